What follows belongs to an exercise in optimizing a design on an open flow for small area; a production flow would make more cautious choices. RTL that was checked went through simulation tests only; none was proved equivalent to the original. Runs are listed by start time; runs that overlapped did not see each other's results, and the first one shown may already differ from the original design. Some runs may be left out. An edit can pass the tests and still lose a function that they never use. The RTL of runs 3 to 5 was laid out without a check of its function. The clock port is modelled as an ideal driver; clocking choices that lean on that would not hold on a real chip. No activity file was given, so power comes from the tool's default toggle rates.

==> design.v <==
module x10_ctrl (
    input  wire       clk,
    input  wire       load,
    input  wire [2:0] cfg_sel,
    input  wire [2:0] cfg_max,
    input  wire [2:0] cfg_mult,
    input  wire [1:0] cfg_idle,
    input  wire       init_od,
    input  wire       act_valid,
    input  wire [4:0] act_unit,
    input  wire       act_on,
    input  wire       slow_tick,
    output reg        od_valid,
    output reg  [2:0] od_slot,
    output reg  [2:0] mux_slot
);
    localparam IDLE_SCAN = 2'd0;
    localparam IDLE_PRIO = 2'd1;
    localparam [7:0] INACTIVITY_THRESHOLD = 8'd12;
    reg [2:0] max_camera;
    reg [2:0] scan_mult;
    reg [1:0] idle_mode;
    reg [2:0] current_camera;
    reg       scan_active;
    reg [7:0] scan_cycle_counter;
    reg [7:0] inactivity_counter;
    function [2:0] prev_cam(input [2:0] c, input [2:0] m);
        prev_cam = (c <= 3'd1) ? m : c - 3'd1;
    endfunction
    function [2:0] next_cam(input [2:0] c, input [2:0] m);
        next_cam = (c >= m) ? 3'd1 : c + 3'd1;
    endfunction
    wire [7:0] scan_threshold = {5'd0, scan_mult} + 8'd1;
    wire [7:0] scan_cnt_inc  = scan_cycle_counter + 8'd1;
    wire [7:0] inact_cnt_inc = inactivity_counter + 8'd1;
    wire act_row = (act_unit != 5'd0) && (act_unit <= 5'd6) &&
                   !((act_unit <= 5'd4) && (act_unit > {2'b00, max_camera}));
    reg [2:0] nx_cam;
    reg       nx_scan;
    reg [7:0] nx_scan_cnt;
    reg [7:0] nx_inact;
    reg       nx_od;
    task automatic do_select(input [2:0] c);
        begin
            nx_scan = 1'b0;
            if (c != current_camera) begin
                nx_cam = c;
                nx_od  = 1'b1;
            end
        end
    endtask
    task automatic do_enable_scan;
        begin
            if (!scan_active) begin
                nx_scan     = 1'b1;
                nx_scan_cnt = 8'd0;
            end
        end
    endtask
    task automatic do_idle_policy;
        begin
            case (idle_mode)
                IDLE_SCAN: do_enable_scan();
                IDLE_PRIO: do_select(3'd1);
                default:   ;
            endcase
        end
    endtask
    always @(*) begin
        nx_cam      = current_camera;
        nx_scan     = scan_active;
        nx_scan_cnt = scan_cycle_counter;
        nx_inact    = inactivity_counter;
        nx_od       = 1'b0;
        if (act_valid) begin
            if (act_row) begin
                nx_inact = 8'd0;
                case ({act_unit[2:0], act_on})
                    {3'd5, 1'b1}: do_enable_scan();
                    {3'd5, 1'b0}: do_select(3'd0);
                    {3'd6, 1'b1}: do_select(prev_cam(current_camera, max_camera));
                    {3'd6, 1'b0}: do_select(next_cam(current_camera, max_camera));
                    default: begin
                        if (act_on)
                            do_select(act_unit[2:0]);
                        else if (current_camera == act_unit[2:0])
                            do_idle_policy();
                    end
                endcase
            end
        end else if (slow_tick) begin
            if (scan_active) begin
                nx_scan_cnt = scan_cnt_inc;
                if (scan_cnt_inc >= scan_threshold) begin
                    nx_cam      = next_cam(current_camera, max_camera);
                    nx_od       = 1'b1;
                    nx_scan_cnt = 8'd0;
                end
            end else begin
                nx_inact = inact_cnt_inc;
                if (inact_cnt_inc > INACTIVITY_THRESHOLD) begin
                    do_idle_policy();
                    nx_inact = 8'd0;
                end
            end
        end
    end
    always @(posedge clk) begin
        if (load) begin
            max_camera         <= cfg_max;
            scan_mult          <= cfg_mult;
            idle_mode          <= cfg_idle;
            scan_cycle_counter <= 8'd0;
            inactivity_counter <= 8'd0;
            current_camera     <= (cfg_idle == IDLE_PRIO) ? 3'd1 : cfg_sel;
            scan_active        <= (cfg_idle == IDLE_SCAN);
            od_valid           <= 1'b0;
        end else begin
            current_camera     <= nx_cam;
            scan_active        <= nx_scan;
            scan_cycle_counter <= nx_scan_cnt;
            inactivity_counter <= nx_inact;
            od_valid           <= nx_od | init_od;
            if (nx_od | init_od) begin
                od_slot  <= nx_cam;
                mux_slot <= nx_cam;
            end
        end
    end
endmodule
module x10_core (
    input  wire       clk,
    input  wire       rst,             
    input  wire       cfg_variant_b,   
    input  wire [2:0] cfg_sel,         
    input  wire [2:0] cfg_max,         
    input  wire [2:0] cfg_mult,        
    input  wire [3:0] cfg_house,       
    input  wire [1:0] cfg_idle,        
    input  wire       ev_valid,
    input  wire [1:0] ev_kind,         
    input  wire [7:0] ev_data,
    output wire       ev_ready,
    output reg        tx_valid,
    output reg  [7:0] tx_data,
    input  wire       tx_ready,
    output wire       od_valid,
    output wire [2:0] od_slot,
    output wire [2:0] mux_slot,
    output reg        rep_valid,
    output reg  [7:0] rep_byte,
    output reg        want_resync
);
    localparam EV_BYTE   = 2'd0;
    localparam EV_TICK   = 2'd1;
    localparam EV_RESYNC = 2'd2;
    localparam EV_RESUME = 2'd3;
    localparam S_INIT  = 2'd0;    
    localparam S_IDLE  = 2'd1;    
    localparam S_FRAME = 2'd2;    
    localparam S_TX    = 2'd3;    
    localparam A_IDLE    = 2'd0;
    localparam A_COLLECT = 2'd1;
    localparam A_DISCARD = 2'd2;
    localparam [7:0] RECOVERY_WINDOW  = 8'd10;
    localparam [7:0] RESYNC_THRESHOLD = 8'd60;
    localparam [2:0] PRESCALE         = 3'd5;
    localparam [3:0] FUNC_ON_A        = 4'h2;
    localparam [3:0] FUNC_OFF_A       = 4'h3;
    function [3:0] house_a(input [3:0] raw);
        case (raw)
            4'h0: house_a = 4'd12;  
            4'h1: house_a = 4'd4;   
            4'h2: house_a = 4'd2;   
            4'h3: house_a = 4'd10;  
            4'h4: house_a = 4'd14;  
            4'h5: house_a = 4'd6;   
            4'h6: house_a = 4'd0;   
            4'h7: house_a = 4'd8;   
            4'h8: house_a = 4'd13;  
            4'h9: house_a = 4'd5;   
            4'hA: house_a = 4'd3;   
            4'hB: house_a = 4'd11;  
            4'hC: house_a = 4'd15;  
            4'hD: house_a = 4'd7;   
            4'hE: house_a = 4'd1;   
            default: house_a = 4'd9;  
        endcase
    endfunction
    function [4:0] device_a(input [3:0] raw);
        case (raw)
            4'h0: device_a = 5'd13;
            4'h1: device_a = 5'd5;
            4'h2: device_a = 5'd3;
            4'h3: device_a = 5'd11;
            4'h4: device_a = 5'd15;
            4'h5: device_a = 5'd7;
            4'h6: device_a = 5'd1;
            4'h7: device_a = 5'd9;
            4'h8: device_a = 5'd14;
            4'h9: device_a = 5'd6;
            4'hA: device_a = 5'd4;
            4'hB: device_a = 5'd12;
            4'hC: device_a = 5'd16;
            4'hD: device_a = 5'd8;
            4'hE: device_a = 5'd2;
            default: device_a = 5'd10;
        endcase
    endfunction
    function [3:0] house_b(input [3:0] raw);
        case (raw)
            4'h0: house_b = 4'd12;  
            4'h1: house_b = 4'd13;  
            4'h2: house_b = 4'd14;  
            4'h3: house_b = 4'd15;  
            4'h4: house_b = 4'd2;   
            4'h5: house_b = 4'd3;   
            4'h6: house_b = 4'd0;   
            4'h7: house_b = 4'd1;   
            4'h8: house_b = 4'd4;   
            4'h9: house_b = 4'd5;   
            4'hA: house_b = 4'd6;   
            4'hB: house_b = 4'd7;   
            4'hC: house_b = 4'd10;  
            4'hD: house_b = 4'd11;  
            4'hE: house_b = 4'd8;   
            default: house_b = 4'd9;  
        endcase
    endfunction
    function [4:0] unit_b(input [7:0] raw);
        case (raw)
            8'h00: unit_b = {1'b1, 1'b1, 3'd1};
            8'h10: unit_b = {1'b1, 1'b1, 3'd2};
            8'h08: unit_b = {1'b1, 1'b1, 3'd3};
            8'h18: unit_b = {1'b1, 1'b1, 3'd4};
            8'h40: unit_b = {1'b1, 1'b1, 3'd5};
            8'h50: unit_b = {1'b1, 1'b1, 3'd6};
            8'h20: unit_b = {1'b1, 1'b0, 3'd1};
            8'h30: unit_b = {1'b1, 1'b0, 3'd2};
            8'h28: unit_b = {1'b1, 1'b0, 3'd3};
            8'h38: unit_b = {1'b1, 1'b0, 3'd4};
            8'h60: unit_b = {1'b1, 1'b0, 3'd5};
            8'h70: unit_b = {1'b1, 1'b0, 3'd6};
            default: unit_b = 5'd0;
        endcase
    endfunction
    reg       variant_b;
    reg [3:0] house_code;
    reg [1:0] state;
    reg [1:0] a_state;
    reg [3:0] a_len;
    reg [3:0] a_idx;
    reg [7:0] a_discard_rem;
    reg [7:0] a_buf [0:8];
    reg [3:0] f_idx;            
    reg [4:0] last_unit;        
    reg [7:0] resync_counter;
    reg [2:0] b_idx;
    reg [3:0] b_letter;         
    reg [7:0] b_u;
    reg       dup_valid;
    reg [7:0] dup_value;
    reg [2:0] prescale_counter;
    reg [2:0] tx_left;
    assign ev_ready = (state == S_IDLE);
    wire accept = ev_valid && ev_ready;
    reg       act_valid;
    reg [4:0] act_unit;
    reg       act_on;
    reg       slow_tick;
    wire [7:0] pay      = a_buf[f_idx];
    wire [3:0] pay_bit  = f_idx - 4'd1;
    wire       pay_func = a_buf[0][pay_bit[2:0]];
    wire       pay_mine = (house_a(pay[7:4]) == house_code);
    wire [4:0] ub       = unit_b(b_u);
    wire       b_mine   = (b_letter == house_code);
    wire       b_dup    = dup_valid && (dup_value == b_u);
    wire       b_emit   = accept && (ev_kind == EV_BYTE) && variant_b &&
                          (b_idx == 3'd4) && (ev_data == 8'hAD);
    always @(*) begin
        act_valid = 1'b0;
        act_unit  = 5'd0;
        act_on    = 1'b0;
        slow_tick = 1'b0;
        if (state == S_FRAME) begin
            if (pay_mine && pay_func &&
                (pay[3:0] == FUNC_ON_A || pay[3:0] == FUNC_OFF_A)) begin
                act_valid = 1'b1;
                act_unit  = last_unit;
                act_on    = (pay[3:0] == FUNC_ON_A);
            end
        end else if (b_emit) begin
            if (b_mine && !b_dup && ub[4]) begin
                act_valid = 1'b1;
                act_unit  = {2'b00, ub[2:0]};
                act_on    = ub[3];
            end
        end else if (accept && ev_kind == EV_TICK) begin
            slow_tick = variant_b ? (prescale_counter == PRESCALE - 3'd1) : 1'b1;
        end
    end
    wire load_cfg = rst || (accept && ev_kind == EV_RESUME);
    x10_ctrl u_ctrl (
        .clk       (clk),
        .load      (load_cfg),
        .cfg_sel   (cfg_sel),
        .cfg_max   (cfg_max),
        .cfg_mult  (cfg_mult),
        .cfg_idle  (cfg_idle),
        .init_od   (state == S_INIT),
        .act_valid (act_valid),
        .act_unit  (act_unit),
        .act_on    (act_on),
        .slow_tick (slow_tick),
        .od_valid  (od_valid),
        .od_slot   (od_slot),
        .mux_slot  (mux_slot)
    );
    always @(posedge clk) begin
        if (load_cfg) begin
            variant_b        <= cfg_variant_b;
            house_code       <= cfg_house;
            state            <= S_INIT;
            a_state          <= A_IDLE;
            a_len            <= 4'd0;
            a_idx            <= 4'd0;
            a_discard_rem    <= 8'd0;
            f_idx            <= 4'd0;
            last_unit        <= 5'd0;
            resync_counter   <= 8'd0;
            want_resync      <= 1'b0;
            b_idx            <= 3'd0;
            dup_valid        <= 1'b0;
            prescale_counter <= 3'd0;
            tx_valid         <= 1'b0;
            tx_left          <= 3'd0;
            rep_valid        <= 1'b0;
        end else begin
            rep_valid <= 1'b0;
            case (state)
                S_INIT: state <= S_IDLE;
                S_IDLE: if (ev_valid) begin
                    case (ev_kind)
                        EV_BYTE: if (!variant_b) begin
                            case (a_state)
                                A_IDLE: begin
                                    if (ev_data == 8'h5A) begin
                                        tx_valid <= 1'b1;
                                        tx_data  <= 8'hC3;
                                        tx_left  <= 3'd1;
                                        state    <= S_TX;
                                    end else if (ev_data == 8'h00) begin
                                        tx_valid <= 1'b1;
                                        tx_data  <= 8'h00;
                                        tx_left  <= 3'd1;
                                        state    <= S_TX;
                                    end else if (ev_data == 8'hA5) begin
                                        tx_valid <= 1'b1;
                                        tx_data  <= 8'h9B;
                                        tx_left  <= 3'd7;
                                        state    <= S_TX;
                                    end else if (ev_data == 8'h55) begin
                                    end else if (ev_data <= 8'd9) begin
                                        a_len   <= ev_data[3:0];
                                        a_idx   <= 4'd0;
                                        a_state <= A_COLLECT;
                                    end else begin
                                        rep_valid     <= 1'b1;
                                        rep_byte      <= ev_data;
                                        a_discard_rem <= RECOVERY_WINDOW;
                                        a_state       <= (RECOVERY_WINDOW == 8'd0) ? A_IDLE : A_DISCARD;
                                    end
                                end
                                A_COLLECT: begin
                                    a_buf[a_idx] <= ev_data;
                                    a_idx        <= a_idx + 4'd1;
                                    if (a_idx + 4'd1 == a_len) begin
                                        a_state <= A_IDLE;
                                        if (a_len > 4'd1) begin
                                            f_idx <= 4'd1;
                                            state <= S_FRAME;
                                        end
                                    end
                                end
                                default: begin
                                    a_discard_rem <= a_discard_rem - 8'd1;
                                    if (a_discard_rem == 8'd1)
                                        a_state <= A_IDLE;
                                end
                            endcase
                        end else begin
                            case (b_idx)
                                3'd0: b_idx <= (ev_data == 8'hD5) ? 3'd1 : 3'd0;
                                3'd1: b_idx <= (ev_data == 8'hAA) ? 3'd2 : 3'd0;
                                3'd2: begin b_letter <= house_b(ev_data[7:4]); b_idx <= 3'd3; end
                                3'd3: begin b_u <= ev_data; b_idx <= 3'd4; end
                                default: begin
                                    b_idx <= 3'd0;
                                    if (ev_data == 8'hAD && b_mine && !b_dup) begin
                                        dup_valid <= 1'b1;
                                        dup_value <= b_u;
                                    end
                                end
                            endcase
                        end
                        EV_TICK: begin
                            if (variant_b) begin
                                dup_valid <= 1'b0;
                                if (prescale_counter == PRESCALE - 3'd1)
                                    prescale_counter <= 3'd0;
                                else
                                    prescale_counter <= prescale_counter + 3'd1;
                            end else begin
                                if (resync_counter + 8'd1 >= RESYNC_THRESHOLD) begin
                                    want_resync    <= 1'b1;
                                    resync_counter <= 8'd0;
                                end else begin
                                    resync_counter <= resync_counter + 8'd1;
                                end
                            end
                        end
                        EV_RESYNC: begin
                            if (!variant_b && want_resync && a_state == A_IDLE)
                                want_resync <= 1'b0;
                        end
                        default: ;  
                    endcase
                end
                S_FRAME: begin
                    if (pay_mine && !pay_func)
                        last_unit <= device_a(pay[3:0]);
                    if (f_idx + 4'd1 == a_len)
                        state <= S_IDLE;
                    else
                        f_idx <= f_idx + 4'd1;
                end
                S_TX: if (tx_ready) begin
                    tx_data <= 8'h00;
                    tx_left <= tx_left - 3'd1;
                    if (tx_left == 3'd1) begin
                        tx_valid <= 1'b0;
                        state    <= S_IDLE;
                    end
                end
            endcase
        end
    end
endmodule
==> run.sh <==
#!/bin/bash
# synth_recipe.tcl (not shown) runs the flow's synth.tcl, then flattens the netlist and writes it again
# the make line also repeats each setting of config.mk as NAME=value (left out here)
make -C /OpenROAD-flow-scripts/flow DESIGN_CONFIG=/design/flow/config.mk WORK_HOME=/design/flow/orfs CLKGATE_MAP_FILE= SYNTH_SCRIPT=/design/flow/synth_recipe.tcl finish
==> config.mk <==
export PLATFORM = sky130hd
export DESIGN_NAME = x10_core
export DESIGN_NICKNAME = x10_core
export VERILOG_FILES = /design/flow/design.v
export SDC_FILE = /design/flow/constraint.sdc
export NUM_CORES = 4
export LEC_CHECK = 0
export CAP_MARGIN = 20
export CORE_MARGIN = 2
export CORE_UTILIZATION = 40
export SLEW_MARGIN = 20
==> constraint.sdc <==
create_clock -name core_clock -period 10.0 [get_ports {clk}]
set_input_delay 2.0000 -clock core_clock [delete_from_list [all_inputs] [get_ports {clk}]]
set_output_delay 2.0000 -clock core_clock [all_outputs]
set_load 0.01 [all_outputs]
==> report_table.html, run 1 <==
<table>
<tr><th>Metric</th><th>Value</th></tr>
<tr><th colspan="2">Yosys</th></tr>
<tr><td>Library cell with the largest summed area after synthesis</td><td>sky130_fd_sc_hd__edfxtp_1</td></tr>
<tr><td>Cell count after synthesis</td><td>948</td></tr>
<tr><td>Sequential share of the synthesized area</td><td>about half</td></tr>
<tr><td>Unique masters post-synth</td><td>79</td></tr>
<tr><td>Synthesized flop and latch total</td><td>~190</td></tr>
<tr><td>Most used DFF post-synth</td><td>sky130_fd_sc_hd__edfxtp_1</td></tr>
<tr><td>YS warnings</td><td>2</td></tr>
<tr><td>Post-synth top area share</td><td>a little over a third</td></tr>
<tr><td>Proportion of synthesized flip-flops having asynchronous set or reset</td><td>0%</td></tr>
<tr><td>Mean cell area of the mapped netlist</td><td>~11 um^2</td></tr>
<tr><td>Area contributors post-synth</td><td>sky130_fd_sc_hd__edfxtp_1, sky130_fd_sc_hd__dfxtp_1, sky130_fd_sc_hd__ha_1</td></tr>
<tr><td>Count of flip-flops with a built-in enable after synthesis</td><td>120</td></tr>
<tr><td>Cell area after synthesis</td><td>10000 um^2</td></tr>
<tr><th colspan="2">Route</th></tr>
<tr><td>Vias per inst</td><td>5.54</td></tr>
<tr><td>Iteration count of the initial detailed-routing pass</td><td>5</td></tr>
<tr><td>Antenna viol nets, final</td><td>0</td></tr>
<tr><td>DRC violation count after routing</td><td>0</td></tr>
<tr><td>Total via count after detailed routing</td><td>7370</td></tr>
<tr><td>Average wire per standard cell</td><td>17.6 um</td></tr>
<tr><td>DRT iter0 DRCs</td><td>552</td></tr>
<tr><td>Total Wirelength</td><td>23400 um</td></tr>
<tr><th colspan="2">Clocking</th></tr>
<tr><td>Number of sinks driven by the clock tree</td><td>around 190</td></tr>
<tr><td>CTS tree</td><td>built</td></tr>
<tr><td>CTS root buffer</td><td>sky130_fd_sc_hd__clkbuf_16</td></tr>
<tr><td>Clock transition at the register clock pins on the worst setup and hold paths after CTS</td><td>~0.07 ns</td></tr>
<tr><td>Largest buffer count on any clock path</td><td>2</td></tr>
<tr><td>Number of gates resized after CTS</td><td>0</td></tr>
<tr><td>Total of hold buffers inserted after clock tree synthesis</td><td>0</td></tr>
<tr><td>Clock buffer count from CTS</td><td>17</td></tr>
<tr><td>Number of setup buffers added after CTS</td><td>0</td></tr>
<tr><td>Skew-Pair Late Insertion Delay</td><td>0.44 ns</td></tr>
<tr><td>Maximum level of the CTS H-tree</td><td>4</td></tr>
<tr><th colspan="2">Placement</th></tr>
<tr><td>Area after detailed placement</td><td>10900 um^2</td></tr>
<tr><td>Detailed placer's ending HPWL</td><td>16200 um</td></tr>
<tr><td>Routability Congestion</td><td>0.832</td></tr>
<tr><td>IO Port Bufs</td><td>54</td></tr>
<tr><th colspan="2">Hold path</th></tr>
<tr><td>Min-Delay Path Class</td><td>flop to flop</td></tr>
<tr><th colspan="2">STA</th></tr>
<tr><td>Setup TNS</td><td>0 ns</td></tr>
<tr><td>Slew of the pin with the lowest slew margin</td><td>1.07 ns</td></tr>
<tr><td>Number of hold violations in the final report</td><td>0</td></tr>
<tr><td>Worst slew margin relative to its limit</td><td>approximately 28%</td></tr>
<tr><td>Tcrit/Tclk final</td><td>65.4%</td></tr>
<tr><td>Max frequency</td><td>0.153 GHz</td></tr>
<tr><td>Worst clock skew</td><td>0.0136 ns</td></tr>
<tr><td>Final count of negative-setup-slack endpoints</td><td>0</td></tr>
<tr><td>Final count of pins violating max slew</td><td>0</td></tr>
<tr><td>Shortest clock period the worst path allows after layout</td><td>6.54 ns</td></tr>
<tr><td>RSZ-0062 raised after global routing</td><td>no</td></tr>
<tr><th colspan="2">Floorplanning</th></tr>
<tr><td>Starting density of the core</td><td>41.0%</td></tr>
<tr><td>Row count</td><td>57</td></tr>
<tr><td>Total I/O pin count</td><td>57</td></tr>
<tr><td>Core Area</td><td>24500 um^2</td></tr>
<tr><td>Horizontal extent of the die</td><td>~160 um</td></tr>
<tr><td>Die Area</td><td>26400 um^2</td></tr>
<tr><td>Y dimension of the die</td><td>about 160 um</td></tr>
<tr><th colspan="2">Global route</th></tr>
<tr><td>Maximum number of pins on one net before global-route repair</td><td>62</td></tr>
<tr><td>Number of antenna violations at the first check in global routing</td><td>0</td></tr>
<tr><td>Total congestion overflow</td><td>0</td></tr>
<tr><td>Wire length of the first global-routing pass</td><td>37700 um</td></tr>
<tr><td>Number of global-route vias before repair</td><td>7023</td></tr>
<tr><td>GRT Resource Usage Total</td><td>between 10% and 20%</td></tr>
<tr><th colspan="2">Power and ir drop</th></tr>
<tr><td>Power, Total</td><td>1920 uW</td></tr>
<tr><td>Static leakage</td><td>0.00400 uW</td></tr>
<tr><td>Maximum vdd ir drop</td><td>around 0.088 mV</td></tr>
<tr><td>Pwr/cell area</td><td>167 nW/um^2</td></tr>
<tr><th colspan="2">Layout</th></tr>
<tr><td>Finished layout cell area</td><td>11500 um^2</td></tr>
<tr><td>Post-layout net count</td><td>1068</td></tr>
<tr><td>Top library cells by usage in the layout, fill and taps aside</td><td>sky130_fd_sc_hd__edfxtp_1, sky130_fd_sc_hd__nor2_1, sky130_fd_sc_hd__dfxtp_1</td></tr>
<tr><td>Syn-to-layout area delta</td><td>14.3%</td></tr>
<tr><td>Antenna cell count</td><td>0</td></tr>
<tr><td>Fraction of layout instances using a drive strength above 1</td><td>between 7 and 8%</td></tr>
<tr><td>Most frequent standard cell in the layout excluding fill and tap cells</td><td>sky130_fd_sc_hd__edfxtp_1</td></tr>
<tr><td>Post-Route Utilization</td><td>46.9%</td></tr>
<tr><th colspan="2">Setup path</th></tr>
<tr><td>Worst R2R Path Depth</td><td>20</td></tr>
<tr><td>Required @ worst endpoint</td><td>10.33 ns</td></tr>
<tr><td>Type of the setup path with the least slack</td><td>primary input to flop</td></tr>
<tr><td>Critical path launch point</td><td>ev_data[7]</td></tr>
<tr><td>Largest stage delay on the critical path</td><td>0.81 ns</td></tr>
<tr><td>Worst path arrival time</td><td>6.87 ns</td></tr>
<tr><td>Cell breakdown of the critical path</td><td>clkdlybuf4s50_1 &gt; ha_1 &gt; nand3b_1 &gt; or2_2 &gt; nor4b_1 &gt; nand4_1 &gt; and2_1 &gt; inv_1 &gt; ha_1 &gt; a21oi_1 &gt; a31oi_1 &gt; a211oi_1 &gt; a2bb2oi_4 &gt; o221ai_2 &gt; or2_1 &gt; a31o_1</td></tr>
<tr><td>Worst setup endpoint</td><td>u_ctrl.scan_cycle_counter[2]$_SDFFE_PN0P_</td></tr>
<tr><td>R2R Path End</td><td>u_ctrl.scan_cycle_counter[2]$_SDFFE_PN0P_</td></tr>
<tr><td>Largest fanout on the critical path</td><td>14</td></tr>
<tr><td>Type of destination of the critical path</td><td>flop</td></tr>
<tr><td>Crit-path most repeated cell</td><td>sky130_fd_sc_hd__ha_1</td></tr>
<tr><td>Cell type of the slowest stage on the worst timing path</td><td>sky130_fd_sc_hd__clkdlybuf4s50_1</td></tr>
<tr><td>Flop2flop setup slack</td><td>4.35 ns</td></tr>
<tr><td>Critical path launch point type</td><td>primary input</td></tr>
<tr><th colspan="2">Run status</th></tr>
<tr><td>Status</td><td>no timing/DRC/antenna violations</td></tr>
<tr><th colspan="2">Flow run</th></tr>
<tr><td>Max-cap violations</td><td>0</td></tr>
</table>
## per-layer routing
| layer | global-route usage, % | vias to the layer above | wire (um) | share of wire [%] |
|---|---|---|---|---|
| met5 | 0 | - | 0 | 0 |
| met4 | 4.18 | 0 | 262 | 1.1 |
| met3 | 3.41 | 24 | 1010 | 4.3 |
| met2 | 28.5 | 161 | 10700 | 46 |
| met1 | 25.9 | 3604 | 11500 | 49 |
| li1 | - | 3581 | - | - |
## stage by stage
stage | setup slack (ns) | hold slack [ns] | cells
5_1_grt | 3.00 | 0.495 | 1331
3_5_place_dp | 3.03 | 0.479 | 1299
6_report | 3.46 | 0.488 | 1331
2_1_floorplan | 4.44 | 0.436 | 949
3_3_place_gp | 3.13 | 0.455 | 1299
4_1_cts | 3.49 | 0.491 | 1331
## flip-flops by register name, indices dropped and copies added, names as in the netlist, 5 cells and up, named ones only
register,flops
a_buf,72
a_discard_rem,8
b_u,8
dup_value,8
last_unit,5
rep_byte,8
resync_counter,8
u_ctrl.inactivity_counter,8
u_ctrl.scan_cycle_counter,8
## how the worst min path moves through the flow
| stage | startpoint | cells past startpoint | end |
|---|---|---|---|
| 2_1_floorplan | dup_valid$_SDFFE_PN0P_ | 2 | dup_valid$_SDFFE_PN0P_ |
| 3_3_place_gp | dup_valid$_SDFFE_PN0P_ | 2 | dup_valid$_SDFFE_PN0P_ |
| 3_5_place_dp | resync_counter[5]$_SDFFE_PN0P_ | 2 | resync_counter[5]$_SDFFE_PN0P_ |
| 4_1_cts | dup_valid$_SDFFE_PN0P_ | 2 | dup_valid$_SDFFE_PN0P_ |
| 5_1_grt | dup_valid$_SDFFE_PN0P_ | 2 | dup_valid$_SDFFE_PN0P_ |
| 6_report | dup_valid$_SDFFE_PN0P_ | 2 | dup_valid$_SDFFE_PN0P_ |
## area by class of cell
| class | count | area [um^2] |
|---|---|---|
| Fill cell | 2267 | 13000 |
| Clock inverter | 15 | 179 |
| Multi-Input combinational cell | 674 | 4600 |
| Sequential cell | 194 | 5080 |
| Clock buffer | 17 | 425 |
| Tap cell | 324 | 405 |
| Inverter | 43 | 161 |
| Timing Repair Buffer | 64 | 616 |
## critical path, delay by kind of cell
family / cells / cell delay, ns
AO/OA/AOI/OAI: 6 / 1.36
buffers and inverters: 2 / 1.01
adder cells (fa/ha/maj): 2 / 0.53
AND/OR/NAND/NOR: 6 / 1.95
## cell families after synthesis
group | after synthesis | synth area share, %
AOI/OAI and AO/OA | 191 | 12.6
xor gates and xnor gates | 45 | 3.93
adders and majority gates | 44 | 5.48
buffers and inverters | 81 | 3.66
DFF | 194 | 50.7
muxes | 47 | 6.49
other | 1 | 0.0374
and+or+nand+nor | 345 | 17.2
## cell usage after synthesis, types with 9 or more instances
cell type                  number
sky130_fd_sc_hd__nor4_1         9
sky130_fd_sc_hd__a211oi_1      12
sky130_fd_sc_hd__nand2_1       68
sky130_fd_sc_hd__mux4_2        14
sky130_fd_sc_hd__xor2_1        19
sky130_fd_sc_hd__nand4_1       12
sky130_fd_sc_hd__a21oi_1       54
sky130_fd_sc_hd__ha_1          44
sky130_fd_sc_hd__inv_1         43
sky130_fd_sc_hd__edfxtp_1     120
sky130_fd_sc_hd__xnor2_1       26
sky130_fd_sc_hd__nor3_1        28
sky130_fd_sc_hd__and3_1        16
sky130_fd_sc_hd__and2_1        12
sky130_fd_sc_hd__nor2_1       105
sky130_fd_sc_hd__nand3_1       28
sky130_fd_sc_hd__dfxtp_1       74
sky130_fd_sc_hd__nand2b_1      11
sky130_fd_sc_hd__mux2i_1       31
sky130_fd_sc_hd__clkbuf_1      22
sky130_fd_sc_hd__o21ai_0       43
sky130_fd_sc_hd__buf_4         10
## power breakdown
group	switching, uW	internal [uW]	leakage (uW)
combinational	181	130	0.00203
sequential	31.1	874	0.00169
clock	358	341	0.000286
total	570	1350	0.00400
==> run 2, diff against run 1 <==
==> design.v (replaced) <==
module x10_ctrl (
    input  wire       clk,
    input  wire       load,
    input  wire [2:0] cfg_sel,
    input  wire [2:0] cfg_max,
    input  wire [2:0] cfg_mult,
    input  wire [1:0] cfg_idle,
    input  wire       act_valid,
    input  wire [2:0] act_unit,
    input  wire       act_on,
    input  wire       slow_tick,
    output reg        od_valid,
    output wire [2:0] od_slot,
    output wire [2:0] mux_slot
);
    reg [2:0] max_camera;
    reg [2:0] scan_mult;
    reg [1:0] idle_mode;
    reg [2:0] cam;
    reg       scan;
    reg [3:0] tcnt;
    assign od_slot  = cam;
    assign mux_slot = cam;
    wire idle_scan = (idle_mode == 2'd0);
    wire idle_prio = (idle_mode == 2'd1);
    wire [2:0] prev_c = (cam <= 3'd1) ? max_camera : cam - 3'd1;
    wire [2:0] next_c = (cam >= max_camera) ? 3'd1 : cam + 3'd1;
    wire act_row = act_valid && (act_unit != 3'd0) &&
                   !((act_unit <= 3'd4) && (act_unit > max_camera));
    reg [2:0] nx_cam;
    reg       nx_scan;
    reg [3:0] nx_tcnt;
    always @(*) begin
        nx_cam  = cam;
        nx_scan = scan;
        nx_tcnt = tcnt;
        if (act_row) begin
            case ({act_unit, act_on})
                {3'd5, 1'b1}: nx_scan = 1'b1;
                {3'd5, 1'b0}: begin nx_scan = 1'b0; nx_cam = 3'd0; end
                {3'd6, 1'b1}: begin nx_scan = 1'b0; nx_cam = prev_c; end
                {3'd6, 1'b0}: begin nx_scan = 1'b0; nx_cam = next_c; end
                default:
                    if (act_on) begin
                        nx_scan = 1'b0;
                        nx_cam  = act_unit;
                    end else if (cam == act_unit) begin
                        if (idle_scan) nx_scan = 1'b1;
                        else if (idle_prio) begin nx_scan = 1'b0; nx_cam = 3'd1; end
                    end
            endcase
            if (!(nx_scan && scan))
                nx_tcnt = 4'd0;
        end else if (slow_tick) begin
            if (scan ? (tcnt[2:0] == scan_mult) : (tcnt == 4'd12)) begin
                nx_tcnt = 4'd0;
                if (scan)
                    nx_cam = next_c;
                else if (idle_scan)
                    nx_scan = 1'b1;
                else if (idle_prio)
                    nx_cam = 3'd1;
            end else begin
                nx_tcnt = tcnt + 4'd1;
            end
        end
    end
    always @(posedge clk) begin
        if (load) begin
            max_camera <= cfg_max;
            scan_mult  <= cfg_mult;
            idle_mode  <= cfg_idle;
            tcnt       <= 4'd0;
            cam        <= (cfg_idle == 2'd1) ? 3'd1 : cfg_sel;
            scan       <= (cfg_idle == 2'd0);
            od_valid   <= 1'b1;
        end else begin
            cam        <= nx_cam;
            scan       <= nx_scan;
            tcnt       <= nx_tcnt;
            od_valid   <= (nx_cam != cam);
        end
    end
endmodule
module x10_core (
    input  wire       clk,
    input  wire       rst,             
    input  wire       cfg_variant_b,
    input  wire [2:0] cfg_sel,
    input  wire [2:0] cfg_max,
    input  wire [2:0] cfg_mult,
    input  wire [3:0] cfg_house,
    input  wire [1:0] cfg_idle,
    input  wire       ev_valid,
    input  wire [1:0] ev_kind,         
    input  wire [7:0] ev_data,
    output wire       ev_ready,
    output wire       tx_valid,
    output wire [7:0] tx_data,
    input  wire       tx_ready,
    output wire       od_valid,
    output wire [2:0] od_slot,
    output wire [2:0] mux_slot,
    output reg        rep_valid,
    output wire [7:0] rep_byte,
    output reg        want_resync
);
    localparam [2:0] M_IDLE  = 3'd0;    
    localparam [2:0] M_MASK  = 3'd1;    
    localparam [2:0] M_PAY   = 3'd2;    
    localparam [2:0] M_DISC  = 3'd3;    
    localparam [2:0] M_TX    = 3'd4;    
    localparam [2:0] M_RUN   = 3'd6;    
    localparam [2:0] M_FLUSH = 3'd7;    
    function [3:0] house_a(input [3:0] raw);
        case (raw)
            4'h0: house_a = 4'd12; 4'h1: house_a = 4'd4;
            4'h2: house_a = 4'd2;  4'h3: house_a = 4'd10;
            4'h4: house_a = 4'd14; 4'h5: house_a = 4'd6;
            4'h6: house_a = 4'd0;  4'h7: house_a = 4'd8;
            4'h8: house_a = 4'd13; 4'h9: house_a = 4'd5;
            4'hA: house_a = 4'd3;  4'hB: house_a = 4'd11;
            4'hC: house_a = 4'd15; 4'hD: house_a = 4'd7;
            4'hE: house_a = 4'd1;  default: house_a = 4'd9;
        endcase
    endfunction
    function [2:0] device_a(input [3:0] raw);
        case (raw)
            4'h6: device_a = 3'd1;
            4'hE: device_a = 3'd2;
            4'h2: device_a = 3'd3;
            4'hA: device_a = 3'd4;
            4'h1: device_a = 3'd5;
            4'h9: device_a = 3'd6;
            default: device_a = 3'd0;
        endcase
    endfunction
    function [3:0] house_b(input [3:0] raw);
        case (raw)
            4'h0: house_b = 4'd12; 4'h1: house_b = 4'd13;
            4'h2: house_b = 4'd14; 4'h3: house_b = 4'd15;
            4'h4: house_b = 4'd2;  4'h5: house_b = 4'd3;
            4'h6: house_b = 4'd0;  4'h7: house_b = 4'd1;
            4'h8: house_b = 4'd4;  4'h9: house_b = 4'd5;
            4'hA: house_b = 4'd6;  4'hB: house_b = 4'd7;
            4'hC: house_b = 4'd10; 4'hD: house_b = 4'd11;
            4'hE: house_b = 4'd8;  default: house_b = 4'd9;
        endcase
    endfunction
    localparam [3:0] B_NONE = 4'b1001;
    function [3:0] code_b(input [7:0] u);
        code_b = (!u[7] && u[2:0] == 3'd0 && !(u[6] && u[3])) ? u[6:3] : B_NONE;
    endfunction
    reg       variant_b;
    reg [3:0] house_code;
    reg [2:0] mode;
    reg [3:0] cnt;           
    reg [31:0] q;            
    reg [2:0] last_unit;     
    reg [5:0] tk;            
    reg       b_mine;
    reg [3:0] b_code;
    reg [3:0] token;         
    assign ev_ready = !mode[2];
    wire accept    = ev_valid && !mode[2];
    wire acc_byte  = accept && (ev_kind == 2'd0);
    wire acc_tick  = accept && (ev_kind == 2'd1);
    wire acc_sync  = accept && (ev_kind == 2'd2);
    wire load      = rst || (accept && (ev_kind == 2'd3));
    assign tx_valid = (mode == M_TX);
    assign tx_data  = cnt[3] ? 8'hC3 : (cnt[2:0] == 3'd7) ? 8'h9B : 8'h00;
    assign rep_byte = {q[28], q[24], q[20], q[16], q[12], q[8], q[4], q[0]};
    wire       pay_mine = (house_a(ev_data[7:4]) == house_code);
    wire       pay_func = q[0];
    wire [3:0] pay_act  = {(pay_mine && pay_func && ev_data[3:1] == 3'b001) ?
                           last_unit : 3'd0, !ev_data[0]};
    wire b_go = acc_byte && variant_b && (cnt == 3'd4) && (ev_data == 8'hAD) &&
                b_mine && (token != b_code);
    wire tk_wrap   = variant_b ? tk[2] : (tk == 6'd59);
    wire slow_tick = acc_tick && (!variant_b || tk_wrap);
    wire       act_valid = (mode == M_RUN) || b_go;
    wire [2:0] act_unit  = (mode == M_RUN) ? q[3:1] :
                           (b_code[3] ? (b_code[1] ? 3'd6 : 3'd5) : {1'b0, b_code[0], b_code[1]} + 3'd1);
    wire       act_on    = (mode == M_RUN) ? q[0] : !b_code[2];
    x10_ctrl u_ctrl (
        .clk       (clk),
        .load      (load),
        .cfg_sel   (cfg_sel),
        .cfg_max   (cfg_max),
        .cfg_mult  (cfg_mult),
        .cfg_idle  (cfg_idle),
        .act_valid (act_valid && !(b_go && b_code[3] && b_code[0])),
        .act_unit  (act_unit),
        .act_on    (act_on),
        .slow_tick (slow_tick),
        .od_valid  (od_valid),
        .od_slot   (od_slot),
        .mux_slot  (mux_slot)
    );
    wire cnt_end = (cnt == 4'd1);
    always @(posedge clk) begin
        rep_valid <= 1'b0;
        if (load) begin
            variant_b   <= cfg_variant_b;
            house_code  <= cfg_house;
            mode        <= M_FLUSH;
            cnt         <= 4'd8;
            last_unit   <= 3'd0;
            tk          <= 6'd0;
            want_resync <= 1'b0;
            token       <= B_NONE;
        end else begin
            case (mode)
                M_IDLE: if (acc_byte) begin
                    if (!variant_b) begin
                        if (ev_data == 8'h5A) begin
                            mode <= M_TX; cnt <= 4'd9;
                        end else if (ev_data == 8'h00) begin
                            mode <= M_TX; cnt <= 4'd1;
                        end else if (ev_data == 8'hA5) begin
                            mode <= M_TX; cnt <= 4'd7;
                        end else if (ev_data == 8'h55) begin
                        end else if (ev_data <= 8'd9) begin
                            mode <= M_MASK; cnt <= ev_data[3:0];
                        end else begin
                            rep_valid <= 1'b1;
                            {q[28], q[24], q[20], q[16], q[12], q[8], q[4], q[0]} <= ev_data;
                            mode <= M_DISC; cnt <= 4'd10;
                        end
                    end else begin
                        case (cnt)
                            4'd0: cnt <= (ev_data == 8'hD5) ? 4'd1 : 4'd0;
                            4'd1: cnt <= (ev_data == 8'hAA) ? 4'd2 : 4'd0;
                            4'd2: begin
                                b_mine <= (house_b(ev_data[7:4]) == house_code);
                                cnt <= 4'd3;
                            end
                            4'd3: begin
                                b_code <= code_b(ev_data);
                                cnt <= 4'd4;
                            end
                            default: begin
                                cnt <= 4'd0;
                                if (b_go) token <= b_code;
                            end
                        endcase
                    end
                end
                M_MASK, M_PAY, M_DISC: if (acc_byte) begin
                    if (mode == M_MASK)
                        {q[28], q[24], q[20], q[16], q[12], q[8], q[4], q[0]} <= ev_data;
                    if (mode == M_PAY) begin
                        q <= {pay_act, q[31:4]};
                        if (pay_mine && !pay_func)
                            last_unit <= device_a(ev_data[3:0]);
                    end
                    if (cnt_end) begin
                        mode <= (mode == M_DISC) ? M_IDLE : M_RUN;
                        cnt  <= 4'd8;
                    end else begin
                        if (mode == M_MASK) mode <= M_PAY;
                        cnt <= cnt - 4'd1;
                    end
                end
                M_TX: if (tx_ready) begin
                    cnt <= cnt - 4'd1;
                    if (cnt[2:0] == 3'd1)
                        mode <= M_IDLE;
                end
                default: begin
                    q   <= {4'd0, q[31:4]};
                    cnt <= cnt - 4'd1;
                    if (cnt_end) begin
                        mode <= M_IDLE;
                        cnt  <= 4'd0;
                    end
                end
            endcase
            if (acc_tick) begin
                if (variant_b) token <= B_NONE;
                if (tk_wrap) begin
                    tk <= 6'd0;
                    if (!variant_b) want_resync <= 1'b1;
                end else begin
                    tk <= tk + 6'd1;
                end
            end
            if (acc_sync && mode == M_IDLE)
                want_resync <= 1'b0;
        end
    end
endmodule
==> report_table.html, run 2 <==
<table>
<tr><th>Metric</th><th>Value</th></tr>
<tr><th colspan="2">STA</th></tr>
<tr><td>Number of hold violations in the final report</td><td>0 (unchanged)</td></tr>
<tr><td>Worst clock skew</td><td>0.00803 ns (was 0.0136 ns)</td></tr>
<tr><td>Worst slew margin relative to its limit</td><td>32.0% (was 28.3%)</td></tr>
<tr><td>Tcrit/Tclk final</td><td>46.4% (was 65.4%)</td></tr>
<tr><td>Shortest clock period the worst path allows after layout</td><td>4.64 ns (was 6.54 ns)</td></tr>
<tr><td>Final count of pins violating max slew</td><td>0 (unchanged)</td></tr>
<tr><td>Max frequency</td><td>0.215 GHz (was 0.153 GHz)</td></tr>
<tr><td>Post-route worst setup slack</td><td>5.36 ns (was 3.46 ns)</td></tr>
<tr><td>Slew of the pin with the lowest slew margin</td><td>0.992 ns (was 1.07 ns)</td></tr>
<tr><td>RSZ-0062 raised after global routing</td><td>no (unchanged)</td></tr>
<tr><td>Setup TNS</td><td>0 ns (unchanged)</td></tr>
<tr><td>Final count of negative-setup-slack endpoints</td><td>0 (unchanged)</td></tr>
<tr><th colspan="2">Setup path</th></tr>
<tr><td>Worst R2R Path Depth</td><td>11 (was 20)</td></tr>
<tr><td>Cell type of the slowest stage on the worst timing path</td><td>sky130_fd_sc_hd__a21oi_1 (was sky130_fd_sc_hd__clkdlybuf4s50_1)</td></tr>
<tr><td>Worst path arrival time</td><td>4.63 ns (was 6.87 ns)</td></tr>
<tr><td>R2R Path End</td><td>u_ctrl.cam[2]$_DFF_P_ (was u_ctrl.scan_cycle_counter[2]$_SDFFE_PN0P_)</td></tr>
<tr><td>Type of the setup path with the least slack</td><td>primary input to flop (unchanged)</td></tr>
<tr><td>Largest fanout on the critical path</td><td>8 (was 14)</td></tr>
<tr><td>Type of destination of the critical path</td><td>flop (unchanged)</td></tr>
<tr><td>Critical path launch point type</td><td>primary input (unchanged)</td></tr>
<tr><td>Flop2flop setup slack</td><td>6.45 ns (was 4.35 ns)</td></tr>
<tr><td>Required @ worst endpoint</td><td>9.98 ns (was 10.33 ns)</td></tr>
<tr><td>Largest stage delay on the critical path</td><td>0.63 ns (was 0.81 ns)</td></tr>
<tr><td>Cell breakdown of the critical path</td><td>clkdlybuf4s50_1 &gt; inv_1 &gt; ha_1 &gt; nor2b_1 &gt; a32o_1 &gt; nor2_1 &gt; nand3_1 &gt; or3_1 &gt; a21oi_1 (was clkdlybuf4s50_1 &gt; ha_1 &gt; nand3b_1 &gt; or2_2 &gt; nor4b_1 &gt; nand4_1 &gt; and2_1 &gt; inv_1 &gt; ha_1 &gt; a21oi_1 &gt; a31oi_1 &gt; a211oi_1 &gt; a2bb2oi_4 &gt; o221ai_2 &gt; or2_1 &gt; a31o_1)</td></tr>
<tr><td>Reg2Reg Launch Point</td><td>mode[0]$_SDFFE_PN1P_</td></tr>
<tr><th colspan="2">Yosys</th></tr>
<tr><td>Library cell with the largest summed area after synthesis</td><td>sky130_fd_sc_hd__edfxtp_1 (unchanged)</td></tr>
<tr><td>Most common cell in the netlist</td><td>sky130_fd_sc_hd__edfxtp_1 (unchanged)</td></tr>
<tr><td>Xor-xnor portion of the synthesized cell area</td><td>3.07% (was 3.93%)</td></tr>
<tr><td>Area contributors post-synth</td><td>sky130_fd_sc_hd__edfxtp_1, sky130_fd_sc_hd__dfxtp_1, sky130_fd_sc_hd__ha_1 (unchanged)</td></tr>
<tr><td>Sequential share of the synthesized area</td><td>41.6% (was 50.7%)</td></tr>
<tr><td>Count of flip-flops with a built-in enable after synthesis</td><td>51 (was 120)</td></tr>
<tr><td>Synthesized-area fraction occupied by ao, oa, aoi and oai cells</td><td>17.9% (was 12.6%)</td></tr>
<tr><td>Top post-synthesis cells by count</td><td>sky130_fd_sc_hd__edfxtp_1, sky130_fd_sc_hd__nor2_1, sky130_fd_sc_hd__a21oi_1, sky130_fd_sc_hd__nand2_1 (was sky130_fd_sc_hd__edfxtp_1, sky130_fd_sc_hd__nor2_1, sky130_fd_sc_hd__dfxtp_1)</td></tr>
<tr><td>Unique masters post-synth</td><td>78 (was 79)</td></tr>
<tr><td>Portion of netlist area occupied by mux cells</td><td>4.73% (was 6.49%)</td></tr>
<tr><td>Adder-Cell Fraction of Synth Area</td><td>6.56% (was 5.48%)</td></tr>
<tr><td>Largest family of logic cells by synthesized area</td><td>simple AND/OR/NAND/NOR gates (unchanged)</td></tr>
<tr><td>Mean cell area of the mapped netlist</td><td>9.51 um^2 (was 10.6 um^2)</td></tr>
<tr><td>YS warnings</td><td>2 (unchanged)</td></tr>
<tr><td>Synthesized flop and latch total</td><td>81 (was 194)</td></tr>
<tr><td>Most used DFF post-synth</td><td>sky130_fd_sc_hd__edfxtp_1 (unchanged)</td></tr>
<tr><td>Simple-gate portion of the synthesized area</td><td>19.1% (was 17.2%)</td></tr>
<tr><td>Cell count after synthesis</td><td>539 (was 948)</td></tr>
<tr><td>Post-synth top area share</td><td>29.9% (was 35.9%)</td></tr>
<tr><td>Proportion of synthesized flip-flops having asynchronous set or reset</td><td>0% (unchanged)</td></tr>
<tr><td>Cell area after synthesis</td><td>5130 um^2 (was 10000 um^2)</td></tr>
<tr><th colspan="2">Layout</th></tr>
<tr><td>Syn-to-layout area delta</td><td>16.0% (was 14.3%)</td></tr>
<tr><td>Largest register FFs</td><td>32 (was 72)</td></tr>
<tr><td>Post-layout net count</td><td>622 (was 1068)</td></tr>
<tr><td>Register with the most flip-flops</td><td>q (was a_buf)</td></tr>
<tr><td>Finished layout cell area</td><td>5950 um^2 (was 11500 um^2)</td></tr>
<tr><td>Largest registers ranked by flip-flop count</td><td>q x32, tk x6</td></tr>
<tr><td>Area of combinational cells with multiple inputs</td><td>2650 um^2 (was 4600 um^2)</td></tr>
<tr><td>Most frequent standard cell in the layout excluding fill and tap cells</td><td>sky130_fd_sc_hd__clkdlybuf4s50_1 (was sky130_fd_sc_hd__edfxtp_1)</td></tr>
<tr><td>Fraction of layout instances using a drive strength above 1</td><td>7.71% (was 7.94%)</td></tr>
<tr><td>Filler cells</td><td>1173 (was 2267)</td></tr>
<tr><td>Antenna cell count</td><td>0 (unchanged)</td></tr>
<tr><td>Top library cells by usage in the layout, fill and taps aside</td><td>sky130_fd_sc_hd__clkdlybuf4s50_1, sky130_fd_sc_hd__edfxtp_1, sky130_fd_sc_hd__nor2_1 (was sky130_fd_sc_hd__edfxtp_1, sky130_fd_sc_hd__nor2_1, sky130_fd_sc_hd__dfxtp_1)</td></tr>
<tr><td>Sequential cell area</td><td>2130 um^2 (was 5080 um^2)</td></tr>
<tr><th colspan="2">Clocking</th></tr>
<tr><td>Skew-Pair Late Insertion Delay</td><td>0.35 ns (was 0.44 ns)</td></tr>
<tr><td>CTS tree</td><td>built (unchanged)</td></tr>
<tr><td>Largest buffer count on any clock path</td><td>2 (unchanged)</td></tr>
<tr><td>Number of sinks driven by the clock tree</td><td>81 (was 194)</td></tr>
<tr><td>Number of setup buffers added after CTS</td><td>0 (unchanged)</td></tr>
<tr><td>CTS root buffer</td><td>sky130_fd_sc_hd__clkbuf_16 (unchanged)</td></tr>
<tr><td>Number of gates resized after CTS</td><td>0 (unchanged)</td></tr>
<tr><td>Total of hold buffers inserted after clock tree synthesis</td><td>0 (unchanged)</td></tr>
<tr><td>Clock buffer count from CTS</td><td>9 (was 17)</td></tr>
<tr><td>Clock transition at the register clock pins on the worst setup and hold paths after CTS</td><td>0.07 ns (about the same)</td></tr>
<tr><td>Maximum level of the CTS H-tree</td><td>3 (was 4)</td></tr>
<tr><th colspan="2">Placement</th></tr>
<tr><td>Routability Congestion</td><td>0.919 (was 0.832)</td></tr>
<tr><td>Detailed placer's ending HPWL</td><td>9030 um (was 16200 um)</td></tr>
<tr><td>Area after detailed placement</td><td>5660 um^2 (was 10900 um^2)</td></tr>
<tr><td>IO Port Bufs</td><td>54 (unchanged)</td></tr>
<tr><td>Post-Place Worst Slack</td><td>5.00 ns (was 3.03 ns)</td></tr>
<tr><th colspan="2">Floorplanning</th></tr>
<tr><td>Starting density of the core</td><td>40.8% (was 41.0%)</td></tr>
<tr><td>Horizontal extent of the die</td><td>117 um (was 162 um)</td></tr>
<tr><td>Die Area</td><td>13700 um^2 (was 26400 um^2)</td></tr>
<tr><td>Total I/O pin count</td><td>57 (unchanged)</td></tr>
<tr><td>Core Area</td><td>12600 um^2 (was 24500 um^2)</td></tr>
<tr><td>Y dimension of the die</td><td>117 um (was 162 um)</td></tr>
<tr><td>Row count</td><td>41 (was 57)</td></tr>
<tr><th colspan="2">Route</th></tr>
<tr><td>Antenna viol nets, final</td><td>0 (unchanged)</td></tr>
<tr><td>DRC violation count after routing</td><td>0 (unchanged)</td></tr>
<tr><td>Vias per inst</td><td>5.69 (was 5.54)</td></tr>
<tr><td>DRT iter0 DRCs</td><td>490 (was 552)</td></tr>
<tr><td>Iteration count of the initial detailed-routing pass</td><td>5 (unchanged)</td></tr>
<tr><td>Average wire per standard cell</td><td>17.0 um (was 17.6 um)</td></tr>
<tr><td>Total via count after detailed routing</td><td>4225 (was 7370)</td></tr>
<tr><td>Total Wirelength</td><td>12700 um (was 23400 um)</td></tr>
<tr><th colspan="2">Hold path</th></tr>
<tr><td>Destination of the worst hold path</td><td>q[17]$_DFFE_PP_ (was dup_valid$_SDFFE_PN0P_)</td></tr>
<tr><td>Cell depth of the worst min-delay path</td><td>0 (was 2)</td></tr>
<tr><td>Start point of the worst min-delay path</td><td>q[21]$_DFFE_PP_ (was dup_valid$_SDFFE_PN0P_)</td></tr>
<tr><td>Min-Delay Path Class</td><td>flop to flop (unchanged)</td></tr>
<tr><th colspan="2">Flow run</th></tr>
<tr><td>Max-cap violations</td><td>0 (unchanged)</td></tr>
<tr><th colspan="2">Global route</th></tr>
<tr><td>GRT Resource Usage Total</td><td>19.0% (was 18.0%)</td></tr>
<tr><td>Number of global-route vias before repair</td><td>4057 (was 7023)</td></tr>
<tr><td>Total congestion overflow</td><td>0 (unchanged)</td></tr>
<tr><td>Number of antenna violations at the first check in global routing</td><td>0 (unchanged)</td></tr>
<tr><td>Maximum number of pins on one net before global-route repair</td><td>28 (was 62)</td></tr>
<tr><td>Wire length of the first global-routing pass</td><td>20100 um (was 37700 um)</td></tr>
<tr><th colspan="2">Power and ir drop</th></tr>
<tr><td>Static leakage</td><td>0.00218 uW (was 0.00400 uW)</td></tr>
<tr><td>Pwr/cell area</td><td>171 nW/um^2 (was 167 nW/um^2)</td></tr>
<tr><td>Maximum vdd ir drop</td><td>0.0722 mV (was 0.0879 mV)</td></tr>
<tr><th colspan="2">Run status</th></tr>
<tr><td>Status</td><td>no timing/DRC/antenna violations (unchanged)</td></tr>
</table>
run 2: worst max path at each step:
stage | end | slack (ns) | startpoint
2_1_floorplan | q[10]$_DFFE_PP_ | 5.73 | ev_valid
3_3_place_gp | q[12]$_DFFE_PP_ | 5.10 | ev_data[6]
3_5_place_dp | q[8]$_DFFE_PP_ | 5.00 | ev_data[6]
4_1_cts | q[8]$_DFFE_PP_ | 5.36 | ev_data[6]
5_1_grt | q[20]$_DFFE_PP_ | 5.11 | ev_data[6]
6_report | q[4]$_DFFE_PP_ | 5.36 | ev_data[6]
run 2: where the power goes:
part / total (uW) / leakage, uW / internal (uW) / switching (uW)
sequential: 438 / 0.000743 / 398 / 40.1
combinational: 260 / 0.00130 / 121 / 139
clock: 320 / 0.000135 / 172 / 148
total: 1020 / 0.00218 / 691 / 327
run 2: through the flow:
stage,power [uW],util [%],std cells,hold slack (ns)
floorplan,624,-,540,0.400
global placement,699,45.1,727,0.403
detailed placement,702,45.1,727,0.406
CTS,1030,47.3,743,0.418
global route,1070,47.3,743,0.424
finish,1020,47.3,743,0.416
run 2: cells by family after synthesis:
family                   count (synthesis)
adder cells (fa/ha/maj)                 27
buffers and inverters                   69
flip-flops                              81
AND/OR/NAND/NOR                        185
AO/OA/AOI/OAI                          139
multiplexers                            19
other                                    1
XOR/XNOR                                18
run 2: final cells by class:
class | instances | share of cell area [%]
multi-input cells | 390 | 44.6
flip-flops and latches | 81 | 35.8
repair buffers | 58 | 9.59
clock buffers | 10 | 3.85
well taps | 172 | 3.62
inverters | 26 | 1.68
clock inverters | 6 | 0.841
run 2: critical path: cells and delay by family:
kind	cells	cell delay, ns
buffers and inverters	2	0.74
AND/OR/NAND/NOR	4	0.70
adder cells (fa/ha/maj)	1	0.28
AO/OA/AOI/OAI	2	0.90
run 2: metal layers:
layer	part of all wire [%]	GRT usage [%]	wire length [um]
met1	44	22.8	5590
met5	0	0	0
met2	47	31.6	5980
met4	3.7	10.1	474
met3	4.9	4.74	622
==> run 3, diff against run 2 <==
--- a/design.v
+++ b/design.v
@@ -14,19 +14,22 @@
     output wire [2:0] mux_slot
 );
-    reg [2:0] max_camera;
+    reg       m3, m4;
     reg [2:0] scan_mult;
     reg [1:0] idle_mode;
-    reg [2:0] cam;
+    reg [4:1] cam;
     reg       scan;
     reg [3:0] tcnt;
-    assign od_slot  = cam;
-    assign mux_slot = cam;
+    assign mux_slot = {cam[4], cam[2] | cam[3], cam[1] | cam[3]};
+    assign od_slot  = mux_slot;
     wire idle_scan = (idle_mode == 2'd0);
     wire idle_prio = (idle_mode == 2'd1);
-    wire [2:0] prev_c = (cam <= 3'd1) ? max_camera : cam - 3'd1;
-    wire [2:0] next_c = (cam >= max_camera) ? 3'd1 : cam + 3'd1;
+    wire       low   = !(cam[4] | cam[3] | cam[2]);           
+    wire [4:1] prev_c = {low & m4, cam[4] | (low & m3 & !m4), cam[3] | (low & !m3), cam[2]};
+    wire [4:1] next_c = {cam[3] & m4, cam[2] & m3, cam[1],
+                         !(cam[1] | cam[2] | cam[3]) | (cam[2] & !m3) | (cam[3] & !m4)};
+    wire [4:1] u_hot = {act_unit == 3'd4, act_unit == 3'd3, act_unit == 3'd2, act_unit == 3'd1};
     wire act_row = act_valid && (act_unit != 3'd0) &&
-                   !((act_unit <= 3'd4) && (act_unit > max_camera));
-    reg [2:0] nx_cam;
+                   !(u_hot[3] && !m3) && !(u_hot[4] && !m4);
+    reg [4:1] nx_cam;
     reg       nx_scan;
     reg [3:0] nx_tcnt;
@@ -38,5 +41,5 @@
             case ({act_unit, act_on})
                 {3'd5, 1'b1}: nx_scan = 1'b1;
-                {3'd5, 1'b0}: begin nx_scan = 1'b0; nx_cam = 3'd0; end
+                {3'd5, 1'b0}: begin nx_scan = 1'b0; nx_cam = 4'b0000; end
                 {3'd6, 1'b1}: begin nx_scan = 1'b0; nx_cam = prev_c; end
                 {3'd6, 1'b0}: begin nx_scan = 1'b0; nx_cam = next_c; end
@@ -44,8 +47,8 @@
                     if (act_on) begin
                         nx_scan = 1'b0;
-                        nx_cam  = act_unit;
-                    end else if (cam == act_unit) begin
+                        nx_cam  = u_hot;
+                    end else if (cam == u_hot) begin
                         if (idle_scan) nx_scan = 1'b1;
-                        else if (idle_prio) begin nx_scan = 1'b0; nx_cam = 3'd1; end
+                        else if (idle_prio) begin nx_scan = 1'b0; nx_cam = 4'b0001; end
                     end
             endcase
@@ -60,5 +63,5 @@
                     nx_scan = 1'b1;
                 else if (idle_prio)
-                    nx_cam = 3'd1;
+                    nx_cam = 4'b0001;
             end else begin
                 nx_tcnt = tcnt + 4'd1;
@@ -68,16 +71,18 @@
     always @(posedge clk) begin
         if (load) begin
-            max_camera <= cfg_max;
-            scan_mult  <= cfg_mult;
-            idle_mode  <= cfg_idle;
-            tcnt       <= 4'd0;
-            cam        <= (cfg_idle == 2'd1) ? 3'd1 : cfg_sel;
-            scan       <= (cfg_idle == 2'd0);
-            od_valid   <= 1'b1;
+            m3        <= cfg_max[2] | cfg_max[0];
+            m4        <= cfg_max[2];
+            scan_mult <= cfg_mult;
+            idle_mode <= cfg_idle;
+            tcnt      <= 4'd0;
+            cam       <= (cfg_idle == 2'd1) ? 4'b0001 :
+                         {cfg_sel == 3'd4, cfg_sel == 3'd3, cfg_sel == 3'd2, cfg_sel == 3'd1};
+            scan      <= (cfg_idle == 2'd0);
+            od_valid  <= 1'b1;
         end else begin
-            cam        <= nx_cam;
-            scan       <= nx_scan;
-            tcnt       <= nx_tcnt;
-            od_valid   <= (nx_cam != cam);
+            cam       <= nx_cam;
+            scan      <= nx_scan;
+            tcnt      <= nx_tcnt;
+            od_valid  <= (nx_cam != cam);
         end
     end
@@ -102,5 +107,5 @@
     output wire [2:0] od_slot,
     output wire [2:0] mux_slot,
-    output reg        rep_valid,
+    output wire       rep_valid,
     output wire [7:0] rep_byte,
     output reg        want_resync
@@ -111,16 +116,25 @@
     localparam [2:0] M_DISC  = 3'd3;    
     localparam [2:0] M_TX    = 3'd4;    
+    localparam [2:0] M_REP   = 3'd5;    
     localparam [2:0] M_RUN   = 3'd6;    
     localparam [2:0] M_FLUSH = 3'd7;    
-    function [3:0] house_a(input [3:0] raw);
-        case (raw)
-            4'h0: house_a = 4'd12; 4'h1: house_a = 4'd4;
-            4'h2: house_a = 4'd2;  4'h3: house_a = 4'd10;
-            4'h4: house_a = 4'd14; 4'h5: house_a = 4'd6;
-            4'h6: house_a = 4'd0;  4'h7: house_a = 4'd8;
-            4'h8: house_a = 4'd13; 4'h9: house_a = 4'd5;
-            4'hA: house_a = 4'd3;  4'hB: house_a = 4'd11;
-            4'hC: house_a = 4'd15; 4'hD: house_a = 4'd7;
-            4'hE: house_a = 4'd1;  default: house_a = 4'd9;
+    function [3:0] raw_house(input vb, input [3:0] h);
+        case ({vb, h})
+            5'h00: raw_house = 4'h6; 5'h01: raw_house = 4'hE;
+            5'h02: raw_house = 4'h2; 5'h03: raw_house = 4'hA;
+            5'h04: raw_house = 4'h1; 5'h05: raw_house = 4'h9;
+            5'h06: raw_house = 4'h5; 5'h07: raw_house = 4'hD;
+            5'h08: raw_house = 4'h7; 5'h09: raw_house = 4'hF;
+            5'h0A: raw_house = 4'h3; 5'h0B: raw_house = 4'hB;
+            5'h0C: raw_house = 4'h0; 5'h0D: raw_house = 4'h8;
+            5'h0E: raw_house = 4'h4; 5'h0F: raw_house = 4'hC;
+            5'h10: raw_house = 4'h6; 5'h11: raw_house = 4'h7;
+            5'h12: raw_house = 4'h4; 5'h13: raw_house = 4'h5;
+            5'h14: raw_house = 4'h8; 5'h15: raw_house = 4'h9;
+            5'h16: raw_house = 4'hA; 5'h17: raw_house = 4'hB;
+            5'h18: raw_house = 4'hE; 5'h19: raw_house = 4'hF;
+            5'h1A: raw_house = 4'hC; 5'h1B: raw_house = 4'hD;
+            5'h1C: raw_house = 4'h0; 5'h1D: raw_house = 4'h1;
+            5'h1E: raw_house = 4'h2; default: raw_house = 4'h3;
         endcase
     endfunction
@@ -136,16 +150,4 @@
         endcase
     endfunction
-    function [3:0] house_b(input [3:0] raw);
-        case (raw)
-            4'h0: house_b = 4'd12; 4'h1: house_b = 4'd13;
-            4'h2: house_b = 4'd14; 4'h3: house_b = 4'd15;
-            4'h4: house_b = 4'd2;  4'h5: house_b = 4'd3;
-            4'h6: house_b = 4'd0;  4'h7: house_b = 4'd1;
-            4'h8: house_b = 4'd4;  4'h9: house_b = 4'd5;
-            4'hA: house_b = 4'd6;  4'hB: house_b = 4'd7;
-            4'hC: house_b = 4'd10; 4'hD: house_b = 4'd11;
-            4'hE: house_b = 4'd8;  default: house_b = 4'd9;
-        endcase
-    endfunction
     localparam [3:0] B_NONE = 4'b1001;
     function [3:0] code_b(input [7:0] u);
@@ -153,5 +155,5 @@
     endfunction
     reg       variant_b;
-    reg [3:0] house_code;
+    reg [3:0] house_raw;     
     reg [2:0] mode;
     reg [3:0] cnt;           
@@ -160,6 +162,6 @@
     reg [5:0] tk;            
     reg       b_mine;
-    reg [3:0] b_code;
     reg [3:0] token;         
+    wire [7:0] q_byte = {q[28], q[24], q[20], q[16], q[12], q[8], q[4], q[0]};
     assign ev_ready = !mode[2];
     wire accept    = ev_valid && !mode[2];
@@ -170,17 +172,20 @@
     assign tx_valid = (mode == M_TX);
     assign tx_data  = cnt[3] ? 8'hC3 : (cnt[2:0] == 3'd7) ? 8'h9B : 8'h00;
-    assign rep_byte = {q[28], q[24], q[20], q[16], q[12], q[8], q[4], q[0]};
-    wire       pay_mine = (house_a(ev_data[7:4]) == house_code);
+    assign rep_valid = (mode == M_REP);
+    assign rep_byte  = q_byte;
+    wire mine = (ev_data[7:4] == house_raw);
     wire       pay_func = q[0];
-    wire [3:0] pay_act  = {(pay_mine && pay_func && ev_data[3:1] == 3'b001) ?
+    wire [3:0] pay_act  = {(mine && pay_func && ev_data[3:1] == 3'b001) ?
                            last_unit : 3'd0, !ev_data[0]};
-    wire b_go = acc_byte && variant_b && (cnt == 3'd4) && (ev_data == 8'hAD) &&
+    wire [3:0] b_code = code_b(q_byte);
+    wire b_go = acc_byte && variant_b && (cnt == 4'd4) && (ev_data == 8'hAD) &&
                 b_mine && (token != b_code);
     wire tk_wrap   = variant_b ? tk[2] : (tk == 6'd59);
     wire slow_tick = acc_tick && (!variant_b || tk_wrap);
-    wire       act_valid = (mode == M_RUN) || b_go;
-    wire [2:0] act_unit  = (mode == M_RUN) ? q[3:1] :
+    wire       run       = (mode == M_RUN);
+    wire       act_valid = run || (b_go && !(b_code[3] && b_code[0]));
+    wire [2:0] act_unit  = run ? q[3:1] :
                            (b_code[3] ? (b_code[1] ? 3'd6 : 3'd5) : {1'b0, b_code[0], b_code[1]} + 3'd1);
-    wire       act_on    = (mode == M_RUN) ? q[0] : !b_code[2];
+    wire       act_on    = run ? q[0] : !b_code[2];
     x10_ctrl u_ctrl (
         .clk       (clk),
@@ -190,5 +195,5 @@
         .cfg_mult  (cfg_mult),
         .cfg_idle  (cfg_idle),
-        .act_valid (act_valid && !(b_go && b_code[3] && b_code[0])),
+        .act_valid (act_valid),
         .act_unit  (act_unit),
         .act_on    (act_on),
@@ -200,8 +205,7 @@
     wire cnt_end = (cnt == 4'd1);
     always @(posedge clk) begin
-        rep_valid <= 1'b0;
         if (load) begin
             variant_b   <= cfg_variant_b;
-            house_code  <= cfg_house;
+            house_raw   <= raw_house(cfg_variant_b, cfg_house);
             mode        <= M_FLUSH;
             cnt         <= 4'd8;
@@ -224,7 +228,6 @@
                             mode <= M_MASK; cnt <= ev_data[3:0];
                         end else begin
-                            rep_valid <= 1'b1;
                             {q[28], q[24], q[20], q[16], q[12], q[8], q[4], q[0]} <= ev_data;
-                            mode <= M_DISC; cnt <= 4'd10;
+                            mode <= M_REP; cnt <= 4'd10;
                         end
                     end else begin
@@ -233,9 +236,9 @@
                             4'd1: cnt <= (ev_data == 8'hAA) ? 4'd2 : 4'd0;
                             4'd2: begin
-                                b_mine <= (house_b(ev_data[7:4]) == house_code);
+                                b_mine <= mine;
                                 cnt <= 4'd3;
                             end
                             4'd3: begin
-                                b_code <= code_b(ev_data);
+                                {q[28], q[24], q[20], q[16], q[12], q[8], q[4], q[0]} <= ev_data;
                                 cnt <= 4'd4;
                             end
@@ -252,5 +255,5 @@
                     if (mode == M_PAY) begin
                         q <= {pay_act, q[31:4]};
-                        if (pay_mine && !pay_func)
+                        if (mine && !pay_func)
                             last_unit <= device_a(ev_data[3:0]);
                     end
@@ -268,4 +271,5 @@
                         mode <= M_IDLE;
                 end
+                M_REP: mode <= M_DISC;
                 default: begin
                     q   <= {4'd0, q[31:4]};
--- a/config.mk
+++ b/config.mk
@@ -6,6 +6,8 @@
 export NUM_CORES = 4
 export LEC_CHECK = 0
+export ABC_AREA = 1
 export CAP_MARGIN = 20
 export CORE_MARGIN = 2
 export CORE_UTILIZATION = 40
+export CTS_BUF_LIST = sky130_fd_sc_hd__clkbuf_4
 export SLEW_MARGIN = 20
==> report_table.html, run 3 <==
<table>
<tr><th>Metric</th><th>Value</th></tr>
<tr><th colspan="2">Run status</th></tr>
<tr><td>Status</td><td>no timing/DRC/antenna violations (unchanged)</td></tr>
<tr><th colspan="2">Yosys</th></tr>
<tr><td>Proportion of synthesized flip-flops having asynchronous set or reset</td><td>0% (unchanged)</td></tr>
<tr><td>Library cell with the largest summed area after synthesis</td><td>sky130_fd_sc_hd__edfxtp_1 (unchanged)</td></tr>
<tr><td>YS warnings</td><td>2 (unchanged)</td></tr>
<tr><td>Area contributors post-synth</td><td>sky130_fd_sc_hd__edfxtp_1, sky130_fd_sc_hd__dfxtp_1, sky130_fd_sc_hd__nand2_1 (was sky130_fd_sc_hd__edfxtp_1, sky130_fd_sc_hd__dfxtp_1, sky130_fd_sc_hd__ha_1)</td></tr>
<tr><td>Cell area after synthesis</td><td>4740 um^2 (was 5130 um^2)</td></tr>
<tr><td>Largest family of logic cells by synthesized area</td><td>simple AND/OR/NAND/NOR gates (unchanged)</td></tr>
<tr><td>Post-synth top area share</td><td>29.2% (was 29.9%)</td></tr>
<tr><td>Simple-gate portion of the synthesized area</td><td>27.6% (was 19.1%)</td></tr>
<tr><td>Adder-Cell Fraction of Synth Area</td><td>2.38% (was 6.56%)</td></tr>
<tr><td>Portion of netlist area occupied by mux cells</td><td>0% (was 4.73%)</td></tr>
<tr><td>Top post-synthesis cells by count</td><td>sky130_fd_sc_hd__nand2_1, sky130_fd_sc_hd__inv_1, sky130_fd_sc_hd__nor2_1 (was sky130_fd_sc_hd__edfxtp_1, sky130_fd_sc_hd__nor2_1, sky130_fd_sc_hd__a21oi_1, sky130_fd_sc_hd__nand2_1)</td></tr>
<tr><td>Mean cell area of the mapped netlist</td><td>7.84 um^2 (was 9.51 um^2)</td></tr>
<tr><td>Synthesized flop and latch total</td><td>76 (was 81)</td></tr>
<tr><td>Sequential share of the synthesized area</td><td>41.8% (was 41.6%)</td></tr>
<tr><td>Synthesized-area fraction occupied by ao, oa, aoi and oai cells</td><td>14.6% (was 17.9%)</td></tr>
<tr><td>Most common cell in the netlist</td><td>sky130_fd_sc_hd__nand2_1 (was sky130_fd_sc_hd__edfxtp_1)</td></tr>
<tr><td>Most used DFF post-synth</td><td>sky130_fd_sc_hd__edfxtp_1 (unchanged)</td></tr>
<tr><td>Cell count after synthesis</td><td>604 (was 539)</td></tr>
<tr><td>Count of flip-flops with a built-in enable after synthesis</td><td>46 (was 51)</td></tr>
<tr><td>Unique masters post-synth</td><td>50 (was 78)</td></tr>
<tr><td>Xor-xnor portion of the synthesized cell area</td><td>2.59% (was 3.07%)</td></tr>
<tr><th colspan="2">Layout</th></tr>
<tr><td>Largest registers ranked by flip-flop count</td><td>q x32, tk x6 (unchanged)</td></tr>
<tr><td>Largest register FFs</td><td>32 (unchanged)</td></tr>
<tr><td>Register with the most flip-flops</td><td>q (unchanged)</td></tr>
<tr><td>Top library cells by usage in the layout, fill and taps aside</td><td>sky130_fd_sc_hd__nand2_1, sky130_fd_sc_hd__inv_1, sky130_fd_sc_hd__nor2_1 (was sky130_fd_sc_hd__clkdlybuf4s50_1, sky130_fd_sc_hd__edfxtp_1, sky130_fd_sc_hd__nor2_1)</td></tr>
<tr><td>Post-layout net count</td><td>686 (was 622)</td></tr>
<tr><td>Most frequent standard cell in the layout excluding fill and tap cells</td><td>sky130_fd_sc_hd__nand2_1 (was sky130_fd_sc_hd__clkdlybuf4s50_1)</td></tr>
<tr><td>Syn-to-layout area delta</td><td>15.4% (was 16.0%)</td></tr>
<tr><td>Antenna cell count</td><td>0 (unchanged)</td></tr>
<tr><td>Fraction of layout instances using a drive strength above 1</td><td>8.44% (was 7.71%)</td></tr>
<tr><td>Count of non-filler cells in the finished layout</td><td>795 (was 743)</td></tr>
<tr><td>Filler cells</td><td>1121 (was 1173)</td></tr>
<tr><th colspan="2">Global route</th></tr>
<tr><td>Busiest metal layer after global routing</td><td>met2 (unchanged)</td></tr>
<tr><td>Number of global-route vias before repair</td><td>3917 (was 4057)</td></tr>
<tr><td>Routing usage on met1</td><td>26.0% (was 22.8%)</td></tr>
<tr><td>GRT Resource Usage Total</td><td>18.4% (was 19.0%)</td></tr>
<tr><td>Maximum number of pins on one net before global-route repair</td><td>25 (was 28)</td></tr>
<tr><td>Number of antenna violations at the first check in global routing</td><td>0 (unchanged)</td></tr>
<tr><td>Met3 Resource Use GR</td><td>4.45% (was 4.74%)</td></tr>
<tr><td>Total congestion overflow</td><td>0 (unchanged)</td></tr>
<tr><td>GR met2 Demand/Resource</td><td>27.3% (was 31.6%)</td></tr>
<tr><td>Wire length of the first global-routing pass</td><td>18800 um (was 20100 um)</td></tr>
<tr><th colspan="2">Setup path</th></tr>
<tr><td>Top Family by Delay on Critical Path</td><td>simple AND/OR/NAND/NOR gates (was compound AO/OA/AOI/OAI gates)</td></tr>
<tr><td>Worst path arrival time</td><td>4.86 ns (was 4.63 ns)</td></tr>
<tr><td>Largest stage delay on the critical path</td><td>0.52 ns (was 0.63 ns)</td></tr>
<tr><td>Flop2flop setup slack</td><td>7.07 ns (was 6.45 ns)</td></tr>
<tr><td>Largest fanout on the critical path</td><td>12 (was 8)</td></tr>
<tr><td>Cell type of the slowest stage on the worst timing path</td><td>sky130_fd_sc_hd__clkdlybuf4s50_1 (was sky130_fd_sc_hd__a21oi_1)</td></tr>
<tr><td>Crit path buf inv count</td><td>3 (was 2)</td></tr>
<tr><td>Type of destination of the critical path</td><td>flop (unchanged)</td></tr>
<tr><td>Type of the setup path with the least slack</td><td>primary input to flop (unchanged)</td></tr>
<tr><td>Critical path launch point type</td><td>primary input (unchanged)</td></tr>
<tr><td>Cell breakdown of the critical path</td><td>clkdlybuf4s50_1 &gt; inv_1 &gt; nor2_1 &gt; nand3_1 &gt; nor4_4 &gt; nand2_1 &gt; o21ai_1 &gt; nand3_1 &gt; inv_1 &gt; nand3_2 &gt; nand2_2 &gt; nand2_1 &gt; a21oi_1 (was clkdlybuf4s50_1 &gt; inv_1 &gt; ha_1 &gt; nor2b_1 &gt; a32o_1 &gt; nor2_1 &gt; nand3_1 &gt; or3_1 &gt; a21oi_1)</td></tr>
<tr><td>Required @ worst endpoint</td><td>10.39 ns (was 9.98 ns)</td></tr>
<tr><th colspan="2">Power and ir drop</th></tr>
<tr><td>Pwr/cell area</td><td>248 nW/um^2 (was 171 nW/um^2)</td></tr>
<tr><td>Maximum vdd ir drop</td><td>0.141 mV (was 0.0722 mV)</td></tr>
<tr><td>Static leakage</td><td>0.00213 uW (was 0.00218 uW)</td></tr>
<tr><th colspan="2">Route</th></tr>
<tr><td>DRC violation count after routing</td><td>0 (unchanged)</td></tr>
<tr><td>DRT iter0 DRCs</td><td>277 (was 490)</td></tr>
<tr><td>Average wire per standard cell</td><td>13.9 um (was 17.0 um)</td></tr>
<tr><td>Total Wirelength</td><td>11000 um (was 12700 um)</td></tr>
<tr><td>Total via count after detailed routing</td><td>4153 (was 4225)</td></tr>
<tr><td>Antenna viol nets, final</td><td>0 (unchanged)</td></tr>
<tr><td>Vias per inst</td><td>5.22 (was 5.69)</td></tr>
<tr><td>Iteration count of the initial detailed-routing pass</td><td>5 (unchanged)</td></tr>
<tr><th colspan="2">Floorplanning</th></tr>
<tr><td>Row count</td><td>39 (was 41)</td></tr>
<tr><td>Horizontal extent of the die</td><td>113 um (was 117 um)</td></tr>
<tr><td>Total I/O pin count</td><td>57 (unchanged)</td></tr>
<tr><td>Die Area</td><td>12700 um^2 (was 13700 um^2)</td></tr>
<tr><td>Y dimension of the die</td><td>113 um (was 117 um)</td></tr>
<tr><td>Core Area</td><td>11500 um^2 (was 12600 um^2)</td></tr>
<tr><td>Starting density of the core</td><td>41.3% (was 40.8%)</td></tr>
<tr><th colspan="2">Clocking</th></tr>
<tr><td>Total of hold buffers inserted after clock tree synthesis</td><td>0 (unchanged)</td></tr>
<tr><td>Number of sinks driven by the clock tree</td><td>76 (was 81)</td></tr>
<tr><td>Maximum level of the CTS H-tree</td><td>3 (unchanged)</td></tr>
<tr><td>Number of gates resized after CTS</td><td>0 (unchanged)</td></tr>
<tr><td>Clock buffer count from CTS</td><td>9 (unchanged)</td></tr>
<tr><td>CTS tree</td><td>built (unchanged)</td></tr>
<tr><td>Largest buffer count on any clock path</td><td>2 (unchanged)</td></tr>
<tr><td>Clock transition at the register clock pins on the worst setup and hold paths after CTS</td><td>0.11 ns (was 0.07 ns)</td></tr>
<tr><td>Skew-Pair Late Insertion Delay</td><td>0.46 ns (was 0.35 ns)</td></tr>
<tr><td>Number of setup buffers added after CTS</td><td>0 (unchanged)</td></tr>
<tr><td>CTS root buffer</td><td>sky130_fd_sc_hd__clkbuf_4 (was sky130_fd_sc_hd__clkbuf_16)</td></tr>
<tr><th colspan="2">STA</th></tr>
<tr><td>Slew of the pin with the lowest slew margin</td><td>0.810 ns (was 0.992 ns)</td></tr>
<tr><td>Max frequency</td><td>0.223 GHz (was 0.215 GHz)</td></tr>
<tr><td>Tcrit/Tclk final</td><td>44.8% (was 46.4%)</td></tr>
<tr><td>RSZ-0062 raised after global routing</td><td>no (unchanged)</td></tr>
<tr><td>Final count of negative-setup-slack endpoints</td><td>0 (unchanged)</td></tr>
<tr><td>Worst slew margin relative to its limit</td><td>45.5% (was 32.0%)</td></tr>
<tr><td>Shortest clock period the worst path allows after layout</td><td>4.48 ns (was 4.64 ns)</td></tr>
<tr><td>Post-route worst setup slack</td><td>5.52 ns (was 5.36 ns)</td></tr>
<tr><td>Setup TNS</td><td>0 ns (unchanged)</td></tr>
<tr><td>Number of hold violations in the final report</td><td>0 (unchanged)</td></tr>
<tr><td>Final count of pins violating max slew</td><td>0 (unchanged)</td></tr>
<tr><td>Worst clock skew</td><td>0.0195 ns (was 0.00803 ns)</td></tr>
<tr><th colspan="2">Placement</th></tr>
<tr><td>IO Port Bufs</td><td>53 (was 54)</td></tr>
<tr><td>Detailed placer's ending HPWL</td><td>8470 um (was 9030 um)</td></tr>
<tr><td>Count of placed standard cells including taps</td><td>779 (was 727)</td></tr>
<tr><td>Routability Congestion</td><td>0.949 (was 0.919)</td></tr>
<tr><td>Post-Place Worst Slack</td><td>5.06 ns (was 5.00 ns)</td></tr>
<tr><th colspan="2">Hold path</th></tr>
<tr><td>Min-Delay Path Class</td><td>flop to flop (unchanged)</td></tr>
<tr><th colspan="2">Flow run</th></tr>
<tr><td>Max-cap violations</td><td>0 (unchanged)</td></tr>
</table>
==> run 3: path summary, 6_finish.rpt <==
| check | end | cells past startpoint | startpoint |
|---|---|---|---|
| worst min-delay path | q[15]$_DFFE_PP_ | 0 | q[19]$_DFFE_PP_ |
| worst min register to register | q[15]$_DFFE_PP_ | 0 | q[19]$_DFFE_PP_ |
| worst max register to register | u_ctrl.tcnt[0]$_SDFFE_PN0P_ | 15 | mode[2]$_SDFFE_PN1P_ |
| worst max-delay path | u_ctrl.tcnt[0]$_SDFFE_PN0P_ | 13 | ev_data[0] |
==> run 3: layout make-up <==
type	count	area [um^2]	share of cell area, %
Tap cell	143	179	3.27
Multi-Input combinational cell	413	2250	41.1
Clock inverter	5	76.3	1.40
Timing Repair Buffer	56	553	10.1
Inverter	91	347	6.34
Sequential cell	76	1980	36.3
Clock buffer	11	82.6	1.51
==> run 3: cell families after synthesis <==
kind of cell    count (synthesis)
xor+xnor                       14
flops                          76
compound gates                117
simple gates                  271
buf+inv                       116
fa+ha+maj                       9
other cells                     1
==> run 3: metal layers <==
metal	routed length (um)	up-vias
li1	-	2117
met1	5490	1908
met2	4770	110
met3	568	18
met4	193	0
met5	0	-
==> run 3: through the flow <==
| stage | total power (uW) | utilization [%] | instance area, um^2 | hold WS [ns] |
|---|---|---|---|---|
| 2_1_floorplan | 977 | - | 4740 | 0.400 |
| 3_3_place_gp | 1140 | 46.3 | 5310 | 0.401 |
| 3_5_place_dp | 1140 | 46.3 | 5310 | 0.405 |
| 4_1_cts | 1360 | 47.7 | 5470 | 0.432 |
| 5_1_grt | 1460 | 47.7 | 5470 | 0.451 |
| 6_report | 1350 | 47.7 | 5470 | 0.435 |
==> run 3: worst register-to-register path: stages, from the launching register on <==
cell                      delay [ns]
sky130_fd_sc_hd__dfxtp_1        0.47
sky130_fd_sc_hd__inv_6          0.16
sky130_fd_sc_hd__nand2_2        0.07
sky130_fd_sc_hd__inv_2          0.06
sky130_fd_sc_hd__nand2_2        0.06
sky130_fd_sc_hd__nor2_4         0.12
sky130_fd_sc_hd__nand2_1        0.12
sky130_fd_sc_hd__nor4_4         0.30
sky130_fd_sc_hd__nand2_1        0.15
sky130_fd_sc_hd__o21ai_1        0.15
sky130_fd_sc_hd__nand3_1        0.38
sky130_fd_sc_hd__inv_1          0.34
sky130_fd_sc_hd__nand3_2        0.17
sky130_fd_sc_hd__nand2_2        0.12
sky130_fd_sc_hd__nand2_1        0.06
sky130_fd_sc_hd__a21oi_1        0.13
==> run 3: power breakdown <==
group,total [uW],internal (uW),switching (uW)
registers,526,452,74.0
logic,613,231,383
clock network,214,106,108
==> run 4, diff against run 3 <==
--- a/design.v
+++ b/design.v
@@ -29,44 +29,29 @@
                          !(cam[1] | cam[2] | cam[3]) | (cam[2] & !m3) | (cam[3] & !m4)};
     wire [4:1] u_hot = {act_unit == 3'd4, act_unit == 3'd3, act_unit == 3'd2, act_unit == 3'd1};
-    wire act_row = act_valid && (act_unit != 3'd0) &&
-                   !(u_hot[3] && !m3) && !(u_hot[4] && !m4);
-    reg [4:1] nx_cam;
-    reg       nx_scan;
-    reg [3:0] nx_tcnt;
-    always @(*) begin
-        nx_cam  = cam;
-        nx_scan = scan;
-        nx_tcnt = tcnt;
-        if (act_row) begin
-            case ({act_unit, act_on})
-                {3'd5, 1'b1}: nx_scan = 1'b1;
-                {3'd5, 1'b0}: begin nx_scan = 1'b0; nx_cam = 4'b0000; end
-                {3'd6, 1'b1}: begin nx_scan = 1'b0; nx_cam = prev_c; end
-                {3'd6, 1'b0}: begin nx_scan = 1'b0; nx_cam = next_c; end
-                default:
-                    if (act_on) begin
-                        nx_scan = 1'b0;
-                        nx_cam  = u_hot;
-                    end else if (cam == u_hot) begin
-                        if (idle_scan) nx_scan = 1'b1;
-                        else if (idle_prio) begin nx_scan = 1'b0; nx_cam = 4'b0001; end
-                    end
-            endcase
-            if (!(nx_scan && scan))
-                nx_tcnt = 4'd0;
-        end else if (slow_tick) begin
-            if (scan ? (tcnt[2:0] == scan_mult) : (tcnt == 4'd12)) begin
-                nx_tcnt = 4'd0;
-                if (scan)
-                    nx_cam = next_c;
-                else if (idle_scan)
-                    nx_scan = 1'b1;
-                else if (idle_prio)
-                    nx_cam = 4'b0001;
-            end else begin
-                nx_tcnt = tcnt + 4'd1;
-            end
-        end
-    end
+    wire u_ok  = u_hot[1] | u_hot[2] | (u_hot[3] & m3) | (u_hot[4] & m4);
+    wire u5    = (act_unit == 3'd5);
+    wire u6    = (act_unit == 3'd6);
+    wire a_row  = act_valid & (u_ok | u5 | u6);
+    wire a_sel  = act_valid & act_on & u_ok;                      
+    wire a_off  = act_valid & !act_on & |(u_hot & cam);           
+    wire a_scan = act_valid & act_on & u5;
+    wire a_sel0 = act_valid & !act_on & u5;
+    wire a_prev = act_valid & act_on & u6;
+    wire a_next = act_valid & !act_on & u6;
+    wire t_wrap = slow_tick & (scan ? (tcnt[2:0] == scan_mult) : (tcnt == 4'd12));
+    wire pol    = a_off | (t_wrap & !scan);                       
+    wire p_scan = pol & idle_scan;
+    wire p_prio = pol & idle_prio;
+    wire go_nxt = a_next | (t_wrap & scan);
+    wire stop   = a_sel | a_sel0 | a_prev | a_next | p_prio;      
+    wire start  = a_scan | p_scan;                                
+    wire [4:1] nx_cam = a_sel  ? u_hot :
+                        a_prev ? prev_c :
+                        go_nxt ? next_c :
+                        p_prio ? 4'b0001 :
+                        a_sel0 ? 4'b0000 : cam;
+    wire nx_scan = !stop & (start | scan);
+    wire [3:0] nx_tcnt = (a_row | t_wrap) ? ((scan & !stop & !a_row) ? 4'd0 : (scan & !stop) ? tcnt : 4'd0) :
+                         slow_tick ? tcnt + 4'd1 : tcnt;
     always @(posedge clk) begin
         if (load) begin
@@ -150,8 +135,4 @@
         endcase
     endfunction
-    localparam [3:0] B_NONE = 4'b1001;
-    function [3:0] code_b(input [7:0] u);
-        code_b = (!u[7] && u[2:0] == 3'd0 && !(u[6] && u[3])) ? u[6:3] : B_NONE;
-    endfunction
     reg       variant_b;
     reg [3:0] house_raw;     
@@ -161,5 +142,4 @@
     reg [2:0] last_unit;     
     reg [5:0] tk;            
-    reg       b_mine;
     reg [3:0] token;         
     wire [7:0] q_byte = {q[28], q[24], q[20], q[16], q[12], q[8], q[4], q[0]};
@@ -178,14 +158,15 @@
     wire [3:0] pay_act  = {(mine && pay_func && ev_data[3:1] == 3'b001) ?
                            last_unit : 3'd0, !ev_data[0]};
-    wire [3:0] b_code = code_b(q_byte);
-    wire b_go = acc_byte && variant_b && (cnt == 4'd4) && (ev_data == 8'hAD) &&
-                b_mine && (token != b_code);
+    wire       b_valid = !ev_data[7] && ev_data[2:0] == 3'd0 && !(ev_data[6] && ev_data[3]);
+    wire [3:0] b_act   = {!b_valid ? 3'd0 :
+                          ev_data[6] ? (ev_data[4] ? 3'd6 : 3'd5) :
+                          {1'b0, ev_data[3], ev_data[4]} + 3'd1, !ev_data[5]};
+    wire [3:0] push_act = variant_b ? b_act : pay_act;
+    wire b_go = (cnt == 4'd4) && (ev_data == 8'hAD) && (token != q[31:28]);
     wire tk_wrap   = variant_b ? tk[2] : (tk == 6'd59);
     wire slow_tick = acc_tick && (!variant_b || tk_wrap);
-    wire       run       = (mode == M_RUN);
-    wire       act_valid = run || (b_go && !(b_code[3] && b_code[0]));
-    wire [2:0] act_unit  = run ? q[3:1] :
-                           (b_code[3] ? (b_code[1] ? 3'd6 : 3'd5) : {1'b0, b_code[0], b_code[1]} + 3'd1);
-    wire       act_on    = run ? q[0] : !b_code[2];
+    wire       act_valid = (mode == M_RUN);
+    wire [2:0] act_unit  = q[3:1];
+    wire       act_on    = q[0];
     x10_ctrl u_ctrl (
         .clk       (clk),
@@ -213,5 +194,5 @@
             tk          <= 6'd0;
             want_resync <= 1'b0;
-            token       <= B_NONE;
+            token       <= 4'd0;
         end else begin
             case (mode)
@@ -232,18 +213,16 @@
                         end
                     end else begin
-                        case (cnt)
-                            4'd0: cnt <= (ev_data == 8'hD5) ? 4'd1 : 4'd0;
-                            4'd1: cnt <= (ev_data == 8'hAA) ? 4'd2 : 4'd0;
-                            4'd2: begin
-                                b_mine <= mine;
-                                cnt <= 4'd3;
-                            end
-                            4'd3: begin
-                                {q[28], q[24], q[20], q[16], q[12], q[8], q[4], q[0]} <= ev_data;
-                                cnt <= 4'd4;
+                        case (cnt[2:0])
+                            3'd0: cnt <= (ev_data == 8'hD5) ? 4'd1 : 4'd0;
+                            3'd1: cnt <= (ev_data == 8'hAA) ? 4'd2 : 4'd0;
+                            3'd2: cnt <= {!mine, 3'd3};
+                            3'd3: begin
+                                q   <= {push_act, q[31:4]};
+                                cnt <= cnt + 4'd1;
                             end
                             default: begin
-                                cnt <= 4'd0;
-                                if (b_go) token <= b_code;
+                                mode <= b_go ? M_RUN : M_FLUSH;
+                                cnt  <= 4'd8;
+                                if (b_go) token <= q[31:28];
                             end
                         endcase
@@ -254,5 +233,5 @@
                         {q[28], q[24], q[20], q[16], q[12], q[8], q[4], q[0]} <= ev_data;
                     if (mode == M_PAY) begin
-                        q <= {pay_act, q[31:4]};
+                        q <= {push_act, q[31:4]};
                         if (mine && !pay_func)
                             last_unit <= device_a(ev_data[3:0]);
@@ -282,5 +261,5 @@
             endcase
             if (acc_tick) begin
-                if (variant_b) token <= B_NONE;
+                if (variant_b) token <= 4'd0;
                 if (tk_wrap) begin
                     tk <= 6'd0;
--- a/config.mk
+++ b/config.mk
@@ -10,4 +10,6 @@
 export CORE_MARGIN = 2
 export CORE_UTILIZATION = 40
-export CTS_BUF_LIST = sky130_fd_sc_hd__clkbuf_4
+export CTS_BUF_LIST = sky130_fd_sc_hd__clkbuf_16
+export CTS_CLUSTER_DIAMETER = 500
+export CTS_CLUSTER_SIZE = 100
 export SLEW_MARGIN = 20
==> report_table.html, run 4 <==
<table>
<tr><th>Metric</th><th>Value</th></tr>
<tr><th colspan="2">Run status</th></tr>
<tr><td>Status</td><td>no timing/DRC/antenna violations (unchanged)</td></tr>
<tr><th colspan="2">Yosys</th></tr>
<tr><td>Proportion of synthesized flip-flops having asynchronous set or reset</td><td>0% (unchanged)</td></tr>
<tr><td>Top post-synthesis cells by count</td><td>sky130_fd_sc_hd__nand2_1, sky130_fd_sc_hd__inv_1, sky130_fd_sc_hd__nor2_1 (unchanged)</td></tr>
<tr><td>Cell count after synthesis</td><td>578 (was 604)</td></tr>
<tr><td>Mean cell area of the mapped netlist</td><td>8.10 um^2 (was 7.84 um^2)</td></tr>
<tr><td>YS warnings</td><td>2 (unchanged)</td></tr>
<tr><td>Unique masters post-synth</td><td>50 (unchanged)</td></tr>
<tr><td>Cell area after synthesis</td><td>4680 um^2 (was 4740 um^2)</td></tr>
<tr><td>Synthesized flop and latch total</td><td>75 (was 76)</td></tr>
<tr><td>Most used DFF post-synth</td><td>sky130_fd_sc_hd__edfxtp_1 (unchanged)</td></tr>
<tr><td>Sequential share of the synthesized area</td><td>41.5% (was 41.8%)</td></tr>
<tr><td>Area contributors post-synth</td><td>sky130_fd_sc_hd__edfxtp_1, sky130_fd_sc_hd__dfxtp_1, sky130_fd_sc_hd__nand2_1 (unchanged)</td></tr>
<tr><td>Count of flip-flops with a built-in enable after synthesis</td><td>44 (was 46)</td></tr>
<tr><td>Library cell with the largest summed area after synthesis</td><td>sky130_fd_sc_hd__edfxtp_1 (unchanged)</td></tr>
<tr><td>Most common cell in the netlist</td><td>sky130_fd_sc_hd__nand2_1 (unchanged)</td></tr>
<tr><td>Post-synth top area share</td><td>28.2% (was 29.2%)</td></tr>
<tr><th colspan="2">STA</th></tr>
<tr><td>Final count of negative-setup-slack endpoints</td><td>0 (unchanged)</td></tr>
<tr><td>Shortest clock period the worst path allows after layout</td><td>4.48 ns (about the same)</td></tr>
<tr><td>Worst slew margin relative to its limit</td><td>42.8% (was 45.5%)</td></tr>
<tr><td>Slew of the pin with the lowest slew margin</td><td>0.857 ns (was 0.810 ns)</td></tr>
<tr><td>Final count of pins violating max slew</td><td>0 (unchanged)</td></tr>
<tr><td>Tcrit/Tclk final</td><td>44.8% (about the same)</td></tr>
<tr><td>Number of hold violations in the final report</td><td>0 (unchanged)</td></tr>
<tr><td>RSZ-0062 raised after global routing</td><td>no (unchanged)</td></tr>
<tr><td>Post-route worst setup slack</td><td>5.52 ns (about the same)</td></tr>
<tr><td>Setup TNS</td><td>0 ns (unchanged)</td></tr>
<tr><td>Max frequency</td><td>0.223 GHz (about the same)</td></tr>
<tr><td>Worst clock skew</td><td>0.0120 ns (was 0.0195 ns)</td></tr>
<tr><th colspan="2">Placement</th></tr>
<tr><td>IO Port Bufs</td><td>53 (unchanged)</td></tr>
<tr><td>Routability Congestion</td><td>0.912 (was 0.949)</td></tr>
<tr><td>Count of placed standard cells including taps</td><td>750 (was 779)</td></tr>
<tr><td>Detailed placer's ending HPWL</td><td>8190 um (was 8470 um)</td></tr>
<tr><td>Post-Place Worst Slack</td><td>5.51 ns (was 5.06 ns)</td></tr>
<tr><th colspan="2">Global route</th></tr>
<tr><td>Number of global-route vias before repair</td><td>3692 (was 3917)</td></tr>
<tr><td>GRT Resource Usage Total</td><td>17.3% (was 18.4%)</td></tr>
<tr><td>Total congestion overflow</td><td>0 (unchanged)</td></tr>
<tr><td>Wire length of the first global-routing pass</td><td>17400 um (was 18800 um)</td></tr>
<tr><td>Maximum number of pins on one net before global-route repair</td><td>25 (unchanged)</td></tr>
<tr><td>Number of antenna violations at the first check in global routing</td><td>0 (unchanged)</td></tr>
<tr><th colspan="2">Floorplanning</th></tr>
<tr><td>Starting density of the core</td><td>41.0% (was 41.3%)</td></tr>
<tr><td>Die Area</td><td>12600 um^2 (was 12700 um^2)</td></tr>
<tr><td>Horizontal extent of the die</td><td>112 um (was 113 um)</td></tr>
<tr><td>Y dimension of the die</td><td>112 um (was 113 um)</td></tr>
<tr><td>Row count</td><td>39 (unchanged)</td></tr>
<tr><td>Total I/O pin count</td><td>57 (unchanged)</td></tr>
<tr><td>Core Area</td><td>11400 um^2 (was 11500 um^2)</td></tr>
<tr><th colspan="2">Clocking</th></tr>
<tr><td>Number of gates resized after CTS</td><td>0 (unchanged)</td></tr>
<tr><td>Largest buffer count on any clock path</td><td>2 (unchanged)</td></tr>
<tr><td>Maximum level of the CTS H-tree</td><td>3 (unchanged)</td></tr>
<tr><td>Number of setup buffers added after CTS</td><td>0 (unchanged)</td></tr>
<tr><td>Total of hold buffers inserted after clock tree synthesis</td><td>0 (unchanged)</td></tr>
<tr><td>Clock transition at the register clock pins on the worst setup and hold paths after CTS</td><td>0.07 ns (was 0.11 ns)</td></tr>
<tr><td>Clock buffer count from CTS</td><td>9 (unchanged)</td></tr>
<tr><td>Skew-Pair Late Insertion Delay</td><td>0.34 ns (was 0.46 ns)</td></tr>
<tr><td>CTS tree</td><td>built (unchanged)</td></tr>
<tr><td>Number of sinks driven by the clock tree</td><td>75 (was 76)</td></tr>
<tr><td>CTS root buffer</td><td>sky130_fd_sc_hd__clkbuf_16 (was sky130_fd_sc_hd__clkbuf_4)</td></tr>
<tr><th colspan="2">Route</th></tr>
<tr><td>Total via count after detailed routing</td><td>4018 (was 4153)</td></tr>
<tr><td>Vias per inst</td><td>5.25 (was 5.22)</td></tr>
<tr><td>DRT iter0 DRCs</td><td>317 (was 277)</td></tr>
<tr><td>Average wire per standard cell</td><td>14.1 um (was 13.9 um)</td></tr>
<tr><td>Antenna viol nets, final</td><td>0 (unchanged)</td></tr>
<tr><td>Total Wirelength</td><td>10800 um (was 11000 um)</td></tr>
<tr><td>DRC violation count after routing</td><td>0 (unchanged)</td></tr>
<tr><td>Iteration count of the initial detailed-routing pass</td><td>5 (unchanged)</td></tr>
<tr><th colspan="2">Power and ir drop</th></tr>
<tr><td>Maximum vdd ir drop</td><td>0.105 mV (was 0.141 mV)</td></tr>
<tr><td>Pwr/cell area</td><td>231 nW/um^2 (was 248 nW/um^2)</td></tr>
<tr><td>Power, Total</td><td>1270 uW (was 1350 uW)</td></tr>
<tr><td>Static leakage</td><td>0.00220 uW (was 0.00213 uW)</td></tr>
<tr><th colspan="2">Layout</th></tr>
<tr><td>Filler cells</td><td>1105 (was 1121)</td></tr>
<tr><td>Count of non-filler cells in the finished layout</td><td>766 (was 795)</td></tr>
<tr><td>Largest register FFs</td><td>32 (unchanged)</td></tr>
<tr><td>Fraction of layout instances using a drive strength above 1</td><td>11.1% (was 8.44%)</td></tr>
<tr><td>Largest registers ranked by flip-flop count</td><td>q x32, tk x6 (unchanged)</td></tr>
<tr><td>Antenna cell count</td><td>0 (unchanged)</td></tr>
<tr><td>Post-layout net count</td><td>659 (was 686)</td></tr>
<tr><td>Syn-to-layout area delta</td><td>17.7% (was 15.4%)</td></tr>
<tr><td>Register with the most flip-flops</td><td>q (unchanged)</td></tr>
<tr><td>Top library cells by usage in the layout, fill and taps aside</td><td>sky130_fd_sc_hd__nand2_1, sky130_fd_sc_hd__inv_1, sky130_fd_sc_hd__nor2_1 (unchanged)</td></tr>
<tr><td>Post-Route Utilization</td><td>48.2% (was 47.7%)</td></tr>
<tr><td>Most frequent standard cell in the layout excluding fill and tap cells</td><td>sky130_fd_sc_hd__nand2_1 (unchanged)</td></tr>
<tr><th colspan="2">Setup path</th></tr>
<tr><td>Largest fanout on the critical path</td><td>12 (unchanged)</td></tr>
<tr><td>Type of the setup path with the least slack</td><td>flop to output pin (was primary input to flop)</td></tr>
<tr><td>Required @ worst endpoint</td><td>8.00 ns (was 10.39 ns)</td></tr>
<tr><td>Type of destination of the critical path</td><td>output pin (was flop)</td></tr>
<tr><td>Worst path arrival time</td><td>2.48 ns (was 4.86 ns)</td></tr>
<tr><td>Critical path launch point type</td><td>flop (was primary input)</td></tr>
<tr><th colspan="2">Hold path</th></tr>
<tr><td>Min-Delay Path Class</td><td>flop to flop (unchanged)</td></tr>
<tr><th colspan="2">Flow run</th></tr>
<tr><td>Max-cap violations</td><td>0 (unchanged)</td></tr>
</table>
[run 4: changes by cell type in the layout (fill, tap and decap cells not counted), sizes merged, moves of 3 or more]
cell / previous run / this run
a21oi: 39 / 32
clkinv: 3 / 6
o31ai: 3 / 6
xnor2: 4 / 8
nor3: 17 / 20
nand2: 113 / 91
nor2: 72 / 76
a31oi: 7 / 4
o21ai: 40 / 47
nand3: 46 / 37
o2111ai: 3 / 0
o22ai: 5 / 2
[run 4: where the power goes]
group | switching (uW) | internal [uW]
clock | 134 | 195
combinational | 261 | 173
sequential | 67.1 | 440
[run 4: cell type report]
cell class                 instances  area, um^2  area share, %
multi-input combinational        387        2200           40.0
sequential                        75        1940           35.3
timing repair buffer              55         546           9.91
inverter                          90         340           6.18
clock buffer                       9         225           4.09
tap                              143         179           3.25
clock inverter                     7        73.8           1.34
[run 4: metrics by stage]
step / hold WS, ns / area (um^2)
2_1_floorplan: 0.400 / 4680
3_3_place_gp: 0.401 / 5210
3_5_place_dp: 0.406 / 5210
4_1_cts: 0.413 / 5510
5_1_grt: 0.418 / 5510
6_report: 0.409 / 5510
[run 4: path summary, 6_finish.rpt]
kind	startpoint	to	depth (start not counted)	slack, ns
max	mode[2]$_SDFFE_PN1P_	rep_valid	3	5.52
min reg2reg	q[18]$_DFFE_PP_	q[14]$_DFFE_PP_	0	0.41
max reg2reg	mode[2]$_SDFFE_PN1P_	q[20]$_DFFE_PP_	4	7.24
min	q[18]$_DFFE_PP_	q[14]$_DFFE_PP_	0	0.41
[run 4: logic make-up after synthesis]
group	share of synthesized area, %
AOI/OAI and AO/OA	13.5
xor gates and xnor gates	3.18
adders and majority gates	2.94
buffers and inverters	11.7
DFF	41.5
muxes	0.241
other	0.0801
and+or+nand+nor	26.9
[run 4: routing by layer]
layer	track usage, %	vias up	routed length, um	share of wire, %
li1	-	2025	-	-
met1	21.2	1870	4790	44
met2	29.9	108	5360	50
met3	3.67	15	470	4.3
met4	6.67	0	192	1.8
met5	0	-	0	0
[run 4: critical path: stages (launching register included)]
cell and delay [ns]:
sky130_fd_sc_hd__dfxtp_1 0.84, sky130_fd_sc_hd__inv_2 0.28, sky130_fd_sc_hd__nor3_1 0.41, sky130_fd_sc_hd__clkdlybuf4s50_1 0.61
==> run 5, diff against run 4 <==
--- a/config.mk
+++ b/config.mk
@@ -10,6 +10,6 @@
 export CORE_MARGIN = 2
 export CORE_UTILIZATION = 40
-export CTS_BUF_LIST = sky130_fd_sc_hd__clkbuf_16
-export CTS_CLUSTER_DIAMETER = 500
-export CTS_CLUSTER_SIZE = 100
+export CTS_BUF_LIST = sky130_fd_sc_hd__clkbuf_8
+export CTS_CLUSTER_DIAMETER = 100
+export CTS_CLUSTER_SIZE = 40
 export SLEW_MARGIN = 20
==> report_table.html, run 5 <==
<table>
<tr><th>Metric</th><th>Value</th></tr>
<tr><th colspan="2">Run status</th></tr>
<tr><td>Status</td><td>no timing/DRC/antenna violations (unchanged)</td></tr>
<tr><th colspan="2">Setup path</th></tr>
<tr><td>Worst path arrival time</td><td>2.52 ns (was 2.48 ns)</td></tr>
<tr><td>Critical path launch point type</td><td>flop (unchanged)</td></tr>
<tr><td>Type of destination of the critical path</td><td>output pin (unchanged)</td></tr>
<tr><td>Required @ worst endpoint</td><td>8.00 ns (about the same)</td></tr>
<tr><td>Type of the setup path with the least slack</td><td>flop to output pin (unchanged)</td></tr>
<tr><td>Largest fanout on the critical path</td><td>12 (unchanged)</td></tr>
<tr><th colspan="2">Route</th></tr>
<tr><td>Iteration count of the initial detailed-routing pass</td><td>5 (unchanged)</td></tr>
<tr><td>Antenna viol nets, final</td><td>0 (unchanged)</td></tr>
<tr><td>DRC violation count after routing</td><td>0 (unchanged)</td></tr>
<tr><td>Average wire per standard cell</td><td>14.1 um (about the same)</td></tr>
<tr><td>Vias per inst</td><td>5.24 (was 5.25)</td></tr>
<tr><td>Total via count after detailed routing</td><td>4014 (was 4018)</td></tr>
<tr><td>DRT iter0 DRCs</td><td>300 (was 317)</td></tr>
<tr><td>Total Wirelength</td><td>10800 um (about the same)</td></tr>
<tr><th colspan="2">Clocking</th></tr>
<tr><td>Number of gates resized after CTS</td><td>0 (unchanged)</td></tr>
<tr><td>Clock transition at the register clock pins on the worst setup and hold paths after CTS</td><td>0.09 ns (was 0.07 ns)</td></tr>
<tr><td>CTS tree</td><td>built (unchanged)</td></tr>
<tr><td>Clock buffer count from CTS</td><td>9 (unchanged)</td></tr>
<tr><td>Largest buffer count on any clock path</td><td>2 (unchanged)</td></tr>
<tr><td>Total of hold buffers inserted after clock tree synthesis</td><td>0 (unchanged)</td></tr>
<tr><td>Maximum level of the CTS H-tree</td><td>3 (unchanged)</td></tr>
<tr><td>Skew-Pair Late Insertion Delay</td><td>0.37 ns (was 0.34 ns)</td></tr>
<tr><td>Number of setup buffers added after CTS</td><td>0 (unchanged)</td></tr>
<tr><td>Number of sinks driven by the clock tree</td><td>75 (unchanged)</td></tr>
<tr><td>CTS root buffer</td><td>sky130_fd_sc_hd__clkbuf_8 (was sky130_fd_sc_hd__clkbuf_16)</td></tr>
<tr><th colspan="2">Layout</th></tr>
<tr><td>Register with the most flip-flops</td><td>q (unchanged)</td></tr>
<tr><td>Largest register FFs</td><td>32 (unchanged)</td></tr>
<tr><td>Syn-to-layout area delta</td><td>15.5% (was 17.7%)</td></tr>
<tr><td>Antenna cell count</td><td>0 (unchanged)</td></tr>
<tr><td>Sequential cell area</td><td>1940 um^2 (unchanged)</td></tr>
<tr><td>Most frequent standard cell in the layout excluding fill and tap cells</td><td>sky130_fd_sc_hd__nand2_1 (unchanged)</td></tr>
<tr><td>Filler cells</td><td>1124 (was 1105)</td></tr>
<tr><td>Largest registers ranked by flip-flop count</td><td>q x32, tk x6 (unchanged)</td></tr>
<tr><td>Count of non-filler cells in the finished layout</td><td>766 (unchanged)</td></tr>
<tr><td>Fraction of layout instances using a drive strength above 1</td><td>11.1% (unchanged)</td></tr>
<tr><td>Top library cells by usage in the layout, fill and taps aside</td><td>sky130_fd_sc_hd__nand2_1, sky130_fd_sc_hd__inv_1, sky130_fd_sc_hd__nor2_1 (unchanged)</td></tr>
<tr><td>Post-layout net count</td><td>659 (unchanged)</td></tr>
<tr><td>Area of combinational cells with multiple inputs</td><td>2200 um^2 (unchanged)</td></tr>
<tr><th colspan="2">Yosys</th></tr>
<tr><td>Count of flip-flops with a built-in enable after synthesis</td><td>44 (unchanged)</td></tr>
<tr><td>Synthesized flop and latch total</td><td>75 (unchanged)</td></tr>
<tr><td>Top post-synthesis cells by count</td><td>sky130_fd_sc_hd__nand2_1, sky130_fd_sc_hd__inv_1, sky130_fd_sc_hd__nor2_1 (unchanged)</td></tr>
<tr><td>Sequential share of the synthesized area</td><td>41.5% (unchanged)</td></tr>
<tr><td>Area contributors post-synth</td><td>sky130_fd_sc_hd__edfxtp_1, sky130_fd_sc_hd__dfxtp_1, sky130_fd_sc_hd__nand2_1 (unchanged)</td></tr>
<tr><td>Most common cell in the netlist</td><td>sky130_fd_sc_hd__nand2_1 (unchanged)</td></tr>
<tr><td>YS warnings</td><td>2 (unchanged)</td></tr>
<tr><td>Mean cell area of the mapped netlist</td><td>8.10 um^2 (unchanged)</td></tr>
<tr><td>Most used DFF post-synth</td><td>sky130_fd_sc_hd__edfxtp_1 (unchanged)</td></tr>
<tr><td>Post-synth top area share</td><td>28.2% (unchanged)</td></tr>
<tr><td>Cell count after synthesis</td><td>578 (unchanged)</td></tr>
<tr><td>Cell area after synthesis</td><td>4680 um^2 (unchanged)</td></tr>
<tr><td>Library cell with the largest summed area after synthesis</td><td>sky130_fd_sc_hd__edfxtp_1 (unchanged)</td></tr>
<tr><td>Unique masters post-synth</td><td>50 (unchanged)</td></tr>
<tr><td>Proportion of synthesized flip-flops having asynchronous set or reset</td><td>0% (unchanged)</td></tr>
<tr><th colspan="2">Placement</th></tr>
<tr><td>Count of placed standard cells including taps</td><td>750 (unchanged)</td></tr>
<tr><td>IO Port Bufs</td><td>53 (unchanged)</td></tr>
<tr><td>Routability Congestion</td><td>0.912 (unchanged)</td></tr>
<tr><td>Detailed placer's ending HPWL</td><td>8190 um (unchanged)</td></tr>
<tr><th colspan="2">STA</th></tr>
<tr><td>Final count of pins violating max slew</td><td>0 (unchanged)</td></tr>
<tr><td>Worst clock skew</td><td>0.0165 ns (was 0.0120 ns)</td></tr>
<tr><td>Worst slew margin relative to its limit</td><td>41.4% (was 42.8%)</td></tr>
<tr><td>RSZ-0062 raised after global routing</td><td>no (unchanged)</td></tr>
<tr><td>Final count of negative-setup-slack endpoints</td><td>0 (unchanged)</td></tr>
<tr><td>Max frequency</td><td>0.221 GHz (was 0.223 GHz)</td></tr>
<tr><td>Worst hold-check slack</td><td>0.409 ns (about the same)</td></tr>
<tr><td>Number of hold violations in the final report</td><td>0 (unchanged)</td></tr>
<tr><td>Slew of the pin with the lowest slew margin</td><td>0.879 ns (was 0.857 ns)</td></tr>
<tr><td>Shortest clock period the worst path allows after layout</td><td>4.52 ns (was 4.48 ns)</td></tr>
<tr><td>Setup TNS</td><td>0 ns (unchanged)</td></tr>
<tr><td>Tcrit/Tclk final</td><td>45.2% (was 44.8%)</td></tr>
<tr><th colspan="2">Floorplanning</th></tr>
<tr><td>Die Area</td><td>12600 um^2 (unchanged)</td></tr>
<tr><td>Starting density of the core</td><td>41.0% (unchanged)</td></tr>
<tr><td>Total I/O pin count</td><td>57 (unchanged)</td></tr>
<tr><td>Core Area</td><td>11400 um^2 (unchanged)</td></tr>
<tr><td>Horizontal extent of the die</td><td>112 um (unchanged)</td></tr>
<tr><td>Y dimension of the die</td><td>112 um (unchanged)</td></tr>
<tr><td>Row count</td><td>39 (unchanged)</td></tr>
<tr><th colspan="2">Power and ir drop</th></tr>
<tr><td>Maximum vdd ir drop</td><td>0.105 mV (about the same)</td></tr>
<tr><td>Pwr/cell area</td><td>218 nW/um^2 (was 231 nW/um^2)</td></tr>
<tr><td>Static leakage</td><td>0.00216 uW (was 0.00220 uW)</td></tr>
<tr><th colspan="2">Global route</th></tr>
<tr><td>Wire length of the first global-routing pass</td><td>17400 um (about the same)</td></tr>
<tr><td>Total congestion overflow</td><td>0 (unchanged)</td></tr>
<tr><td>Number of global-route vias before repair</td><td>3706 (was 3692)</td></tr>
<tr><td>Maximum number of pins on one net before global-route repair</td><td>25 (unchanged)</td></tr>
<tr><td>GRT Resource Usage Total</td><td>17.3% (about the same)</td></tr>
<tr><td>Number of antenna violations at the first check in global routing</td><td>0 (unchanged)</td></tr>
<tr><th colspan="2">Flow run</th></tr>
<tr><td>Max-cap violations</td><td>0 (unchanged)</td></tr>
<tr><th colspan="2">Hold path</th></tr>
<tr><td>Min-Delay Path Class</td><td>flop to flop (unchanged)</td></tr>
</table>
## run 5: cell counts after synthesis
Identical to the previous run, type by type.
## run 5: layer usage
layer	GRT usage, %	wire [um]
met4	5.53	182
met5	0	0
met3	4.48	471
met1	21.2	4820
met2	30.0	5370
## run 5: layout make-up
type                            instances  area share [%]
Clock buffer                            9            2.29
Clock inverter                          7            1.37
Inverter                               90            6.30
Multi-Input combinational cell        387            40.7
Sequential cell                        75            35.9
Tap cell                              143            3.31
Timing Repair Buffer                   55            10.1
## run 5: per-stage QoR
step	instance area [um^2]	utilization (%)	setup slack [ns]	power, uW
after global placement	5210	45.6	5.54	936
after global routing	5410	47.3	5.36	1260
after floorplan	4680	-	3.05	825
after CTS	5410	47.3	5.46	1190
after detailed placement	5210	45.6	5.51	946
final	5410	47.3	5.48	1180
## run 5: kinds of logic after synthesis
kind of cell	synth area share (%)
other cells	0.0801
fa+ha+maj	2.94
simple gates	26.9
xor+xnor	3.18
flops	41.5
buf+inv	11.7
compound gates	13.5
mux	0.241
## run 5: power by group
| part | leakage [uW] | switching [uW] | internal (uW) |
|---|---|---|---|
| combinational | 0.00138 | 261 | 173 |
| clock | 0.000102 | 123 | 117 |
| sequential | 0.000678 | 67.4 | 440 |
| total | 0.00216 | 452 | 729 |
## run 5: critical path, cell delays in order (launching register included)
cell and delay (ns):
sky130_fd_sc_hd__dfxtp_1 0.85, sky130_fd_sc_hd__inv_2 0.28, sky130_fd_sc_hd__nor3_1 0.41, sky130_fd_sc_hd__clkdlybuf4s50_1 0.61
## run 5: worst paths after layout
check / from / end / slack, ns / cells after the start
max reg2reg: mode[2]$_SDFFE_PN1P_ / q[20]$_DFFE_PP_ / 7.22 / 4
min: q[18]$_DFFE_PP_ / q[14]$_DFFE_PP_ / 0.41 / 0
min reg2reg: q[18]$_DFFE_PP_ / q[14]$_DFFE_PP_ / 0.41 / 0
max: mode[2]$_SDFFE_PN1P_ / rep_valid / 5.48 / 3
==> run 6, diff against run 5 <==
--- a/design.v
+++ b/design.v
@@ -28,11 +28,13 @@
     wire [4:1] next_c = {cam[3] & m4, cam[2] & m3, cam[1],
                          !(cam[1] | cam[2] | cam[3]) | (cam[2] & !m3) | (cam[3] & !m4)};
-    wire [4:1] u_hot = {act_unit == 3'd4, act_unit == 3'd3, act_unit == 3'd2, act_unit == 3'd1};
+    wire [2:0] k = act_unit;
+    wire [4:1] u_hot = {k == 3'b110, k == 3'b100, k == 3'b111, k == 3'b101};
     wire u_ok  = u_hot[1] | u_hot[2] | (u_hot[3] & m3) | (u_hot[4] & m4);
-    wire u5    = (act_unit == 3'd5);
-    wire u6    = (act_unit == 3'd6);
+    wire u5    = (k == 3'b001);
+    wire u6    = (k == 3'b011);
+    wire hit   = |(u_hot & cam);
     wire a_row  = act_valid & (u_ok | u5 | u6);
     wire a_sel  = act_valid & act_on & u_ok;                      
-    wire a_off  = act_valid & !act_on & |(u_hot & cam);           
+    wire a_off  = act_valid & !act_on & hit;                      
     wire a_scan = act_valid & act_on & u5;
     wire a_sel0 = act_valid & !act_on & u5;
@@ -52,6 +54,7 @@
                         a_sel0 ? 4'b0000 : cam;
     wire nx_scan = !stop & (start | scan);
-    wire [3:0] nx_tcnt = (a_row | t_wrap) ? ((scan & !stop & !a_row) ? 4'd0 : (scan & !stop) ? tcnt : 4'd0) :
-                         slow_tick ? tcnt + 4'd1 : tcnt;
+    wire nx_od   = a_prev | go_nxt | (a_sel & !hit) | (a_sel0 & |cam) | (p_prio & !cam[1]);
+    wire t_clr   = t_wrap | (a_row & !(scan & !stop));
+    wire t_inc   = slow_tick & !t_wrap;
     always @(posedge clk) begin
         if (load) begin
@@ -68,6 +71,7 @@
             cam       <= nx_cam;
             scan      <= nx_scan;
-            tcnt      <= nx_tcnt;
-            od_valid  <= (nx_cam != cam);
+            if (t_clr | t_inc)
+                tcnt  <= t_clr ? 4'd0 : tcnt + 4'd1;
+            od_valid  <= nx_od;
         end
     end
@@ -126,11 +130,11 @@
     function [2:0] device_a(input [3:0] raw);
         case (raw)
-            4'h6: device_a = 3'd1;
-            4'hE: device_a = 3'd2;
-            4'h2: device_a = 3'd3;
-            4'hA: device_a = 3'd4;
-            4'h1: device_a = 3'd5;
-            4'h9: device_a = 3'd6;
-            default: device_a = 3'd0;
+            4'h6: device_a = 3'b101;
+            4'hE: device_a = 3'b111;
+            4'h2: device_a = 3'b100;
+            4'hA: device_a = 3'b110;
+            4'h1: device_a = 3'b001;
+            4'h9: device_a = 3'b011;
+            default: device_a = 3'b000;
         endcase
     endfunction
@@ -159,7 +163,5 @@
                            last_unit : 3'd0, !ev_data[0]};
     wire       b_valid = !ev_data[7] && ev_data[2:0] == 3'd0 && !(ev_data[6] && ev_data[3]);
-    wire [3:0] b_act   = {!b_valid ? 3'd0 :
-                          ev_data[6] ? (ev_data[4] ? 3'd6 : 3'd5) :
-                          {1'b0, ev_data[3], ev_data[4]} + 3'd1, !ev_data[5]};
+    wire [3:0] b_act   = {b_valid & !ev_data[6], ev_data[4], b_valid & !ev_data[3], !ev_data[5]};
     wire [3:0] push_act = variant_b ? b_act : pay_act;
     wire b_go = (cnt == 4'd4) && (ev_data == 8'hAD) && (token != q[31:28]);
@@ -254,8 +256,6 @@
                     q   <= {4'd0, q[31:4]};
                     cnt <= cnt - 4'd1;
-                    if (cnt_end) begin
-                        mode <= M_IDLE;
-                        cnt  <= 4'd0;
-                    end
+                    if (cnt_end)
+                        mode <= M_IDLE;     
                 end
             endcase
--- a/config.mk
+++ b/config.mk
@@ -6,10 +6,7 @@
 export NUM_CORES = 4
 export LEC_CHECK = 0
-export ABC_AREA = 1
 export CAP_MARGIN = 20
 export CORE_MARGIN = 2
 export CORE_UTILIZATION = 40
 export CTS_BUF_LIST = sky130_fd_sc_hd__clkbuf_8
-export CTS_CLUSTER_DIAMETER = 100
-export CTS_CLUSTER_SIZE = 40
 export SLEW_MARGIN = 20
==> report_table.html, run 6 <==
<table>
<tr><th>Metric</th><th>Value</th></tr>
<tr><th colspan="2">Run status</th></tr>
<tr><td>Status</td><td>no timing/DRC/antenna violations (unchanged)</td></tr>
<tr><th colspan="2">Global route</th></tr>
<tr><td>Met3 Resource Use GR</td><td>4.58% (was 4.48%)</td></tr>
<tr><td>Routing usage on met1</td><td>22.9% (was 21.2%)</td></tr>
<tr><td>Wire length of the first global-routing pass</td><td>16600 um (was 17400 um)</td></tr>
<tr><td>Number of global-route vias before repair</td><td>3390 (was 3706)</td></tr>
<tr><td>Number of antenna violations at the first check in global routing</td><td>0 (unchanged)</td></tr>
<tr><td>Maximum number of pins on one net before global-route repair</td><td>33 (was 25)</td></tr>
<tr><td>Busiest metal layer after global routing</td><td>met2 (unchanged)</td></tr>
<tr><td>GR met2 Demand/Resource</td><td>30.1% (was 30.0%)</td></tr>
<tr><td>GRT Resource Usage Total</td><td>18.1% (was 17.3%)</td></tr>
<tr><td>Total congestion overflow</td><td>0 (unchanged)</td></tr>
<tr><th colspan="2">Setup path</th></tr>
<tr><td>Worst R2R Path Depth</td><td>5 (was 4)</td></tr>
<tr><td>Reg2Reg Launch Point</td><td>mode[2]$_SDFFE_PN1P_ (unchanged)</td></tr>
<tr><td>Top Family by Delay on Critical Path</td><td>flip-flops (was buffers and inverters)</td></tr>
<tr><td>R2R Path End</td><td>q[12]$_DFFE_PP_ (was q[20]$_DFFE_PP_)</td></tr>
<tr><td>Type of the setup path with the least slack</td><td>flop to output pin (unchanged)</td></tr>
<tr><td>Type of destination of the critical path</td><td>output pin (unchanged)</td></tr>
<tr><td>Worst path arrival time</td><td>2.48 ns (was 2.52 ns)</td></tr>
<tr><td>Crit path buf inv count</td><td>1 (was 2)</td></tr>
<tr><td>Flop2flop setup slack</td><td>7.13 ns (was 7.22 ns)</td></tr>
<tr><td>Largest fanout on the critical path</td><td>32 (was 12)</td></tr>
<tr><td>Largest stage delay on the critical path</td><td>0.97 ns (was 0.85 ns)</td></tr>
<tr><td>Cell type of the slowest stage on the worst timing path</td><td>sky130_fd_sc_hd__dfxtp_1 (unchanged)</td></tr>
<tr><td>Cell breakdown of the critical path</td><td>nand2b_1 &gt; nor2_1 &gt; clkdlybuf4s50_1 (was inv_2 &gt; nor3_1 &gt; clkdlybuf4s50_1)</td></tr>
<tr><td>Critical path launch point type</td><td>flop (unchanged)</td></tr>
<tr><td>Required @ worst endpoint</td><td>8.00 ns (about the same)</td></tr>
<tr><td>Critical path launch point</td><td>mode[2]$_SDFFE_PN1P_ (unchanged)</td></tr>
<tr><th colspan="2">Placement</th></tr>
<tr><td>IO Port Bufs</td><td>53 (unchanged)</td></tr>
<tr><td>Count of placed standard cells including taps</td><td>607 (was 750)</td></tr>
<tr><td>Routability Congestion</td><td>0.871 (was 0.912)</td></tr>
<tr><td>Detailed placer's ending HPWL</td><td>7170 um (was 8190 um)</td></tr>
<tr><th colspan="2">Layout</th></tr>
<tr><td>Syn-to-layout area delta</td><td>15.6% (was 15.5%)</td></tr>
<tr><td>Sequential cell area</td><td>1980 um^2 (was 1940 um^2)</td></tr>
<tr><td>Register with the most flip-flops</td><td>q (unchanged)</td></tr>
<tr><td>Antenna cell count</td><td>0 (unchanged)</td></tr>
<tr><td>Fraction of layout instances using a drive strength above 1</td><td>7.25% (was 11.1%)</td></tr>
<tr><td>Post-layout net count</td><td>518 (was 659)</td></tr>
<tr><td>Largest registers ranked by flip-flop count</td><td>q x32, tk x6 (unchanged)</td></tr>
<tr><td>Top library cells by usage in the layout, fill and taps aside</td><td>sky130_fd_sc_hd__clkdlybuf4s50_1, sky130_fd_sc_hd__edfxtp_1, sky130_fd_sc_hd__nor2_1 (was sky130_fd_sc_hd__nand2_1, sky130_fd_sc_hd__inv_1, sky130_fd_sc_hd__nor2_1)</td></tr>
<tr><td>Count of non-filler cells in the finished layout</td><td>623 (was 766)</td></tr>
<tr><td>Largest register FFs</td><td>32 (unchanged)</td></tr>
<tr><td>Area of combinational cells with multiple inputs</td><td>2070 um^2 (was 2200 um^2)</td></tr>
<tr><td>Filler cells</td><td>1050 (was 1124)</td></tr>
<tr><td>Most frequent standard cell in the layout excluding fill and tap cells</td><td>sky130_fd_sc_hd__clkdlybuf4s50_1 (was sky130_fd_sc_hd__nand2_1)</td></tr>
<tr><th colspan="2">Clocking</th></tr>
<tr><td>Maximum level of the CTS H-tree</td><td>3 (unchanged)</td></tr>
<tr><td>Largest buffer count on any clock path</td><td>2 (unchanged)</td></tr>
<tr><td>Total of hold buffers inserted after clock tree synthesis</td><td>0 (unchanged)</td></tr>
<tr><td>Number of gates resized after CTS</td><td>0 (unchanged)</td></tr>
<tr><td>Clock buffer count from CTS</td><td>9 (unchanged)</td></tr>
<tr><td>Clock transition at the register clock pins on the worst setup and hold paths after CTS</td><td>0.09 ns (about the same)</td></tr>
<tr><td>Number of sinks driven by the clock tree</td><td>75 (unchanged)</td></tr>
<tr><td>Skew-Pair Late Insertion Delay</td><td>0.37 ns (about the same)</td></tr>
<tr><td>Number of setup buffers added after CTS</td><td>0 (unchanged)</td></tr>
<tr><td>CTS root buffer</td><td>sky130_fd_sc_hd__clkbuf_8 (unchanged)</td></tr>
<tr><td>CTS tree</td><td>built (unchanged)</td></tr>
<tr><th colspan="2">Hold path</th></tr>
<tr><td>Cell depth of the worst min-delay path</td><td>0 (unchanged)</td></tr>
<tr><td>Start point of the worst min-delay path</td><td>q[21]$_DFFE_PP_ (was q[18]$_DFFE_PP_)</td></tr>
<tr><td>Min-Delay Path Class</td><td>flop to flop (unchanged)</td></tr>
<tr><td>Destination of the worst hold path</td><td>q[17]$_DFFE_PP_ (was q[14]$_DFFE_PP_)</td></tr>
<tr><th colspan="2">Floorplanning</th></tr>
<tr><td>Starting density of the core</td><td>40.5% (was 41.0%)</td></tr>
<tr><td>Row count</td><td>38 (was 39)</td></tr>
<tr><td>Total I/O pin count</td><td>57 (unchanged)</td></tr>
<tr><td>Y dimension of the die</td><td>108 um (was 112 um)</td></tr>
<tr><td>Core Area</td><td>10700 um^2 (was 11400 um^2)</td></tr>
<tr><td>Die Area</td><td>11700 um^2 (was 12600 um^2)</td></tr>
<tr><td>Horizontal extent of the die</td><td>108 um (was 112 um)</td></tr>
<tr><th colspan="2">Power and ir drop</th></tr>
<tr><td>Pwr/cell area</td><td>208 nW/um^2 (was 218 nW/um^2)</td></tr>
<tr><td>Static leakage</td><td>0.00177 uW (was 0.00216 uW)</td></tr>
<tr><td>Maximum vdd ir drop</td><td>0.116 mV (was 0.105 mV)</td></tr>
<tr><th colspan="2">Route</th></tr>
<tr><td>Total Wirelength</td><td>10000 um (was 10800 um)</td></tr>
<tr><td>Vias per inst</td><td>5.68 (was 5.24)</td></tr>
<tr><td>DRT iter0 DRCs</td><td>218 (was 300)</td></tr>
<tr><td>Average wire per standard cell</td><td>16.1 um (was 14.1 um)</td></tr>
<tr><td>DRC violation count after routing</td><td>0 (unchanged)</td></tr>
<tr><td>Iteration count of the initial detailed-routing pass</td><td>5 (unchanged)</td></tr>
<tr><td>Antenna viol nets, final</td><td>0 (unchanged)</td></tr>
<tr><td>Total via count after detailed routing</td><td>3537 (was 4014)</td></tr>
<tr><th colspan="2">STA</th></tr>
<tr><td>Max frequency</td><td>0.223 GHz (was 0.221 GHz)</td></tr>
<tr><td>Final count of pins violating max slew</td><td>0 (unchanged)</td></tr>
<tr><td>Final count of negative-setup-slack endpoints</td><td>0 (unchanged)</td></tr>
<tr><td>Setup TNS</td><td>0 ns (unchanged)</td></tr>
<tr><td>Worst slew margin relative to its limit</td><td>31.7% (was 41.4%)</td></tr>
<tr><td>Shortest clock period the worst path allows after layout</td><td>4.48 ns (was 4.52 ns)</td></tr>
<tr><td>Worst clock skew</td><td>0.0174 ns (was 0.0165 ns)</td></tr>
<tr><td>Slew of the pin with the lowest slew margin</td><td>1.01 ns (was 0.879 ns)</td></tr>
<tr><td>RSZ-0062 raised after global routing</td><td>no (unchanged)</td></tr>
<tr><td>Tcrit/Tclk final</td><td>44.8% (was 45.2%)</td></tr>
<tr><td>Number of hold violations in the final report</td><td>0 (unchanged)</td></tr>
<tr><th colspan="2">Yosys</th></tr>
<tr><td>Cell area after synthesis</td><td>4350 um^2 (was 4680 um^2)</td></tr>
<tr><td>Unique masters post-synth</td><td>75 (was 50)</td></tr>
<tr><td>Top post-synthesis cells by count</td><td>sky130_fd_sc_hd__edfxtp_1, sky130_fd_sc_hd__nor2_1, sky130_fd_sc_hd__o21ai_0 (was sky130_fd_sc_hd__nand2_1, sky130_fd_sc_hd__inv_1, sky130_fd_sc_hd__nor2_1)</td></tr>
<tr><td>Cell count after synthesis</td><td>451 (was 578)</td></tr>
<tr><td>Library cell with the largest summed area after synthesis</td><td>sky130_fd_sc_hd__edfxtp_1 (unchanged)</td></tr>
<tr><td>Sequential share of the synthesized area</td><td>45.6% (was 41.5%)</td></tr>
<tr><td>Post-synth top area share</td><td>33.1% (was 28.2%)</td></tr>
<tr><td>Synthesized flop and latch total</td><td>75 (unchanged)</td></tr>
<tr><td>Most common cell in the netlist</td><td>sky130_fd_sc_hd__edfxtp_1 (was sky130_fd_sc_hd__nand2_1)</td></tr>
<tr><td>Most used DFF post-synth</td><td>sky130_fd_sc_hd__edfxtp_1 (unchanged)</td></tr>
<tr><td>Mean cell area of the mapped netlist</td><td>9.65 um^2 (was 8.10 um^2)</td></tr>
<tr><td>Count of flip-flops with a built-in enable after synthesis</td><td>48 (was 44)</td></tr>
<tr><td>Area contributors post-synth</td><td>sky130_fd_sc_hd__edfxtp_1, sky130_fd_sc_hd__dfxtp_1, sky130_fd_sc_hd__nor2_1 (was sky130_fd_sc_hd__edfxtp_1, sky130_fd_sc_hd__dfxtp_1, sky130_fd_sc_hd__nand2_1)</td></tr>
<tr><td>Proportion of synthesized flip-flops having asynchronous set or reset</td><td>0% (unchanged)</td></tr>
<tr><td>YS warnings</td><td>2 (unchanged)</td></tr>
<tr><th colspan="2">Flow run</th></tr>
<tr><td>Max-cap violations</td><td>0 (unchanged)</td></tr>
</table>
## run 6: cell count changes in the layout (fill, tap and decap cells not counted), sizes merged, moves of 12 or more
cell,delta
nor2,-33
nor2b,+12
inv,-68
nand3,-26
nand2,-73
o21ai,-12
## run 6: how the worst max path moves through the flow
stage / endpoint / slack, ns / depth (start not counted)
after floorplan: q[0]$_DFFE_PP_ / 5.96 / 5
after global placement: mode[0]$_SDFFE_PN1P_ / 5.61 / 6
after detailed placement: q[12]$_DFFE_PP_ / 5.62 / 7
after CTS: rep_valid / 5.55 / 3
after global routing: rep_valid / 5.37 / 3
final: rep_valid / 5.52 / 3
## run 6: cell families after synthesis
| family | after synthesis | share of synthesized area (%) |
|---|---|---|
| other | 1 | 0.0862 |
| AOI/OAI and AO/OA | 120 | 18.2 |
| and+or+nand+nor | 157 | 20.1 |
| DFF | 75 | 45.6 |
| adders and majority gates | 10 | 2.88 |
| xor gates and xnor gates | 17 | 3.42 |
| buffers and inverters | 59 | 6.90 |
| muxes | 12 | 2.90 |
## run 6: final cells by class
| cell class | instances | area share (%) |
|---|---|---|
| Tap cell | 140 | 3.48 |
| Clock inverter | 7 | 1.12 |
| Timing Repair Buffer | 56 | 11.0 |
| Clock buffer | 9 | 2.46 |
| Sequential cell | 75 | 39.4 |
| Inverter | 18 | 1.34 |
| Multi-Input combinational cell | 318 | 41.2 |
## run 6: routing by layer
metal  vias to the layer above  part of all wire, %
met1                      1687                   44
met5                         -                    0
li1                       1727                    -
met4                         0                  2.0
met2                       106                   48
met3                        17                  5.2
## run 6: power by group
part | internal (uW) | switching (uW)
Combinational | 155 | 154
Clock | 94.0 | 128
Sequential | 429 | 84.7
Total | 678 | 366
## run 6: metrics by stage
| stage | instance area [um^2] | worst slack, ns | hold slack [ns] | utilization, % | power, uW |
|---|---|---|---|---|---|
| global route | 5030 | 5.37 | 0.432 | 46.8 | 1110 |
| CTS | 5030 | 5.55 | 0.428 | 46.8 | 1050 |
| global placement | 4850 | 5.61 | 0.402 | 45.1 | 823 |
| finish | 5030 | 5.52 | 0.425 | 46.8 | 1040 |
| detailed placement | 4850 | 5.62 | 0.406 | 45.1 | 828 |
| floorplan | 4350 | 5.96 | 0.400 | - | 729 |
==> run 7, diff against run 6 <==
==> flow/run.sh (new file) <==
#!/bin/bash
# Own layout flow: the standard flow (standard.sh, all ORFS steps) with
#  - the standard synthesis script (synth_recipe.tcl), except that its ABC
#    call uses the area-oriented mapping script flow/area.abc; the registers
#    are mapped before ABC runs, so they are the standard synthesis's
#  - the settings in flow/extra.mk added to the standard flow's config.mk
# Each tool's full output is in own_flow.log and in ORFS's logs under orfs/.
set -euo pipefail
W=$(pwd)
F="$W/flow"
{
  echo "proc abc {args} { set i [lsearch -exact \$args -script]; if {\$i >= 0} { lset args [expr {\$i + 1}] {$F/area.abc} }; yosys abc {*}\$args }"
  cat "$W/synth_recipe.tcl"
} > "$W/own_synth.tcl"
cp "$W/config.mk" "$W/own_config.mk"
cat "$F/extra.mk" >> "$W/own_config.mk"
sed -e "s#SYNTH_SCRIPT=[^ ]*#SYNTH_SCRIPT=$W/own_synth.tcl#" \
    -e "s#DESIGN_CONFIG=[^ ]*#DESIGN_CONFIG=$W/own_config.mk#" \
    "$W/standard.sh" > "$W/own_standard.sh"
bash "$W/own_standard.sh" > "$W/own_flow.log" 2>&1
==> flow/area.abc (new file) <==
strash
&get -n
&st
&syn2
&dch -f
&nf -a -R 1000
&put
strash
&get -n
&st
&synch2
&dch -f
&nf -a -R 1000
&put
strash
&get -n
&st
&synch2
&dch -f
&nf -a -R 1000
&put
topo
==> flow/extra.mk (new file) <==
# Appended to the standard flow's config.mk by run.sh.
# Port buffers: the smallest buffer (the outputs drive 0.01 pF).
export BUFFER_PORTS_ARGS = -buffer_cell sky130_fd_sc_hd__buf_1
# Clock tree: clkbuf_8 buffers, no dummy loads.
export CTS_ARGS = -sink_clustering_enable -repair_clock_nets -buf_list sky130_fd_sc_hd__clkbuf_8 -dont_use_dummy_load
==> standard.sh (new file) <==
#!/bin/bash
# synth_recipe.tcl (not shown) runs the flow's synth.tcl, then flattens the netlist and writes it again
# the make line also repeats each setting of config.mk as NAME=value (left out here)
make -C /OpenROAD-flow-scripts/flow DESIGN_CONFIG=/design/flow/config.mk WORK_HOME=/design/flow/orfs CLKGATE_MAP_FILE= SYNTH_SCRIPT=/design/flow/synth_recipe.tcl "${@:-finish}"
--- a/config.mk
+++ b/config.mk
@@ -9,4 +9,3 @@
 export CORE_MARGIN = 2
 export CORE_UTILIZATION = 40
-export CTS_BUF_LIST = sky130_fd_sc_hd__clkbuf_8
 export SLEW_MARGIN = 20
removed: run.sh
==> report_table.html, run 7 <==
<table>
<tr><th>Metric</th><th>Value</th></tr>
<tr><th colspan="2">Run status</th></tr>
<tr><td>Status</td><td>no timing/DRC/antenna violations (unchanged)</td></tr>
<tr><th colspan="2">Route</th></tr>
<tr><td>Average wire per standard cell</td><td>14.7 um (was 16.1 um)</td></tr>
<tr><td>Total Wirelength</td><td>8560 um (was 10000 um)</td></tr>
<tr><td>DRT iter0 DRCs</td><td>179 (was 218)</td></tr>
<tr><td>DRC violation count after routing</td><td>0 (unchanged)</td></tr>
<tr><td>Antenna viol nets, final</td><td>0 (unchanged)</td></tr>
<tr><td>Iteration count of the initial detailed-routing pass</td><td>4 (was 5)</td></tr>
<tr><td>Total via count after detailed routing</td><td>3153 (was 3537)</td></tr>
<tr><td>Vias per inst</td><td>5.43 (was 5.68)</td></tr>
<tr><th colspan="2">Layout</th></tr>
<tr><td>Antenna cell count</td><td>0 (unchanged)</td></tr>
<tr><td>Largest register FFs</td><td>32 (unchanged)</td></tr>
<tr><td>Finished layout cell area</td><td>4350 um^2 (was 5030 um^2)</td></tr>
<tr><td>Syn-to-layout area delta</td><td>9.58% (was 15.6%)</td></tr>
<tr><td>Register with the most flip-flops</td><td>q (unchanged)</td></tr>
<tr><td>Largest registers ranked by flip-flop count</td><td>q x32, tk x6 (unchanged)</td></tr>
<tr><td>Top library cells by usage in the layout, fill and taps aside</td><td>sky130_fd_sc_hd__nor2_1, sky130_fd_sc_hd__buf_1, sky130_fd_sc_hd__edfxtp_1 (was sky130_fd_sc_hd__clkdlybuf4s50_1, sky130_fd_sc_hd__edfxtp_1, sky130_fd_sc_hd__nor2_1)</td></tr>
<tr><td>Filler cells</td><td>951 (was 1050)</td></tr>
<tr><td>Fraction of layout instances using a drive strength above 1</td><td>2.90% (was 7.25%)</td></tr>
<tr><td>Post-layout net count</td><td>490 (was 518)</td></tr>
<tr><th colspan="2">Clocking</th></tr>
<tr><td>Number of sinks driven by the clock tree</td><td>75 (unchanged)</td></tr>
<tr><td>Largest buffer count on any clock path</td><td>2 (unchanged)</td></tr>
<tr><td>Total of hold buffers inserted after clock tree synthesis</td><td>0 (unchanged)</td></tr>
<tr><td>Number of gates resized after CTS</td><td>0 (unchanged)</td></tr>
<tr><td>CTS tree</td><td>built (unchanged)</td></tr>
<tr><td>Maximum level of the CTS H-tree</td><td>3 (unchanged)</td></tr>
<tr><td>CTS root buffer</td><td>sky130_fd_sc_hd__clkbuf_8 (unchanged)</td></tr>
<tr><td>Number of setup buffers added after CTS</td><td>0 (unchanged)</td></tr>
<tr><td>Clock transition at the register clock pins on the worst setup and hold paths after CTS</td><td>0.08 ns (was 0.09 ns)</td></tr>
<tr><td>Skew-Pair Late Insertion Delay</td><td>0.35 ns (was 0.37 ns)</td></tr>
<tr><td>Clock buffer count from CTS</td><td>9 (unchanged)</td></tr>
<tr><th colspan="2">Placement</th></tr>
<tr><td>Post-Place Worst Slack</td><td>4.52 ns (was 5.62 ns)</td></tr>
<tr><td>IO Port Bufs</td><td>53 (unchanged)</td></tr>
<tr><td>Area after detailed placement</td><td>4220 um^2 (was 4850 um^2)</td></tr>
<tr><td>Detailed placer's ending HPWL</td><td>6170 um (was 7170 um)</td></tr>
<tr><td>Routability Congestion</td><td>0.835 (was 0.871)</td></tr>
<tr><th colspan="2">Yosys</th></tr>
<tr><td>Proportion of synthesized flip-flops having asynchronous set or reset</td><td>0% (unchanged)</td></tr>
<tr><td>Cell area after synthesis</td><td>3970 um^2 (was 4350 um^2)</td></tr>
<tr><td>Unique masters post-synth</td><td>50 (was 75)</td></tr>
<tr><td>Library cell with the largest summed area after synthesis</td><td>sky130_fd_sc_hd__edfxtp_1 (unchanged)</td></tr>
<tr><td>Count of flip-flops with a built-in enable after synthesis</td><td>48 (unchanged)</td></tr>
<tr><td>Post-synth top area share</td><td>36.3% (was 33.1%)</td></tr>
<tr><td>Area contributors post-synth</td><td>sky130_fd_sc_hd__edfxtp_1, sky130_fd_sc_hd__dfxtp_1, sky130_fd_sc_hd__nor2_1 (unchanged)</td></tr>
<tr><td>Sequential share of the synthesized area</td><td>49.9% (was 45.6%)</td></tr>
<tr><td>Synthesized flop and latch total</td><td>75 (unchanged)</td></tr>
<tr><td>Most common cell in the netlist</td><td>sky130_fd_sc_hd__nor2_1 (was sky130_fd_sc_hd__edfxtp_1)</td></tr>
<tr><td>Mean cell area of the mapped netlist</td><td>9.90 um^2 (was 9.65 um^2)</td></tr>
<tr><td>Cell count after synthesis</td><td>401 (was 451)</td></tr>
<tr><td>Top post-synthesis cells by count</td><td>sky130_fd_sc_hd__nor2_1, sky130_fd_sc_hd__edfxtp_1, sky130_fd_sc_hd__nand2_1 (was sky130_fd_sc_hd__edfxtp_1, sky130_fd_sc_hd__nor2_1, sky130_fd_sc_hd__o21ai_0)</td></tr>
<tr><td>YS warnings</td><td>2 (unchanged)</td></tr>
<tr><td>Most used DFF post-synth</td><td>sky130_fd_sc_hd__edfxtp_1 (unchanged)</td></tr>
<tr><th colspan="2">Flow run</th></tr>
<tr><td>Max-cap violations</td><td>0 (unchanged)</td></tr>
<tr><th colspan="2">Power and ir drop</th></tr>
<tr><td>Maximum vdd ir drop</td><td>0.0914 mV (was 0.116 mV)</td></tr>
<tr><td>Static leakage</td><td>0.00147 uW (was 0.00177 uW)</td></tr>
<tr><td>Pwr/cell area</td><td>194 nW/um^2 (was 208 nW/um^2)</td></tr>
<tr><th colspan="2">Setup path</th></tr>
<tr><td>Cell breakdown of the critical path</td><td>buf_1 &gt; nor2b_1 &gt; nand2_1 &gt; nor2_1 &gt; o21ai_0 &gt; nor2_1 &gt; a41oi_1 &gt; or3b_1 &gt; nand2_1 &gt; nor4b_1 &gt; a2111oi_1 &gt; a2111oi_0 (was nand2b_1 &gt; nor2_1 &gt; clkdlybuf4s50_1)</td></tr>
<tr><td>Top Family by Delay on Critical Path</td><td>simple AND/OR/NAND/NOR gates (was flip-flops)</td></tr>
<tr><td>Type of destination of the critical path</td><td>flop (was output pin)</td></tr>
<tr><td>Largest stage delay on the critical path</td><td>0.76 ns (was 0.97 ns)</td></tr>
<tr><td>Critical path launch point type</td><td>primary input (was flop)</td></tr>
<tr><td>Crit path buf inv count</td><td>1 (unchanged)</td></tr>
<tr><td>Required @ worst endpoint</td><td>10.17 ns (was 8.00 ns)</td></tr>
<tr><td>Worst path arrival time</td><td>5.14 ns (was 2.48 ns)</td></tr>
<tr><td>Largest fanout on the critical path</td><td>9 (was 32)</td></tr>
<tr><td>Cell type of the slowest stage on the worst timing path</td><td>sky130_fd_sc_hd__a2111oi_1 (was sky130_fd_sc_hd__dfxtp_1)</td></tr>
<tr><td>Type of the setup path with the least slack</td><td>primary input to flop (was flop to output pin)</td></tr>
<tr><th colspan="2">Global route</th></tr>
<tr><td>GRT Resource Usage Total</td><td>16.6% (was 18.1%)</td></tr>
<tr><td>Wire length of the first global-routing pass</td><td>14400 um (was 16600 um)</td></tr>
<tr><td>Number of global-route vias before repair</td><td>2994 (was 3390)</td></tr>
<tr><td>Number of antenna violations at the first check in global routing</td><td>0 (unchanged)</td></tr>
<tr><td>Maximum number of pins on one net before global-route repair</td><td>25 (was 33)</td></tr>
<tr><td>Total congestion overflow</td><td>0 (unchanged)</td></tr>
<tr><th colspan="2">Floorplanning</th></tr>
<tr><td>Row count</td><td>36 (was 38)</td></tr>
<tr><td>Die Area</td><td>10700 um^2 (was 11700 um^2)</td></tr>
<tr><td>Horizontal extent of the die</td><td>104 um (was 108 um)</td></tr>
<tr><td>Total I/O pin count</td><td>57 (unchanged)</td></tr>
<tr><td>Y dimension of the die</td><td>104 um (was 108 um)</td></tr>
<tr><td>Core Area</td><td>9680 um^2 (was 10700 um^2)</td></tr>
<tr><td>Starting density of the core</td><td>41.0% (was 40.5%)</td></tr>
<tr><th colspan="2">STA</th></tr>
<tr><td>Max frequency</td><td>0.201 GHz (was 0.223 GHz)</td></tr>
<tr><td>Slew of the pin with the lowest slew margin</td><td>0.841 ns (was 1.01 ns)</td></tr>
<tr><td>Tcrit/Tclk final</td><td>49.7% (was 44.8%)</td></tr>
<tr><td>Setup TNS</td><td>0 ns (unchanged)</td></tr>
<tr><td>Shortest clock period the worst path allows after layout</td><td>4.97 ns (was 4.48 ns)</td></tr>
<tr><td>Post-route worst setup slack</td><td>5.03 ns (was 5.52 ns)</td></tr>
<tr><td>Final count of pins violating max slew</td><td>0 (unchanged)</td></tr>
<tr><td>Number of hold violations in the final report</td><td>0 (unchanged)</td></tr>
<tr><td>Final count of negative-setup-slack endpoints</td><td>0 (unchanged)</td></tr>
<tr><td>Worst slew margin relative to its limit</td><td>44.0% (was 31.7%)</td></tr>
<tr><td>Worst clock skew</td><td>0.0181 ns (was 0.0174 ns)</td></tr>
<tr><td>RSZ-0062 raised after global routing</td><td>no (unchanged)</td></tr>
<tr><th colspan="2">Hold path</th></tr>
<tr><td>Min-Delay Path Class</td><td>flop to flop (unchanged)</td></tr>
</table>
[run 7: cell types whose count changed in the layout (fill, tap and decap cells not counted), sizes merged, moves of 10 or more]
cell	change
buf	+52
clkdlybuf4s50	-53
clkinv	+12
inv	-22
nand2	+15
nor2	+10
o21ai	-11
[run 7: per-stage QoR]
step / util, % / std cells / hold slack [ns] / total power [uW]
6_report: 44.9 / 581 / 0.416 / 844
4_1_cts: 44.9 / 581 / 0.415 / 852
2_1_floorplan: - / 402 / 0.400 / 623
3_3_place_gp: 43.6 / 572 / 0.402 / 668
3_5_place_dp: 43.6 / 572 / 0.407 / 673
5_1_grt: 44.9 / 581 / 0.423 / 899
[run 7: cell type report]
| type | instances | area, um^2 | share of cell area (%) |
|---|---|---|---|
| clock buffers | 9 | 124 | 2.85 |
| flip-flops and latches | 75 | 1980 | 45.6 |
| well taps | 133 | 166 | 3.83 |
| inverters | 15 | 56.3 | 1.29 |
| multi-input cells | 294 | 1810 | 41.5 |
| repair buffers | 55 | 214 | 4.92 |
[run 7: per-layer routing]
layer	routed length [um]	part of all wire [%]	track usage, %	up-vias
met3	525	6.1	5.35	7
met2	3850	45	26.2	87
met4	78	0.91	5.21	0
li1	-	-	-	1559
met1	4100	48	21.9	1500
met5	0	0	0	-
[run 7: worst paths after layout]
path	startpoint	to	slack (ns)	cells past startpoint
worst max-delay path	ev_valid	u_ctrl.tcnt[0]$_SDFFE_PN0P_	5.03	12
worst min-delay path	q[19]$_DFFE_PP_	q[15]$_DFFE_PP_	0.42	0
worst max register to register	mode[2]$_SDFFE_PN1P_	u_ctrl.tcnt[0]$_SDFFE_PN0P_	6.23	11
worst min register to register	q[19]$_DFFE_PP_	q[15]$_DFFE_PP_	0.42	0
[run 7: kinds of logic (layout without fill, tap and decap cells)]
family,count (synthesis),count (layout),synth area share (%)
and+or+nand+nor,158,158,19.4
AOI/OAI and AO/OA,88,88,13.6
DFF,75,75,49.9
buffers and inverters,33,79,4.82
xor gates and xnor gates,20,20,4.41
muxes,16,16,4.63
adders and majority gates,10,10,3.15
other,1,2,0.0945
[run 7: power breakdown]
group          switching, uW  internal (uW)
sequential              54.0            408
clock                   95.5           80.1
combinational            125           80.8
total                    275            569
==> run 8, diff against run 7 <==
--- a/design.v
+++ b/design.v
@@ -144,7 +144,6 @@
     reg [3:0] cnt;           
     reg [31:0] q;            
-    reg [2:0] last_unit;     
+    reg [3:0] tl;
     reg [5:0] tk;            
-    reg [3:0] token;         
     wire [7:0] q_byte = {q[28], q[24], q[20], q[16], q[12], q[8], q[4], q[0]};
     assign ev_ready = !mode[2];
@@ -161,10 +160,10 @@
     wire       pay_func = q[0];
     wire [3:0] pay_act  = {(mine && pay_func && ev_data[3:1] == 3'b001) ?
-                           last_unit : 3'd0, !ev_data[0]};
+                           tl[2:0] : 3'd0, !ev_data[0]};
     wire       b_valid = !ev_data[7] && ev_data[2:0] == 3'd0 && !(ev_data[6] && ev_data[3]);
     wire [3:0] b_act   = {b_valid & !ev_data[6], ev_data[4], b_valid & !ev_data[3], !ev_data[5]};
     wire [3:0] push_act = variant_b ? b_act : pay_act;
-    wire b_go = (cnt == 4'd4) && (ev_data == 8'hAD) && (token != q[31:28]);
-    wire tk_wrap   = variant_b ? tk[2] : (tk == 6'd59);
+    wire b_go = (cnt == 4'd4) && (ev_data == 8'hAD) && (tl != q[31:28]);
+    wire tk_wrap   = variant_b ? tk[3] : (tk == 6'b010100);
     wire slow_tick = acc_tick && (!variant_b || tk_wrap);
     wire       act_valid = (mode == M_RUN);
@@ -193,8 +192,7 @@
             mode        <= M_FLUSH;
             cnt         <= 4'd8;
-            last_unit   <= 3'd0;
             tk          <= 6'd0;
             want_resync <= 1'b0;
-            token       <= 4'd0;
+            tl          <= 4'd0;
         end else begin
             case (mode)
@@ -226,5 +224,5 @@
                                 mode <= b_go ? M_RUN : M_FLUSH;
                                 cnt  <= 4'd8;
-                                if (b_go) token <= q[31:28];
+                                if (b_go) tl <= q[31:28];
                             end
                         endcase
@@ -237,5 +235,5 @@
                         q <= {push_act, q[31:4]};
                         if (mine && !pay_func)
-                            last_unit <= device_a(ev_data[3:0]);
+                            tl <= {1'b0, device_a(ev_data[3:0])};
                     end
                     if (cnt_end) begin
@@ -261,10 +259,10 @@
             endcase
             if (acc_tick) begin
-                if (variant_b) token <= 4'd0;
+                if (variant_b) tl <= 4'd0;
                 if (tk_wrap) begin
                     tk <= 6'd0;
                     if (!variant_b) want_resync <= 1'b1;
                 end else begin
-                    tk <= tk + 6'd1;
+                    tk <= {tk[4:0], !(tk[5] ^ tk[4])};
                 end
             end
==> flow/area.abc (replaced) <==
strash
&get -n
&deepsyn -I 1 -J 100
&put
strash
&get -n
&st
&dch -f
&nf -a -R 1000
&put
strash
&get -n
&st
&dch -f
&nf -a -R 1000
&put
topo
==> report_table.html, run 8 <==
<table>
<tr><th>Metric</th><th>Value</th></tr>
<tr><th colspan="2">STA</th></tr>
<tr><td>Worst slew margin relative to its limit</td><td>35.0% (was 44.0%)</td></tr>
<tr><td>Setup TNS</td><td>0 ns (unchanged)</td></tr>
<tr><td>Final count of negative-setup-slack endpoints</td><td>0 (unchanged)</td></tr>
<tr><td>Tcrit/Tclk final</td><td>50.8% (was 49.7%)</td></tr>
<tr><td>Worst hold-check slack</td><td>0.410 ns (was 0.416 ns)</td></tr>
<tr><td>RSZ-0062 raised after global routing</td><td>no (unchanged)</td></tr>
<tr><td>Max frequency</td><td>0.197 GHz (was 0.201 GHz)</td></tr>
<tr><td>Final count of pins violating max slew</td><td>0 (unchanged)</td></tr>
<tr><td>Worst clock skew</td><td>0.0241 ns (was 0.0181 ns)</td></tr>
<tr><td>Number of hold violations in the final report</td><td>0 (unchanged)</td></tr>
<tr><td>Slew of the pin with the lowest slew margin</td><td>0.961 ns (was 0.841 ns)</td></tr>
<tr><td>Shortest clock period the worst path allows after layout</td><td>5.08 ns (was 4.97 ns)</td></tr>
<tr><th colspan="2">Setup path</th></tr>
<tr><td>Type of destination of the critical path</td><td>flop (unchanged)</td></tr>
<tr><td>Reg2Reg Launch Point</td><td>mode[2]$_SDFFE_PN1P_ (unchanged)</td></tr>
<tr><td>Cell type of the slowest stage on the worst timing path</td><td>sky130_fd_sc_hd__clkinv_1 (was sky130_fd_sc_hd__a2111oi_1)</td></tr>
<tr><td>Top Family by Delay on Critical Path</td><td>compound AO/OA/AOI/OAI gates (was simple AND/OR/NAND/NOR gates)</td></tr>
<tr><td>Crit path buf inv count</td><td>2 (was 1)</td></tr>
<tr><td>Instance count on the critical path</td><td>7 (was 12)</td></tr>
<tr><td>Critical path launch point type</td><td>primary input (unchanged)</td></tr>
<tr><td>Critical path launch point</td><td>ev_valid (unchanged)</td></tr>
<tr><td>Worst R2R Path Depth</td><td>6 (was 11)</td></tr>
<tr><td>Largest stage delay on the critical path</td><td>0.83 ns (was 0.76 ns)</td></tr>
<tr><td>Type of the setup path with the least slack</td><td>primary input to flop (unchanged)</td></tr>
<tr><td>Worst path arrival time</td><td>5.05 ns (was 5.14 ns)</td></tr>
<tr><td>Worst setup endpoint</td><td>q[23]$_DFFE_PP_ (was u_ctrl.tcnt[0]$_SDFFE_PN0P_)</td></tr>
<tr><td>R2R Path End</td><td>q[23]$_DFFE_PP_ (was u_ctrl.tcnt[0]$_SDFFE_PN0P_)</td></tr>
<tr><td>Cell breakdown of the critical path</td><td>buf_1 &gt; nor2b_1 &gt; and2_0 &gt; a21oi_1 &gt; clkinv_1 &gt; a211oi_1 &gt; nor2b_4 (was buf_1 &gt; nor2b_1 &gt; nand2_1 &gt; nor2_1 &gt; o21ai_0 &gt; nor2_1 &gt; a41oi_1 &gt; or3b_1 &gt; nand2_1 &gt; nor4b_1 &gt; a2111oi_1 &gt; a2111oi_0)</td></tr>
<tr><td>Flop2flop setup slack</td><td>6.21 ns (was 6.23 ns)</td></tr>
<tr><td>Required @ worst endpoint</td><td>9.97 ns (was 10.17 ns)</td></tr>
<tr><td>Largest fanout on the critical path</td><td>24 (was 9)</td></tr>
<tr><th colspan="2">Route</th></tr>
<tr><td>DRC violation count after routing</td><td>0 (unchanged)</td></tr>
<tr><td>Vias per inst</td><td>5.49 (was 5.43)</td></tr>
<tr><td>Total Wirelength</td><td>8040 um (was 8560 um)</td></tr>
<tr><td>Iteration count of the initial detailed-routing pass</td><td>4 (unchanged)</td></tr>
<tr><td>DRT iter0 DRCs</td><td>145 (was 179)</td></tr>
<tr><td>Antenna viol nets, final</td><td>0 (unchanged)</td></tr>
<tr><td>Average wire per standard cell</td><td>14.9 um (was 14.7 um)</td></tr>
<tr><td>Total via count after detailed routing</td><td>2951 (was 3153)</td></tr>
<tr><th colspan="2">Floorplanning</th></tr>
<tr><td>Starting density of the core</td><td>41.2% (was 41.0%)</td></tr>
<tr><td>Y dimension of the die</td><td>101 um (was 104 um)</td></tr>
<tr><td>Die Area</td><td>10300 um^2 (was 10700 um^2)</td></tr>
<tr><td>Core Area</td><td>9200 um^2 (was 9680 um^2)</td></tr>
<tr><td>Total I/O pin count</td><td>57 (unchanged)</td></tr>
<tr><td>Row count</td><td>35 (was 36)</td></tr>
<tr><td>Horizontal extent of the die</td><td>101 um (was 104 um)</td></tr>
<tr><th colspan="2">Yosys</th></tr>
<tr><td>Sequential share of the synthesized area</td><td>50.7% (was 49.9%)</td></tr>
<tr><td>Unique masters post-synth</td><td>46 (was 50)</td></tr>
<tr><td>Area contributors post-synth</td><td>sky130_fd_sc_hd__edfxtp_1, sky130_fd_sc_hd__dfxtp_1, sky130_fd_sc_hd__nor2_1 (unchanged)</td></tr>
<tr><td>Proportion of synthesized flip-flops having asynchronous set or reset</td><td>0% (unchanged)</td></tr>
<tr><td>Cell count after synthesis</td><td>382 (was 401)</td></tr>
<tr><td>Library cell with the largest summed area after synthesis</td><td>sky130_fd_sc_hd__edfxtp_1 (unchanged)</td></tr>
<tr><td>Most used DFF post-synth</td><td>sky130_fd_sc_hd__edfxtp_1 (unchanged)</td></tr>
<tr><td>Synthesized flop and latch total</td><td>72 (was 75)</td></tr>
<tr><td>Top post-synthesis cells by count</td><td>sky130_fd_sc_hd__edfxtp_1, sky130_fd_sc_hd__nor2_1, sky130_fd_sc_hd__nand2_1 (was sky130_fd_sc_hd__nor2_1, sky130_fd_sc_hd__edfxtp_1, sky130_fd_sc_hd__nand2_1)</td></tr>
<tr><td>YS warnings</td><td>2 (unchanged)</td></tr>
<tr><td>Count of flip-flops with a built-in enable after synthesis</td><td>48 (unchanged)</td></tr>
<tr><td>Post-synth top area share</td><td>38.0% (was 36.3%)</td></tr>
<tr><td>Most common cell in the netlist</td><td>sky130_fd_sc_hd__edfxtp_1 (was sky130_fd_sc_hd__nor2_1)</td></tr>
<tr><td>Cell area after synthesis</td><td>3790 um^2 (was 3970 um^2)</td></tr>
<tr><td>Mean cell area of the mapped netlist</td><td>9.92 um^2 (was 9.90 um^2)</td></tr>
<tr><th colspan="2">Layout</th></tr>
<tr><td>Syn-to-layout area delta</td><td>8.91% (was 9.58%)</td></tr>
<tr><td>Register with the most flip-flops</td><td>q (unchanged)</td></tr>
<tr><td>Fraction of layout instances using a drive strength above 1</td><td>2.34% (was 2.90%)</td></tr>
<tr><td>Most frequent standard cell in the layout excluding fill and tap cells</td><td>sky130_fd_sc_hd__buf_1</td></tr>
<tr><td>Top library cells by usage in the layout, fill and taps aside</td><td>sky130_fd_sc_hd__buf_1, sky130_fd_sc_hd__edfxtp_1, sky130_fd_sc_hd__nor2_1 (was sky130_fd_sc_hd__nor2_1, sky130_fd_sc_hd__buf_1, sky130_fd_sc_hd__edfxtp_1)</td></tr>
<tr><td>Antenna cell count</td><td>0 (unchanged)</td></tr>
<tr><td>Post-Route Utilization</td><td>44.9% (about the same)</td></tr>
<tr><td>Largest registers ranked by flip-flop count</td><td>q x32, tk x6 (unchanged)</td></tr>
<tr><td>Largest register FFs</td><td>32 (unchanged)</td></tr>
<tr><td>Post-layout net count</td><td>469 (was 490)</td></tr>
<tr><td>Filler cells</td><td>897 (was 951)</td></tr>
<tr><th colspan="2">Clocking</th></tr>
<tr><td>Maximum level of the CTS H-tree</td><td>3 (unchanged)</td></tr>
<tr><td>Number of gates resized after CTS</td><td>0 (unchanged)</td></tr>
<tr><td>Clock buffer count from CTS</td><td>9 (unchanged)</td></tr>
<tr><td>Clock transition at the register clock pins on the worst setup and hold paths after CTS</td><td>0.07 ns (was 0.08 ns)</td></tr>
<tr><td>CTS root buffer</td><td>sky130_fd_sc_hd__clkbuf_8 (unchanged)</td></tr>
<tr><td>Skew-Pair Late Insertion Delay</td><td>0.35 ns (about the same)</td></tr>
<tr><td>Largest buffer count on any clock path</td><td>2 (unchanged)</td></tr>
<tr><td>Total of hold buffers inserted after clock tree synthesis</td><td>0 (unchanged)</td></tr>
<tr><td>Number of setup buffers added after CTS</td><td>0 (unchanged)</td></tr>
<tr><td>Number of sinks driven by the clock tree</td><td>72 (was 75)</td></tr>
<tr><td>CTS tree</td><td>built (unchanged)</td></tr>
<tr><th colspan="2">Placement</th></tr>
<tr><td>Detailed placer's ending HPWL</td><td>5930 um (was 6170 um)</td></tr>
<tr><td>Routability Congestion</td><td>0.877 (was 0.835)</td></tr>
<tr><td>IO Port Bufs</td><td>53 (unchanged)</td></tr>
<tr><th colspan="2">Power and ir drop</th></tr>
<tr><td>Power, Total</td><td>949 uW (was 844 uW)</td></tr>
<tr><td>Static leakage</td><td>0.00138 uW (was 0.00147 uW)</td></tr>
<tr><td>Maximum vdd ir drop</td><td>0.105 mV (was 0.0914 mV)</td></tr>
<tr><td>Pwr/cell area</td><td>230 nW/um^2 (was 194 nW/um^2)</td></tr>
<tr><th colspan="2">Global route</th></tr>
<tr><td>Maximum number of pins on one net before global-route repair</td><td>25 (unchanged)</td></tr>
<tr><td>Met3 Resource Use GR</td><td>5.04% (was 5.35%)</td></tr>
<tr><td>Routing usage on met1</td><td>21.1% (was 21.9%)</td></tr>
<tr><td>GRT Resource Usage Total</td><td>16.4% (was 16.6%)</td></tr>
<tr><td>Total congestion overflow</td><td>0 (unchanged)</td></tr>
<tr><td>Busiest metal layer after global routing</td><td>met2 (unchanged)</td></tr>
<tr><td>Number of antenna violations at the first check in global routing</td><td>0 (unchanged)</td></tr>
<tr><td>Number of global-route vias before repair</td><td>2708 (was 2994)</td></tr>
<tr><td>GR met2 Demand/Resource</td><td>26.8% (was 26.2%)</td></tr>
<tr><td>Wire length of the first global-routing pass</td><td>13100 um (was 14400 um)</td></tr>
<tr><th colspan="2">Hold path</th></tr>
<tr><td>Min-Delay Path Class</td><td>flop to flop (unchanged)</td></tr>
<tr><th colspan="2">Run status</th></tr>
<tr><td>Status</td><td>no timing/DRC/antenna violations (unchanged)</td></tr>
<tr><th colspan="2">Flow run</th></tr>
<tr><td>Max-cap violations</td><td>0 (unchanged)</td></tr>
</table>
==> run 8: changes by cell type after synthesis, sizes merged, moves of 4 or more <==
| cell | change |
|---|---|
| nor2 | -11 |
| a21oi | -9 |
| a22o | +8 |
| xor2 | -6 |
| a22oi | +4 |
| and3 | +4 |
| nand2 | +4 |
| nand4b | -4 |
| nor2b | +4 |
| or2 | +4 |
==> run 8: area by class of cell <==
type | instances | area [um^2] | share of cell area [%]
clock buffers | 9 | 124 | 3.00
well taps | 111 | 139 | 3.36
multi-input cells | 277 | 1690 | 40.8
inverters | 16 | 60.1 | 1.45
repair buffers | 53 | 199 | 4.82
flip-flops and latches | 72 | 1920 | 46.5
==> run 8: cell families (layout without fill, tap and decap cells) <==
logic type,count (synthesis),after routing,share of synthesized area [%]
AOI/OAI and AO/OA,83,83,14.0
muxes,12,12,3.43
adders and majority gates,10,10,3.30
DFF,72,72,50.7
xor gates and xnor gates,17,17,3.93
buffers and inverters,34,78,5.15
other,1,2,0.0989
and+or+nand+nor,153,153,19.4
==> run 8: where the power goes <==
part / internal (uW) / switching, uW / leakage, uW
logic: 107 / 163 / 0.000647
clock network: 80.1 / 88.7 / 0.0000647
registers: 438 / 72.0 / 0.000664
==> run 8: routing by layer <==
| metal | wire length (um) | vias up |
|---|---|---|
| met5 | 0 | - |
| met4 | 109 | 0 |
| met3 | 455 | 12 |
| met2 | 3830 | 97 |
| met1 | 3640 | 1368 |
| li1 | - | 1474 |
==> run 8: worst min path at each step <==
stage          slack (ns)             from         endpoint  depth (start not counted)
2_1_floorplan        0.40  q[14]$_DFFE_PP_  q[10]$_DFFE_PP_                          0
3_3_place_gp         0.40  q[23]$_DFFE_PP_  q[19]$_DFFE_PP_                          0
3_5_place_dp         0.40   q[9]$_DFFE_PP_   q[5]$_DFFE_PP_                          0
4_1_cts              0.41   q[9]$_DFFE_PP_   q[5]$_DFFE_PP_                          0
5_1_grt              0.41   q[9]$_DFFE_PP_   q[5]$_DFFE_PP_                          0
6_report             0.41   q[9]$_DFFE_PP_   q[5]$_DFFE_PP_                          0
==> run 8: metrics by stage <==
stage	instances	instance area (um^2)	worst slack, ns
after global placement	529	4000	4.25
after detailed placement	529	4000	4.17
after CTS	538	4120	4.54
after floorplan	383	3790	4.89
after global routing	538	4130	4.62
final	538	4130	4.92
==> run 9, diff against run 8 <==
--- a/design.v
+++ b/design.v
@@ -41,5 +41,5 @@
     wire a_prev = act_valid & act_on & u6;
     wire a_next = act_valid & !act_on & u6;
-    wire t_wrap = slow_tick & (scan ? (tcnt[2:0] == scan_mult) : (tcnt == 4'd12));
+    wire t_wrap = slow_tick & (tcnt == 4'd0);
     wire pol    = a_off | (t_wrap & !scan);                       
     wire p_scan = pol & idle_scan;
@@ -63,5 +63,5 @@
             scan_mult <= cfg_mult;
             idle_mode <= cfg_idle;
-            tcnt      <= 4'd0;
+            tcnt      <= (cfg_idle == 2'd0) ? {1'b0, cfg_mult} : 4'd12;
             cam       <= (cfg_idle == 2'd1) ? 4'b0001 :
                          {cfg_sel == 3'd4, cfg_sel == 3'd3, cfg_sel == 3'd2, cfg_sel == 3'd1};
@@ -72,5 +72,5 @@
             scan      <= nx_scan;
             if (t_clr | t_inc)
-                tcnt  <= t_clr ? 4'd0 : tcnt + 4'd1;
+                tcnt  <= t_clr ? (nx_scan ? {1'b0, scan_mult} : 4'd12) : tcnt - 4'd1;
             od_valid  <= nx_od;
         end
--- a/flow/run.sh
+++ b/flow/run.sh
@@ -4,5 +4,6 @@
 #    call uses the area-oriented mapping script flow/area.abc; the registers
 #    are mapped before ABC runs, so they are the standard synthesis's
-#  - the settings in flow/extra.mk added to the standard flow's config.mk
+#  - the settings in flow/extra.mk added to the standard flow's config.mk, and
+#    flow/leaf_cts.tcl run around clock_tree_synthesis (PRE_CTS_TCL)
 # Each tool's full output is in own_flow.log and in ORFS's logs under orfs/.
 set -euo pipefail
@@ -15,4 +16,5 @@
 cp "$W/config.mk" "$W/own_config.mk"
 cat "$F/extra.mk" >> "$W/own_config.mk"
+echo "export PRE_CTS_TCL = $F/leaf_cts.tcl" >> "$W/own_config.mk"
 sed -e "s#SYNTH_SCRIPT=[^ ]*#SYNTH_SCRIPT=$W/own_synth.tcl#" \
     -e "s#DESIGN_CONFIG=[^ ]*#DESIGN_CONFIG=$W/own_config.mk#" \
--- a/flow/extra.mk
+++ b/flow/extra.mk
@@ -4,2 +4,6 @@
 # Clock tree: clkbuf_8 buffers, no dummy loads.
 export CTS_ARGS = -sink_clustering_enable -repair_clock_nets -buf_list sky130_fd_sc_hd__clkbuf_8 -dont_use_dummy_load
+# After CTS, leaf buffers whose flip-flops keep a clock slew under 110 ps
+# are made clkbuf_4 (flow/leaf_cts.tcl, set as PRE_CTS_TCL by run.sh).
+export MCTS_SMALL = sky130_fd_sc_hd__clkbuf_4
+export MCTS_SLEW = 0.110
==> flow/leaf_cts.tcl (new file) <==
# PRE_CTS_TCL: after the standard clock_tree_synthesis, each leaf clock
# buffer is tried one size smaller (MCTS_SMALL) and kept so only while the
# worst clock-pin slew of its flip-flops stays under MCTS_SLEW (ns), as
# estimated from placement.
if {[info commands orig_clock_tree_synthesis] == ""} {
  rename clock_tree_synthesis orig_clock_tree_synthesis
}
proc clock_tree_synthesis {args} {
  orig_clock_tree_synthesis {*}$args
  set_propagated_clock [all_clocks]
  estimate_parasitics -placement
  set small [[ord::get_db] findMaster $::env(MCTS_SMALL)]
  set limit $::env(MCTS_SLEW)
  foreach inst [[ord::get_db_block] getInsts] {
    set name [$inst getName]
    if {![string match "clkbuf_*" $name] || $name == "clkbuf_0_clk"} { continue }
    set big [$inst getMaster]
    $inst swapMaster $small
    estimate_parasitics -placement
    set worst 0
    foreach it [[[$inst findITerm X] getNet] getITerms] {
      if {[$it isInputSignal] || [[$it getMTerm] getName] == "CLK"} {
        set p [get_pins [$it getName /]]
        set s [get_property $p slew_max]
        if {$s > $worst} { set worst $s }
      }
    }
    if {$worst > $limit} {
      $inst swapMaster $big
      puts "leaf CTS: $name kept [$big getName] ($worst ns)"
    } else {
      puts "leaf CTS: $name now $::env(MCTS_SMALL) ($worst ns)"
    }
  }
  estimate_parasitics -placement
}
==> report_table.html, run 9 <==
<table>
<tr><th>Metric</th><th>Value</th></tr>
<tr><th colspan="2">Setup path</th></tr>
<tr><td>Type of destination of the critical path</td><td>flop (unchanged)</td></tr>
<tr><td>Worst R2R Path Depth</td><td>14 (was 6)</td></tr>
<tr><td>Worst path arrival time</td><td>4.63 ns (was 5.05 ns)</td></tr>
<tr><td>Type of the setup path with the least slack</td><td>primary input to flop (unchanged)</td></tr>
<tr><td>Largest fanout on the critical path</td><td>6 (was 24)</td></tr>
<tr><td>R2R Path End</td><td>u_ctrl.tcnt[2]$_DFFE_PP_ (was q[23]$_DFFE_PP_)</td></tr>
<tr><td>Required @ worst endpoint</td><td>10.05 ns (was 9.97 ns)</td></tr>
<tr><td>Flop2flop setup slack</td><td>6.65 ns (was 6.21 ns)</td></tr>
<tr><td>Critical path launch point type</td><td>primary input (unchanged)</td></tr>
<tr><td>Critical path launch point</td><td>ev_valid (unchanged)</td></tr>
<tr><td>Reg2Reg Launch Point</td><td>mode[2]$_SDFFE_PN1P_ (unchanged)</td></tr>
<tr><th colspan="2">Clocking</th></tr>
<tr><td>Number of gates resized after CTS</td><td>0 (unchanged)</td></tr>
<tr><td>Clock transition at the register clock pins on the worst setup and hold paths after CTS</td><td>0.10 ns (was 0.07 ns)</td></tr>
<tr><td>Skew-Pair Late Insertion Delay</td><td>0.35 ns (about the same)</td></tr>
<tr><td>Clock buffer count from CTS</td><td>9 (unchanged)</td></tr>
<tr><td>Total of hold buffers inserted after clock tree synthesis</td><td>0 (unchanged)</td></tr>
<tr><td>Number of sinks driven by the clock tree</td><td>72 (unchanged)</td></tr>
<tr><td>Number of setup buffers added after CTS</td><td>0 (unchanged)</td></tr>
<tr><td>CTS tree</td><td>built (unchanged)</td></tr>
<tr><th colspan="2">Layout</th></tr>
<tr><td>Most frequent standard cell in the layout excluding fill and tap cells</td><td>sky130_fd_sc_hd__buf_1 (unchanged)</td></tr>
<tr><td>Register with the most flip-flops</td><td>q (unchanged)</td></tr>
<tr><td>Sequential cell area</td><td>1960 um^2 (was 1920 um^2)</td></tr>
<tr><td>Filler cells</td><td>918 (was 897)</td></tr>
<tr><td>Largest register FFs</td><td>32 (unchanged)</td></tr>
<tr><td>Antenna cell count</td><td>0 (unchanged)</td></tr>
<tr><td>Post-layout net count</td><td>454 (was 469)</td></tr>
<tr><td>Largest registers ranked by flip-flop count</td><td>q x32, tk x6 (unchanged)</td></tr>
<tr><td>Area of combinational cells with multiple inputs</td><td>1630 um^2 (was 1690 um^2)</td></tr>
<tr><td>Syn-to-layout area delta</td><td>8.58% (was 8.91%)</td></tr>
<tr><td>Top library cells by usage in the layout, fill and taps aside</td><td>sky130_fd_sc_hd__buf_1, sky130_fd_sc_hd__edfxtp_1, sky130_fd_sc_hd__nand2_1 (was sky130_fd_sc_hd__buf_1, sky130_fd_sc_hd__edfxtp_1, sky130_fd_sc_hd__nor2_1)</td></tr>
<tr><td>Fraction of layout instances using a drive strength above 1</td><td>3.40% (was 2.34%)</td></tr>
<tr><th colspan="2">Flow run</th></tr>
<tr><td>Max-cap violations</td><td>0 (unchanged)</td></tr>
<tr><th colspan="2">STA</th></tr>
<tr><td>Number of hold violations in the final report</td><td>0 (unchanged)</td></tr>
<tr><td>Worst clock skew</td><td>0.0339 ns (was 0.0241 ns)</td></tr>
<tr><td>Tcrit/Tclk final</td><td>45.7% (was 50.8%)</td></tr>
<tr><td>RSZ-0062 raised after global routing</td><td>no (unchanged)</td></tr>
<tr><td>Worst slew margin relative to its limit</td><td>47.1% (was 35.0%)</td></tr>
<tr><td>Max frequency</td><td>0.219 GHz (was 0.197 GHz)</td></tr>
<tr><td>Slew of the pin with the lowest slew margin</td><td>0.792 ns (was 0.961 ns)</td></tr>
<tr><td>Setup TNS</td><td>0 ns (unchanged)</td></tr>
<tr><td>Shortest clock period the worst path allows after layout</td><td>4.57 ns (was 5.08 ns)</td></tr>
<tr><td>Post-route worst setup slack</td><td>5.43 ns (was 4.92 ns)</td></tr>
<tr><td>Final count of negative-setup-slack endpoints</td><td>0 (unchanged)</td></tr>
<tr><td>Final count of pins violating max slew</td><td>0 (unchanged)</td></tr>
<tr><th colspan="2">Route</th></tr>
<tr><td>DRC violation count after routing</td><td>0 (unchanged)</td></tr>
<tr><td>Antenna viol nets, final</td><td>0 (unchanged)</td></tr>
<tr><td>Average wire per standard cell</td><td>15.4 um (was 14.9 um)</td></tr>
<tr><td>Total via count after detailed routing</td><td>2901 (was 2951)</td></tr>
<tr><td>DRT iter0 DRCs</td><td>186 (was 145)</td></tr>
<tr><td>Vias per inst</td><td>5.55 (was 5.49)</td></tr>
<tr><td>Total Wirelength</td><td>8080 um (was 8040 um)</td></tr>
<tr><td>Iteration count of the initial detailed-routing pass</td><td>4 (unchanged)</td></tr>
<tr><th colspan="2">Placement</th></tr>
<tr><td>Detailed placer's ending HPWL</td><td>5930 um (about the same)</td></tr>
<tr><td>Routability Congestion</td><td>0.915 (was 0.877)</td></tr>
<tr><td>IO Port Bufs</td><td>53 (unchanged)</td></tr>
<tr><td>Post-Place Worst Slack</td><td>5.15 ns (was 4.17 ns)</td></tr>
<tr><th colspan="2">Yosys</th></tr>
<tr><td>Top post-synthesis cells by count</td><td>sky130_fd_sc_hd__edfxtp_1, sky130_fd_sc_hd__nand2_1, sky130_fd_sc_hd__nor2_1 (was sky130_fd_sc_hd__edfxtp_1, sky130_fd_sc_hd__nor2_1, sky130_fd_sc_hd__nand2_1)</td></tr>
<tr><td>Count of flip-flops with a built-in enable after synthesis</td><td>52 (was 48)</td></tr>
<tr><td>Post-synth top area share</td><td>41.4% (was 38.0%)</td></tr>
<tr><td>Area contributors post-synth</td><td>sky130_fd_sc_hd__edfxtp_1, sky130_fd_sc_hd__dfxtp_1, sky130_fd_sc_hd__buf_4 (was sky130_fd_sc_hd__edfxtp_1, sky130_fd_sc_hd__dfxtp_1, sky130_fd_sc_hd__nor2_1)</td></tr>
<tr><td>Unique masters post-synth</td><td>49 (was 46)</td></tr>
<tr><td>Most common cell in the netlist</td><td>sky130_fd_sc_hd__edfxtp_1 (unchanged)</td></tr>
<tr><td>Cell area after synthesis</td><td>3770 um^2 (was 3790 um^2)</td></tr>
<tr><td>YS warnings</td><td>2 (unchanged)</td></tr>
<tr><td>Cell count after synthesis</td><td>364 (was 382)</td></tr>
<tr><td>Library cell with the largest summed area after synthesis</td><td>sky130_fd_sc_hd__edfxtp_1 (unchanged)</td></tr>
<tr><td>Proportion of synthesized flip-flops having asynchronous set or reset</td><td>0% (unchanged)</td></tr>
<tr><td>Most used DFF post-synth</td><td>sky130_fd_sc_hd__edfxtp_1 (unchanged)</td></tr>
<tr><td>Synthesized flop and latch total</td><td>72 (unchanged)</td></tr>
<tr><td>Sequential share of the synthesized area</td><td>52.0% (was 50.7%)</td></tr>
<tr><td>Mean cell area of the mapped netlist</td><td>10.4 um^2 (was 9.92 um^2)</td></tr>
<tr><th colspan="2">Floorplanning</th></tr>
<tr><td>Core Area</td><td>9200 um^2 (unchanged)</td></tr>
<tr><td>Row count</td><td>35 (unchanged)</td></tr>
<tr><td>Die Area</td><td>10200 um^2 (was 10300 um^2)</td></tr>
<tr><td>Y dimension of the die</td><td>101 um (about the same)</td></tr>
<tr><td>Total I/O pin count</td><td>57 (unchanged)</td></tr>
<tr><td>Horizontal extent of the die</td><td>101 um (about the same)</td></tr>
<tr><td>Starting density of the core</td><td>41.0% (was 41.2%)</td></tr>
<tr><th colspan="2">Power and ir drop</th></tr>
<tr><td>Combinational group share of total power</td><td>30.1% (was 28.5%)</td></tr>
<tr><td>P_sw</td><td>328 uW (was 324 uW)</td></tr>
<tr><td>Maximum vdd ir drop</td><td>0.112 mV (was 0.105 mV)</td></tr>
<tr><td>Share of total power consumed by net switching</td><td>35.0% (was 34.1%)</td></tr>
<tr><td>Pwr/cell area</td><td>229 nW/um^2 (was 230 nW/um^2)</td></tr>
<tr><td>Internal Dissipation</td><td>609 uW (was 626 uW)</td></tr>
<tr><td>Share of power burned in the clock network</td><td>15.7% (was 17.8%)</td></tr>
<tr><td>Static leakage</td><td>0.00136 uW (was 0.00138 uW)</td></tr>
<tr><td>Share of total power in sequential cells</td><td>54.2% (was 53.7%)</td></tr>
<tr><th colspan="2">Run status</th></tr>
<tr><td>Status</td><td>no timing/DRC/antenna violations (unchanged)</td></tr>
<tr><th colspan="2">Hold path</th></tr>
<tr><td>Cell depth of the worst min-delay path</td><td>0 (unchanged)</td></tr>
<tr><td>Min-Delay Path Class</td><td>flop to flop (unchanged)</td></tr>
<tr><td>Destination of the worst hold path</td><td>q[15]$_DFFE_PP_ (was q[5]$_DFFE_PP_)</td></tr>
<tr><td>Start point of the worst min-delay path</td><td>q[19]$_DFFE_PP_ (was q[9]$_DFFE_PP_)</td></tr>
<tr><th colspan="2">Global route</th></tr>
<tr><td>Wire length of the first global-routing pass</td><td>13100 um (about the same)</td></tr>
<tr><td>Number of antenna violations at the first check in global routing</td><td>0 (unchanged)</td></tr>
<tr><td>GRT Resource Usage Total</td><td>16.5% (was 16.4%)</td></tr>
<tr><td>Maximum number of pins on one net before global-route repair</td><td>26 (was 25)</td></tr>
<tr><td>Number of global-route vias before repair</td><td>2798 (was 2708)</td></tr>
<tr><td>Total congestion overflow</td><td>0 (unchanged)</td></tr>
</table>
==> run 9: changes by cell type in the layout (fill, tap and decap cells not counted), moves of 4 or more <==
cell                       before  now
sky130_fd_sc_hd__nor2_1        42   29
sky130_fd_sc_hd__nand2_1       37   30
sky130_fd_sc_hd__clkbuf_4       0    6
sky130_fd_sc_hd__clkbuf_8       9    3
sky130_fd_sc_hd__nand4_1        7    2
sky130_fd_sc_hd__nor3_1        15   20
sky130_fd_sc_hd__and3_1         6    2
sky130_fd_sc_hd__dfxtp_1       24   20
sky130_fd_sc_hd__edfxtp_1      48   52
sky130_fd_sc_hd__nand2b_1       2    6
sky130_fd_sc_hd__or3_1          4    0
sky130_fd_sc_hd__xor2_1         4    0
==> run 9: layout make-up <==
cell class	count	share of cell area, %
clock buffers	9	2.11
inverters	17	1.56
multi-input cells	258	39.7
flip-flops and latches	72	47.9
well taps	111	3.39
repair buffers	56	5.40
==> run 9: worst max-delay path by stage <==
stage                                           to  cells past startpoint  slack (ns)
after detailed placement  u_ctrl.tcnt[2]$_DFFE_PP_                     15        5.15
after floorplan                    q[10]$_DFFE_PP_                      5        5.01
after CTS                 u_ctrl.tcnt[2]$_DFFE_PP_                     15        5.50
final                     u_ctrl.tcnt[2]$_DFFE_PP_                     15        5.43
after global placement    u_ctrl.tcnt[2]$_DFFE_PP_                     15        5.21
after global routing      u_ctrl.tcnt[2]$_DFFE_PP_                     15        5.13
==> run 9: kinds of logic (layout without fill, tap and decap cells) <==
family                   Yosys count  in the layout  share of synthesized area (%)
AO/OA/AOI/OAI                     94             94                           16.3
flip-flops                        72             72                           52.0
multiplexers                      12             12                           3.78
XOR/XNOR                          11             11                           2.55
AND/OR/NAND/NOR                  129            129                           16.7
other                              1              2                         0.0993
adder cells (fa/ha/maj)           10             10                           3.31
buffers and inverters             35             82                           5.27
==> run 9: worst max-delay path, stage by stage <==
cell and delay (ns):
sky130_fd_sc_hd__buf_1 0.10, sky130_fd_sc_hd__nor2b_1 0.33, sky130_fd_sc_hd__nand2_1 0.12, sky130_fd_sc_hd__a21oi_1 0.17
sky130_fd_sc_hd__nand2_1 0.08, sky130_fd_sc_hd__nor3_1 0.45, sky130_fd_sc_hd__a2bb2oi_1 0.13, sky130_fd_sc_hd__nor2_1 0.14
sky130_fd_sc_hd__nand2_1 0.09, sky130_fd_sc_hd__nand2_1 0.09, sky130_fd_sc_hd__a21oi_1 0.08, sky130_fd_sc_hd__a21oi_1 0.30
sky130_fd_sc_hd__nor2_1 0.12, sky130_fd_sc_hd__nor2_1 0.27, sky130_fd_sc_hd__a222oi_1 0.15
==> run 9: stage by stage <==
stage | instance area, um^2 | utilization, % | hold WS, ns | total power (uW) | instances
2_1_floorplan | 3780 | - | 0.400 | 728 | 365
3_3_place_gp | 4010 | 43.6 | 0.405 | 791 | 514
3_5_place_dp | 4010 | 43.6 | 0.405 | 799 | 514
4_1_cts | 4090 | 44.5 | 0.394 | 947 | 523
5_1_grt | 4100 | 44.6 | 0.387 | 1000 | 523
6_report | 4100 | 44.6 | 0.394 | 937 | 523
==> run 9: metal layers <==
layer	share of wire, %	vias to the layer above	routed length (um)	global-route usage (%)
li1	-	1438	-	-
met1	49	1376	3920	21.8
met2	45	74	3640	26.4
met3	4.8	13	384	4.00
met4	1.7	0	136	5.93
met5	0	-	0	0
==> run 9: power by group through the flow <==
stage	sequential (uW)	combinational (uW)	clock, uW
2_1_floorplan	493	236	0
3_3_place_gp	513	278	0
3_5_place_dp	515	284	0
4_1_cts	509	284	153
5_1_grt	521	319	161
6_report	508	282	147
==> run 10, diff against run 9 <==
--- a/flow/extra.mk
+++ b/flow/extra.mk
@@ -8,2 +8,5 @@
 export MCTS_SMALL = sky130_fd_sc_hd__clkbuf_4
 export MCTS_SLEW = 0.110
+# No half/full-adder cell extraction: ABC maps the few small counters with
+# the rest of the logic, which comes out smaller.
+export ADDER_MAP_FILE =
==> report_table.html, run 10 <==
<table>
<tr><th>Metric</th><th>Value</th></tr>
<tr><th colspan="2">Layout</th></tr>
<tr><td>Largest registers ranked by flip-flop count</td><td>q x32, tk x6 (unchanged)</td></tr>
<tr><td>Antenna cell count</td><td>0 (unchanged)</td></tr>
<tr><td>Filler cells</td><td>850 (was 918)</td></tr>
<tr><td>Sequential cell area</td><td>1960 um^2 (unchanged)</td></tr>
<tr><td>Area of combinational cells with multiple inputs</td><td>1520 um^2 (was 1630 um^2)</td></tr>
<tr><td>Count of non-filler cells in the finished layout</td><td>518 (was 523)</td></tr>
<tr><td>Top library cells by usage in the layout, fill and taps aside</td><td>sky130_fd_sc_hd__buf_1, sky130_fd_sc_hd__edfxtp_1, sky130_fd_sc_hd__nand2_1 (unchanged)</td></tr>
<tr><td>Fraction of layout instances using a drive strength above 1</td><td>3.66% (was 3.40%)</td></tr>
<tr><td>Most frequent standard cell in the layout excluding fill and tap cells</td><td>sky130_fd_sc_hd__buf_1 (unchanged)</td></tr>
<tr><td>Post-layout net count</td><td>442 (was 454)</td></tr>
<tr><td>Syn-to-layout area delta</td><td>8.96% (was 8.58%)</td></tr>
<tr><td>Register with the most flip-flops</td><td>q (unchanged)</td></tr>
<tr><td>Largest register FFs</td><td>32 (unchanged)</td></tr>
<tr><th colspan="2">STA</th></tr>
<tr><td>Worst clock skew</td><td>0.0334 ns (was 0.0339 ns)</td></tr>
<tr><td>Shortest clock period the worst path allows after layout</td><td>4.39 ns (was 4.57 ns)</td></tr>
<tr><td>Number of hold violations in the final report</td><td>0 (unchanged)</td></tr>
<tr><td>Tcrit/Tclk final</td><td>43.9% (was 45.7%)</td></tr>
<tr><td>Slew of the pin with the lowest slew margin</td><td>0.776 ns (was 0.792 ns)</td></tr>
<tr><td>Max frequency</td><td>0.228 GHz (was 0.219 GHz)</td></tr>
<tr><td>RSZ-0062 raised after global routing</td><td>no (unchanged)</td></tr>
<tr><td>Worst hold-check slack</td><td>0.397 ns (was 0.394 ns)</td></tr>
<tr><td>Setup TNS</td><td>0 ns (unchanged)</td></tr>
<tr><td>Final count of pins violating max slew</td><td>0 (unchanged)</td></tr>
<tr><td>Worst slew margin relative to its limit</td><td>47.9% (was 47.1%)</td></tr>
<tr><td>Final count of negative-setup-slack endpoints</td><td>0 (unchanged)</td></tr>
<tr><td>Post-route worst setup slack</td><td>5.61 ns (was 5.43 ns)</td></tr>
<tr><th colspan="2">Yosys</th></tr>
<tr><td>Synthesized flop and latch total</td><td>72 (unchanged)</td></tr>
<tr><td>Unique masters post-synth</td><td>44 (was 49)</td></tr>
<tr><td>Area contributors post-synth</td><td>sky130_fd_sc_hd__edfxtp_1, sky130_fd_sc_hd__dfxtp_1, sky130_fd_sc_hd__nand2_1 (was sky130_fd_sc_hd__edfxtp_1, sky130_fd_sc_hd__dfxtp_1, sky130_fd_sc_hd__buf_4)</td></tr>
<tr><td>Cell count after synthesis</td><td>362 (was 364)</td></tr>
<tr><td>Library cell with the largest summed area after synthesis</td><td>sky130_fd_sc_hd__edfxtp_1 (unchanged)</td></tr>
<tr><td>Most common cell in the netlist</td><td>sky130_fd_sc_hd__edfxtp_1 (unchanged)</td></tr>
<tr><td>Post-synth top area share</td><td>42.8% (was 41.4%)</td></tr>
<tr><td>Cell area after synthesis</td><td>3650 um^2 (was 3770 um^2)</td></tr>
<tr><td>YS warnings</td><td>2 (unchanged)</td></tr>
<tr><td>Top post-synthesis cells by count</td><td>sky130_fd_sc_hd__edfxtp_1, sky130_fd_sc_hd__nand2_1, sky130_fd_sc_hd__nor2_1 (unchanged)</td></tr>
<tr><td>Proportion of synthesized flip-flops having asynchronous set or reset</td><td>0% (unchanged)</td></tr>
<tr><td>Mean cell area of the mapped netlist</td><td>10.1 um^2 (was 10.4 um^2)</td></tr>
<tr><td>Count of flip-flops with a built-in enable after synthesis</td><td>52 (unchanged)</td></tr>
<tr><td>Most used DFF post-synth</td><td>sky130_fd_sc_hd__edfxtp_1 (unchanged)</td></tr>
<tr><td>Sequential share of the synthesized area</td><td>53.8% (was 52.0%)</td></tr>
<tr><th colspan="2">Setup path</th></tr>
<tr><td>Critical path launch point type</td><td>primary input (unchanged)</td></tr>
<tr><td>Crit-path most repeated cell</td><td>sky130_fd_sc_hd__a21oi_1 (was sky130_fd_sc_hd__nand2_1)</td></tr>
<tr><td>Type of the setup path with the least slack</td><td>primary input to flop (unchanged)</td></tr>
<tr><td>Cell breakdown of the critical path</td><td>buf_1 &gt; and3_1 &gt; a21oi_1 &gt; buf_4 &gt; clkinv_1 &gt; nor4_1 &gt; nor2_1 &gt; a21oi_1 &gt; nand2_1 (was buf_1 &gt; nor2b_1 &gt; nand2_1 &gt; a21oi_1 &gt; nand2_1 &gt; nor3_1 &gt; a2bb2oi_1 &gt; nor2_1 &gt; nand2_1 &gt; nand2_1 &gt; a21oi_1 &gt; a21oi_1 &gt; nor2_1 &gt; nor2_1 &gt; a222oi_1)</td></tr>
<tr><td>Worst path arrival time</td><td>4.65 ns (was 4.63 ns)</td></tr>
<tr><td>Crit path buf inv count</td><td>3 (was 1)</td></tr>
<tr><td>Required @ worst endpoint</td><td>10.26 ns (was 10.05 ns)</td></tr>
<tr><td>Type of destination of the critical path</td><td>flop (unchanged)</td></tr>
<tr><td>Cell type of the slowest stage on the worst timing path</td><td>sky130_fd_sc_hd__nor4_1 (was sky130_fd_sc_hd__nor3_1)</td></tr>
<tr><td>Largest stage delay on the critical path</td><td>0.89 ns (was 0.45 ns)</td></tr>
<tr><td>Largest fanout on the critical path</td><td>23 (was 6)</td></tr>
<tr><td>Top Family by Delay on Critical Path</td><td>simple AND/OR/NAND/NOR gates (unchanged)</td></tr>
<tr><th colspan="2">Clocking</th></tr>
<tr><td>Number of setup buffers added after CTS</td><td>0 (unchanged)</td></tr>
<tr><td>Skew-Pair Late Insertion Delay</td><td>0.35 ns (about the same)</td></tr>
<tr><td>Clock buffer count from CTS</td><td>9 (unchanged)</td></tr>
<tr><td>Number of gates resized after CTS</td><td>0 (unchanged)</td></tr>
<tr><td>Clock transition at the register clock pins on the worst setup and hold paths after CTS</td><td>0.10 ns (about the same)</td></tr>
<tr><td>CTS tree</td><td>built (unchanged)</td></tr>
<tr><td>Number of sinks driven by the clock tree</td><td>72 (unchanged)</td></tr>
<tr><td>Total of hold buffers inserted after clock tree synthesis</td><td>0 (unchanged)</td></tr>
<tr><th colspan="2">Route</th></tr>
<tr><td>Total Wirelength</td><td>8030 um (was 8080 um)</td></tr>
<tr><td>DRC violation count after routing</td><td>0 (unchanged)</td></tr>
<tr><td>Total via count after detailed routing</td><td>2919 (was 2901)</td></tr>
<tr><td>Vias per inst</td><td>5.64 (was 5.55)</td></tr>
<tr><td>DRT iter0 DRCs</td><td>194 (was 186)</td></tr>
<tr><td>Average wire per standard cell</td><td>15.5 um (was 15.4 um)</td></tr>
<tr><td>Antenna viol nets, final</td><td>0 (unchanged)</td></tr>
<tr><td>Iteration count of the initial detailed-routing pass</td><td>4 (unchanged)</td></tr>
<tr><th colspan="2">Power and ir drop</th></tr>
<tr><td>Pwr/cell area</td><td>255 nW/um^2 (was 229 nW/um^2)</td></tr>
<tr><td>Maximum vdd ir drop</td><td>0.123 mV (was 0.112 mV)</td></tr>
<tr><td>Static leakage</td><td>0.00130 uW (was 0.00136 uW)</td></tr>
<tr><th colspan="2">Floorplanning</th></tr>
<tr><td>Starting density of the core</td><td>41.6% (was 41.0%)</td></tr>
<tr><td>Y dimension of the die</td><td>99.5 um (was 101 um)</td></tr>
<tr><td>Row count</td><td>34 (was 35)</td></tr>
<tr><td>Core Area</td><td>8760 um^2 (was 9200 um^2)</td></tr>
<tr><td>Die Area</td><td>9890 um^2 (was 10200 um^2)</td></tr>
<tr><td>Total I/O pin count</td><td>57 (unchanged)</td></tr>
<tr><td>Horizontal extent of the die</td><td>99.5 um (was 101 um)</td></tr>
<tr><th colspan="2">Run status</th></tr>
<tr><td>Status</td><td>no timing/DRC/antenna violations (unchanged)</td></tr>
<tr><th colspan="2">Global route</th></tr>
<tr><td>Wire length of the first global-routing pass</td><td>13200 um (was 13100 um)</td></tr>
<tr><td>Number of global-route vias before repair</td><td>2740 (was 2798)</td></tr>
<tr><td>Number of antenna violations at the first check in global routing</td><td>0 (unchanged)</td></tr>
<tr><td>Maximum number of pins on one net before global-route repair</td><td>24 (was 26)</td></tr>
<tr><td>GRT Resource Usage Total</td><td>16.8% (was 16.5%)</td></tr>
<tr><td>Total congestion overflow</td><td>0 (unchanged)</td></tr>
<tr><th colspan="2">Placement</th></tr>
<tr><td>Detailed placer's ending HPWL</td><td>5790 um (was 5930 um)</td></tr>
<tr><td>Count of placed standard cells including taps</td><td>509 (was 514)</td></tr>
<tr><td>IO Port Bufs</td><td>53 (unchanged)</td></tr>
<tr><td>Routability Congestion</td><td>0.931 (was 0.915)</td></tr>
<tr><td>Post-Place Worst Slack</td><td>5.17 ns (was 5.15 ns)</td></tr>
<tr><th colspan="2">Flow run</th></tr>
<tr><td>Max-cap violations</td><td>0 (unchanged)</td></tr>
<tr><th colspan="2">Hold path</th></tr>
<tr><td>Min-Delay Path Class</td><td>flop to flop (unchanged)</td></tr>
</table>
==> run 10: path summary, 6_finish.rpt <==
path / start / to / slack, ns / depth (start not counted)
max: ev_kind[0] / tl[1]$_SDFF_PN0_ / 5.61 / 9
max reg2reg: mode[2]$_SDFFE_PN1P_ / tl[1]$_SDFF_PN0_ / 6.22 / 9
min: q[9]$_DFFE_PP_ / q[5]$_DFFE_PP_ / 0.40 / 0
min reg2reg: q[9]$_DFFE_PP_ / q[5]$_DFFE_PP_ / 0.40 / 0
==> run 10: where the power goes <==
group | internal, uW | switching (uW)
combinational | 118 | 183
sequential | 467 | 96.9
clock | 55.2 | 92.4
total | 641 | 373
==> run 10: kinds of logic (layout without fill, tap and decap cells) <==
kind of cell | after synthesis | in the layout | synth area share (%)
buffers and inverters | 30 | 77 | 4.94
flip-flops | 72 | 72 | 53.8
XOR/XNOR | 14 | 14 | 3.36
multiplexers | 7 | 7 | 2.47
AND/OR/NAND/NOR | 142 | 142 | 18.5
other | 1 | 2 | 0.103
AO/OA/AOI/OAI | 96 | 96 | 16.8
==> run 10: through the flow <==
stage,cell area [um^2],power (uW),util (%)
after floorplan,3650,782,-
after global placement,3860,852,44.0
after detailed placement,3890,872,44.3
after CTS,3970,1020,45.3
after global routing,3970,1080,45.3
final,3970,1010,45.3
==> run 10: layout make-up <==
cell class / count / area share (%)
clock buffer: 9 / 2.17
inverter: 12 / 1.13
multi-input combinational: 261 / 38.1
sequential: 72 / 49.4
tap: 108 / 3.40
timing repair buffer: 56 / 5.76
==> run 10: layer usage <==
metal	routed length, um	track usage [%]	up-vias
met5	0	0	-
met3	489	4.99	16
met1	3640	21.7	1368
li1	-	-	1434
met2	3750	26.6	101
met4	159	6.43	0
==> run 11, diff against run 10 <==
--- a/design.v
+++ b/design.v
@@ -17,21 +17,22 @@
     reg [2:0] scan_mult;
     reg [1:0] idle_mode;
-    reg [4:1] cam;
+    reg [2:0] cam;
     reg       scan;
     reg [3:0] tcnt;
-    assign mux_slot = {cam[4], cam[2] | cam[3], cam[1] | cam[3]};
+    assign mux_slot = cam;
     assign od_slot  = mux_slot;
     wire idle_scan = (idle_mode == 2'd0);
     wire idle_prio = (idle_mode == 2'd1);
-    wire       low   = !(cam[4] | cam[3] | cam[2]);           
-    wire [4:1] prev_c = {low & m4, cam[4] | (low & m3 & !m4), cam[3] | (low & !m3), cam[2]};
-    wire [4:1] next_c = {cam[3] & m4, cam[2] & m3, cam[1],
-                         !(cam[1] | cam[2] | cam[3]) | (cam[2] & !m3) | (cam[3] & !m4)};
+    wire [2:0] max_c  = {m4, !m4, m3 & !m4};
+    wire       at_max = cam[2] | (cam[1] & (!m3 | (cam[0] & !m4)));    
+    wire [2:0] prev_c = (cam[2:1] == 2'b00) ? max_c : cam - 3'd1;
+    wire [2:0] next_c = at_max ? 3'd1 : cam + 3'd1;
     wire [2:0] k = act_unit;
     wire [4:1] u_hot = {k == 3'b110, k == 3'b100, k == 3'b111, k == 3'b101};
+    wire [2:0] u_bin = {u_hot[4], u_hot[2] | u_hot[3], u_hot[1] | u_hot[3]};
     wire u_ok  = u_hot[1] | u_hot[2] | (u_hot[3] & m3) | (u_hot[4] & m4);
     wire u5    = (k == 3'b001);
     wire u6    = (k == 3'b011);
-    wire hit   = |(u_hot & cam);
+    wire hit   = (|u_hot) & (u_bin == cam);
     wire a_row  = act_valid & (u_ok | u5 | u6);
     wire a_sel  = act_valid & act_on & u_ok;                      
@@ -48,11 +49,11 @@
     wire stop   = a_sel | a_sel0 | a_prev | a_next | p_prio;      
     wire start  = a_scan | p_scan;                                
-    wire [4:1] nx_cam = a_sel  ? u_hot :
+    wire [2:0] nx_cam = a_sel  ? u_bin :
                         a_prev ? prev_c :
                         go_nxt ? next_c :
-                        p_prio ? 4'b0001 :
-                        a_sel0 ? 4'b0000 : cam;
+                        p_prio ? 3'd1 :
+                        a_sel0 ? 3'd0 : cam;
     wire nx_scan = !stop & (start | scan);
-    wire nx_od   = a_prev | go_nxt | (a_sel & !hit) | (a_sel0 & |cam) | (p_prio & !cam[1]);
+    wire nx_od   = a_prev | go_nxt | (a_sel & !hit) | (a_sel0 & |cam) | (p_prio & (cam != 3'd1));
     wire t_clr   = t_wrap | (a_row & !(scan & !stop));
     wire t_inc   = slow_tick & !t_wrap;
@@ -64,6 +65,5 @@
             idle_mode <= cfg_idle;
             tcnt      <= (cfg_idle == 2'd0) ? {1'b0, cfg_mult} : 4'd12;
-            cam       <= (cfg_idle == 2'd1) ? 4'b0001 :
-                         {cfg_sel == 3'd4, cfg_sel == 3'd3, cfg_sel == 3'd2, cfg_sel == 3'd1};
+            cam       <= (cfg_idle == 2'd1) ? 3'd1 : cfg_sel;
             scan      <= (cfg_idle == 2'd0);
             od_valid  <= 1'b1;
==> report_table.html, run 11 <==
<table>
<tr><th>Metric</th><th>Value</th></tr>
<tr><th colspan="2">Yosys</th></tr>
<tr><td>Cell count after synthesis</td><td>365 (was 362)</td></tr>
<tr><td>Proportion of synthesized flip-flops having asynchronous set or reset</td><td>0% (unchanged)</td></tr>
<tr><td>Mean cell area of the mapped netlist</td><td>9.97 um^2 (was 10.1 um^2)</td></tr>
<tr><td>Simple-gate portion of the synthesized area</td><td>20.6% (was 18.5%)</td></tr>
<tr><td>YS warnings</td><td>2 (unchanged)</td></tr>
<tr><td>Synthesized flop and latch total</td><td>71 (was 72)</td></tr>
<tr><td>Top post-synthesis cells by count</td><td>sky130_fd_sc_hd__edfxtp_1, sky130_fd_sc_hd__nor2_1, sky130_fd_sc_hd__nand2_1 (was sky130_fd_sc_hd__edfxtp_1, sky130_fd_sc_hd__nand2_1, sky130_fd_sc_hd__nor2_1)</td></tr>
<tr><td>Area contributors post-synth</td><td>sky130_fd_sc_hd__edfxtp_1, sky130_fd_sc_hd__dfxtp_1, sky130_fd_sc_hd__nor2_1 (was sky130_fd_sc_hd__edfxtp_1, sky130_fd_sc_hd__dfxtp_1, sky130_fd_sc_hd__nand2_1)</td></tr>
<tr><td>Xor-xnor portion of the synthesized cell area</td><td>3.61% (was 3.36%)</td></tr>
<tr><td>Largest family of logic cells by synthesized area</td><td>simple AND/OR/NAND/NOR gates (unchanged)</td></tr>
<tr><td>Adder-Cell Fraction of Synth Area</td><td>0% (unchanged)</td></tr>
<tr><td>Sequential share of the synthesized area</td><td>53.1% (was 53.8%)</td></tr>
<tr><td>Portion of netlist area occupied by mux cells</td><td>2.68% (was 2.47%)</td></tr>
<tr><td>Synthesized-area fraction occupied by ao, oa, aoi and oai cells</td><td>15.2% (was 16.8%)</td></tr>
<tr><td>Most common cell in the netlist</td><td>sky130_fd_sc_hd__edfxtp_1 (unchanged)</td></tr>
<tr><td>Unique masters post-synth</td><td>46 (was 44)</td></tr>
<tr><td>Post-synth top area share</td><td>42.1% (was 42.8%)</td></tr>
<tr><td>Most used DFF post-synth</td><td>sky130_fd_sc_hd__edfxtp_1 (unchanged)</td></tr>
<tr><td>Library cell with the largest summed area after synthesis</td><td>sky130_fd_sc_hd__edfxtp_1 (unchanged)</td></tr>
<tr><td>Count of flip-flops with a built-in enable after synthesis</td><td>51 (was 52)</td></tr>
<tr><td>Cell area after synthesis</td><td>3640 um^2 (was 3650 um^2)</td></tr>
<tr><th colspan="2">Power and ir drop</th></tr>
<tr><td>Share of total power consumed by net switching</td><td>34.5% (was 36.8%)</td></tr>
<tr><td>Maximum vdd ir drop</td><td>0.110 mV (was 0.123 mV)</td></tr>
<tr><td>Static leakage</td><td>0.00126 uW (was 0.00130 uW)</td></tr>
<tr><td>P_sw</td><td>289 uW (was 373 uW)</td></tr>
<tr><td>Pwr/cell area</td><td>212 nW/um^2 (was 255 nW/um^2)</td></tr>
<tr><td>Share of total power in sequential cells</td><td>56.8% (was 55.7%)</td></tr>
<tr><td>Share of power burned in the clock network</td><td>16.0% (was 14.6%)</td></tr>
<tr><td>Combinational group share of total power</td><td>27.1% (was 29.8%)</td></tr>
<tr><td>Internal Dissipation</td><td>549 uW (was 641 uW)</td></tr>
<tr><th colspan="2">STA</th></tr>
<tr><td>RSZ-0062 raised after global routing</td><td>no (unchanged)</td></tr>
<tr><td>Tcrit/Tclk final</td><td>48.0% (was 43.9%)</td></tr>
<tr><td>Max frequency</td><td>0.208 GHz (was 0.228 GHz)</td></tr>
<tr><td>Final count of pins violating max slew</td><td>0 (unchanged)</td></tr>
<tr><td>Setup TNS</td><td>0 ns (unchanged)</td></tr>
<tr><td>Worst clock skew</td><td>0.0255 ns (was 0.0334 ns)</td></tr>
<tr><td>Number of hold violations in the final report</td><td>0 (unchanged)</td></tr>
<tr><td>Worst slew margin relative to its limit</td><td>42.2% (was 47.9%)</td></tr>
<tr><td>Final count of negative-setup-slack endpoints</td><td>0 (unchanged)</td></tr>
<tr><td>Slew of the pin with the lowest slew margin</td><td>0.864 ns (was 0.776 ns)</td></tr>
<tr><td>Shortest clock period the worst path allows after layout</td><td>4.80 ns (was 4.39 ns)</td></tr>
<tr><th colspan="2">Hold path</th></tr>
<tr><td>Start point of the worst min-delay path</td><td>q[7]$_DFFE_PP_ (was q[9]$_DFFE_PP_)</td></tr>
<tr><td>Min-Delay Path Class</td><td>flop to flop (unchanged)</td></tr>
<tr><td>Cell depth of the worst min-delay path</td><td>0 (unchanged)</td></tr>
<tr><td>Destination of the worst hold path</td><td>q[3]$_DFFE_PP_ (was q[5]$_DFFE_PP_)</td></tr>
<tr><th colspan="2">Layout</th></tr>
<tr><td>Most frequent standard cell in the layout excluding fill and tap cells</td><td>sky130_fd_sc_hd__buf_1 (unchanged)</td></tr>
<tr><td>Filler cells</td><td>849 (was 850)</td></tr>
<tr><td>Antenna cell count</td><td>0 (unchanged)</td></tr>
<tr><td>Register with the most flip-flops</td><td>q (unchanged)</td></tr>
<tr><td>Post-layout net count</td><td>444 (was 442)</td></tr>
<tr><td>Largest register FFs</td><td>32 (unchanged)</td></tr>
<tr><td>Syn-to-layout area delta</td><td>8.53% (was 8.96%)</td></tr>
<tr><td>Post-Route Utilization</td><td>45.0% (was 45.3%)</td></tr>
<tr><td>Largest registers ranked by flip-flop count</td><td>q x32, tk x6 (unchanged)</td></tr>
<tr><td>Fraction of layout instances using a drive strength above 1</td><td>2.91% (was 3.66%)</td></tr>
<tr><td>Top library cells by usage in the layout, fill and taps aside</td><td>sky130_fd_sc_hd__buf_1, sky130_fd_sc_hd__edfxtp_1, sky130_fd_sc_hd__nor2_1 (was sky130_fd_sc_hd__buf_1, sky130_fd_sc_hd__edfxtp_1, sky130_fd_sc_hd__nand2_1)</td></tr>
<tr><th colspan="2">Setup path</th></tr>
<tr><td>Cell type of the slowest stage on the worst timing path</td><td>sky130_fd_sc_hd__clkinv_1 (was sky130_fd_sc_hd__nor4_1)</td></tr>
<tr><td>Flop2flop setup slack</td><td>6.32 ns (was 6.22 ns)</td></tr>
<tr><td>Type of destination of the critical path</td><td>flop (unchanged)</td></tr>
<tr><td>Worst R2R Path Depth</td><td>11 (was 9)</td></tr>
<tr><td>Type of the setup path with the least slack</td><td>primary input to flop (unchanged)</td></tr>
<tr><td>Largest stage delay on the critical path</td><td>0.59 ns (was 0.89 ns)</td></tr>
<tr><td>Cell breakdown of the critical path</td><td>buf_1 &gt; nor2b_1 &gt; and2_0 &gt; a21oi_1 &gt; buf_4 &gt; clkinv_1 &gt; a21oi_1 &gt; clkinv_1 &gt; nor3_1 &gt; or2_0 &gt; nor2_1 &gt; a221o_1 (was buf_1 &gt; and3_1 &gt; a21oi_1 &gt; buf_4 &gt; clkinv_1 &gt; nor4_1 &gt; nor2_1 &gt; a21oi_1 &gt; nand2_1)</td></tr>
<tr><td>Reg2Reg Launch Point</td><td>mode[2]$_SDFFE_PN1P_ (unchanged)</td></tr>
<tr><td>Critical path launch point</td><td>ev_valid (was ev_kind[0])</td></tr>
<tr><td>Worst path arrival time</td><td>5.02 ns (was 4.65 ns)</td></tr>
<tr><td>R2R Path End</td><td>tl[1]$_SDFF_PN0_ (unchanged)</td></tr>
<tr><td>Largest fanout on the critical path</td><td>20 (was 23)</td></tr>
<tr><td>Required @ worst endpoint</td><td>10.23 ns (was 10.26 ns)</td></tr>
<tr><td>Critical path launch point type</td><td>primary input (unchanged)</td></tr>
<tr><th colspan="2">Route</th></tr>
<tr><td>Antenna viol nets, final</td><td>0 (unchanged)</td></tr>
<tr><td>Average wire per standard cell</td><td>14.9 um (was 15.5 um)</td></tr>
<tr><td>Vias per inst</td><td>5.57 (was 5.64)</td></tr>
<tr><td>DRT iter0 DRCs</td><td>150 (was 194)</td></tr>
<tr><td>Iteration count of the initial detailed-routing pass</td><td>4 (unchanged)</td></tr>
<tr><td>Total via count after detailed routing</td><td>2894 (was 2919)</td></tr>
<tr><td>DRC violation count after routing</td><td>0 (unchanged)</td></tr>
<tr><td>Total Wirelength</td><td>7770 um (was 8030 um)</td></tr>
<tr><th colspan="2">Clocking</th></tr>
<tr><td>Number of gates resized after CTS</td><td>0 (unchanged)</td></tr>
<tr><td>Number of sinks driven by the clock tree</td><td>71 (was 72)</td></tr>
<tr><td>Number of setup buffers added after CTS</td><td>0 (unchanged)</td></tr>
<tr><td>Clock buffer count from CTS</td><td>9 (unchanged)</td></tr>
<tr><td>Skew-Pair Late Insertion Delay</td><td>0.34 ns (was 0.35 ns)</td></tr>
<tr><td>Clock transition at the register clock pins on the worst setup and hold paths after CTS</td><td>0.09 ns (was 0.10 ns)</td></tr>
<tr><td>CTS tree</td><td>built (unchanged)</td></tr>
<tr><td>Total of hold buffers inserted after clock tree synthesis</td><td>0 (unchanged)</td></tr>
<tr><th colspan="2">Floorplanning</th></tr>
<tr><td>Y dimension of the die</td><td>99.4 um (was 99.5 um)</td></tr>
<tr><td>Starting density of the core</td><td>41.5% (was 41.6%)</td></tr>
<tr><td>Row count</td><td>34 (unchanged)</td></tr>
<tr><td>Core Area</td><td>8760 um^2 (unchanged)</td></tr>
<tr><td>Total I/O pin count</td><td>57 (unchanged)</td></tr>
<tr><td>Horizontal extent of the die</td><td>99.4 um (was 99.5 um)</td></tr>
<tr><td>Die Area</td><td>9870 um^2 (was 9890 um^2)</td></tr>
<tr><th colspan="2">Global route</th></tr>
<tr><td>GRT Resource Usage Total</td><td>16.1% (was 16.8%)</td></tr>
<tr><td>Wire length of the first global-routing pass</td><td>12800 um (was 13200 um)</td></tr>
<tr><td>Maximum number of pins on one net before global-route repair</td><td>25 (was 24)</td></tr>
<tr><td>Total congestion overflow</td><td>0 (unchanged)</td></tr>
<tr><td>Number of antenna violations at the first check in global routing</td><td>0 (unchanged)</td></tr>
<tr><td>Number of global-route vias before repair</td><td>2678 (was 2740)</td></tr>
<tr><th colspan="2">Run status</th></tr>
<tr><td>Status</td><td>no timing/DRC/antenna violations (unchanged)</td></tr>
<tr><th colspan="2">Flow run</th></tr>
<tr><td>Max-cap violations</td><td>0 (unchanged)</td></tr>
<tr><th colspan="2">Placement</th></tr>
<tr><td>Detailed placer's ending HPWL</td><td>5650 um (was 5790 um)</td></tr>
<tr><td>IO Port Bufs</td><td>53 (unchanged)</td></tr>
<tr><td>Routability Congestion</td><td>0.877 (was 0.931)</td></tr>
</table>
-- run 11: changes by cell type after synthesis, sizes merged, moves of 4 or more --
cell	before	now
a31oi	5	0
nand2	38	43
nand2b	7	0
nand3	14	6
nor2	38	45
nor3	12	18
nor3b	1	5
o211ai	4	0
or2	2	6
or3	6	2
xnor2	7	14
xor2	7	1
-- run 11: kinds of logic (layout without fill, tap and decap cells) --
kind of cell / count (synthesis) / in the layout
XOR/XNOR: 15 / 15
AND/OR/NAND/NOR: 155 / 155
multiplexers: 9 / 9
flip-flops: 71 / 71
other: 1 / 2
buffers and inverters: 28 / 74
AO/OA/AOI/OAI: 86 / 86
-- run 11: critical path, delay by kind of cell --
family	cells	cell delay, ns
AND/OR/NAND/NOR	5	1.17
buffers and inverters	4	0.97
AO/OA/AOI/OAI	3	0.88
-- run 11: worst max path at each step --
stage,end,slack (ns)
finish,tl[1]$_SDFF_PN0_,5.20
global route,tl[1]$_SDFF_PN0_,4.85
CTS,q[2]$_DFFE_PP_,4.96
detailed placement,q[6]$_DFFE_PP_,4.60
global placement,q[12]$_DFFE_PP_,4.64
floorplan,q[10]$_DFFE_PP_,4.70
-- run 11: final cells by class --
| class | instances | area, um^2 | area share [%] |
|---|---|---|---|
| tap | 108 | 135 | 3.42 |
| timing repair buffer | 54 | 206 | 5.23 |
| sequential | 71 | 1930 | 48.9 |
| clock buffer | 9 | 80.1 | 2.03 |
| inverter | 11 | 41.3 | 1.05 |
| multi-input combinational | 267 | 1550 | 39.3 |
-- run 11: routing by layer --
| layer | vias up | track usage [%] | routed length, um |
|---|---|---|---|
| li1 | 1441 | - | - |
| met3 | 6 | 4.57 | 423 |
| met5 | - | 0 | 0 |
| met2 | 76 | 27.8 | 3880 |
| met4 | 0 | 3.90 | 63 |
| met1 | 1371 | 20.1 | 3400 |
-- run 11: stage by stage --
step / std cells / worst slack [ns] / hold slack, ns / power, uW / instance area, um^2
2_1_floorplan: 366 / 4.70 / 0.400 / 650 / 3640
3_3_place_gp: 511 / 4.64 / 0.405 / 703 / 3860
3_5_place_dp: 511 / 4.60 / 0.405 / 708 / 3860
4_1_cts: 520 / 4.96 / 0.417 / 845 / 3940
5_1_grt: 520 / 4.85 / 0.436 / 897 / 3950
6_report: 520 / 5.20 / 0.413 / 839 / 3950
-- run 11: power groups by stage --
| stage | clock (uW) | sequential (uW) | combinational [uW] |
|---|---|---|---|
| after detailed placement | 0 | 483 | 225 |
| after floorplan | 0 | 463 | 187 |
| after global routing | 153 | 488 | 257 |
| after CTS | 141 | 477 | 227 |
| after global placement | 0 | 482 | 221 |
| final | 135 | 476 | 228 |
==> run 12, diff against run 11 <==
--- a/flow/area.abc
+++ b/flow/area.abc
@@ -1,5 +1,5 @@
 strash
 &get -n
-&deepsyn -I 1 -J 100
+&deepsyn -I 2 -J 100
 &put
 strash
==> report_table.html, run 12 <==
<table>
<tr><th>Metric</th><th>Value</th></tr>
<tr><th colspan="2">Global route</th></tr>
<tr><td>Maximum number of pins on one net before global-route repair</td><td>25 (unchanged)</td></tr>
<tr><td>GRT Resource Usage Total</td><td>16.9% (was 16.1%)</td></tr>
<tr><td>Number of antenna violations at the first check in global routing</td><td>0 (unchanged)</td></tr>
<tr><td>Wire length of the first global-routing pass</td><td>13000 um (was 12800 um)</td></tr>
<tr><td>Number of global-route vias before repair</td><td>2688 (was 2678)</td></tr>
<tr><td>Total congestion overflow</td><td>0 (unchanged)</td></tr>
<tr><th colspan="2">Clocking</th></tr>
<tr><td>Clock buffer count from CTS</td><td>9 (unchanged)</td></tr>
<tr><td>Skew-Pair Late Insertion Delay</td><td>0.34 ns (about the same)</td></tr>
<tr><td>Clock transition at the register clock pins on the worst setup and hold paths after CTS</td><td>0.10 ns (was 0.09 ns)</td></tr>
<tr><td>CTS tree</td><td>built (unchanged)</td></tr>
<tr><td>Total of hold buffers inserted after clock tree synthesis</td><td>0 (unchanged)</td></tr>
<tr><td>Number of gates resized after CTS</td><td>0 (unchanged)</td></tr>
<tr><td>Number of setup buffers added after CTS</td><td>0 (unchanged)</td></tr>
<tr><td>Number of sinks driven by the clock tree</td><td>71 (unchanged)</td></tr>
<tr><th colspan="2">Layout</th></tr>
<tr><td>Top library cells by usage in the layout, fill and taps aside</td><td>sky130_fd_sc_hd__buf_1, sky130_fd_sc_hd__edfxtp_1, sky130_fd_sc_hd__nand2_1 (was sky130_fd_sc_hd__buf_1, sky130_fd_sc_hd__edfxtp_1, sky130_fd_sc_hd__nor2_1)</td></tr>
<tr><td>Fraction of layout instances using a drive strength above 1</td><td>2.96% (was 2.91%)</td></tr>
<tr><td>Most frequent standard cell in the layout excluding fill and tap cells</td><td>sky130_fd_sc_hd__buf_1 (unchanged)</td></tr>
<tr><td>Syn-to-layout area delta</td><td>8.94% (was 8.53%)</td></tr>
<tr><td>Count of non-filler cells in the finished layout</td><td>513 (was 520)</td></tr>
<tr><td>Largest register FFs</td><td>32 (unchanged)</td></tr>
<tr><td>Largest registers ranked by flip-flop count</td><td>q x32, tk x6 (unchanged)</td></tr>
<tr><td>Register with the most flip-flops</td><td>q (unchanged)</td></tr>
<tr><td>Post-Route Utilization</td><td>44.8% (was 45.0%)</td></tr>
<tr><td>Antenna cell count</td><td>0 (unchanged)</td></tr>
<tr><td>Post-layout net count</td><td>437 (was 444)</td></tr>
<tr><th colspan="2">Setup path</th></tr>
<tr><td>Critical path launch point type</td><td>primary input (unchanged)</td></tr>
<tr><td>Worst path arrival time</td><td>4.61 ns (was 5.02 ns)</td></tr>
<tr><td>Critical path launch point</td><td>ev_kind[0] (was ev_valid)</td></tr>
<tr><td>Flop2flop setup slack</td><td>6.10 ns (was 6.32 ns)</td></tr>
<tr><td>Largest stage delay on the critical path</td><td>0.90 ns (was 0.59 ns)</td></tr>
<tr><td>Top Family by Delay on Critical Path</td><td>simple AND/OR/NAND/NOR gates (unchanged)</td></tr>
<tr><td>Required @ worst endpoint</td><td>9.94 ns (was 10.23 ns)</td></tr>
<tr><td>R2R Path End</td><td>q[29]$_SDFFCE_PN0P_ (was tl[1]$_SDFF_PN0_)</td></tr>
<tr><td>Crit path buf inv count</td><td>3 (was 4)</td></tr>
<tr><td>Reg2Reg Launch Point</td><td>mode[2]$_SDFFE_PN1P_ (unchanged)</td></tr>
<tr><td>Cell breakdown of the critical path</td><td>buf_1 &gt; and3_1 &gt; a21oi_1 &gt; buf_4 &gt; clkinv_1 &gt; a21oi_1 &gt; and3_1 (was buf_1 &gt; nor2b_1 &gt; and2_0 &gt; a21oi_1 &gt; buf_4 &gt; clkinv_1 &gt; a21oi_1 &gt; clkinv_1 &gt; nor3_1 &gt; or2_0 &gt; nor2_1 &gt; a221o_1)</td></tr>
<tr><td>Largest fanout on the critical path</td><td>24 (was 20)</td></tr>
<tr><td>Worst R2R Path Depth</td><td>7 (was 11)</td></tr>
<tr><td>Type of the setup path with the least slack</td><td>primary input to flop (unchanged)</td></tr>
<tr><td>Type of destination of the critical path</td><td>flop (unchanged)</td></tr>
<tr><td>Cell type of the slowest stage on the worst timing path</td><td>sky130_fd_sc_hd__and3_1 (was sky130_fd_sc_hd__clkinv_1)</td></tr>
<tr><th colspan="2">Hold path</th></tr>
<tr><td>Destination of the worst hold path</td><td>q[23]$_DFFE_PP_ (was q[3]$_DFFE_PP_)</td></tr>
<tr><td>Start point of the worst min-delay path</td><td>q[27]$_DFFE_PP_ (was q[7]$_DFFE_PP_)</td></tr>
<tr><td>Min-Delay Path Class</td><td>flop to flop (unchanged)</td></tr>
<tr><td>Cell depth of the worst min-delay path</td><td>0 (unchanged)</td></tr>
<tr><th colspan="2">Yosys</th></tr>
<tr><td>Synthesized-area fraction occupied by ao, oa, aoi and oai cells</td><td>15.5% (was 15.2%)</td></tr>
<tr><td>Count of flip-flops with a built-in enable after synthesis</td><td>51 (unchanged)</td></tr>
<tr><td>Largest family of logic cells by synthesized area</td><td>simple AND/OR/NAND/NOR gates (unchanged)</td></tr>
<tr><td>Area contributors post-synth</td><td>sky130_fd_sc_hd__edfxtp_1, sky130_fd_sc_hd__dfxtp_1, sky130_fd_sc_hd__nand2_1 (was sky130_fd_sc_hd__edfxtp_1, sky130_fd_sc_hd__dfxtp_1, sky130_fd_sc_hd__nor2_1)</td></tr>
<tr><td>Top post-synthesis cells by count</td><td>sky130_fd_sc_hd__edfxtp_1, sky130_fd_sc_hd__nand2_1, sky130_fd_sc_hd__nor2_1 (was sky130_fd_sc_hd__edfxtp_1, sky130_fd_sc_hd__nor2_1, sky130_fd_sc_hd__nand2_1)</td></tr>
<tr><td>Adder-Cell Fraction of Synth Area</td><td>0% (unchanged)</td></tr>
<tr><td>Post-synth top area share</td><td>42.9% (was 42.1%)</td></tr>
<tr><td>Library cell with the largest summed area after synthesis</td><td>sky130_fd_sc_hd__edfxtp_1 (unchanged)</td></tr>
<tr><td>Unique masters post-synth</td><td>42 (was 46)</td></tr>
<tr><td>Xor-xnor portion of the synthesized cell area</td><td>3.68% (was 3.61%)</td></tr>
<tr><td>Simple-gate portion of the synthesized area</td><td>19.5% (was 20.6%)</td></tr>
<tr><td>Proportion of synthesized flip-flops having asynchronous set or reset</td><td>0% (unchanged)</td></tr>
<tr><td>Sequential share of the synthesized area</td><td>54.2% (was 53.1%)</td></tr>
<tr><td>Mean cell area of the mapped netlist</td><td>10.0 um^2 (was 9.97 um^2)</td></tr>
<tr><td>Most common cell in the netlist</td><td>sky130_fd_sc_hd__edfxtp_1 (unchanged)</td></tr>
<tr><td>Most used DFF post-synth</td><td>sky130_fd_sc_hd__edfxtp_1 (unchanged)</td></tr>
<tr><td>YS warnings</td><td>2 (unchanged)</td></tr>
<tr><td>Cell area after synthesis</td><td>3570 um^2 (was 3640 um^2)</td></tr>
<tr><td>Synthesized flop and latch total</td><td>71 (unchanged)</td></tr>
<tr><td>Cell count after synthesis</td><td>356 (was 365)</td></tr>
<tr><td>Portion of netlist area occupied by mux cells</td><td>2.49% (was 2.68%)</td></tr>
<tr><th colspan="2">Placement</th></tr>
<tr><td>Routability Congestion</td><td>0.898 (was 0.877)</td></tr>
<tr><td>Count of placed standard cells including taps</td><td>504 (was 511)</td></tr>
<tr><td>Detailed placer's ending HPWL</td><td>5750 um (was 5650 um)</td></tr>
<tr><td>IO Port Bufs</td><td>53 (unchanged)</td></tr>
<tr><th colspan="2">Route</th></tr>
<tr><td>DRT iter0 DRCs</td><td>163 (was 150)</td></tr>
<tr><td>Total via count after detailed routing</td><td>2856 (was 2894)</td></tr>
<tr><td>Average wire per standard cell</td><td>15.4 um (was 14.9 um)</td></tr>
<tr><td>DRC violation count after routing</td><td>0 (unchanged)</td></tr>
<tr><td>Vias per inst</td><td>5.57 (about the same)</td></tr>
<tr><td>Total Wirelength</td><td>7920 um (was 7770 um)</td></tr>
<tr><td>Antenna viol nets, final</td><td>0 (unchanged)</td></tr>
<tr><td>Iteration count of the initial detailed-routing pass</td><td>4 (unchanged)</td></tr>
<tr><th colspan="2">Flow run</th></tr>
<tr><td>Max-cap violations</td><td>0 (unchanged)</td></tr>
<tr><th colspan="2">STA</th></tr>
<tr><td>Final count of negative-setup-slack endpoints</td><td>0 (unchanged)</td></tr>
<tr><td>Number of hold violations in the final report</td><td>0 (unchanged)</td></tr>
<tr><td>Worst hold-check slack</td><td>0.394 ns (was 0.413 ns)</td></tr>
<tr><td>Tcrit/Tclk final</td><td>46.6% (was 48.0%)</td></tr>
<tr><td>Worst slew margin relative to its limit</td><td>29.9% (was 42.2%)</td></tr>
<tr><td>Max frequency</td><td>0.214 GHz (was 0.208 GHz)</td></tr>
<tr><td>Worst clock skew</td><td>0.0279 ns (was 0.0255 ns)</td></tr>
<tr><td>Slew of the pin with the lowest slew margin</td><td>1.05 ns (was 0.864 ns)</td></tr>
<tr><td>RSZ-0062 raised after global routing</td><td>no (unchanged)</td></tr>
<tr><td>Final count of pins violating max slew</td><td>0 (unchanged)</td></tr>
<tr><td>Shortest clock period the worst path allows after layout</td><td>4.66 ns (was 4.80 ns)</td></tr>
<tr><td>Setup TNS</td><td>0 ns (unchanged)</td></tr>
<tr><th colspan="2">Floorplanning</th></tr>
<tr><td>Y dimension of the die</td><td>98.4 um (was 99.4 um)</td></tr>
<tr><td>Die Area</td><td>9690 um^2 (was 9870 um^2)</td></tr>
<tr><td>Starting density of the core</td><td>41.1% (was 41.5%)</td></tr>
<tr><td>Row count</td><td>34 (unchanged)</td></tr>
<tr><td>Horizontal extent of the die</td><td>98.4 um (was 99.4 um)</td></tr>
<tr><td>Total I/O pin count</td><td>57 (unchanged)</td></tr>
<tr><td>Core Area</td><td>8680 um^2 (was 8760 um^2)</td></tr>
<tr><th colspan="2">Power and ir drop</th></tr>
<tr><td>Pwr/cell area</td><td>205 nW/um^2 (was 212 nW/um^2)</td></tr>
<tr><td>Power, Total</td><td>798 uW (was 839 uW)</td></tr>
<tr><td>Maximum vdd ir drop</td><td>0.0946 mV (was 0.110 mV)</td></tr>
<tr><td>Static leakage</td><td>0.00130 uW (was 0.00126 uW)</td></tr>
<tr><th colspan="2">Run status</th></tr>
<tr><td>Status</td><td>no timing/DRC/antenna violations (unchanged)</td></tr>
</table>
run 12: cell count changes after synthesis, sizes merged, moves of 3 or more:
cell | previous run | this run
a31oi | 0 | 6
nand3 | 6 | 11
nor2 | 45 | 40
nor2b | 7 | 3
a22o | 10 | 7
and2 | 3 | 0
and3 | 1 | 4
nand2b | 0 | 3
nor4 | 5 | 2
xnor2 | 14 | 11
xor2 | 1 | 4
run 12: layout make-up:
| type | instances | area (um^2) |
|---|---|---|
| Sequential cell | 71 | 1930 |
| Timing Repair Buffer | 56 | 221 |
| Multi-Input combinational cell | 259 | 1470 |
| Tap cell | 108 | 135 |
| Fill cell | 869 | 4790 |
| Inverter | 10 | 37.5 |
| Clock buffer | 9 | 86.3 |
run 12: report_power, final:
group | internal [uW] | leakage (uW) | switching, uW
clock | 55.1 | 0.0000492 | 87.8
combinational | 73.8 | 0.000594 | 121
sequential | 402 | 0.000659 | 57.7
run 12: stage by stage:
| step | cell area (um^2) | worst slack [ns] |
|---|---|---|
| 2_1_floorplan | 3570 | 4.97 |
| 3_3_place_gp | 3800 | 4.99 |
| 3_5_place_dp | 3800 | 4.91 |
| 4_1_cts | 3890 | 5.27 |
| 5_1_grt | 3890 | 5.07 |
| 6_report | 3890 | 5.34 |
run 12: cells by family (layout without fill, tap and decap cells):
group,Yosys count,count (layout)
buffers and inverters,27,75
XOR/XNOR,15,15
flip-flops,71,71
AND/OR/NAND/NOR,145,145
other,1,2
AO/OA/AOI/OAI,89,89
multiplexers,8,8
run 12: metal layers:
layer / track usage, % / part of all wire, %
met1: 21.1 / 45
met2: 28.7 / 49
met3: 4.96 / 5.3
met4: 4.85 / 1.3
met5: 0 / 0
run 12: how the worst max path moves through the flow:
stage | endpoint | slack (ns) | cells past startpoint
5_1_grt | q[27]$_DFFE_PP_ | 5.07 | 7
2_1_floorplan | q[0]$_DFFE_PP_ | 4.97 | 6
4_1_cts | q[27]$_DFFE_PP_ | 5.27 | 7
3_3_place_gp | q[2]$_DFFE_PP_ | 4.99 | 7
3_5_place_dp | q[2]$_DFFE_PP_ | 4.91 | 7
6_report | q[29]$_SDFFCE_PN0P_ | 5.34 | 7
==> run 13, diff against run 12 <==
--- a/design.v
+++ b/design.v
@@ -165,5 +165,5 @@
     wire [3:0] push_act = variant_b ? b_act : pay_act;
     wire b_go = (cnt == 4'd4) && (ev_data == 8'hAD) && (tl != q[31:28]);
-    wire tk_wrap   = variant_b ? tk[3] : (tk == 6'b010100);
+    wire tk_wrap   = variant_b ? tk[2] : (tk == 6'd59);
     wire slow_tick = acc_tick && (!variant_b || tk_wrap);
     wire       act_valid = (mode == M_RUN);
@@ -264,5 +264,5 @@
                     if (!variant_b) want_resync <= 1'b1;
                 end else begin
-                    tk <= {tk[4:0], !(tk[5] ^ tk[4])};
+                    tk <= tk + 6'd1;
                 end
             end
==> report_table.html, run 13 <==
<table>
<tr><th>Metric</th><th>Value</th></tr>
<tr><th colspan="2">Power and ir drop</th></tr>
<tr><td>Maximum vdd ir drop</td><td>0.118 mV (was 0.0946 mV)</td></tr>
<tr><td>Static leakage</td><td>0.00126 uW (was 0.00130 uW)</td></tr>
<tr><td>Power, Total</td><td>926 uW (was 798 uW)</td></tr>
<tr><td>Pwr/cell area</td><td>239 nW/um^2 (was 205 nW/um^2)</td></tr>
<tr><th colspan="2">Clocking</th></tr>
<tr><td>Clock transition at the register clock pins on the worst setup and hold paths after CTS</td><td>0.10 ns (about the same)</td></tr>
<tr><td>Number of setup buffers added after CTS</td><td>0 (unchanged)</td></tr>
<tr><td>Number of gates resized after CTS</td><td>0 (unchanged)</td></tr>
<tr><td>CTS tree</td><td>built (unchanged)</td></tr>
<tr><td>Skew-Pair Late Insertion Delay</td><td>0.34 ns (about the same)</td></tr>
<tr><td>Number of sinks driven by the clock tree</td><td>71 (unchanged)</td></tr>
<tr><td>Clock buffer count from CTS</td><td>9 (unchanged)</td></tr>
<tr><td>Total of hold buffers inserted after clock tree synthesis</td><td>0 (unchanged)</td></tr>
<tr><th colspan="2">Route</th></tr>
<tr><td>DRC violation count after routing</td><td>0 (unchanged)</td></tr>
<tr><td>Average wire per standard cell</td><td>15.5 um (was 15.4 um)</td></tr>
<tr><td>Iteration count of the initial detailed-routing pass</td><td>4 (unchanged)</td></tr>
<tr><td>Antenna viol nets, final</td><td>0 (unchanged)</td></tr>
<tr><td>Total via count after detailed routing</td><td>2886 (was 2856)</td></tr>
<tr><td>Total Wirelength</td><td>8020 um (was 7920 um)</td></tr>
<tr><td>Vias per inst</td><td>5.59 (was 5.57)</td></tr>
<tr><td>DRT iter0 DRCs</td><td>252 (was 163)</td></tr>
<tr><th colspan="2">Layout</th></tr>
<tr><td>Filler cells</td><td>866 (was 869)</td></tr>
<tr><td>Most frequent standard cell in the layout excluding fill and tap cells</td><td>sky130_fd_sc_hd__buf_1 (unchanged)</td></tr>
<tr><td>Fraction of layout instances using a drive strength above 1</td><td>3.19% (was 2.96%)</td></tr>
<tr><td>Largest register FFs</td><td>32 (unchanged)</td></tr>
<tr><td>Sequential cell area</td><td>1930 um^2 (unchanged)</td></tr>
<tr><td>Top library cells by usage in the layout, fill and taps aside</td><td>sky130_fd_sc_hd__buf_1, sky130_fd_sc_hd__edfxtp_1, sky130_fd_sc_hd__nor2_1 (was sky130_fd_sc_hd__buf_1, sky130_fd_sc_hd__edfxtp_1, sky130_fd_sc_hd__nand2_1)</td></tr>
<tr><td>Syn-to-layout area delta</td><td>9.12% (was 8.94%)</td></tr>
<tr><td>Largest registers ranked by flip-flop count</td><td>q x32, tk x6 (unchanged)</td></tr>
<tr><td>Area of combinational cells with multiple inputs</td><td>1440 um^2 (was 1470 um^2)</td></tr>
<tr><td>Post-layout net count</td><td>440 (was 437)</td></tr>
<tr><td>Antenna cell count</td><td>0 (unchanged)</td></tr>
<tr><td>Register with the most flip-flops</td><td>q (unchanged)</td></tr>
<tr><th colspan="2">Yosys</th></tr>
<tr><td>Proportion of synthesized flip-flops having asynchronous set or reset</td><td>0% (unchanged)</td></tr>
<tr><td>Cell area after synthesis</td><td>3550 um^2 (was 3570 um^2)</td></tr>
<tr><td>Area contributors post-synth</td><td>sky130_fd_sc_hd__edfxtp_1, sky130_fd_sc_hd__dfxtp_1, sky130_fd_sc_hd__a21oi_1 (was sky130_fd_sc_hd__edfxtp_1, sky130_fd_sc_hd__dfxtp_1, sky130_fd_sc_hd__nand2_1)</td></tr>
<tr><td>Most used DFF post-synth</td><td>sky130_fd_sc_hd__edfxtp_1 (unchanged)</td></tr>
<tr><td>Mean cell area of the mapped netlist</td><td>9.90 um^2 (was 10.0 um^2)</td></tr>
<tr><td>Top post-synthesis cells by count</td><td>sky130_fd_sc_hd__edfxtp_1, sky130_fd_sc_hd__nor2_1, sky130_fd_sc_hd__a21oi_1, sky130_fd_sc_hd__nand2_1, sky130_fd_sc_hd__dfxtp_1 (was sky130_fd_sc_hd__edfxtp_1, sky130_fd_sc_hd__nand2_1, sky130_fd_sc_hd__nor2_1)</td></tr>
<tr><td>Cell count after synthesis</td><td>359 (was 356)</td></tr>
<tr><td>Most common cell in the netlist</td><td>sky130_fd_sc_hd__edfxtp_1 (unchanged)</td></tr>
<tr><td>Post-synth top area share</td><td>43.1% (was 42.9%)</td></tr>
<tr><td>Count of flip-flops with a built-in enable after synthesis</td><td>51 (unchanged)</td></tr>
<tr><td>Unique masters post-synth</td><td>42 (unchanged)</td></tr>
<tr><td>Synthesized flop and latch total</td><td>71 (unchanged)</td></tr>
<tr><td>YS warnings</td><td>2 (unchanged)</td></tr>
<tr><td>Sequential share of the synthesized area</td><td>54.4% (was 54.2%)</td></tr>
<tr><td>Library cell with the largest summed area after synthesis</td><td>sky130_fd_sc_hd__edfxtp_1 (unchanged)</td></tr>
<tr><th colspan="2">Setup path</th></tr>
<tr><td>Cell type of the slowest stage on the worst timing path</td><td>sky130_fd_sc_hd__clkinv_1 (was sky130_fd_sc_hd__and3_1)</td></tr>
<tr><td>Largest stage delay on the critical path</td><td>0.61 ns (was 0.90 ns)</td></tr>
<tr><td>Worst path arrival time</td><td>4.82 ns (was 4.61 ns)</td></tr>
<tr><td>Top Family by Delay on Critical Path</td><td>compound AO/OA/AOI/OAI gates (was simple AND/OR/NAND/NOR gates)</td></tr>
<tr><td>Critical path launch point type</td><td>primary input (unchanged)</td></tr>
<tr><td>Type of the setup path with the least slack</td><td>primary input to flop (unchanged)</td></tr>
<tr><td>Largest fanout on the critical path</td><td>19 (was 24)</td></tr>
<tr><td>Required @ worst endpoint</td><td>10.10 ns (was 9.94 ns)</td></tr>
<tr><td>Crit-path most repeated cell</td><td>sky130_fd_sc_hd__a21oi_1</td></tr>
<tr><td>Crit path buf inv count</td><td>3 (unchanged)</td></tr>
<tr><td>Cell breakdown of the critical path</td><td>buf_1 &gt; nor2b_1 &gt; and2_0 &gt; a21oi_1 &gt; buf_4 &gt; clkinv_1 &gt; a21oi_1 &gt; and3_1 &gt; a21oi_1 &gt; nor2_1 &gt; nor2_1 &gt; a221o_1 (was buf_1 &gt; and3_1 &gt; a21oi_1 &gt; buf_4 &gt; clkinv_1 &gt; a21oi_1 &gt; and3_1)</td></tr>
<tr><td>Type of destination of the critical path</td><td>flop (unchanged)</td></tr>
<tr><th colspan="2">STA</th></tr>
<tr><td>Shortest clock period the worst path allows after layout</td><td>4.72 ns (was 4.66 ns)</td></tr>
<tr><td>Max frequency</td><td>0.212 GHz (was 0.214 GHz)</td></tr>
<tr><td>Final count of pins violating max slew</td><td>0 (unchanged)</td></tr>
<tr><td>Slew of the pin with the lowest slew margin</td><td>0.799 ns (was 1.05 ns)</td></tr>
<tr><td>Worst clock skew</td><td>0.0279 ns (about the same)</td></tr>
<tr><td>Tcrit/Tclk final</td><td>47.2% (was 46.6%)</td></tr>
<tr><td>RSZ-0062 raised after global routing</td><td>no (unchanged)</td></tr>
<tr><td>Setup TNS</td><td>0 ns (unchanged)</td></tr>
<tr><td>Number of hold violations in the final report</td><td>0 (unchanged)</td></tr>
<tr><td>Final count of negative-setup-slack endpoints</td><td>0 (unchanged)</td></tr>
<tr><td>Post-route worst setup slack</td><td>5.28 ns (was 5.34 ns)</td></tr>
<tr><td>Worst slew margin relative to its limit</td><td>46.2% (was 29.9%)</td></tr>
<tr><th colspan="2">Global route</th></tr>
<tr><td>Wire length of the first global-routing pass</td><td>13500 um (was 13000 um)</td></tr>
<tr><td>Number of global-route vias before repair</td><td>2882 (was 2688)</td></tr>
<tr><td>Total congestion overflow</td><td>0 (unchanged)</td></tr>
<tr><td>Number of antenna violations at the first check in global routing</td><td>0 (unchanged)</td></tr>
<tr><td>GRT Resource Usage Total</td><td>17.4% (was 16.9%)</td></tr>
<tr><td>Maximum number of pins on one net before global-route repair</td><td>25 (unchanged)</td></tr>
<tr><th colspan="2">Floorplanning</th></tr>
<tr><td>Die Area</td><td>9650 um^2 (was 9690 um^2)</td></tr>
<tr><td>Row count</td><td>34 (unchanged)</td></tr>
<tr><td>Y dimension of the die</td><td>98.3 um (was 98.4 um)</td></tr>
<tr><td>Starting density of the core</td><td>40.9% (was 41.1%)</td></tr>
<tr><td>Core Area</td><td>8680 um^2 (unchanged)</td></tr>
<tr><td>Horizontal extent of the die</td><td>98.3 um (was 98.4 um)</td></tr>
<tr><td>Total I/O pin count</td><td>57 (unchanged)</td></tr>
<tr><th colspan="2">Placement</th></tr>
<tr><td>IO Port Bufs</td><td>53 (unchanged)</td></tr>
<tr><td>Detailed placer's ending HPWL</td><td>5690 um (was 5750 um)</td></tr>
<tr><td>Post-Place Worst Slack</td><td>4.97 ns (was 4.91 ns)</td></tr>
<tr><td>Routability Congestion</td><td>0.882 (was 0.898)</td></tr>
<tr><th colspan="2">Run status</th></tr>
<tr><td>Status</td><td>no timing/DRC/antenna violations (unchanged)</td></tr>
<tr><th colspan="2">Flow run</th></tr>
<tr><td>Max-cap violations</td><td>0 (unchanged)</td></tr>
<tr><th colspan="2">Hold path</th></tr>
<tr><td>Min-Delay Path Class</td><td>flop to flop (unchanged)</td></tr>
</table>
run 13: cell types whose count changed in the layout (fill, tap and decap cells not counted), sizes merged, moves of 4 or more:
| cell | before | now |
|---|---|---|
| a211oi | 2 | 6 |
| a21oi | 26 | 33 |
| o21ai | 25 | 19 |
| nand2 | 42 | 33 |
| a221o | 0 | 4 |
| clkinv | 10 | 17 |
| a22o | 7 | 3 |
| nand3 | 11 | 15 |
| nor2b | 3 | 7 |
run 13: cell type report:
class,count,area share (%)
tap,108,3.49
multi-input combinational,255,37.1
clock buffer,9,2.23
sequential,71,49.8
timing repair buffer,56,5.71
inverter,17,1.65
run 13: final timing paths:
path | cells after the start | endpoint | from | slack (ns)
worst max register to register | 11 | u_ctrl.tcnt[1]$_DFFE_PP_ | mode[2]$_SDFFE_PN1P_ | 6.47
worst min-delay path | 0 | q[3]$_DFFE_PP_ | q[7]$_DFFE_PP_ | 0.42
worst min register to register | 0 | q[3]$_DFFE_PP_ | q[7]$_DFFE_PP_ | 0.42
worst max-delay path | 12 | u_ctrl.tcnt[1]$_DFFE_PP_ | ev_valid | 5.28
run 13: report_power, final:
| part | internal (uW) | switching (uW) |
|---|---|---|
| Combinational | 96.8 | 166 |
| Sequential | 446 | 73.0 |
| Clock | 55.2 | 89.3 |
run 13: kinds of logic after synthesis:
family          share of synthesized area [%]
compound gates                           16.4
xor+xnor                                 3.70
buf+inv                                  5.39
flops                                    54.4
mux                                      1.90
other cells                             0.106
simple gates                             18.1
run 13: worst register-to-register path, cell delays in order (launching register included):
cell                       delay, ns
sky130_fd_sc_hd__dfxtp_1        0.60
sky130_fd_sc_hd__nor2b_1        0.11
sky130_fd_sc_hd__and2_0         0.28
sky130_fd_sc_hd__a21oi_1        0.18
sky130_fd_sc_hd__buf_4          0.22
sky130_fd_sc_hd__clkinv_1       0.62
sky130_fd_sc_hd__a21oi_1        0.42
sky130_fd_sc_hd__and3_1         0.25
sky130_fd_sc_hd__a21oi_1        0.15
sky130_fd_sc_hd__nor2_1         0.11
sky130_fd_sc_hd__nor2_1         0.08
sky130_fd_sc_hd__a221o_1        0.30
run 13: stage by stage:
stage	cell area, um^2	hold slack (ns)	utilization, %	cells
after floorplan	3560	0.400	-	360
after global routing	3880	0.432	44.7	516
after detailed placement	3790	0.405	43.7	507
final	3880	0.422	44.7	516
after global placement	3790	0.402	43.7	507
after CTS	3880	0.424	44.7	516
run 13: layer usage:
metal,up-vias,part of all wire [%],global-route usage (%)
li1,1412,-,-
met1,1366,46,22.1
met2,99,47,29.2
met3,9,5.4,4.29
met4,0,1.6,6.01
met5,-,0,0
==> run 14, diff against run 13 <==
--- a/flow/run.sh
+++ b/flow/run.sh
@@ -5,5 +5,5 @@
 #    are mapped before ABC runs, so they are the standard synthesis's
 #  - the settings in flow/extra.mk added to the standard flow's config.mk, and
-#    flow/leaf_cts.tcl run around clock_tree_synthesis (PRE_CTS_TCL)
+#    flow/clock_sizing.tcl run around clock_tree_synthesis (PRE_CTS_TCL)
 # Each tool's full output is in own_flow.log and in ORFS's logs under orfs/.
 set -euo pipefail
@@ -16,5 +16,5 @@
 cp "$W/config.mk" "$W/own_config.mk"
 cat "$F/extra.mk" >> "$W/own_config.mk"
-echo "export PRE_CTS_TCL = $F/leaf_cts.tcl" >> "$W/own_config.mk"
+echo "export PRE_CTS_TCL = $F/clock_sizing.tcl" >> "$W/own_config.mk"
 sed -e "s#SYNTH_SCRIPT=[^ ]*#SYNTH_SCRIPT=$W/own_synth.tcl#" \
     -e "s#DESIGN_CONFIG=[^ ]*#DESIGN_CONFIG=$W/own_config.mk#" \
==> flow/clock_sizing.tcl (new file) <==
# PRE_CTS_TCL: after the standard clock_tree_synthesis, each clock buffer is
# tried in the smaller sizes MCTS_SMALL (smallest first) and left at the
# first size that keeps the worst clock-pin slew of the flip-flops it feeds
# under MCTS_SLEW (ns), as estimated from placement; else it is left as CTS
# made it. Leaf buffers go first, then the root.
if {[info commands orig_clock_tree_synthesis] == ""} {
  rename clock_tree_synthesis orig_clock_tree_synthesis
}
proc mcts_worst_slew {} {
  set worst 0
  foreach p [get_pins -hierarchical */CLK] {
    set s [get_property $p slew_max]
    if {$s > $worst} { set worst $s }
  }
  return $worst
}
proc clock_tree_synthesis {args} {
  orig_clock_tree_synthesis {*}$args
  set_propagated_clock [all_clocks]
  set limit $::env(MCTS_SLEW)
  set bufs {}
  set root {}
  foreach inst [[ord::get_db_block] getInsts] {
    set name [$inst getName]
    if {![string match "clkbuf_*" $name]} { continue }
    if {$name == "clkbuf_0_clk"} { set root $inst } else { lappend bufs $inst }
  }
  if {$root != ""} { lappend bufs $root }
  foreach inst $bufs {
    set big [$inst getMaster]
    set kept [$big getName]
    foreach cell $::env(MCTS_SMALL) {
      set m [[ord::get_db] findMaster $cell]
      if {[$m getArea] >= [$big getArea]} { continue }
      $inst swapMaster $m
      estimate_parasitics -placement
      set worst [mcts_worst_slew]
      if {$worst <= $limit} { set kept $cell; break }
      $inst swapMaster $big
    }
    puts "clock buffer sizing: [$inst getName] is $kept"
  }
  estimate_parasitics -placement
  puts "clock buffer sizing: worst clock-pin slew [mcts_worst_slew] ns"
}
==> flow/extra.mk (replaced) <==
# Appended to the standard flow's config.mk by run.sh.
# Port buffers: the smallest buffer (the outputs drive 0.01 pF).
export BUFFER_PORTS_ARGS = -buffer_cell sky130_fd_sc_hd__buf_1
# Clock tree: clkbuf_8 buffers, no dummy loads.
export CTS_ARGS = -sink_clustering_enable -repair_clock_nets -buf_list sky130_fd_sc_hd__clkbuf_8 -dont_use_dummy_load
# After CTS, each clock buffer is made the smallest of these sizes that keeps
# every flip-flop clock slew under 110 ps (flow/clock_sizing.tcl, set as
# PRE_CTS_TCL by run.sh).
export MCTS_SMALL = sky130_fd_sc_hd__clkbuf_2 sky130_fd_sc_hd__clkbuf_4
export MCTS_SLEW = 0.110
# No half/full-adder cell extraction: ABC maps the few small counters with
# the rest of the logic, which comes out smaller.
export ADDER_MAP_FILE =
--- a/config.mk
+++ b/config.mk
@@ -8,4 +8,4 @@
 export CAP_MARGIN = 20
 export CORE_MARGIN = 2
-export CORE_UTILIZATION = 40
+export CORE_UTILIZATION = 70
 export SLEW_MARGIN = 20
removed: flow/leaf_cts.tcl
==> report_table.html, run 14 <==
<table>
<tr><th>Metric</th><th>Value</th></tr>
<tr><th colspan="2">Run status</th></tr>
<tr><td>Status</td><td>no timing/DRC/antenna violations (unchanged)</td></tr>
<tr><th colspan="2">Setup path</th></tr>
<tr><td>Required @ worst endpoint</td><td>10.25 ns (was 10.10 ns)</td></tr>
<tr><td>Worst setup endpoint</td><td>u_ctrl.tcnt[0]$_DFFE_PP_ (was u_ctrl.tcnt[1]$_DFFE_PP_)</td></tr>
<tr><td>Worst path arrival time</td><td>4.79 ns (was 4.82 ns)</td></tr>
<tr><td>R2R Path End</td><td>u_ctrl.tcnt[0]$_DFFE_PP_ (was u_ctrl.tcnt[1]$_DFFE_PP_)</td></tr>
<tr><td>Flop2flop setup slack</td><td>6.48 ns (was 6.47 ns)</td></tr>
<tr><td>Type of the setup path with the least slack</td><td>primary input to flop (unchanged)</td></tr>
<tr><td>Critical path launch point</td><td>ev_valid (unchanged)</td></tr>
<tr><td>Worst R2R Path Depth</td><td>11 (unchanged)</td></tr>
<tr><td>Largest fanout on the critical path</td><td>19 (unchanged)</td></tr>
<tr><td>Type of destination of the critical path</td><td>flop (unchanged)</td></tr>
<tr><td>Critical path launch point type</td><td>primary input (unchanged)</td></tr>
<tr><td>Reg2Reg Launch Point</td><td>mode[2]$_SDFFE_PN1P_ (unchanged)</td></tr>
<tr><th colspan="2">Floorplanning</th></tr>
<tr><td>Total I/O pin count</td><td>57 (unchanged)</td></tr>
<tr><td>Core Area</td><td>4820 um^2 (was 8680 um^2)</td></tr>
<tr><td>Y dimension of the die</td><td>75.3 um (was 98.3 um)</td></tr>
<tr><td>Die Area</td><td>5660 um^2 (was 9650 um^2)</td></tr>
<tr><td>Horizontal extent of the die</td><td>75.3 um (was 98.3 um)</td></tr>
<tr><td>Starting density of the core</td><td>73.8% (was 40.9%)</td></tr>
<tr><td>Row count</td><td>25 (was 34)</td></tr>
<tr><th colspan="2">Global route</th></tr>
<tr><td>GRT Resource Usage Total</td><td>28.7% (was 17.4%)</td></tr>
<tr><td>Number of antenna violations at the first check in global routing</td><td>0 (unchanged)</td></tr>
<tr><td>Number of global-route vias before repair</td><td>2612 (was 2882)</td></tr>
<tr><td>Total congestion overflow</td><td>0 (unchanged)</td></tr>
<tr><td>Maximum number of pins on one net before global-route repair</td><td>25 (unchanged)</td></tr>
<tr><td>Wire length of the first global-routing pass</td><td>12000 um (was 13500 um)</td></tr>
<tr><th colspan="2">STA</th></tr>
<tr><td>Shortest clock period the worst path allows after layout</td><td>4.54 ns (was 4.72 ns)</td></tr>
<tr><td>RSZ-0062 raised after global routing</td><td>no (unchanged)</td></tr>
<tr><td>Setup TNS</td><td>0 ns (unchanged)</td></tr>
<tr><td>Final count of pins violating max slew</td><td>0 (unchanged)</td></tr>
<tr><td>Slew of the pin with the lowest slew margin</td><td>0.818 ns (was 0.799 ns)</td></tr>
<tr><td>Number of hold violations in the final report</td><td>0 (unchanged)</td></tr>
<tr><td>Tcrit/Tclk final</td><td>45.4% (was 47.2%)</td></tr>
<tr><td>Worst slew margin relative to its limit</td><td>44.9% (was 46.2%)</td></tr>
<tr><td>Worst clock skew</td><td>0.0413 ns (was 0.0279 ns)</td></tr>
<tr><td>Final count of negative-setup-slack endpoints</td><td>0 (unchanged)</td></tr>
<tr><td>Max frequency</td><td>0.220 GHz (was 0.212 GHz)</td></tr>
<tr><th colspan="2">Layout</th></tr>
<tr><td>Largest registers ranked by flip-flop count</td><td>q x32, tk x6 (unchanged)</td></tr>
<tr><td>Antenna cell count</td><td>0 (unchanged)</td></tr>
<tr><td>Top library cells by usage in the layout, fill and taps aside</td><td>sky130_fd_sc_hd__buf_1, sky130_fd_sc_hd__edfxtp_1, sky130_fd_sc_hd__nor2_1 (unchanged)</td></tr>
<tr><td>Register with the most flip-flops</td><td>q (unchanged)</td></tr>
<tr><td>Post-Route Utilization</td><td>79.0% (was 44.7%)</td></tr>
<tr><td>Fraction of layout instances using a drive strength above 1</td><td>3.19% (about the same)</td></tr>
<tr><td>Post-layout net count</td><td>439 (was 440)</td></tr>
<tr><td>Count of non-filler cells in the finished layout</td><td>474 (was 516)</td></tr>
<tr><td>Syn-to-layout area delta</td><td>7.11% (was 9.12%)</td></tr>
<tr><td>Largest register FFs</td><td>32 (unchanged)</td></tr>
<tr><td>Most frequent standard cell in the layout excluding fill and tap cells</td><td>sky130_fd_sc_hd__buf_1 (unchanged)</td></tr>
<tr><th colspan="2">Clocking</th></tr>
<tr><td>Number of gates resized after CTS</td><td>0 (unchanged)</td></tr>
<tr><td>Number of sinks driven by the clock tree</td><td>71 (unchanged)</td></tr>
<tr><td>Clock buffer count from CTS</td><td>9 (unchanged)</td></tr>
<tr><td>Number of setup buffers added after CTS</td><td>0 (unchanged)</td></tr>
<tr><td>Clock transition at the register clock pins on the worst setup and hold paths after CTS</td><td>0.10 ns (about the same)</td></tr>
<tr><td>Skew-Pair Late Insertion Delay</td><td>0.51 ns (was 0.34 ns)</td></tr>
<tr><td>Total of hold buffers inserted after clock tree synthesis</td><td>0 (unchanged)</td></tr>
<tr><td>CTS tree</td><td>built (unchanged)</td></tr>
<tr><th colspan="2">Yosys</th></tr>
<tr><td>Unique masters post-synth</td><td>42 (unchanged)</td></tr>
<tr><td>Cell count after synthesis</td><td>359 (unchanged)</td></tr>
<tr><td>Cell area after synthesis</td><td>3550 um^2 (unchanged)</td></tr>
<tr><td>Most common cell in the netlist</td><td>sky130_fd_sc_hd__edfxtp_1 (unchanged)</td></tr>
<tr><td>Synthesized flop and latch total</td><td>71 (unchanged)</td></tr>
<tr><td>Most used DFF post-synth</td><td>sky130_fd_sc_hd__edfxtp_1 (unchanged)</td></tr>
<tr><td>Library cell with the largest summed area after synthesis</td><td>sky130_fd_sc_hd__edfxtp_1 (unchanged)</td></tr>
<tr><td>Post-synth top area share</td><td>43.1% (unchanged)</td></tr>
<tr><td>Count of flip-flops with a built-in enable after synthesis</td><td>51 (unchanged)</td></tr>
<tr><td>Top post-synthesis cells by count</td><td>sky130_fd_sc_hd__edfxtp_1, sky130_fd_sc_hd__nor2_1, sky130_fd_sc_hd__a21oi_1, sky130_fd_sc_hd__nand2_1, sky130_fd_sc_hd__dfxtp_1 (unchanged)</td></tr>
<tr><td>Proportion of synthesized flip-flops having asynchronous set or reset</td><td>0% (unchanged)</td></tr>
<tr><td>Mean cell area of the mapped netlist</td><td>9.90 um^2 (unchanged)</td></tr>
<tr><td>Sequential share of the synthesized area</td><td>54.4% (unchanged)</td></tr>
<tr><td>YS warnings</td><td>2 (unchanged)</td></tr>
<tr><td>Area contributors post-synth</td><td>sky130_fd_sc_hd__edfxtp_1, sky130_fd_sc_hd__dfxtp_1, sky130_fd_sc_hd__a21oi_1 (unchanged)</td></tr>
<tr><th colspan="2">Placement</th></tr>
<tr><td>IO Port Bufs</td><td>53 (unchanged)</td></tr>
<tr><td>Routability Congestion</td><td>0.898 (was 0.882)</td></tr>
<tr><td>Detailed placer's ending HPWL</td><td>5570 um (was 5690 um)</td></tr>
<tr><td>Count of placed standard cells including taps</td><td>465 (was 507)</td></tr>
<tr><th colspan="2">Power and ir drop</th></tr>
<tr><td>Pwr/cell area</td><td>240 nW/um^2 (was 239 nW/um^2)</td></tr>
<tr><td>Maximum vdd ir drop</td><td>0.200 mV (was 0.118 mV)</td></tr>
<tr><td>Static leakage</td><td>0.00125 uW (was 0.00126 uW)</td></tr>
<tr><th colspan="2">Route</th></tr>
<tr><td>Total Wirelength</td><td>7770 um (was 8020 um)</td></tr>
<tr><td>Total via count after detailed routing</td><td>2979 (was 2886)</td></tr>
<tr><td>DRT iter0 DRCs</td><td>263 (was 252)</td></tr>
<tr><td>Vias per inst</td><td>6.28 (was 5.59)</td></tr>
<tr><td>Iteration count of the initial detailed-routing pass</td><td>5 (was 4)</td></tr>
<tr><td>DRC violation count after routing</td><td>0 (unchanged)</td></tr>
<tr><td>Antenna viol nets, final</td><td>0 (unchanged)</td></tr>
<tr><td>Average wire per standard cell</td><td>16.4 um (was 15.5 um)</td></tr>
<tr><th colspan="2">Flow run</th></tr>
<tr><td>Max-cap violations</td><td>0 (unchanged)</td></tr>
<tr><th colspan="2">Hold path</th></tr>
<tr><td>Cell depth of the worst min-delay path</td><td>0 (unchanged)</td></tr>
<tr><td>Min-Delay Path Class</td><td>flop to flop (unchanged)</td></tr>
</table>
[run 14: where the power goes]
part,leakage [uW],internal [uW],switching (uW)
combinational,0.000550,94.9,168
sequential,0.000656,446,77.5
clock,0.0000431,41.4,85.9
[run 14: stage by stage]
stage               worst slack (ns)  instance area [um^2]  power (uW)  hold slack, ns
finish                          5.46                  3810         914           0.394
global route                    5.21                  3810         967           0.398
CTS                             5.53                  3800         911           0.395
detailed placement              5.03                  3730         787           0.405
global placement                5.12                  3730         771           0.402
floorplan                       5.27                  3560         718           0.400
[run 14: area by class of cell]
type | count | area [um^2]
Fill cell | 337 | 1010
Inverter | 17 | 63.8
Clock buffer | 9 | 68.8
Timing Repair Buffer | 55 | 214
Tap cell | 67 | 83.8
Sequential cell | 71 | 1930
Multi-Input combinational cell | 255 | 1440
[run 14: worst min path at each step]
stage                               start               to  slack [ns]
after floorplan           q[14]$_DFFE_PP_  q[10]$_DFFE_PP_        0.40
after global placement    q[10]$_DFFE_PP_   q[6]$_DFFE_PP_        0.40
after detailed placement  q[25]$_DFFE_PP_  q[21]$_DFFE_PP_        0.40
after CTS                 q[25]$_DFFE_PP_  q[21]$_DFFE_PP_        0.39
after global routing      q[25]$_DFFE_PP_  q[21]$_DFFE_PP_        0.40
final                     q[25]$_DFFE_PP_  q[21]$_DFFE_PP_        0.39
[run 14: per-layer routing]
layer / part of all wire (%) / up-vias / track usage, %
met5: 0 / - / 0
met4: 2.2 / 0 / 7.60
met3: 8.7 / 32 / 8.30
li1: - / 1418 / -
met1: 39 / 1345 / 35.9
met2: 50 / 184 / 49.2
[run 14: cells by family (layout without fill, tap and decap cells)]
logic type | count (synthesis) | count (layout) | synth area share (%)
xor+xnor | 15 | 15 | 3.70
other cells | 1 | 2 | 0.106
compound gates | 93 | 93 | 16.4
mux | 6 | 6 | 1.90
simple gates | 139 | 139 | 18.1
buf+inv | 34 | 81 | 5.39
flops | 71 | 71 | 54.4
[run 14: critical path, cell delays in order]
cell and delay, ns:
sky130_fd_sc_hd__buf_1 0.08, sky130_fd_sc_hd__nor2b_1 0.14, sky130_fd_sc_hd__and2_0 0.28, sky130_fd_sc_hd__a21oi_1 0.18, sky130_fd_sc_hd__buf_4 0.21, sky130_fd_sc_hd__clkinv_1 0.56
sky130_fd_sc_hd__a21oi_1 0.38, sky130_fd_sc_hd__and3_1 0.25, sky130_fd_sc_hd__a21oi_1 0.16, sky130_fd_sc_hd__nor2_1 0.12, sky130_fd_sc_hd__nor2_1 0.08, sky130_fd_sc_hd__a221o_1 0.31

==> port drivers added, routing unchanged <==
In the flow no input, the clock included, has a driving cell. The finished layouts below were timed again as built, in two steps.
Step 1 (the two cells are an assumption about what drives the block):
set clk [get_ports {clk}]
set_driving_cell -lib_cell sky130_fd_sc_hd__clkbuf_16 $clk
set_driving_cell -lib_cell sky130_fd_sc_hd__buf_2 [delete_from_list [all_inputs] $clk]
Step 2 also shifts input and output timing later by t, the mid clock arrival at the registers, as if the neighbouring blocks saw the same clock.
Slacks: ideal / step 1 / step 2; pairs: ideal / step 1.
run	shift t [ns]	slack for setup (ns)	clock arrival spread, ns
run 1	0.481	3.463 / 3.482 / 3.000	0.015 / 0.015
run 2	0.388	5.355 / 5.368 / 4.980	0.008 / 0.008
run 3	0.483	5.523 / 5.527 / 5.044	0.020 / 0.020
run 4	0.373	5.520 / 5.483 / 5.542	0.012 / 0.012
run 5	0.391	5.485 / 5.452 / 5.534	0.017 / 0.017
run 6	0.392	5.515 / 5.482 / 5.616	0.018 / 0.018
run 7	0.378	5.033 / 5.010 / 4.632	0.024 / 0.025
run 8	0.366	4.917 / 4.928 / 4.562	0.024 / 0.024
run 9	0.368	5.427 / 5.432 / 5.064	0.034 / 0.034
run 10	0.366	5.606 / 5.609 / 5.242	0.034 / 0.033
run 11	0.358	5.201 / 5.209 / 4.852	0.029 / 0.029
run 12	0.362	5.337 / 5.348 / 4.985	0.029 / 0.029
run 13	0.356	5.282 / 5.295 / 4.939	0.028 / 0.028
run 14	0.512	5.462 / 5.470 / 4.957	0.042 / 0.041
After both steps setup and hold are still met in every run listed. The setup slack of run 14, which loses most, moves by +0.008 ns with the drivers and by -0.505 ns with both steps.
